Context: an optimization exercise on an open-source flow, tuned for small area, a short achievable clock period and few clock cycles. The choices shown serve that exercise and are no tape-out recipe.
Where RTL was checked, it was by simulation tests only, not by an equivalence proof against the original.
Runs are listed by start time; runs that overlapped did not see each other's results, and the first one shown may already differ from the original design.
The series may have gaps, and a smaller design here may also do less where the tests do not look.
The RTL of runs 1 and 2 was laid out without a check of its function.

`flow/run.sh`:
```
#!/bin/bash
# synth_recipe.tcl (not shown) runs the flow's synth.tcl, then flattens the netlist and writes it again
# the make line also repeats each setting of config.mk as NAME=value (left out here)
make -C /OpenROAD-flow-scripts/flow DESIGN_CONFIG=/design/flow/config.mk WORK_HOME=/design/flow/orfs CLKGATE_MAP_FILE= SYNTH_SCRIPT=/design/flow/synth_recipe.tcl finish
```
`flow/design.v`:
```
module crc32_table (
    input  wire [7:0]  idx,
    output reg  [31:0] val
);
    always @(*) begin
        case (idx)
            8'h00: val = 32'h00000000;
            8'h01: val = 32'h77073096;
            8'h02: val = 32'hEE0E612C;
            8'h03: val = 32'h990951BA;
            8'h04: val = 32'h076DC419;
            8'h05: val = 32'h706AF48F;
            8'h06: val = 32'hE963A535;
            8'h07: val = 32'h9E6495A3;
            8'h08: val = 32'h0EDB8832;
            8'h09: val = 32'h79DCB8A4;
            8'h0A: val = 32'hE0D5E91E;
            8'h0B: val = 32'h97D2D988;
            8'h0C: val = 32'h09B64C2B;
            8'h0D: val = 32'h7EB17CBD;
            8'h0E: val = 32'hE7B82D07;
            8'h0F: val = 32'h90BF1D91;
            8'h10: val = 32'h1DB71064;
            8'h11: val = 32'h6AB020F2;
            8'h12: val = 32'hF3B97148;
            8'h13: val = 32'h84BE41DE;
            8'h14: val = 32'h1ADAD47D;
            8'h15: val = 32'h6DDDE4EB;
            8'h16: val = 32'hF4D4B551;
            8'h17: val = 32'h83D385C7;
            8'h18: val = 32'h136C9856;
            8'h19: val = 32'h646BA8C0;
            8'h1A: val = 32'hFD62F97A;
            8'h1B: val = 32'h8A65C9EC;
            8'h1C: val = 32'h14015C4F;
            8'h1D: val = 32'h63066CD9;
            8'h1E: val = 32'hFA0F3D63;
            8'h1F: val = 32'h8D080DF5;
            8'h20: val = 32'h3B6E20C8;
            8'h21: val = 32'h4C69105E;
            8'h22: val = 32'hD56041E4;
            8'h23: val = 32'hA2677172;
            8'h24: val = 32'h3C03E4D1;
            8'h25: val = 32'h4B04D447;
            8'h26: val = 32'hD20D85FD;
            8'h27: val = 32'hA50AB56B;
            8'h28: val = 32'h35B5A8FA;
            8'h29: val = 32'h42B2986C;
            8'h2A: val = 32'hDBBBC9D6;
            8'h2B: val = 32'hACBCF940;
            8'h2C: val = 32'h32D86CE3;
            8'h2D: val = 32'h45DF5C75;
            8'h2E: val = 32'hDCD60DCF;
            8'h2F: val = 32'hABD13D59;
            8'h30: val = 32'h26D930AC;
            8'h31: val = 32'h51DE003A;
            8'h32: val = 32'hC8D75180;
            8'h33: val = 32'hBFD06116;
            8'h34: val = 32'h21B4F4B5;
            8'h35: val = 32'h56B3C423;
            8'h36: val = 32'hCFBA9599;
            8'h37: val = 32'hB8BDA50F;
            8'h38: val = 32'h2802B89E;
            8'h39: val = 32'h5F058808;
            8'h3A: val = 32'hC60CD9B2;
            8'h3B: val = 32'hB10BE924;
            8'h3C: val = 32'h2F6F7C87;
            8'h3D: val = 32'h58684C11;
            8'h3E: val = 32'hC1611DAB;
            8'h3F: val = 32'hB6662D3D;
            8'h40: val = 32'h76DC4190;
            8'h41: val = 32'h01DB7106;
            8'h42: val = 32'h98D220BC;
            8'h43: val = 32'hEFD5102A;
            8'h44: val = 32'h71B18589;
            8'h45: val = 32'h06B6B51F;
            8'h46: val = 32'h9FBFE4A5;
            8'h47: val = 32'hE8B8D433;
            8'h48: val = 32'h7807C9A2;
            8'h49: val = 32'h0F00F934;
            8'h4A: val = 32'h9609A88E;
            8'h4B: val = 32'hE10E9818;
            8'h4C: val = 32'h7F6A0DBB;
            8'h4D: val = 32'h086D3D2D;
            8'h4E: val = 32'h91646C97;
            8'h4F: val = 32'hE6635C01;
            8'h50: val = 32'h6B6B51F4;
            8'h51: val = 32'h1C6C6162;
            8'h52: val = 32'h856530D8;
            8'h53: val = 32'hF262004E;
            8'h54: val = 32'h6C0695ED;
            8'h55: val = 32'h1B01A57B;
            8'h56: val = 32'h8208F4C1;
            8'h57: val = 32'hF50FC457;
            8'h58: val = 32'h65B0D9C6;
            8'h59: val = 32'h12B7E950;
            8'h5A: val = 32'h8BBEB8EA;
            8'h5B: val = 32'hFCB9887C;
            8'h5C: val = 32'h62DD1DDF;
            8'h5D: val = 32'h15DA2D49;
            8'h5E: val = 32'h8CD37CF3;
            8'h5F: val = 32'hFBD44C65;
            8'h60: val = 32'h4DB26158;
            8'h61: val = 32'h3AB551CE;
            8'h62: val = 32'hA3BC0074;
            8'h63: val = 32'hD4BB30E2;
            8'h64: val = 32'h4ADFA541;
            8'h65: val = 32'h3DD895D7;
            8'h66: val = 32'hA4D1C46D;
            8'h67: val = 32'hD3D6F4FB;
            8'h68: val = 32'h4369E96A;
            8'h69: val = 32'h346ED9FC;
            8'h6A: val = 32'hAD678846;
            8'h6B: val = 32'hDA60B8D0;
            8'h6C: val = 32'h44042D73;
            8'h6D: val = 32'h33031DE5;
            8'h6E: val = 32'hAA0A4C5F;
            8'h6F: val = 32'hDD0D7CC9;
            8'h70: val = 32'h5005713C;
            8'h71: val = 32'h270241AA;
            8'h72: val = 32'hBE0B1010;
            8'h73: val = 32'hC90C2086;
            8'h74: val = 32'h5768B525;
            8'h75: val = 32'h206F85B3;
            8'h76: val = 32'hB966D409;
            8'h77: val = 32'hCE61E49F;
            8'h78: val = 32'h5EDEF90E;
            8'h79: val = 32'h29D9C998;
            8'h7A: val = 32'hB0D09822;
            8'h7B: val = 32'hC7D7A8B4;
            8'h7C: val = 32'h59B33D17;
            8'h7D: val = 32'h2EB40D81;
            8'h7E: val = 32'hB7BD5C3B;
            8'h7F: val = 32'hC0BA6CAD;
            8'h80: val = 32'hEDB88320;
            8'h81: val = 32'h9ABFB3B6;
            8'h82: val = 32'h03B6E20C;
            8'h83: val = 32'h74B1D29A;
            8'h84: val = 32'hEAD54739;
            8'h85: val = 32'h9DD277AF;
            8'h86: val = 32'h04DB2615;
            8'h87: val = 32'h73DC1683;
            8'h88: val = 32'hE3630B12;
            8'h89: val = 32'h94643B84;
            8'h8A: val = 32'h0D6D6A3E;
            8'h8B: val = 32'h7A6A5AA8;
            8'h8C: val = 32'hE40ECF0B;
            8'h8D: val = 32'h9309FF9D;
            8'h8E: val = 32'h0A00AE27;
            8'h8F: val = 32'h7D079EB1;
            8'h90: val = 32'hF00F9344;
            8'h91: val = 32'h8708A3D2;
            8'h92: val = 32'h1E01F268;
            8'h93: val = 32'h6906C2FE;
            8'h94: val = 32'hF762575D;
            8'h95: val = 32'h806567CB;
            8'h96: val = 32'h196C3671;
            8'h97: val = 32'h6E6B06E7;
            8'h98: val = 32'hFED41B76;
            8'h99: val = 32'h89D32BE0;
            8'h9A: val = 32'h10DA7A5A;
            8'h9B: val = 32'h67DD4ACC;
            8'h9C: val = 32'hF9B9DF6F;
            8'h9D: val = 32'h8EBEEFF9;
            8'h9E: val = 32'h17B7BE43;
            8'h9F: val = 32'h60B08ED5;
            8'hA0: val = 32'hD6D6A3E8;
            8'hA1: val = 32'hA1D1937E;
            8'hA2: val = 32'h38D8C2C4;
            8'hA3: val = 32'h4FDFF252;
            8'hA4: val = 32'hD1BB67F1;
            8'hA5: val = 32'hA6BC5767;
            8'hA6: val = 32'h3FB506DD;
            8'hA7: val = 32'h48B2364B;
            8'hA8: val = 32'hD80D2BDA;
            8'hA9: val = 32'hAF0A1B4C;
            8'hAA: val = 32'h36034AF6;
            8'hAB: val = 32'h41047A60;
            8'hAC: val = 32'hDF60EFC3;
            8'hAD: val = 32'hA867DF55;
            8'hAE: val = 32'h316E8EEF;
            8'hAF: val = 32'h4669BE79;
            8'hB0: val = 32'hCB61B38C;
            8'hB1: val = 32'hBC66831A;
            8'hB2: val = 32'h256FD2A0;
            8'hB3: val = 32'h5268E236;
            8'hB4: val = 32'hCC0C7795;
            8'hB5: val = 32'hBB0B4703;
            8'hB6: val = 32'h220216B9;
            8'hB7: val = 32'h5505262F;
            8'hB8: val = 32'hC5BA3BBE;
            8'hB9: val = 32'hB2BD0B28;
            8'hBA: val = 32'h2BB45A92;
            8'hBB: val = 32'h5CB36A04;
            8'hBC: val = 32'hC2D7FFA7;
            8'hBD: val = 32'hB5D0CF31;
            8'hBE: val = 32'h2CD99E8B;
            8'hBF: val = 32'h5BDEAE1D;
            8'hC0: val = 32'h9B64C2B0;
            8'hC1: val = 32'hEC63F226;
            8'hC2: val = 32'h756AA39C;
            8'hC3: val = 32'h026D930A;
            8'hC4: val = 32'h9C0906A9;
            8'hC5: val = 32'hEB0E363F;
            8'hC6: val = 32'h72076785;
            8'hC7: val = 32'h05005713;
            8'hC8: val = 32'h95BF4A82;
            8'hC9: val = 32'hE2B87A14;
            8'hCA: val = 32'h7BB12BAE;
            8'hCB: val = 32'h0CB61B38;
            8'hCC: val = 32'h92D28E9B;
            8'hCD: val = 32'hE5D5BE0D;
            8'hCE: val = 32'h7CDCEFB7;
            8'hCF: val = 32'h0BDBDF21;
            8'hD0: val = 32'h86D3D2D4;
            8'hD1: val = 32'hF1D4E242;
            8'hD2: val = 32'h68DDB3F8;
            8'hD3: val = 32'h1FDA836E;
            8'hD4: val = 32'h81BE16CD;
            8'hD5: val = 32'hF6B9265B;
            8'hD6: val = 32'h6FB077E1;
            8'hD7: val = 32'h18B74777;
            8'hD8: val = 32'h88085AE6;
            8'hD9: val = 32'hFF0F6A70;
            8'hDA: val = 32'h66063BCA;
            8'hDB: val = 32'h11010B5C;
            8'hDC: val = 32'h8F659EFF;
            8'hDD: val = 32'hF862AE69;
            8'hDE: val = 32'h616BFFD3;
            8'hDF: val = 32'h166CCF45;
            8'hE0: val = 32'hA00AE278;
            8'hE1: val = 32'hD70DD2EE;
            8'hE2: val = 32'h4E048354;
            8'hE3: val = 32'h3903B3C2;
            8'hE4: val = 32'hA7672661;
            8'hE5: val = 32'hD06016F7;
            8'hE6: val = 32'h4969474D;
            8'hE7: val = 32'h3E6E77DB;
            8'hE8: val = 32'hAED16A4A;
            8'hE9: val = 32'hD9D65ADC;
            8'hEA: val = 32'h40DF0B66;
            8'hEB: val = 32'h37D83BF0;
            8'hEC: val = 32'hA9BCAE53;
            8'hED: val = 32'hDEBB9EC5;
            8'hEE: val = 32'h47B2CF7F;
            8'hEF: val = 32'h30B5FFE9;
            8'hF0: val = 32'hBDBDF21C;
            8'hF1: val = 32'hCABAC28A;
            8'hF2: val = 32'h53B39330;
            8'hF3: val = 32'h24B4A3A6;
            8'hF4: val = 32'hBAD03605;
            8'hF5: val = 32'hCDD70693;
            8'hF6: val = 32'h54DE5729;
            8'hF7: val = 32'h23D967BF;
            8'hF8: val = 32'hB3667A2E;
            8'hF9: val = 32'hC4614AB8;
            8'hFA: val = 32'h5D681B02;
            8'hFB: val = 32'h2A6F2B94;
            8'hFC: val = 32'hB40BBE37;
            8'hFD: val = 32'hC30C8EA1;
            8'hFE: val = 32'h5A05DF1B;
            8'hFF: val = 32'h2D02EF8D;
            default: val = 32'h00000000;
        endcase
    end
endmodule
module frame_parser (
    input  wire        clk,
    input  wire        rst,             
    input  wire        in_valid,
    output wire        in_ready,
    input  wire [31:0] in_data,
    input  wire [2:0]  in_bytes,
    input  wire        in_last,
    output reg         out_valid,
    input  wire        out_ready,
    output reg  [4:0]  out_info,        
    output reg  [31:0] out_stored,
    output reg  [31:0] out_calc,
    output reg  [7:0]  out_type,
    output reg  [31:0] out_length,
    output reg  [31:0] out_data_start,
    output reg  [31:0] out_data_end,
    output reg  [31:0] out_vlq_count
);
    localparam [1:0] KIND_FRAME    = 2'd0;
    localparam [1:0] KIND_MISMATCH = 2'd1;
    localparam [1:0] KIND_NONE     = 2'd2;
    reg [31:0] buf_data;
    reg [2:0]  buf_cnt;       
    reg        buf_last;
    reg        buf_full;
    assign in_ready = !buf_full;
    wire       have_byte = buf_full && (buf_cnt != 3'd0);
    wire [7:0] cur       = buf_data[7:0];
    wire       at_end    = buf_full && (buf_cnt == 3'd0) && buf_last;
    wire       finish    = at_end && (!out_valid || out_ready);
    reg [31:0] pos;           
    reg [7:0]  hdr0, hdr1;    
    reg [31:0] stored;
    reg [7:0]  ftype;
    reg [31:0] vlq_acc;
    reg [31:0] vlq_cnt;
    reg        vlq_term;
    reg        vlq_ovf;
    reg [31:0] remaining;     
    reg [31:0] crc;
    wire [31:0] tbl_val;
    crc32_table u_table (
        .idx (crc[7:0] ^ cur),
        .val (tbl_val)
    );
    wire [31:0] crc_next = tbl_val ^ (crc >> 8);
    wire [31:0] vlq_next = {vlq_acc[24:0], cur[6:0]};
    wire        sig_ok    = (pos >= 32'd2) && (hdr0 == 8'h44) && (hdr1 == 8'h00);
    wire        trunc     = !vlq_term || (remaining != 32'd0);
    wire [31:0] calc      = ~crc;
    wire        chk_valid = !trunc && !vlq_ovf && (calc == stored);
    wire [31:0] ds        = 32'd7 + vlq_cnt;
    wire [31:0] de        = ds + vlq_acc;
    always @(posedge clk) begin
        if (rst) begin
            buf_full  <= 1'b0;
            buf_cnt   <= 3'd0;
            buf_last  <= 1'b0;
            out_valid <= 1'b0;
            pos       <= 32'd0;
            stored    <= 32'd0;
            ftype     <= 8'd0;
            vlq_acc   <= 32'd0;
            vlq_cnt   <= 32'd0;
            vlq_term  <= 1'b0;
            vlq_ovf   <= 1'b0;
            remaining <= 32'd0;
            crc       <= 32'hFFFFFFFF;
        end else begin
            if (out_valid && out_ready)
                out_valid <= 1'b0;
            if (in_valid && in_ready) begin
                buf_data <= in_data;
                buf_cnt  <= in_bytes;
                buf_last <= in_last;
                buf_full <= 1'b1;
            end
            if (have_byte) begin
                buf_data <= buf_data >> 8;
                buf_cnt  <= buf_cnt - 3'd1;
                if (buf_cnt == 3'd1 && !buf_last)
                    buf_full <= 1'b0;
                pos <= pos + 32'd1;
                if (pos == 32'd0)
                    hdr0 <= cur;
                else if (pos == 32'd1)
                    hdr1 <= cur;
                else if (pos == 32'd2)
                    stored[31:24] <= cur;
                else if (pos == 32'd3)
                    stored[23:16] <= cur;
                else if (pos == 32'd4)
                    stored[15:8] <= cur;
                else if (pos == 32'd5)
                    stored[7:0] <= cur;
                else if (pos == 32'd6)
                    ftype <= cur;
                else if (!vlq_term) begin
                    if (vlq_acc[31:25] != 7'd0)
                        vlq_ovf <= 1'b1;
                    vlq_acc <= vlq_next;
                    vlq_cnt <= vlq_cnt + 32'd1;
                    if (!cur[7]) begin
                        vlq_term  <= 1'b1;
                        remaining <= vlq_next;
                    end
                end else if (remaining != 32'd0) begin
                    crc       <= crc_next;
                    remaining <= remaining - 32'd1;
                end
            end
            if (finish) begin
                out_valid <= 1'b1;
                if (pos == 32'd0) begin
                    out_info       <= {3'b000, KIND_NONE};
                    out_stored     <= 32'd0;
                    out_calc       <= 32'd0;
                    out_type       <= 8'd0;
                    out_length     <= 32'd0;
                    out_data_start <= 32'd0;
                    out_data_end   <= 32'd0;
                    out_vlq_count  <= 32'd0;
                end else if (!sig_ok) begin
                    out_info       <= {3'b000, KIND_MISMATCH};
                    out_stored     <= 32'd0;
                    out_calc       <= 32'd0;
                    out_type       <= 8'd0;
                    out_length     <= 32'd0;
                    out_data_start <= 32'd0;
                    out_data_end   <= 32'd0;
                    out_vlq_count  <= 32'd0;
                end else begin
                    out_info       <= {vlq_ovf, trunc, chk_valid, KIND_FRAME};
                    out_stored     <= stored;
                    out_calc       <= calc;
                    out_type       <= ftype;
                    out_length     <= vlq_acc;
                    out_data_start <= ds;
                    out_data_end   <= de;
                    out_vlq_count  <= vlq_cnt;
                end
                buf_full  <= 1'b0;
                pos       <= 32'd0;
                stored    <= 32'd0;
                ftype     <= 8'd0;
                vlq_acc   <= 32'd0;
                vlq_cnt   <= 32'd0;
                vlq_term  <= 1'b0;
                vlq_ovf   <= 1'b0;
                remaining <= 32'd0;
                crc       <= 32'hFFFFFFFF;
            end
        end
    end
endmodule
```
`flow/constraint.sdc`:
```
create_clock -name core_clock -period 5.0 [get_ports {clk}]
set_input_delay 1.0000 -clock core_clock [delete_from_list [all_inputs] [get_ports {clk}]]
set_output_delay 1.0000 -clock core_clock [all_outputs]
set_load 0.01 [all_outputs]
```
`flow/config.mk`:
```
export PLATFORM = sky130hd
export DESIGN_NAME = frame_parser
export DESIGN_NICKNAME = frame_parser
export VERILOG_FILES = /design/flow/design.v
export SDC_FILE = /design/flow/constraint.sdc
export NUM_CORES = 4
export LEC_CHECK = 0
export CAP_MARGIN = 20
export CORE_MARGIN = 2
export CORE_UTILIZATION = 40
export SLEW_MARGIN = 20
export SYNTH_MEMORY_MAX_BITS = 16384
```
==> flow_summary.yaml, run 1 <==
critical_path:
  end_kind: "flop"
  crit_chain: "inv_1 > ha_1 > nor2b_1 > or4b_2 > buf_4 > nor2_1 > xor2_1 > ha_1 > a21oi_1 > o21bai_1 > a221oi_2 > and3_1 > a211oi_1 > a2111oi_0 > xor2_1 > nor2_1"
  critPathLaunchType: "flop"
  cp_num_buf_inv: 2
  worstPathArrival_ns: 5.01
  path_delay_family: "compound AO/OA/AOI/OAI gates"
  r2r_slack_ns: 0.33
  cp_max_fo: 5
  critical_path_class: "reg2reg"
  required_ns: 5.34
  crit_path_max_incr_delay_ns: 0.66
  crit_path_top_delay_cell: "or4b_2"
routing:
  drc_errors: 0
  top_layer: "met4"
  num_vias: 15900
  first_pass_iters: 5
  routed_via_density: 5.28
  antenna_left: 0
  dr_wl_met3_um: 3170
  wl_met2_um: 28800
  met1_length_um: 27200
  drtIter0Drc: 1090
  post_drt_wl_per_cell_um: 20.2
  wl_um: 61000
synth:
  synth_top_area_frac: 0.358
  synthDistinctLibCells: 61
  ys_seq_area_frac: 0.554
  synth_async_sr_flop_share: 0
  syn_area_um2: 21200
  avgSynthCellArea_um2: 10.3
  synth_area_leaders: "edfxtp_1 36%, dfxtp_1 20%, xnor2_1 4.8%, and2_1 4.6%, nand2_1 4.5%"
  ys_ff_latch: 461
  synth-main-ff-cell: "edfxtp_1"
  yosysWarnings: 2
  synth_cells: 2061
  synth-edff-count: 253
  ys_top_cells_by_count: "253 x edfxtp_1, 253 x nand2_1, 219 x nor2_1"
  synth_top_area_cell: "edfxtp_1"
grt:
  grt_max_degree: 131
  grt_pass1_vias: 15400
  antenna_found_initial: 0
  grt.total_usage: 0.222
  grt-ovfl-total: 0
  grt_pass1_wl_um: 92700
layout:
  drive_gt1_frac: 0.0618
  areaGrowthSynthToFinish_pct: 23.1
  nets: 2377
timing:
  drv_slew: 0
  slew_headroom: 0.364
  setup_viol: 0
  min_period_over_period: 0.934
  finClkSkew_ns: 0.0198
  final.setup.worst_slack_ns: 0.328
  fin_hold_ws_ns: 0.470
  rsz0062_at_grt: "false"
  min_period_ns: 4.67
  fmax_mhz: 214
  hold_viol_final: 0
  tightest_slew_ns: 0.950
  tns_ns: 0
clock_tree:
  cts_tree: "built"
  htree_levels: 2
  clk_pin_slew_ns: 0.06
  cts_setup_buffers: 0
  clk_path_buf_depth: 3
  cts_root_buf: "clkbuf_16"
  cts_buffers: 49
  cts_sinks: 461
  clock_latency_ns: 0.61
floorplan:
  core_um2: 52600
  die_area_um2: 54900
  initial_core_util: 0.404
  die_h_um: 234
  die_w_um: 234
  io_pins: 247
  row_count: 84
placed_design:
  post-place-ws_ns: 0.267
  dp_hpwl_um: 43400
  gp_congestion: 0.912
  portBuffers: 246
outcome:
  outcome: "complete, no violations"
run:
  cap_violations: 0
min_path:
  hold_class: "reg2reg"
## stage by stage
| step | utilization | area (um^2) | instances |
|---|---|---|---|
| finish | 0.497 | 26100 | 3019 |
| global route | 0.497 | 26100 | 3018 |
| CTS | 0.497 | 26100 | 3018 |
| detailed placement | 0.467 | 24500 | 2926 |
| global placement | 0.466 | 24500 | 2924 |
| floorplan | - | 21200 | 2061 |
## layout by cell type, fill, tap and decap left out, types with 18 or more instances in the layout
cell / netlist / routed
clkdlybuf4s50_1: 0 / 246
buf_4: 3 / 36
dfxtp_1: 208 / 208
o211ai_1: 39 / 39
or3_1: 29 / 29
and3_1: 19 / 19
ha_1: 47 / 47
mux2i_1: 43 / 43
nor2_1: 219 / 217
nand3_1: 43 / 43
a21oi_1: 113 / 111
inv_1: 27 / 27
a21o_1: 19 / 18
clkbuf_16: 0 / 49
nor3_1: 45 / 45
nand2_1: 253 / 253
nand4_1: 24 / 24
xor2_1: 83 / 83
xnor2_1: 117 / 117
and2_1: 156 / 156
o21ai_0: 50 / 50
nor4_1: 26 / 26
edfxtp_1: 253 / 253
## worst reg2reg max path, cell delays in order, from the launching register on
cell and delay, ns:
dfxtp_1 0.34, inv_1 0.10, ha_1 0.23, nor2b_1 0.15
or4b_2 0.67, buf_4 0.19, nor2_1 0.16, xor2_1 0.39
ha_1 0.38, a21oi_1 0.27, o21bai_1 0.12, a221oi_2 0.34
and3_1 0.23, a211oi_1 0.12, a2111oi_0 0.50, xor2_1 0.19
nor2_1 0.05
## metal layers
layer,GRT usage,up-vias
met3,0.0345,109
met2,0.367,465
met5,0,-
li1,-,7697
met1,0.298,7658
met4,0.0735,0
## area by class of cell
class                      instances  area (um^2)
antenna                            1         2.50
clock buffer                      68         1340
clock inverter                    24          245
fill                            4818        26400
inverter                          27          101
multi-input combinational       1463         8990
sequential                       461        11800
tap                              688          861
timing repair buffer             287         2830
## cells by family after synthesis
| family | count (synthesis) | synth area share |
|---|---|---|
| simple gates | 865 | 0.198 |
| flops | 461 | 0.554 |
| compound gates | 307 | 0.0906 |
| xor+xnor | 200 | 0.0826 |
| buf+inv | 137 | 0.0253 |
| fa+ha+maj | 48 | 0.0287 |
| mux | 43 | 0.0203 |
## final timing paths
path,from,depth (start not counted),to
max,vlq_cnt[0]$_SDFFE_PP0P_,16,out_data_end[29]$_SDFFCE_PP0P_
min,remaining[1]$_SDFFE_PP0P_,2,remaining[1]$_SDFFE_PP0P_
max reg2reg,vlq_cnt[0]$_SDFFE_PP0P_,16,out_data_end[29]$_SDFFCE_PP0P_
min reg2reg,remaining[1]$_SDFFE_PP0P_,2,remaining[1]$_SDFFE_PP0P_
## repair_timing
action,4_1_cts,5_1_grt
hold buffers,0,0
resized for setup,0,1
setup endpoints to repair,0,1
Power of run 1 is not shown: the default activity estimate is doubtful for this run.
==> run 2, diff against run 1 <==
==> flow/design.v (replaced) <==
module crc32_step32 (
    input  wire [31:0] r,
    input  wire [31:0] d,
    output wire [31:0] q
);
    function [31:0] step;
        input [31:0] c0;
        integer i;
        reg [31:0] c;
        begin
            c = c0;
            for (i = 0; i < 32; i = i + 1)
                c = c[0] ? ((c >> 1) ^ 32'hEDB88320) : (c >> 1);
            step = c;
        end
    endfunction
    assign q = step(r ^ d);
endmodule
module frame_parser (
    input  wire        clk,
    input  wire        rst,             
    input  wire        in_valid,
    output wire        in_ready,
    input  wire [31:0] in_data,
    input  wire [2:0]  in_bytes,
    input  wire        in_last,
    output reg         out_valid,
    input  wire        out_ready,
    output wire [4:0]  out_info,        
    output wire [31:0] out_stored,
    output wire [31:0] out_calc,
    output wire [7:0]  out_type,
    output wire [31:0] out_length,
    output wire [31:0] out_data_start,
    output wire [31:0] out_data_end,
    output wire [31:0] out_vlq_count
);
    localparam [1:0] KIND_FRAME    = 2'd0;
    localparam [1:0] KIND_MISMATCH = 2'd1;
    localparam [1:0] KIND_NONE     = 2'd2;
    function [31:0] s_pre;
        input [1:0] p;
        case (p)
            2'd0: s_pre = 32'hFFFFFFFF;
            2'd1: s_pre = 32'hF0958FD9;
            2'd2: s_pre = 32'h9A1C9D90;
            default: s_pre = 32'hA32E2681;
        endcase
    endfunction
    function [31:0] crc_inv1;
        input [31:0] r;
        crc_inv1 = {r[30:0] ^ (32'hEDB88320 & {31{r[31]}}) , r[31]} ^ 32'd0;
    endfunction
    function [31:0] funnel;
        input [31:0] x;
        input [31:0] y;
        input [1:0]  o;
        case (o)
            2'd1: funnel = {x[7:0],  y[31:8]};
            2'd2: funnel = {x[15:0], y[31:16]};
            2'd3: funnel = {x[23:0], y[31:24]};
            default: funnel = x;
        endcase
    endfunction
    function [31:0] lanemask;
        input [3:0] m;
        lanemask = {{8{m[3]}}, {8{m[2]}}, {8{m[1]}}, {8{m[0]}}};
    endfunction
    function [3:0] thermo;    
        input [2:0] n;
        thermo = {n > 3'd3, n > 3'd2, n > 3'd1, n > 3'd0};
    endfunction
    reg        in_ready_r;
    reg [1:0]  in_bi;           
    reg [31:0] ib_data;
    reg [2:0]  ib_n;
    reg        ib_last;
    reg [1:0]  ib_bi;
    reg        ib_full;
    reg [3:0]  ib_pmask;        
    reg [31:0] g_data;
    reg        g_ld;            
    reg        g_part;          
    reg        sh_busy;
    reg [1:0]  sh_kind;
    reg [15:0] sh_hi;
    reg        sh_single;
    reg        rec_free;        
    reg [31:0] stored;
    reg [7:0]  ftype;
    reg [31:0] acc;
    reg [15:0] cnt;
    reg [15:0] ds;
    reg [31:0] de;
    reg [31:0] crc;
    reg [1:0]  kind;
    reg        ovf, trunc, chk;
    reg        term;            
    reg        done;            
    reg [14:0] rg;              
    reg [1:0]  o_reg;           
    reg [1:0]  vp;              
    reg        r_fresh;         
    reg [4:0]  inv_cnt;         
    reg        fin_pend;        
    assign in_ready       = in_ready_r;
    assign out_info       = {ovf, trunc, chk, kind};
    assign out_stored     = stored;
    assign out_calc       = ~crc;
    assign out_type       = ftype;
    assign out_length     = acc;
    assign out_data_start = {16'd0, ds};
    assign out_data_end   = de;
    assign out_vlq_count  = {16'd0, cnt};
    wire accept = in_valid && in_ready_r;
    wire [7:0] l0 = ib_data[7:0];
    wire [7:0] l1 = ib_data[15:8];
    wire [7:0] l2 = ib_data[23:16];
    wire [7:0] l3 = ib_data[31:24];
    wire s0 = ib_full && (ib_bi == 2'd0);
    wire s1 = ib_full && (ib_bi == 2'd1);
    wire s2 = ib_full && (ib_bi == 2'd2);
    wire do_s0     = s0 && !sh_busy;
    wire do_s1     = s1 && rec_free;
    wire do_single = sh_busy && sh_single && rec_free;
    wire commit    = do_s1 || do_single;
    wire frame_c   = (sh_kind == KIND_FRAME);
    wire c_vlq  = do_s1 && frame_c && (ib_n == 3'd4);
    wire c_term = c_vlq && !l3[7];
    wire c_last = do_single || (do_s1 && ib_last);
    wire p_act   = s2 && (kind == KIND_FRAME) && !done;
    wire serial  = p_act && !term;
    wire payload = p_act && term;
    wire skip2   = s2 && !p_act;
    reg [7:0] vb;
    always @(*) begin
        case (vp)
            2'd0: vb = l0;
            2'd1: vb = l1;
            2'd2: vb = l2;
            default: vb = l3;
        endcase
    end
    wire v_ok   = {1'b0, vp} < ib_n;
    wire v_do   = serial && v_ok;
    wire v_term = v_do && !vb[7];
    wire v_exh  = serial && (!v_ok || (vb[7] && ((vp == 2'd3) || ({1'b0, vp} + 3'd1 == ib_n))));
    wire consume = do_s0 || do_s1 || skip2 || v_exh || payload;
    wire        t_now = c_term || v_term;
    wire [31:0] L     = c_term ? {25'd0, l3[6:0]} : {acc[24:0], vb[6:0]};
    wire [15:0] ds_v  = ds + 16'd1;
    wire [1:0]  o_new = c_term ? l3[1:0] : (ds_v[1:0] + L[1:0]);
    wire [1:0]  p_new = 2'd0 - L[1:0];
    wire [14:0] rg_new = (|L[31:16]) ? 15'h7FFF : ({1'b0, L[15:2]} + {14'd0, |L[1:0]});
    wire        l_zero = (L == 32'd0);
    wire        g_do  = g_ld && (rg != 15'd0);
    wire        rg_one = (rg == 15'd1);
    wire        f1    = g_do && rg_one && !g_part;      
    wire [31:0] crc_g;
    crc32_step32 u_step (.r(crc), .d(g_data), .q(crc_g));
    wire [2:0]  o_p    = (o_reg == 2'd0) ? 3'd4 : {1'b0, o_reg};
    wire        lb     = payload && ib_last;
    wire        case_a = lb && g_do && g_part;
    wire        rg_zero_after = (rg == 15'd0) || (g_do && rg_one);
    wire        lb_tr  = lb && !case_a && !rg_zero_after;
    wire [3:0]  ge_o   = {o_p <= 3'd3, o_p <= 3'd2, o_p <= 3'd1, 1'b0};    
    wire [3:0]  fl_m   = ib_pmask & thermo(ib_n) & ge_o;
    wire        flush  = lb_tr && (fl_m != 4'd0);
    wire [2:0]  inv_a  = o_p - ib_n;                     
    wire [2:0]  inv_b  = 3'd4 - (ib_n - o_p);            
    wire        inv_en = (inv_cnt != 5'd0) && !g_do;
    wire [2:0]  o_np   = (o_new == 2'd0) ? 3'd4 : {1'b0, o_new};
    wire [3:0]  gt_t   = {vp < 2'd3, vp < 2'd2, vp < 2'd1, 1'b0};   
    wire [3:0]  xm_ref = gt_t & thermo(ib_n);
    wire [3:0]  lt_on  = thermo(o_np);
    wire        reform = v_term;
    wire        ref_ok = (xm_ref & lt_on) != 4'd0;
    wire taken = out_valid && out_ready;
    wire sh_busy_n  = do_s0 ? 1'b1 : (commit ? 1'b0 : sh_busy);
    wire rec_free_n = taken ? 1'b1 : (commit ? 1'b0 : rec_free);
    wire term_n     = commit ? c_term : (v_term ? 1'b1 : term);
    wire [1:0] kind_n = commit ? sh_kind : kind;
    wire done_n;
    wire ib_full_n = accept ? 1'b1 : (ib_full && !consume);
    wire [1:0] bi_n = accept ? in_bi : ib_bi;
    wire pred = (bi_n == 2'd0) ? !sh_busy_n :
                (bi_n == 2'd1) ? rec_free_n :
                ((kind_n != KIND_FRAME) || done_n || term_n);
    wire in_ready_n = !ib_full_n || pred;
    wire done_set = (commit && (c_last || !frame_c || (c_term && l_zero))) ||
                    (v_term && l_zero) ||
                    (v_exh && ib_last) ||
                    lb || f1;
    assign done_n = commit ? (c_last || !frame_c || (c_term && l_zero)) : (done || done_set);
    reg [31:0] crc_d;
    always @(*) begin
        crc_d = crc;
        if (inv_en)
            crc_d = crc_inv1(crc);
        if (lb_tr && !flush && r_fresh && !g_do)
            crc_d = 32'hFFFFFFFF;
        if (t_now)
            crc_d = (c_term && ib_last) ? 32'hFFFFFFFF : s_pre(p_new);
        if (commit && !c_term)
            crc_d = 32'hFFFFFFFF;
        if (g_do)
            crc_d = crc_g;
    end
    wire eq = (crc_d == ~stored);
    wire inv_fire = inv_en && (inv_cnt == 5'd1);
    always @(posedge clk) begin
        de  <= {16'd0, ds} + acc;
        crc <= crc_d;
        if (rst) begin
            in_ready_r <= 1'b1;
            in_bi      <= 2'd0;
            ib_full    <= 1'b0;
            g_ld       <= 1'b0;
            sh_busy    <= 1'b0;
            rec_free   <= 1'b1;
            out_valid  <= 1'b0;
            inv_cnt    <= 5'd0;
            fin_pend   <= 1'b0;
            vp         <= 2'd0;
            done       <= 1'b1;
        end else begin
            in_ready_r <= in_ready_n;
            if (accept) begin
                ib_data  <= in_data;
                ib_n     <= in_bytes;
                ib_last  <= in_last;
                ib_bi    <= in_bi;
                ib_pmask <= ((in_bi == 2'd2) && term_n) ? 4'b1111 : 4'b0000;
                in_bi    <= in_last ? 2'd0 : ((in_bi == 2'd2) ? 2'd2 : in_bi + 2'd1);
            end
            ib_full <= ib_full_n;
            if (reform) begin
                g_data <= funnel(ib_data & lanemask(xm_ref), 32'd0, o_new);
                g_ld   <= ref_ok;
                g_part <= ib_last && (ib_n < o_np);
            end else if (flush) begin
                g_data <= funnel(32'd0, ib_data & lanemask(fl_m), o_reg);
                g_ld   <= 1'b1;
                g_part <= 1'b1;
            end else if (accept) begin
                g_data <= funnel(in_data & lanemask(thermo(in_bytes)),
                                 ib_data & lanemask(ib_pmask),
                                 c_term ? l3[1:0] : o_reg);
                g_ld   <= (in_bi == 2'd2) && term_n &&
                          !(((c_term ? l3[1:0] : o_reg) == 2'd0) && (in_bytes == 3'd0));
                g_part <= in_last && ({1'b0, in_bytes} <
                          (((c_term ? l3[1:0] : o_reg) == 2'd0) ? 4'd4 : {2'b0, (c_term ? l3[1:0] : o_reg)}));
            end else if (g_do) begin
                g_ld   <= 1'b0;
            end
            if (do_s0) begin
                sh_single <= ib_last;
                sh_kind   <= (ib_n == 3'd0) ? KIND_NONE :
                             ((ib_n < 3'd2) || (l0 != 8'h44) || (l1 != 8'h00)) ? KIND_MISMATCH :
                             KIND_FRAME;
                sh_hi     <= {(ib_n > 3'd2) ? l2 : 8'd0, (ib_n > 3'd3) ? l3 : 8'd0};
            end
            sh_busy  <= sh_busy_n;
            rec_free <= rec_free_n;
            if (commit) begin
                kind    <= sh_kind;
                stored  <= frame_c ? {sh_hi,
                                      (do_s1 && ib_n > 3'd0) ? l0 : 8'd0,
                                      (do_s1 && ib_n > 3'd1) ? l1 : 8'd0} : 32'd0;
                ftype   <= (frame_c && do_s1 && ib_n > 3'd2) ? l2 : 8'd0;
                acc     <= c_vlq ? {25'd0, l3[6:0]} : 32'd0;
                cnt     <= c_vlq ? 16'd1 : 16'd0;
                ds      <= !frame_c ? 16'd0 : (c_vlq ? 16'd8 : 16'd7);
                ovf     <= 1'b0;
                chk     <= 1'b0;
                trunc   <= frame_c && c_last && !(c_term && l_zero);
                term    <= c_term;
                vp      <= 2'd0;
                r_fresh <= 1'b1;
                fin_pend <= c_last || !frame_c || (c_term && l_zero);
            end else begin
                fin_pend <= 1'b0;
                if (v_do) begin
                    acc <= {acc[24:0], vb[6:0]};
                    if (acc[31:25] != 7'd0)
                        ovf <= 1'b1;
                    cnt <= cnt + 16'd1;
                    ds  <= ds_v;
                end
                if (v_term) begin
                    term    <= 1'b1;
                    vp      <= 2'd0;
                    ib_pmask <= gt_t;
                    if (l_zero)
                        fin_pend <= 1'b1;
                end else if (v_exh) begin
                    vp <= 2'd0;
                    if (ib_last) begin
                        trunc    <= 1'b1;
                        fin_pend <= 1'b1;
                    end
                end else if (v_do) begin
                    vp <= vp + 2'd1;
                end
                if (g_do)
                    r_fresh <= 1'b0;
                if (case_a) begin
                    trunc   <= 1'b1;
                    inv_cnt <= {inv_a[1:0], 3'd0};
                end else if (lb_tr) begin
                    trunc <= 1'b1;
                    if (flush)
                        inv_cnt <= {inv_b[1:0], 3'd0};
                    else
                        fin_pend <= 1'b1;
                end else if (inv_en) begin
                    inv_cnt <= inv_cnt - 5'd1;
                end
            end
            if (t_now) begin
                o_reg <= o_new;
                rg    <= rg_new;
            end else if (g_do) begin
                rg <= rg - 15'd1;
            end
            done <= done_n;
            if (f1)
                chk <= !ovf && eq;
            else if (fin_pend)
                chk <= (kind == KIND_FRAME) && !trunc && !ovf && eq;
            if (f1 || fin_pend || inv_fire)
                out_valid <= 1'b1;
            else if (taken)
                out_valid <= 1'b0;
        end
    end
endmodule
==> run 2 against run 1 <==
Wire length up 29%. Worst setup slack worse by 0.062 ns. First-iteration DRC count up 120%. Cell count up 2.8%. Worst hold slack better by 0.025 ns. Largest cell class is now multi-input gates. Non-clock buffer count up 26. Global-route usage up 6.4 points. Flip-flop and latch count down 159. Die area down 2.1%. Highest routed layer is now met5. Via count up 13%.
==> flow_summary.yaml, run 2 <==
clock_tree:
  cts_buffers: 36
  cts_sinks: 302
  clk_pin_slew_ns: 0.07
  cts_root_buf: "clkbuf_16"
  cts_tree: "built"
  cts_hold_buf: 0
  clock_latency_ns: 0.57
  cts_setup_buffers: 0
  ctsResizeCount: 0
  htree_levels: 2
  clk_path_buf_depth: 3
grt:
  grt-ovfl-total: 0
  grt_max_degree: 65
  grt_pass1_vias: 17000
  antenna_found_initial: 1
  grt_pass1_wl_um: 114000
  grt.total_usage: 0.286
timing:
  fin_hold_ws_ns: 0.495
  fmax_mhz: 211
  tightest_slew_ns: 1.09
  setup_viol: 0
  rsz0062_at_grt: "false"
  drv_slew: 0
  tns_ns: 0
  finClkSkew_ns: 0.0289
  hold_viol_final: 0
  min_period_ns: 4.73
  min_period_over_period: 0.947
  slew_headroom: 0.269
synth:
  synth_top_area_cell: "edfxtp_1"
  syn_area_um2: 20800
  synth_area_leaders: "edfxtp_1 32%, xnor2_1 9.8%, dfxtp_1 7.8%, xor2_1 3.7%, nor2_1 3.3%"
  yosysWarnings: 2
  synth_cells: 2172
  ys_ff_latch: 302
  synth_top_area_frac: 0.320
  synth_most_common_cell: "xnor2_1"
  synth-edff-count: 221
  synth_async_sr_flop_share: 0
  synth-main-ff-cell: "edfxtp_1"
  synthDistinctLibCells: 78
  ys_top_cells_by_count: "232 x xnor2_1, 221 x edfxtp_1, 181 x nor2_1"
  avgSynthCellArea_um2: 9.56
  ys_seq_area_frac: 0.398
placed_design:
  dp.cells: 3040
  gp_congestion: 1.02
  portBuffers: 214
  dp_hpwl_um: 60700
layout:
  stdcell_count: 3105
  drive_gt1_frac: 0.0948
  antennaDiodeCount: 0
  fillers: 4847
  areaGrowthSynthToFinish_pct: 21.6
  regArea_um2: 8260
  final_cell_mix: "227 x xnor2_1, 221 x edfxtp_1, 214 x clkdlybuf4s50_1"
  multi_input_area_um2: 11700
  nets: 2494
  final_common_cell: "xnor2_1"
routing:
  routed_via_density: 5.80
  first_pass_iters: 8
  top_layer: "met5"
  antenna_left: 0
  met1_length_um: 33200
  num_vias: 18000
  wl_um: 78500
  drc_errors: 0
  wl_met2_um: 34900
  post_drt_wl_per_cell_um: 25.3
  drtIter0Drc: 2351
  dr_wl_met3_um: 6880
outcome:
  outcome: "complete, no violations"
floorplan:
  die_area_um2: 53700
  die_h_um: 232
  io_pins: 247
  core_um2: 51300
  row_count: 83
  initial_core_util: 0.405
  die_w_um: 232
critical_path:
  required_ns: 5.39
  end_kind: "flop"
  critical_path_class: "reg2reg"
  cp_max_fo: 4
  worstPathArrival_ns: 5.13
  critPathLaunchType: "flop"
min_path:
  hold_class: "reg2reg"
run:
  cap_violations: 0
-- run 2: logic make-up after synthesis --
kind of cell,count (synthesis),synth area share
mux,10,0.00488
other cells,1,0.000181
fa+ha+maj,55,0.0335
flops,302,0.398
buf+inv,257,0.0528
xor+xnor,376,0.193
compound gates,467,0.149
simple gates,704,0.169
-- run 2: path summary, 6_finish.rpt --
| kind | start | to | slack (ns) | depth (start not counted) |
|---|---|---|---|---|
| worst max-delay path | g_data[2]$_SDFFCE_PP0P_ | chk$_DFFE_PP_ | 0.27 | 14 |
| worst min-delay path | inv_cnt[4]$_SDFFE_PP0P_ | inv_cnt[4]$_SDFFE_PP0P_ | 0.50 | 2 |
| worst max register to register | g_data[2]$_SDFFCE_PP0P_ | chk$_DFFE_PP_ | 0.27 | 14 |
| worst min register to register | inv_cnt[4]$_SDFFE_PP0P_ | inv_cnt[4]$_SDFFE_PP0P_ | 0.50 | 2 |
-- run 2: metal layers --
| layer | vias up | GRT usage |
|---|---|---|
| li1 | 8203 | - |
| met1 | 8650 | 0.398 |
| met2 | 962 | 0.442 |
| met3 | 177 | 0.0443 |
| met4 | 2 | 0.124 |
| met5 | - | 0 |
-- run 2: metrics by stage --
| stage | utilization | worst slack [ns] | instance area (um^2) |
|---|---|---|---|
| 5_1_grt | 0.492 | 0.00283 | 25300 |
| 3_3_place_gp | 0.468 | 0.256 | 24000 |
| 4_1_cts | 0.490 | 0.167 | 25100 |
| 2_1_floorplan | - | 0.458 | 20900 |
| 6_report | 0.492 | 0.267 | 25300 |
| 3_5_place_dp | 0.468 | 0.180 | 24000 |
-- run 2: cell type report --
type,instances,share of cell area
clock buffer,49,0.0392
multi-input combinational,1644,0.462
clock inverter,15,0.00669
inverter,102,0.0152
timing repair buffer,313,0.116
sequential,302,0.327
tap,680,0.0337
-- run 2: worst max-delay path, stage by stage, from the launching register on --
cell and delay, ns:
edfxtp_1 0.46, xnor2_2 0.37, xnor3_2 0.56, xnor3_2 0.43, xnor2_2 0.16, xnor2_2 0.33, xor2_1 0.38, xnor2_4 0.22
xor2_2 0.28, xor2_1 0.15, o22a_1 0.23, a221oi_1 0.35, nand4_1 0.20, a31oi_1 0.18, nor4bb_1 0.27
Power of run 2 is not shown: default switching activity piles up to over one toggle a cycle in this logic, so the estimate is an artifact.
==> run 3, diff against run 2 <==
--- a/flow/design.v
+++ b/flow/design.v
@@ -4,16 +4,37 @@
     output wire [31:0] q
 );
-    function [31:0] step;
-        input [31:0] c0;
-        integer i;
-        reg [31:0] c;
-        begin
-            c = c0;
-            for (i = 0; i < 32; i = i + 1)
-                c = c[0] ? ((c >> 1) ^ 32'hEDB88320) : (c >> 1);
-            step = c;
-        end
-    endfunction
-    assign q = step(r ^ d);
+    wire [31:0] x = r ^ d;
+    assign q[0] = ^(x & 32'h04D101DF);
+    assign q[1] = ^(x & 32'h09A203BE);
+    assign q[2] = ^(x & 32'h1344077D);
+    assign q[3] = ^(x & 32'h26880EFA);
+    assign q[4] = ^(x & 32'h4D101DF4);
+    assign q[5] = ^(x & 32'h9A203BE9);
+    assign q[6] = ^(x & 32'h3091760D);
+    assign q[7] = ^(x & 32'h6122EC1A);
+    assign q[8] = ^(x & 32'hC245D835);
+    assign q[9] = ^(x & 32'h805AB1B5);
+    assign q[10] = ^(x & 32'h046462B5);
+    assign q[11] = ^(x & 32'h08C8C56A);
+    assign q[12] = ^(x & 32'h11918AD4);
+    assign q[13] = ^(x & 32'h232315A9);
+    assign q[14] = ^(x & 32'h46462B53);
+    assign q[15] = ^(x & 32'h8C8C56A6);
+    assign q[16] = ^(x & 32'h1DC9AC92);
+    assign q[17] = ^(x & 32'h3B935924);
+    assign q[18] = ^(x & 32'h7726B249);
+    assign q[19] = ^(x & 32'hEE4D6493);
+    assign q[20] = ^(x & 32'hD84BC8F9);
+    assign q[21] = ^(x & 32'hB446902D);
+    assign q[22] = ^(x & 32'h6C5C2184);
+    assign q[23] = ^(x & 32'hD8B84309);
+    assign q[24] = ^(x & 32'hB5A187CC);
+    assign q[25] = ^(x & 32'h6F920E46);
+    assign q[26] = ^(x & 32'hDF241C8C);
+    assign q[27] = ^(x & 32'hBA9938C7);
+    assign q[28] = ^(x & 32'h71E37051);
+    assign q[29] = ^(x & 32'hE3C6E0A3);
+    assign q[30] = ^(x & 32'hC35CC098);
+    assign q[31] = ^(x & 32'h826880EF);
 endmodule
 module frame_parser (
@@ -104,5 +125,6 @@
     reg [4:0]  inv_cnt;         
     reg        fin_pend;        
-    assign in_ready       = in_ready_r;
+    reg        rdy_t_r;         
+    assign in_ready       = in_ready_r || (rdy_t_r && out_ready);
     assign out_info       = {ovf, trunc, chk, kind};
     assign out_stored     = stored;
@@ -113,5 +135,7 @@
     assign out_data_end   = de;
     assign out_vlq_count  = {16'd0, cnt};
-    wire accept = in_valid && in_ready_r;
+    wire accept = in_valid && in_ready;
+    wire taken  = out_valid && out_ready;
+    wire rec_ok = rec_free || taken;
     wire [7:0] l0 = ib_data[7:0];
     wire [7:0] l1 = ib_data[15:8];
@@ -122,6 +146,6 @@
     wire s2 = ib_full && (ib_bi == 2'd2);
     wire do_s0     = s0 && !sh_busy;
-    wire do_s1     = s1 && rec_free;
-    wire do_single = sh_busy && sh_single && rec_free;
+    wire do_s1     = s1 && rec_ok;
+    wire do_single = sh_busy && sh_single && rec_ok;
     wire commit    = do_s1 || do_single;
     wire frame_c   = (sh_kind == KIND_FRAME);
@@ -170,4 +194,5 @@
     wire [2:0]  inv_b  = 3'd4 - (ib_n - o_p);            
     wire        inv_en = (inv_cnt != 5'd0) && !g_do;
+    wire        inv_fire = inv_en && (inv_cnt == 5'd1);
     wire [2:0]  o_np   = (o_new == 2'd0) ? 3'd4 : {1'b0, o_new};
     wire [3:0]  gt_t   = {vp < 2'd3, vp < 2'd2, vp < 2'd1, 1'b0};   
@@ -176,7 +201,6 @@
     wire        reform = v_term;
     wire        ref_ok = (xm_ref & lt_on) != 4'd0;
-    wire taken = out_valid && out_ready;
     wire sh_busy_n  = do_s0 ? 1'b1 : (commit ? 1'b0 : sh_busy);
-    wire rec_free_n = taken ? 1'b1 : (commit ? 1'b0 : rec_free);
+    wire rec_free_n = commit ? 1'b0 : (taken ? 1'b1 : rec_free);
     wire term_n     = commit ? c_term : (v_term ? 1'b1 : term);
     wire [1:0] kind_n = commit ? sh_kind : kind;
@@ -188,4 +212,7 @@
                 ((kind_n != KIND_FRAME) || done_n || term_n);
     wire in_ready_n = !ib_full_n || pred;
+    wire fire       = fin_pend || inv_fire;
+    wire out_valid_n = fire || (out_valid && !taken);
+    wire rdy_t_n    = ib_full_n && (bi_n == 2'd1) && out_valid_n;
     wire done_set = (commit && (c_last || !frame_c || (c_term && l_zero))) ||
                     (v_term && l_zero) ||
@@ -207,6 +234,5 @@
             crc_d = crc_g;
     end
-    wire eq = (crc_d == ~stored);
-    wire inv_fire = inv_en && (inv_cnt == 5'd1);
+    wire eq = (crc == ~stored);
     always @(posedge clk) begin
         de  <= {16'd0, ds} + acc;
@@ -214,4 +240,5 @@
         if (rst) begin
             in_ready_r <= 1'b1;
+            rdy_t_r    <= 1'b0;
             in_bi      <= 2'd0;
             ib_full    <= 1'b0;
@@ -226,4 +253,5 @@
         end else begin
             in_ready_r <= in_ready_n;
+            rdy_t_r    <= rdy_t_n;
             if (accept) begin
                 ib_data  <= in_data;
@@ -280,5 +308,5 @@
                 fin_pend <= c_last || !frame_c || (c_term && l_zero);
             end else begin
-                fin_pend <= 1'b0;
+                fin_pend <= f1;
                 if (v_do) begin
                     acc <= {acc[24:0], vb[6:0]};
@@ -325,12 +353,7 @@
             end
             done <= done_n;
-            if (f1)
-                chk <= !ovf && eq;
-            else if (fin_pend)
+            if (fin_pend)
                 chk <= (kind == KIND_FRAME) && !trunc && !ovf && eq;
-            if (f1 || fin_pend || inv_fire)
-                out_valid <= 1'b1;
-            else if (taken)
-                out_valid <= 1'b0;
+            out_valid <= out_valid_n;
         end
     end
==> run 3 against run 2 <==
Sequential share of layout area up 3.5 points. Global-route usage shrank 1.1 points. Count of clock-buffer cells in the layout rose by 1. Wire length is 9.5% lower. Synthesized cell count shrank 11%. Largest cell class unchanged.
==> flow_summary.yaml, run 3 <==
clock_tree:
  cts_sinks: 303
  cts_tree: "built"
  cts_setup_buffers: 0
  htree_levels: 2
  cts_root_buf: "clkbuf_16"
  ctsResizeCount: 0
  clk_pin_slew_ns: 0.06
  cts_buffers: 38
  clk_path_buf_depth: 3
  clock_latency_ns: 0.57
  cts_hold_buf: 0
grt:
  grt_pass1_vias: 15500
  grt_pass1_wl_um: 104000
  grt-ovfl-total: 0
  grt_max_degree: 65
  grt.total_usage: 0.276
  antenna_found_initial: 2
placed_design:
  portBuffers: 214
  gp_congestion: 0.968
  dp.cells: 2709
  dp_hpwl_um: 53400
outcome:
  outcome: "complete, no violations"
critical_path:
  critical_path_class: "reg2reg"
  crit_path_top_delay_cell: "nor3_1"
  crit_path_max_incr_delay_ns: 0.70
  cp_max_fo: 9
  critPathLaunchType: "flop"
  worstPathArrival_ns: 4.79
  end_kind: "flop"
  critPathMostFrequentCell: "ha_1"
  r2r_slack_ns: 0.56
  required_ns: 5.35
  crit_chain: "inv_1 > ha_1 > a222oi_1 > mux2i_1 > nand2_1 > o21ai_0 > buf_4 > ha_1 > xnor2_1 > xnor2_1 > a21oi_1 > ha_1 > inv_1 > nand2_1 > nor3_1 > a222oi_1 > o32ai_1"
layout:
  areaGrowthSynthToFinish_pct: 21.5
  multi_input_area_um2: 10200
  stdcell_count: 2780
  fillers: 4435
  regArea_um2: 8600
  final_common_cell: "xnor2_1"
  final_util: 0.495
  final_cell_mix: "273 x xnor2_1, 253 x edfxtp_1, 214 x clkdlybuf4s50_1"
  nets: 2230
  drive_gt1_frac: 0.0652
routing:
  post_drt_wl_per_cell_um: 25.6
  met1_length_um: 30800
  wl_met2_um: 31800
  wl_um: 71100
  num_vias: 16400
  top_layer: "met5"
  routed_via_density: 5.90
  dr_wl_met3_um: 6530
  drc_errors: 0
  first_pass_iters: 10
  drtIter0Drc: 2062
  antenna_left: 0
min_path:
  hold_class: "reg2reg"
timing:
  setup_viol: 0
  fin_hold_ws_ns: 0.492
  tightest_slew_ns: 1.06
  min_period_over_period: 0.888
  hold_viol_final: 0
  tns_ns: 0
  rsz0062_at_grt: "false"
  slew_headroom: 0.288
  min_period_ns: 4.44
  fmax_mhz: 225
  finClkSkew_ns: 0.0170
  drv_slew: 0
synth:
  synth_async_sr_flop_share: 0
  ys_ff_latch: 303
  avgSynthCellArea_um2: 10.1
  synth-edff-count: 253
  synth_most_common_cell: "xnor2_1"
  synth-main-ff-cell: "edfxtp_1"
  ys_seq_area_frac: 0.440
  synthDistinctLibCells: 86
  ys_top_cells_by_count: "273 x xnor2_1, 253 x edfxtp_1, 137 x nor2_1"
  synth_top_area_cell: "edfxtp_1"
  synth_top_area_frac: 0.389
  yosysWarnings: 1
  syn_area_um2: 19500
  synth_cells: 1937
  synth_area_leaders: "edfxtp_1 39%, xnor2_1 12%, dfxtp_1 5.1%, xor2_1 4.0%, ha_1 3.5%"
floorplan:
  initial_core_util: 0.408
  die_h_um: 225
  io_pins: 247
  row_count: 80
  die_w_um: 225
  core_um2: 47900
  die_area_um2: 50600
run:
  cap_violations: 0
## run 3: cell count changes after synthesis, sizes merged, moves of 28 or more
cell,before,now
a22oi,17,45
dfxtp,81,50
a21oi,120,79
clkbuf,99,62
edfxtp,221,253
nor2,181,137
nand3,98,55
nand2,150,118
a31oi,46,16
## run 3: cell type report
type | instances | share of cell area
Clock buffer | 50 | 0.0450
Inverter | 80 | 0.0127
Timing Repair Buffer | 256 | 0.104
Multi-Input combinational cell | 1455 | 0.430
Clock inverter | 20 | 0.0135
Sequential cell | 303 | 0.362
Tap cell | 615 | 0.0324
Antenna cell | 1 | 0.000105
## run 3: routing by layer
layer  GRT usage  vias up
li1            -     7388
met1       0.397     7984
met2       0.421      905
met3      0.0516      129
met4      0.0820        2
met5           0        -
## run 3: through the flow
stage	area [um^2]	worst slack (ns)
floorplan	19700	0.636
global placement	22300	0.317
detailed placement	22300	0.267
CTS	23700	0.679
global route	23700	0.287
finish	23700	0.562
## run 3: critical path, delay by kind of cell, from the launching register on
family / cells / cell delay [ns]
buffers and inverters: 3 / 0.46
muxes: 1 / 0.14
AOI/OAI and AO/OA: 5 / 1.09
and+or+nand+nor: 3 / 0.87
xor gates and xnor gates: 2 / 0.32
adders and majority gates: 3 / 0.80
DFF: 1 / 0.54
## run 3: worst paths after layout
kind	from	to	cells past startpoint
worst max-delay path	vp[1]$_SDFFE_PP0P_	g_data[25]$_DFFE_PP_	17
worst min-delay path	in_bi[0]$_SDFFE_PP0P_	in_bi[0]$_SDFFE_PP0P_	2
worst min register to register	in_bi[0]$_SDFFE_PP0P_	in_bi[0]$_SDFFE_PP0P_	2
worst max register to register	vp[1]$_SDFFE_PP0P_	g_data[25]$_DFFE_PP_	17
## run 3: cell families (layout without fill, tap and decap cells)
logic type | count (synthesis) | in the layout | synth area share
and+or+nand+nor | 574 | 574 | 0.153
AOI/OAI and AO/OA | 406 | 406 | 0.143
xor gates and xnor gates | 368 | 368 | 0.167
DFF | 303 | 303 | 0.440
buffers and inverters | 210 | 406 | 0.0482
adders and majority gates | 56 | 56 | 0.0362
muxes | 19 | 19 | 0.0120
other | 1 | 33 | 0.000192
Testbench counts for the RTL of run 3, summed over its fixed seeds: cycles 45,661.
Power of run 3 is not shown: the default activity estimate is doubtful for this run.
==> run 4, diff against run 3 <==
--- a/flow/design.v
+++ b/flow/design.v
@@ -114,5 +114,6 @@
     reg [15:0] ds;
     reg [31:0] de;
-    reg [31:0] crc;
+    reg [31:0] crc_n;           
+    wire [31:0] crc = ~crc_n;
     reg [1:0]  kind;
     reg        ovf, trunc, chk;
@@ -120,4 +121,7 @@
     reg        done;            
     reg [14:0] rg;              
+    reg        rg_nz;           
+    reg        rg_one;          
+    reg        ref_pend;        
     reg [1:0]  o_reg;           
     reg [1:0]  vp;              
@@ -129,5 +133,5 @@
     assign out_info       = {ovf, trunc, chk, kind};
     assign out_stored     = stored;
-    assign out_calc       = ~crc;
+    assign out_calc       = crc_n;
     assign out_type       = ftype;
     assign out_length     = acc;
@@ -136,4 +140,6 @@
     assign out_vlq_count  = {16'd0, cnt};
     wire accept = in_valid && in_ready;
+    wire [1:0] o_sel    = (ib_bi == 2'd1) ? ib_data[25:24] : o_reg;
+    wire       term_acc = (ib_bi == 2'd1) ? ((sh_kind == 2'd0) && (ib_n == 3'd4) && !ib_data[31]) : term;
     wire taken  = out_valid && out_ready;
     wire rec_ok = rec_free || taken;
@@ -155,5 +161,5 @@
     wire p_act   = s2 && (kind == KIND_FRAME) && !done;
     wire serial  = p_act && !term;
-    wire payload = p_act && term;
+    wire payload = p_act && term && !ref_pend;
     wire skip2   = s2 && !p_act;
     reg [7:0] vb;
@@ -171,13 +177,13 @@
     wire v_exh  = serial && (!v_ok || (vb[7] && ((vp == 2'd3) || ({1'b0, vp} + 3'd1 == ib_n))));
     wire consume = do_s0 || do_s1 || skip2 || v_exh || payload;
-    wire        t_now = c_term || v_term;
-    wire [31:0] L     = c_term ? {25'd0, l3[6:0]} : {acc[24:0], vb[6:0]};
     wire [15:0] ds_v  = ds + 16'd1;
-    wire [1:0]  o_new = c_term ? l3[1:0] : (ds_v[1:0] + L[1:0]);
-    wire [1:0]  p_new = 2'd0 - L[1:0];
-    wire [14:0] rg_new = (|L[31:16]) ? 15'h7FFF : ({1'b0, L[15:2]} + {14'd0, |L[1:0]});
-    wire        l_zero = (L == 32'd0);
-    wire        g_do  = g_ld && (rg != 15'd0);
-    wire        rg_one = (rg == 15'd1);
+    wire [1:0]  lo2   = c_term ? l3[1:0] : vb[1:0];            
+    wire [1:0]  o_new = c_term ? l3[1:0] : (ds_v[1:0] + vb[1:0]);
+    wire [1:0]  p_new = 2'd0 - lo2;
+    wire        l_zero = (l3[6:0] == 7'd0);                    
+    wire [14:0] rg_acc = (|acc[31:16]) ? 15'h7FFF : ({1'b0, acc[15:2]} + {14'd0, |acc[1:0]});
+    wire        acc_zero = (acc == 32'd0);
+    wire        acc_le4  = (acc[31:3] == 29'd0) && (acc[2:0] <= 3'd4);
+    wire        g_do  = g_ld && rg_nz;
     wire        f1    = g_do && rg_one && !g_part;      
     wire [31:0] crc_g;
@@ -186,5 +192,5 @@
     wire        lb     = payload && ib_last;
     wire        case_a = lb && g_do && g_part;
-    wire        rg_zero_after = (rg == 15'd0) || (g_do && rg_one);
+    wire        rg_zero_after = !rg_nz || (g_do && rg_one);
     wire        lb_tr  = lb && !case_a && !rg_zero_after;
     wire [3:0]  ge_o   = {o_p <= 3'd3, o_p <= 3'd2, o_p <= 3'd1, 1'b0};    
@@ -195,10 +201,12 @@
     wire        inv_en = (inv_cnt != 5'd0) && !g_do;
     wire        inv_fire = inv_en && (inv_cnt == 5'd1);
-    wire [2:0]  o_np   = (o_new == 2'd0) ? 3'd4 : {1'b0, o_new};
     wire [3:0]  gt_t   = {vp < 2'd3, vp < 2'd2, vp < 2'd1, 1'b0};   
-    wire [3:0]  xm_ref = gt_t & thermo(ib_n);
-    wire [3:0]  lt_on  = thermo(o_np);
-    wire        reform = v_term;
-    wire        ref_ok = (xm_ref & lt_on) != 4'd0;
+    wire [3:0]  xm_ref = ib_pmask & thermo(ib_n);
+    wire        reform = ref_pend;
+    wire        ref_ok = ((xm_ref & thermo(o_p)) != 4'd0) && !acc_zero;
+    wire [3:0]  xm = reform ? xm_ref : (flush ? 4'd0 : thermo(in_bytes));
+    wire [3:0]  ym = reform ? 4'd0 : (flush ? fl_m : ib_pmask);
+    wire [31:0] gx = (reform ? ib_data : in_data) & lanemask(xm);
+    wire [31:0] gy = ib_data & lanemask(ym);
     wire sh_busy_n  = do_s0 ? 1'b1 : (commit ? 1'b0 : sh_busy);
     wire rec_free_n = commit ? 1'b0 : (taken ? 1'b1 : rec_free);
@@ -210,5 +218,5 @@
     wire pred = (bi_n == 2'd0) ? !sh_busy_n :
                 (bi_n == 2'd1) ? rec_free_n :
-                ((kind_n != KIND_FRAME) || done_n || term_n);
+                ((kind_n != KIND_FRAME) || (term_n && !v_term));
     wire in_ready_n = !ib_full_n || pred;
     wire fire       = fin_pend || inv_fire;
@@ -216,5 +224,5 @@
     wire rdy_t_n    = ib_full_n && (bi_n == 2'd1) && out_valid_n;
     wire done_set = (commit && (c_last || !frame_c || (c_term && l_zero))) ||
-                    (v_term && l_zero) ||
+                    (ref_pend && acc_zero) ||
                     (v_exh && ib_last) ||
                     lb || f1;
@@ -227,5 +235,5 @@
         if (lb_tr && !flush && r_fresh && !g_do)
             crc_d = 32'hFFFFFFFF;
-        if (t_now)
+        if (c_term || v_term)
             crc_d = (c_term && ib_last) ? 32'hFFFFFFFF : s_pre(p_new);
         if (commit && !c_term)
@@ -237,5 +245,6 @@
     always @(posedge clk) begin
         de  <= {16'd0, ds} + acc;
-        crc <= crc_d;
+        crc_n <= ~crc_d;
+        g_data <= funnel(gx, gy, o_sel);
         if (rst) begin
             in_ready_r <= 1'b1;
@@ -251,4 +260,5 @@
             vp         <= 2'd0;
             done       <= 1'b1;
+            ref_pend   <= 1'b0;
         end else begin
             in_ready_r <= in_ready_n;
@@ -259,26 +269,17 @@
                 ib_last  <= in_last;
                 ib_bi    <= in_bi;
-                ib_pmask <= ((in_bi == 2'd2) && term_n) ? 4'b1111 : 4'b0000;
+                ib_pmask <= ((in_bi == 2'd2) && term_acc) ? 4'b1111 : 4'b0000;
                 in_bi    <= in_last ? 2'd0 : ((in_bi == 2'd2) ? 2'd2 : in_bi + 2'd1);
             end
             ib_full <= ib_full_n;
             if (reform) begin
-                g_data <= funnel(ib_data & lanemask(xm_ref), 32'd0, o_new);
                 g_ld   <= ref_ok;
-                g_part <= ib_last && (ib_n < o_np);
+                g_part <= ib_last && (ib_n < o_p);
             end else if (flush) begin
-                g_data <= funnel(32'd0, ib_data & lanemask(fl_m), o_reg);
                 g_ld   <= 1'b1;
                 g_part <= 1'b1;
-            end else if (accept) begin
-                g_data <= funnel(in_data & lanemask(thermo(in_bytes)),
-                                 ib_data & lanemask(ib_pmask),
-                                 c_term ? l3[1:0] : o_reg);
-                g_ld   <= (in_bi == 2'd2) && term_n &&
-                          !(((c_term ? l3[1:0] : o_reg) == 2'd0) && (in_bytes == 3'd0));
-                g_part <= in_last && ({1'b0, in_bytes} <
-                          (((c_term ? l3[1:0] : o_reg) == 2'd0) ? 4'd4 : {2'b0, (c_term ? l3[1:0] : o_reg)}));
-            end else if (g_do) begin
-                g_ld   <= 1'b0;
+            end else begin
+                g_ld   <= accept && (in_bi == 2'd2) && term_acc && !((o_sel == 2'd0) && (in_bytes == 3'd0));
+                g_part <= in_last && ({1'b0, in_bytes} < ((o_sel == 2'd0) ? 4'd4 : {2'b0, o_sel}));
             end
             if (do_s0) begin
@@ -320,6 +321,5 @@
                     vp      <= 2'd0;
                     ib_pmask <= gt_t;
-                    if (l_zero)
-                        fin_pend <= 1'b1;
+                    r_fresh <= 1'b1;
                 end else if (v_exh) begin
                     vp <= 2'd0;
@@ -333,4 +333,6 @@
                 if (g_do)
                     r_fresh <= 1'b0;
+                if (ref_pend && acc_zero)
+                    fin_pend <= 1'b1;
                 if (case_a) begin
                     trunc   <= 1'b1;
@@ -346,9 +348,19 @@
                 end
             end
-            if (t_now) begin
+            ref_pend <= v_term;
+            if (c_term || v_term)
                 o_reg <= o_new;
-                rg    <= rg_new;
+            if (c_term) begin
+                rg     <= {10'd0, l3[6:2]} + {14'd0, |l3[1:0]};
+                rg_nz  <= !l_zero;
+                rg_one <= !l_zero && (l3[6:0] <= 7'd4);
+            end else if (ref_pend) begin
+                rg     <= rg_acc;
+                rg_nz  <= !acc_zero;
+                rg_one <= !acc_zero && acc_le4;
             end else if (g_do) begin
-                rg <= rg - 15'd1;
+                rg     <= rg - 15'd1;
+                rg_nz  <= !rg_one;
+                rg_one <= (rg == 15'd2);
             end
             done <= done_n;
--- a/flow/config.mk
+++ b/flow/config.mk
@@ -9,4 +9,5 @@
 export CORE_MARGIN = 2
 export CORE_UTILIZATION = 40
+export SETUP_SLACK_MARGIN = 2.6
 export SLEW_MARGIN = 20
 export SYNTH_MEMORY_MAX_BITS = 16384
==> run 4 against run 3 <==
Still clean on timing, DRC and antenna. Sequential share of layout area shrank 5.2 points. First-iteration DRC count grew 4.3%. Cell count grew 5.7%. Worst setup slack gained 1.7 ns. Count of clock-buffer cells in the layout shrank 2. Non-clock buffer count grew 239. Critical path type unchanged. Critical endpoint is now g_data[26]$_DFF_P_.
==> flow_summary.yaml, run 4 <==
outcome:
  outcome: "complete, no violations"
routing:
  post_drt_wl_per_cell_um: 25.2
  antenna_left: 0
  wl_um: 74100
  drc_errors: 0
  drtIter0Drc: 2151
  routed_via_density: 5.72
  num_vias: 16800
  first_pass_iters: 10
critical_path:
  r2r_cells: 11
  critPathCapture: "g_data[26]$_DFF_P_"
  end_kind: "flop"
  r2r-end: "g_data[26]$_DFF_P_"
  critPathLaunchType: "flop"
  rr_startpoint: "o_reg[0]$_DFFE_PP_"
  r2r_slack_ns: 2.21
  worstPathArrival_ns: 3.24
  worstSetupStartpoint: "o_reg[0]$_DFFE_PP_"
  critical_path_class: "reg2reg"
  cp_max_fo: 5
  required_ns: 5.45
timing:
  tns_ns: 0
  fmax_mhz: 359
  hold_viol_final: 0
  setup_viol: 0
  rsz0062_at_grt: "true"
  tightest_slew_ns: 1.20
  min_period_over_period: 0.557
  drv_slew: 0
  slew_headroom: 0.194
  finClkSkew_ns: 0.0307
  min_period_ns: 2.79
layout:
  stdcell_count: 2939
  nets: 2404
  drive_gt1_frac: 0.300
  final_cell_mix: "234 x xnor2_1, 221 x buf_4, 192 x edfxtp_1"
  final_util: 0.580
  areaGrowthSynthToFinish_pct: 42.5
  antennaDiodeCount: 0
  final_common_cell: "xnor2_1"
  design_area_um2: 26400
synth:
  syn_area_um2: 18500
  synth_top_area_frac: 0.312
  synthSimpleGateAreaFrac: 0.157
  synth-xor-area-share: 0.201
  synth_compound_area_frac: 0.120
  synthDistinctLibCells: 78
  synth_cells: 1857
  synth-edff-count: 192
  synth-adder-area-share: 0.0342
  yosysWarnings: 1
  ys_top_cells_by_count: "248 x xnor2_1, 192 x edfxtp_1, 157 x nand2_1"
  ys_seq_area_frac: 0.436
  synth.area.mux_share: 0.0128
  synth_most_common_cell: "xnor2_1"
  synth_top_area_cell: "edfxtp_1"
  synth_area_leaders: "edfxtp_1 31%, dfxtp_1 12%, xnor2_1 12%, xor2_1 5.6%, ha_1 3.3%"
  synth-main-ff-cell: "edfxtp_1"
  ys_ff_latch: 307
  synth_async_sr_flop_share: 0
  avgSynthCellArea_um2: 9.96
  synth_comb_area_leader: "XOR/XNOR gates"
min_path:
  hold_class: "reg2reg"
  hold_start: "in_bi[1]$_SDFFE_PP0P_"
placed_design:
  gp_congestion: 0.969
  dp_hpwl_um: 50600
  dp.cells: 2617
  portBuffers: 214
  place_area_um2: 21300
floorplan:
  row_count: 78
  initial_core_util: 0.407
  die_h_um: 219
  io_pins: 247
  die_w_um: 219
  core_um2: 45500
  die_area_um2: 48000
clock_tree:
  clock_latency_ns: 0.57
  cts_tree: "built"
  htree_levels: 2
  clk_pin_slew_ns: 0.06
  cts_buffers: 34
  cts_sinks: 307
  cts_root_buf: "clkbuf_16"
  clk_path_buf_depth: 3
grt:
  grt_pass1_wl_um: 105000
  grt_max_degree: 65
  grt.total_usage: 0.298
  grt_pass1_vias: 15800
  grt-ovfl-total: 0
  antenna_found_initial: 0
run:
  cap_violations: 0
==> run 4: changes by cell type after synthesis, moves of 23 or more <==
cell,before,now
nand2_1,118,157
xnor2_1,273,248
a22oi_1,45,16
dfxtp_1,50,115
edfxtp_1,253,192
a21oi_1,79,102
xor2_1,90,118
o22ai_1,9,34
inv_1,79,38
xnor2_2,4,28
==> run 4: cell families (layout without fill, tap and decap cells) <==
kind of cell,count (synthesis),count (layout)
fa+ha+maj,50,50
mux,23,23
flops,307,307
xor+xnor,397,397
buf+inv,152,595
simple gates,581,589
other cells,1,32
compound gates,346,346
==> run 4: metrics by stage <==
step | hold slack (ns) | worst slack [ns]
floorplan | 0.467 | 1.76
global placement | 0.490 | 1.12
detailed placement | 0.497 | 1.02
CTS | 0.506 | 2.34
global route | 0.535 | 2.19
finish | 0.515 | 2.21
==> run 4: how the worst min path moves through the flow <==
| stage | endpoint | slack (ns) | cells after the start |
|---|---|---|---|
| floorplan | inv_cnt[4]$_SDFFE_PP0P_ | 0.47 | 2 |
| global placement | inv_cnt[4]$_SDFFE_PP0P_ | 0.49 | 2 |
| detailed placement | inv_cnt[4]$_SDFFE_PP0P_ | 0.50 | 2 |
| CTS | stored[18]$_SDFFCE_PN0P_ | 0.51 | 1 |
| global route | stored[28]$_SDFFCE_PN0P_ | 0.54 | 1 |
| finish | in_bi[1]$_SDFFE_PP0P_ | 0.51 | 2 |
==> run 4: timing repair <==
action | CTS | global route
resized for setup | 533 | 189
setup endpoints to repair | 515 | 210
hold buffers | 0 | 0
pin swaps | 125 | 101
setup buffers | 171 | 79
gates cloned | 9 | 2
==> run 4: per-layer routing <==
metal  global-route usage  part of all wire
met4                0.127             0.055
met2                0.473              0.45
met3               0.0467             0.077
met1                0.403              0.41
met5                    0                 0
==> run 4: layout make-up <==
| cell class | count | area (um^2) |
|---|---|---|
| flip-flops and latches | 307 | 8180 |
| clock buffers | 48 | 986 |
| inverters | 39 | 165 |
| fillers | 3891 | 19100 |
| clock inverters | 13 | 128 |
| well taps | 600 | 751 |
| multi-input cells | 1437 | 11800 |
| repair buffers | 495 | 4380 |
==> run 4: worst max-delay path, stage by stage, from the launching register on <==
cell and delay (ns):
edfxtp_1 0.52, buf_6 0.19, ha_4 0.16, o211a_1 0.12, a311o_2 0.43, a31oi_4 0.32
buf_4 0.17, buf_4 0.12, a32oi_1 0.15, a221oi_2 0.29, nand2_1 0.11, o21ai_2 0.11
Testbench counts for the RTL of run 4, summed over its fixed seeds: cycles 45,907.
Power of run 4 is not shown: the default activity estimate is doubtful for this run.
==> run 5, diff against run 4 <==
--- a/flow/design.v
+++ b/flow/design.v
@@ -127,4 +127,6 @@
     reg [1:0]  vp;              
     reg        r_fresh;         
+    reg [1:0]  p_reg;           
+    reg        clr_pend;        
     reg [4:0]  inv_cnt;         
     reg        fin_pend;        
@@ -233,10 +235,10 @@
         if (inv_en)
             crc_d = crc_inv1(crc);
-        if (lb_tr && !flush && r_fresh && !g_do)
-            crc_d = 32'hFFFFFFFF;
-        if (c_term || v_term)
-            crc_d = (c_term && ib_last) ? 32'hFFFFFFFF : s_pre(p_new);
-        if (commit && !c_term)
+        if (clr_pend)
             crc_d = 32'hFFFFFFFF;
+        if (ref_pend)
+            crc_d = s_pre(p_reg);
+        if (commit)
+            crc_d = (c_term && !ib_last) ? s_pre(2'd0 - ib_data[25:24]) : 32'hFFFFFFFF;
         if (g_do)
             crc_d = crc_g;
@@ -261,4 +263,5 @@
             done       <= 1'b1;
             ref_pend   <= 1'b0;
+            clr_pend   <= 1'b0;
         end else begin
             in_ready_r <= in_ready_n;
@@ -321,4 +324,5 @@
                     vp      <= 2'd0;
                     ib_pmask <= gt_t;
+                    p_reg   <= 2'd0 - vb[1:0];
                     r_fresh <= 1'b1;
                 end else if (v_exh) begin
@@ -365,4 +369,5 @@
             end
             done <= done_n;
+            clr_pend <= lb_tr && !flush && r_fresh && !g_do;
             if (fin_pend)
                 chk <= (kind == KIND_FRAME) && !trunc && !ovf && eq;
==> flow/flow/run.sh (new file) <==
#!/bin/bash
# The standard layout (standard.sh, all steps), with the port buffers
# that buffer_ports inserts made sky130_fd_sc_hd__buf_1 instead of its default pick.
set -euo pipefail
bash standard.sh "BUFFER_PORTS_ARGS=-buffer_cell sky130_fd_sc_hd__buf_1" finish > orfs_make.log 2>&1
==> flow/standard.sh (new file) <==
#!/bin/bash
# synth_recipe.tcl (not shown) runs the flow's synth.tcl, then flattens the netlist and writes it again
# the make line also repeats each setting of config.mk as NAME=value (left out here)
make -C /OpenROAD-flow-scripts/flow DESIGN_CONFIG=/design/flow/config.mk WORK_HOME=/design/flow/orfs CLKGATE_MAP_FILE= SYNTH_SCRIPT=/design/flow/synth_recipe.tcl "${@:-finish}"
--- a/flow/config.mk
+++ b/flow/config.mk
@@ -9,5 +9,5 @@
 export CORE_MARGIN = 2
 export CORE_UTILIZATION = 40
-export SETUP_SLACK_MARGIN = 2.6
+export SETUP_SLACK_MARGIN = 2.5
 export SLEW_MARGIN = 20
 export SYNTH_MEMORY_MAX_BITS = 16384
removed: flow/run.sh
==> run 5 against run 4 <==
Count of clock-buffer cells in the layout down 1. Fmax rose by 8.6%. Cell area is 13% lower. Worst hold slack worse by 0.019 ns. Wire length is 6.4% lower. Sequential share of layout area grew 4.5 points. First-iteration DRC count down 26%. Synthesized cell count is 0.22% higher. Cell count shrank 5.3%. Core utilization decreased by 8.4 points. Critical path depth down 2. Register-to-register slack better by 0.22 ns. Critical path type unchanged. Critical endpoint is now g_data[9]$_DFF_P_. Highest routed layer is now met5.
==> flow_summary.yaml, run 5 <==
outcome:
  outcome: "complete, no violations"
routing:
  drtIter0Drc: 1600
  num_vias: 15800
  first_pass_iters: 6
  antenna_left: 0
  wl_um: 69400
  routed_via_density: 5.67
  drc_errors: 0
  post_drt_wl_per_cell_um: 24.9
timing:
  rsz0062_at_grt: "true"
  hold_viol_final: 0
  slew_headroom: 0.338
  drv_slew: 0
  tns_ns: 0
  tightest_slew_ns: 0.991
  fmax_mhz: 390
  final.setup.worst_slack_ns: 2.44
  setup_viol: 0
  fin_hold_ws_ns: 0.496
  min_period_over_period: 0.513
  finClkSkew_ns: 0.0257
  min_period_ns: 2.56
critical_path:
  end_kind: "flop"
  cp_max_fo: 7
  cp_num_buf_inv: 2
  crit_path_max_incr_delay_ns: 0.54
  critPathLaunchType: "flop"
  crit_path_top_delay_cell: "a211oi_4"
  path_delay_family: "compound AO/OA/AOI/OAI gates"
  crit_chain: "inv_2 > ha_4 > and2b_2 > a32oi_4 > a211oi_4 > buf_4 > nor3_4 > a22o_1 > a221o_1"
  required_ns: 5.45
  worstPathArrival_ns: 3.02
  critical_path_class: "reg2reg"
placed_design:
  post-place-ws_ns: 1.46
  dp_hpwl_um: 51000
  dp.cells: 2637
  gp_congestion: 1.02
  portBuffers: 214
grt:
  grt-ovfl-total: 0
  grt_max_degree: 50
  grt_pass1_vias: 14800
  met1_usage: 0.396
  antenna_found_initial: 2
  grt.total_usage: 0.278
  met2_usage: 0.424
  grtUsageMet3: 0.0500
  busiest_layer: "met2"
  grt_pass1_wl_um: 98800
synth:
  ys_ff_latch: 310
  synth-main-ff-cell: "edfxtp_1"
  synth_async_sr_flop_share: 0
  synth_cells: 1861
  syn_area_um2: 18700
  ys_seq_area_frac: 0.436
  synth_area_leaders: "edfxtp_1 31%, dfxtp_1 12%, xnor2_1 12%, xor2_1 5.5%, ha_1 3.7%"
  ys_top_cells_by_count: "251 x xnor2_1, 194 x edfxtp_1, 165 x nand2_1"
  avgSynthCellArea_um2: 10.0
  synth-edff-count: 194
  synth_top_area_frac: 0.312
  yosysWarnings: 1
  synth_most_common_cell: "xnor2_1"
  synth_top_area_cell: "edfxtp_1"
  synthDistinctLibCells: 82
clock_tree:
  clk_path_buf_depth: 3
  clock_latency_ns: 0.57
  cts_tree: "built"
  cts_root_buf: "clkbuf_16"
  cts_hold_buf: 0
  clk_pin_slew_ns: 0.06
  htree_levels: 2
  cts_sinks: 310
  cts_buffers: 38
layout:
  drive_gt1_frac: 0.164
  final_common_cell: "xnor2_1"
  areaGrowthSynthToFinish_pct: 23.1
  antennaDiodeCount: 0
  nets: 2246
  final_cell_mix: "224 x xnor2_1, 211 x buf_1, 194 x edfxtp_1"
  stdcell_count: 2784
  fillers: 4299
floorplan:
  die_w_um: 220
  die_h_um: 220
  initial_core_util: 0.403
  io_pins: 247
  row_count: 79
  core_um2: 46400
  die_area_um2: 48400
min_path:
  hold_class: "reg2reg"
run:
  cap_violations: 0
run 5: cell count changes after synthesis, moves of 8 or more:
| cell | change |
|---|---|
| a21oi_1 | -9 |
| a22oi_1 | +9 |
| o211ai_1 | +26 |
| and2_1 | +21 |
| and3_1 | -33 |
| xnor2_2 | -14 |
| o22ai_1 | -26 |
| inv_1 | +9 |
| a22o_1 | +13 |
| nand2_1 | +8 |
| clkbuf_1 | -8 |
run 5: path summary, 6_finish.rpt:
path / cells after the start / start / slack, ns / to
worst max-delay path: 9 / o_reg[0]$_DFFE_PP_ / 2.44 / g_data[9]$_DFF_P_
worst min-delay path: 2 / inv_cnt[4]$_SDFFE_PP0P_ / 0.50 / inv_cnt[4]$_SDFFE_PP0P_
worst max register to register: 9 / o_reg[0]$_DFFE_PP_ / 2.44 / g_data[9]$_DFF_P_
worst min register to register: 2 / inv_cnt[4]$_SDFFE_PP0P_ / 0.50 / inv_cnt[4]$_SDFFE_PP0P_
run 5: tightest hold or removal path: stages (launching register included):
cell,delay [ns]
dfxtp_1,0.31
o21ai_0,0.07
a21oi_1,0.07
run 5: final cells by class:
cell class	count	area [um^2]	area share
timing repair buffer	320	1690	0.0736
clock inverter	20	231	0.0101
inverter	49	186	0.00811
clock buffer	47	1040	0.0451
sequential	310	8170	0.356
multi-input combinational	1431	10900	0.475
tap	607	759	0.0330
run 5: layer usage:
| layer | up-vias | part of all wire |
|---|---|---|
| li1 | 7141 | - |
| met1 | 7769 | 0.44 |
| met2 | 739 | 0.45 |
| met3 | 140 | 0.072 |
| met4 | 4 | 0.036 |
| met5 | - | 0.00040 |
run 5: cell families (layout without fill, tap and decap cells):
logic type,after synthesis,in the layout,synth area share
AOI/OAI and AO/OA,362,362,0.131
xor gates and xnor gates,388,388,0.192
adders and majority gates,56,56,0.0379
buffers and inverters,152,436,0.0378
DFF,310,310,0.436
muxes,31,31,0.0174
other,1,32,0.000201
and+or+nand+nor,561,562,0.148
run 5: repair_timing:
| action | CTS | global route |
|---|---|---|
| gates resized for setup | 87 | 97 |
| setup buffers | 32 | 44 |
| setup endpoints to repair | 226 | 140 |
| endpoints found under the hold margin | 0 | 0 |
| pin swaps | 20 | 34 |
| cloned | 1 | 2 |
run 5: metrics by stage:
stage                      util  instance area [um^2]
after floorplan               -                 18900
after global placement    0.434                 20100
after detailed placement  0.434                 20100
after CTS                 0.478                 22200
after global routing      0.496                 23000
final                     0.496                 23000
Testbench counts for the RTL of run 5, summed over its fixed seeds: cycles 45,907.
Power of run 5 is not shown: the default activity estimate is doubtful for this run.
==> run 6, diff against run 5 <==
--- a/flow/design.v
+++ b/flow/design.v
@@ -84,4 +84,15 @@
         endcase
     endfunction
+    function [3:0] funnel4;
+        input [3:0] x;
+        input [3:0] y;
+        input [1:0] o;
+        case (o)
+            2'd1: funnel4 = {x[0],   y[3:1]};
+            2'd2: funnel4 = {x[1:0], y[3:2]};
+            2'd3: funnel4 = {x[2:0], y[3]};
+            default: funnel4 = x;
+        endcase
+    endfunction
     function [31:0] lanemask;
         input [3:0] m;
@@ -121,7 +132,11 @@
     reg        done;            
     reg [14:0] rg;              
+    reg        rg_x;            
     reg        rg_nz;           
     reg        rg_one;          
-    reg        ref_pend;        
+    reg        rg_pend;         
+    reg        vq;              
+    reg        pk_fin;          
+    reg [3:0]  pk_mask;         
     reg [1:0]  o_reg;           
     reg [1:0]  vp;              
@@ -142,6 +157,9 @@
     assign out_vlq_count  = {16'd0, cnt};
     wire accept = in_valid && in_ready;
-    wire [1:0] o_sel    = (ib_bi == 2'd1) ? ib_data[25:24] : o_reg;
-    wire       term_acc = (ib_bi == 2'd1) ? ((sh_kind == 2'd0) && (ib_n == 3'd4) && !ib_data[31]) : term;
+    reg         de_c16;         
+    wire [16:0] de_lo = {1'b0, ds} + {1'b0, acc[15:0]};
+    wire       ib_b1    = ib_full && (ib_bi == 2'd1);    
+    wire [1:0] o_sel    = ib_b1 ? ib_data[25:24] : o_reg;
+    wire       term_acc = ib_b1 ? ((sh_kind == 2'd0) && (ib_n == 3'd4) && !ib_data[31]) : term;
     wire taken  = out_valid && out_ready;
     wire rec_ok = rec_free || taken;
@@ -157,4 +175,7 @@
     wire do_single = sh_busy && sh_single && rec_ok;
     wire commit    = do_s1 || do_single;
+    wire [1:0] s0_kind = (ib_n == 3'd0) ? KIND_NONE :
+                         ((ib_n < 3'd2) || (l0 != 8'h44) || (l1 != 8'h00)) ? KIND_MISMATCH :
+                         KIND_FRAME;
     wire frame_c   = (sh_kind == KIND_FRAME);
     wire c_vlq  = do_s1 && frame_c && (ib_n == 3'd4);
@@ -162,27 +183,29 @@
     wire c_last = do_single || (do_s1 && ib_last);
     wire p_act   = s2 && (kind == KIND_FRAME) && !done;
-    wire serial  = p_act && !term;
-    wire payload = p_act && term && !ref_pend;
+    wire payload = p_act && term;
+    wire v_last  = p_act && !term && ib_last;       
     wire skip2   = s2 && !p_act;
+    wire c_cont = c_vlq && l3[7] && !ib_last;
+    wire pk_act = (vq || c_cont) && in_valid && !pk_fin;
     reg [7:0] vb;
     always @(*) begin
         case (vp)
-            2'd0: vb = l0;
-            2'd1: vb = l1;
-            2'd2: vb = l2;
-            default: vb = l3;
+            2'd0: vb = in_data[7:0];
+            2'd1: vb = in_data[15:8];
+            2'd2: vb = in_data[23:16];
+            default: vb = in_data[31:24];
         endcase
     end
-    wire v_ok   = {1'b0, vp} < ib_n;
-    wire v_do   = serial && v_ok;
+    wire v_ok   = {1'b0, vp} < in_bytes;
+    wire v_do   = pk_act && v_ok;
     wire v_term = v_do && !vb[7];
-    wire v_exh  = serial && (!v_ok || (vb[7] && ((vp == 2'd3) || ({1'b0, vp} + 3'd1 == ib_n))));
-    wire consume = do_s0 || do_s1 || skip2 || v_exh || payload;
+    wire v_fin  = pk_act && (!v_ok || !vb[7] || (vp == 2'd3) || ({1'b0, vp} + 3'd1 == in_bytes));
+    wire consume = do_s0 || do_s1 || s2;
     wire [15:0] ds_v  = ds + 16'd1;
     wire [1:0]  lo2   = c_term ? l3[1:0] : vb[1:0];            
-    wire [1:0]  o_new = c_term ? l3[1:0] : (ds_v[1:0] + vb[1:0]);
+    wire [1:0]  o_new = c_term ? l3[1:0] : (c_cont ? (2'd1 + vb[1:0]) : (ds_v[1:0] + vb[1:0]));
     wire [1:0]  p_new = 2'd0 - lo2;
     wire        l_zero = (l3[6:0] == 7'd0);                    
-    wire [14:0] rg_acc = (|acc[31:16]) ? 15'h7FFF : ({1'b0, acc[15:2]} + {14'd0, |acc[1:0]});
+    wire [14:0] rg_acc = (|acc[31:16]) ? 15'h7FFF : {1'b0, acc[15:2]};
     wire        acc_zero = (acc == 32'd0);
     wire        acc_le4  = (acc[31:3] == 29'd0) && (acc[2:0] <= 3'd4);
@@ -204,11 +227,10 @@
     wire        inv_fire = inv_en && (inv_cnt == 5'd1);
     wire [3:0]  gt_t   = {vp < 2'd3, vp < 2'd2, vp < 2'd1, 1'b0};   
-    wire [3:0]  xm_ref = ib_pmask & thermo(ib_n);
-    wire        reform = ref_pend;
-    wire        ref_ok = ((xm_ref & thermo(o_p)) != 4'd0) && !acc_zero;
-    wire [3:0]  xm = reform ? xm_ref : (flush ? 4'd0 : thermo(in_bytes));
-    wire [3:0]  ym = reform ? 4'd0 : (flush ? fl_m : ib_pmask);
-    wire [31:0] gx = (reform ? ib_data : in_data) & lanemask(xm);
+    wire [3:0]  xm = flush ? 4'd0 : (thermo(in_bytes) & pk_mask);
+    wire [3:0]  ym = flush ? fl_m : ib_pmask;
+    wire [31:0] gx = in_data & lanemask(xm);
     wire [31:0] gy = ib_data & lanemask(ym);
+    wire [3:0]  gm = funnel4(xm, ym, o_sel);     
+    wire        g_ld_acc = accept && (in_bi == 2'd2) && term_acc && (gm != 4'd0);
     wire sh_busy_n  = do_s0 ? 1'b1 : (commit ? 1'b0 : sh_busy);
     wire rec_free_n = commit ? 1'b0 : (taken ? 1'b1 : rec_free);
@@ -219,14 +241,19 @@
     wire [1:0] bi_n = accept ? in_bi : ib_bi;
     wire pred = (bi_n == 2'd0) ? !sh_busy_n :
-                (bi_n == 2'd1) ? rec_free_n :
-                ((kind_n != KIND_FRAME) || (term_n && !v_term));
-    wire in_ready_n = !ib_full_n || pred;
+                (bi_n == 2'd1) ? rec_free_n : 1'b1;
+    wire vq_n     = (v_term || (accept && in_last)) ? 1'b0 : (commit ? c_cont : vq);
+    wire pk_fin_n = accept ? 1'b0 : (v_fin || pk_fin);
+    wire vc1_n    = accept ? ((in_bytes == 3'd4) && in_data[31] && !in_last)
+                           : ((ib_n == 3'd4) && ib_data[31] && !ib_last);
+    wire [1:0] sh_kind_n = do_s0 ? s0_kind : sh_kind;
+    wire block_n  = (vq_n && !pk_fin_n) ||
+                    (ib_full_n && (bi_n == 2'd1) && vc1_n && (sh_kind_n == KIND_FRAME));
+    wire in_ready_n = (!ib_full_n || pred) && !block_n;
     wire fire       = fin_pend || inv_fire;
     wire out_valid_n = fire || (out_valid && !taken);
-    wire rdy_t_n    = ib_full_n && (bi_n == 2'd1) && out_valid_n;
+    wire rdy_t_n    = ib_full_n && (bi_n == 2'd1) && out_valid_n && !block_n;
     wire done_set = (commit && (c_last || !frame_c || (c_term && l_zero))) ||
-                    (ref_pend && acc_zero) ||
-                    (v_exh && ib_last) ||
-                    lb || f1;
+                    (rg_pend && acc_zero) ||
+                    v_last || lb || f1;
     assign done_n = commit ? (c_last || !frame_c || (c_term && l_zero)) : (done || done_set);
     reg [31:0] crc_d;
@@ -237,5 +264,5 @@
         if (clr_pend)
             crc_d = 32'hFFFFFFFF;
-        if (ref_pend)
+        if (rg_pend)
             crc_d = s_pre(p_reg);
         if (commit)
@@ -246,5 +273,7 @@
     wire eq = (crc == ~stored);
     always @(posedge clk) begin
-        de  <= {16'd0, ds} + acc;
+        de[15:0]  <= de_lo[15:0];
+        de[31:16] <= acc[31:16] + {15'd0, de_c16};
+        de_c16    <= de_lo[16] && !commit;
         crc_n <= ~crc_d;
         g_data <= funnel(gx, gy, o_sel);
@@ -262,5 +291,8 @@
             vp         <= 2'd0;
             done       <= 1'b1;
-            ref_pend   <= 1'b0;
+            rg_pend    <= 1'b0;
+            vq         <= 1'b0;
+            pk_fin     <= 1'b0;
+            pk_mask    <= 4'b1111;
             clr_pend   <= 1'b0;
         end else begin
@@ -272,23 +304,20 @@
                 ib_last  <= in_last;
                 ib_bi    <= in_bi;
-                ib_pmask <= ((in_bi == 2'd2) && term_acc) ? 4'b1111 : 4'b0000;
+                ib_pmask <= ((in_bi == 2'd2) && term_acc) ? pk_mask : 4'b0000;
                 in_bi    <= in_last ? 2'd0 : ((in_bi == 2'd2) ? 2'd2 : in_bi + 2'd1);
             end
             ib_full <= ib_full_n;
-            if (reform) begin
-                g_ld   <= ref_ok;
-                g_part <= ib_last && (ib_n < o_p);
-            end else if (flush) begin
+            if (flush) begin
                 g_ld   <= 1'b1;
                 g_part <= 1'b1;
             end else begin
-                g_ld   <= accept && (in_bi == 2'd2) && term_acc && !((o_sel == 2'd0) && (in_bytes == 3'd0));
+                g_ld   <= g_ld_acc;
                 g_part <= in_last && ({1'b0, in_bytes} < ((o_sel == 2'd0) ? 4'd4 : {2'b0, o_sel}));
             end
+            vq     <= vq_n;
+            pk_fin <= pk_fin_n;
             if (do_s0) begin
                 sh_single <= ib_last;
-                sh_kind   <= (ib_n == 3'd0) ? KIND_NONE :
-                             ((ib_n < 3'd2) || (l0 != 8'h44) || (l1 != 8'h00)) ? KIND_MISMATCH :
-                             KIND_FRAME;
+                sh_kind   <= s0_kind;
                 sh_hi     <= {(ib_n > 3'd2) ? l2 : 8'd0, (ib_n > 3'd3) ? l3 : 8'd0};
             end
@@ -301,12 +330,13 @@
                                       (do_s1 && ib_n > 3'd1) ? l1 : 8'd0} : 32'd0;
                 ftype   <= (frame_c && do_s1 && ib_n > 3'd2) ? l2 : 8'd0;
-                acc     <= c_vlq ? {25'd0, l3[6:0]} : 32'd0;
-                cnt     <= c_vlq ? 16'd1 : 16'd0;
-                ds      <= !frame_c ? 16'd0 : (c_vlq ? 16'd8 : 16'd7);
+                acc     <= !c_vlq ? 32'd0 : (v_do ? {18'd0, l3[6:0], vb[6:0]} : {25'd0, l3[6:0]});
+                cnt     <= !c_vlq ? 16'd0 : (v_do ? 16'd2 : 16'd1);
+                ds      <= !frame_c ? 16'd0 : (!c_vlq ? 16'd7 : (v_do ? 16'd9 : 16'd8));
                 ovf     <= 1'b0;
                 chk     <= 1'b0;
                 trunc   <= frame_c && c_last && !(c_term && l_zero);
-                term    <= c_term;
-                vp      <= 2'd0;
+                term    <= c_term || v_term;
+                if (v_term)
+                    p_reg <= 2'd0 - vb[1:0];
                 r_fresh <= 1'b1;
                 fin_pend <= c_last || !frame_c || (c_term && l_zero);
@@ -322,20 +352,14 @@
                 if (v_term) begin
                     term    <= 1'b1;
-                    vp      <= 2'd0;
-                    ib_pmask <= gt_t;
                     p_reg   <= 2'd0 - vb[1:0];
                     r_fresh <= 1'b1;
-                end else if (v_exh) begin
-                    vp <= 2'd0;
-                    if (ib_last) begin
-                        trunc    <= 1'b1;
-                        fin_pend <= 1'b1;
-                    end
-                end else if (v_do) begin
-                    vp <= vp + 2'd1;
+                end
+                if (v_last) begin
+                    trunc    <= 1'b1;
+                    fin_pend <= 1'b1;
                 end
                 if (g_do)
                     r_fresh <= 1'b0;
-                if (ref_pend && acc_zero)
+                if (rg_pend && acc_zero)
                     fin_pend <= 1'b1;
                 if (case_a) begin
@@ -352,19 +376,32 @@
                 end
             end
-            ref_pend <= v_term;
+            if (accept) begin
+                vp      <= 2'd0;
+                pk_mask <= 4'b1111;
+            end else if (v_term) begin
+                pk_mask <= gt_t;
+            end else if (v_do && !v_fin) begin
+                vp <= vp + 2'd1;
+            end
+            rg_pend <= v_term;
             if (c_term || v_term)
                 o_reg <= o_new;
             if (c_term) begin
-                rg     <= {10'd0, l3[6:2]} + {14'd0, |l3[1:0]};
+                rg     <= {10'd0, l3[6:2]};
+                rg_x   <= |l3[1:0];
                 rg_nz  <= !l_zero;
                 rg_one <= !l_zero && (l3[6:0] <= 7'd4);
-            end else if (ref_pend) begin
+            end else if (rg_pend) begin
                 rg     <= rg_acc;
+                rg_x   <= |acc[1:0];
                 rg_nz  <= !acc_zero;
                 rg_one <= !acc_zero && acc_le4;
             end else if (g_do) begin
-                rg     <= rg - 15'd1;
+                if (rg_x)
+                    rg_x <= 1'b0;
+                else
+                    rg   <= rg - 15'd1;
                 rg_nz  <= !rg_one;
-                rg_one <= (rg == 15'd2);
+                rg_one <= rg_x ? (rg == 15'd1) : (rg == 15'd2);
             end
             done <= done_n;
==> run 6 against run 5 <==
Sequential share of layout area increased by 1.3 points. Worst setup slack improved by 0.052 ns. Synthesized cell count decreased by 3.3%. Count of clock-buffer cells in the layout increased by 1. Via count decreased by 6.6%. Area after synthesis increased by 0.29%.
==> flow_summary.yaml, run 6 <==
outcome:
  outcome: "complete, no violations"
routing:
  num_vias: 14800
  first_pass_iters: 7
  post_drt_wl_per_cell_um: 23.6
  drtIter0Drc: 1621
  routed_via_density: 5.45
  antenna_left: 0
  drc_errors: 0
  wl_um: 63800
layout:
  antennaDiodeCount: 0
  regArea_um2: 8300
  final_util: 0.485
  multi_input_area_um2: 10400
  final_cell_mix: "210 x buf_1, 208 x xnor2_1, 194 x edfxtp_1"
  fillers: 4284
  stdcell_count: 2708
  areaGrowthSynthToFinish_pct: 20.0
  final_common_cell: "buf_1"
  drive_gt1_frac: 0.151
  nets: 2166
clock_tree:
  clk_path_buf_depth: 3
  cts_sinks: 317
  clk_pin_slew_ns: 0.07
  cts_hold_buf: 0
  cts_tree: "built"
  clock_latency_ns: 0.56
  cts_root_buf: "clkbuf_16"
  htree_levels: 2
  cts_buffers: 38
synth:
  ys_ff_latch: 317
  synth_async_sr_flop_share: 0
  synth-main-ff-cell: "edfxtp_1"
  synth_cells: 1799
  ys_top_cells_by_count: "209 x xnor2_1, 194 x edfxtp_1, 194 x nand2_1"
  synth-edff-count: 194
  synth_most_common_cell: "xnor2_1"
  synth_area_leaders: "edfxtp_1 31%, dfxtp_1 13%, xnor2_1 9.8%, xor2_1 4.4%, nand2_1 3.9%"
  synthDistinctLibCells: 78
  synth_top_area_cell: "edfxtp_1"
  yosysWarnings: 1
  syn_area_um2: 18700
  avgSynthCellArea_um2: 10.4
  synth_top_area_frac: 0.311
  ys_seq_area_frac: 0.442
timing:
  slew_headroom: 0.404
  tns_ns: 0
  hold_viol_final: 0
  setup_viol: 0
  final.setup.worst_slack_ns: 2.49
  tightest_slew_ns: 0.894
  drv_slew: 0
  finClkSkew_ns: 0.0180
  fmax_mhz: 398
  min_period_over_period: 0.503
  rsz0062_at_grt: "true"
  min_period_ns: 2.51
placed_design:
  dp.cells: 2570
  gp_congestion: 0.965
  dp_hpwl_um: 46700
  post-place-ws_ns: 1.11
  portBuffers: 214
grt:
  busiest_layer: "met2"
  met2_usage: 0.407
  grt_pass1_vias: 13800
  met1_usage: 0.359
  antenna_found_initial: 0
  grt_pass1_wl_um: 91900
  grtUsageMet3: 0.0437
  grt-ovfl-total: 0
  grt.total_usage: 0.258
  grt_max_degree: 49
floorplan:
  core_um2: 46400
  initial_core_util: 0.404
  io_pins: 247
  die_w_um: 220
  die_h_um: 220
  die_area_um2: 48600
  row_count: 79
run:
  cap_violations: 0
critical_path:
  critical_path_class: "reg2reg"
  end_kind: "flop"
  cp_max_fo: 9
  required_ns: 5.28
  critPathLaunchType: "flop"
  worstPathArrival_ns: 2.79
min_path:
  hold_class: "reg2reg"
==> run 6: cell count changes after synthesis, sizes merged, moves of 9 or more <==
cell    delta
a32oi      -9
and2      -18
inv       -13
mux2      -10
nand2     +31
nand2b     +9
nand3     -12
nor2      -24
nor3      -10
o21ai     +18
o221a     +10
o22ai     +32
xor2      -21
==> run 6: area by class of cell <==
| class | count | area share |
|---|---|---|
| flip-flops and latches | 317 | 0.369 |
| inverters | 35 | 0.00623 |
| well taps | 607 | 0.0338 |
| clock inverters | 20 | 0.0125 |
| clock buffers | 48 | 0.0457 |
| repair buffers | 299 | 0.0691 |
| multi-input cells | 1382 | 0.464 |
==> run 6: path summary, 6_finish.rpt <==
kind	cells after the start	endpoint	startpoint	slack, ns
hold reg to reg	2	pk_mask[0]$_SDFFE_PP1P_	pk_mask[0]$_SDFFE_PP1P_	0.44
setup reg to reg	8	acc[5]$_DFFE_PP_	ib_n[2]$_DFFE_PP_	2.49
hold / removal	2	pk_mask[0]$_SDFFE_PP1P_	pk_mask[0]$_SDFFE_PP1P_	0.44
setup / recovery	8	acc[5]$_DFFE_PP_	ib_n[2]$_DFFE_PP_	2.49
==> run 6: routing by layer <==
metal / up-vias / share of wire
li1: 6850 / -
met2: 582 / 0.46
met5: - / 0
met3: 117 / 0.066
met4: 0 / 0.033
met1: 7209 / 0.44
==> run 6: logic make-up (layout without fill, tap and decap cells) <==
group / Yosys count / count (layout) / share of synthesized area
AO/OA/AOI/OAI: 360 / 362 / 0.121
XOR/XNOR: 369 / 369 / 0.212
adder cells (fa/ha/maj): 53 / 53 / 0.0358
buffers and inverters: 134 / 402 / 0.0356
flip-flops: 317 / 317 / 0.442
multiplexers: 20 / 20 / 0.0108
other: 1 / 32 / 0.000200
AND/OR/NAND/NOR: 545 / 546 / 0.142
==> run 6: metrics by stage <==
stage / cell area, um^2 / hold slack (ns)
final: 22500 / 0.444
after global routing: 22500 / 0.476
after CTS: 22000 / 0.446
after detailed placement: 20200 / 0.437
after global placement: 20200 / 0.430
after floorplan: 19000 / 0.420
==> run 6: worst max-delay path, cell delays in order, from the launching register on <==
cell	delay, ns
edfxtp_1	0.43
or3b_4	0.45
nor3b_4	0.25
and2_4	0.21
o2111ai_4	0.19
buf_4	0.22
buf_4	0.16
a21oi_1	0.19
o22ai_2	0.12
==> run 6: timing repair <==
item,in CTS,in global routing
gates cloned,3,2
setup buffers,26,38
setup endpoints to repair,228,165
pin swaps,9,14
resized for setup,60,45
Testbench counts for the RTL of run 6, summed over its fixed seeds: cycles 45,661.
Power of run 6 is not shown: the default activity estimate is doubtful for this run.
==> run 7, diff against run 6 <==
--- a/flow/design.v
+++ b/flow/design.v
@@ -5,36 +5,105 @@
 );
     wire [31:0] x = r ^ d;
-    assign q[0] = ^(x & 32'h04D101DF);
-    assign q[1] = ^(x & 32'h09A203BE);
-    assign q[2] = ^(x & 32'h1344077D);
-    assign q[3] = ^(x & 32'h26880EFA);
-    assign q[4] = ^(x & 32'h4D101DF4);
-    assign q[5] = ^(x & 32'h9A203BE9);
-    assign q[6] = ^(x & 32'h3091760D);
-    assign q[7] = ^(x & 32'h6122EC1A);
-    assign q[8] = ^(x & 32'hC245D835);
-    assign q[9] = ^(x & 32'h805AB1B5);
-    assign q[10] = ^(x & 32'h046462B5);
-    assign q[11] = ^(x & 32'h08C8C56A);
-    assign q[12] = ^(x & 32'h11918AD4);
-    assign q[13] = ^(x & 32'h232315A9);
-    assign q[14] = ^(x & 32'h46462B53);
-    assign q[15] = ^(x & 32'h8C8C56A6);
-    assign q[16] = ^(x & 32'h1DC9AC92);
-    assign q[17] = ^(x & 32'h3B935924);
-    assign q[18] = ^(x & 32'h7726B249);
-    assign q[19] = ^(x & 32'hEE4D6493);
-    assign q[20] = ^(x & 32'hD84BC8F9);
-    assign q[21] = ^(x & 32'hB446902D);
-    assign q[22] = ^(x & 32'h6C5C2184);
-    assign q[23] = ^(x & 32'hD8B84309);
-    assign q[24] = ^(x & 32'hB5A187CC);
-    assign q[25] = ^(x & 32'h6F920E46);
-    assign q[26] = ^(x & 32'hDF241C8C);
-    assign q[27] = ^(x & 32'hBA9938C7);
-    assign q[28] = ^(x & 32'h71E37051);
-    assign q[29] = ^(x & 32'hE3C6E0A3);
-    assign q[30] = ^(x & 32'hC35CC098);
-    assign q[31] = ^(x & 32'h826880EF);
+    wire t32 = x[0] ^ x[22];
+    wire t33 = x[2] ^ x[7];
+    wire t34 = x[1] ^ x[23];
+    wire t35 = x[3] ^ x[6];
+    wire t36 = x[4] ^ t32;
+    wire t37 = x[5] ^ x[8];
+    wire t38 = x[17] ^ x[24];
+    wire t39 = x[18] ^ x[25];
+    wire t40 = x[10] ^ x[26];
+    wire t41 = x[11] ^ x[27];
+    wire t42 = x[12] ^ x[28];
+    wire t43 = x[13] ^ x[29];
+    wire t44 = x[14] ^ x[30];
+    wire t45 = x[15] ^ x[31];
+    wire t46 = x[9] ^ x[21];
+    wire t47 = x[20] ^ t33;
+    wire t48 = x[7] ^ x[19];
+    wire t49 = x[16] ^ x[23];
+    wire t50 = x[5] ^ t45;
+    wire t51 = x[24] ^ x[28];
+    wire t52 = x[25] ^ x[29];
+    wire t53 = x[19] ^ x[27];
+    wire t54 = t34 ^ t40;
+    wire t55 = x[0] ^ t42;
+    wire t56 = t38 ^ t43;
+    wire t57 = t39 ^ t44;
+    wire t58 = x[16] ^ t36;
+    wire t59 = x[8] ^ x[26];
+    wire t60 = x[3] ^ x[4];
+    wire t61 = x[2] ^ x[9];
+    wire t62 = x[9] ^ x[11];
+    wire t63 = x[6] ^ x[30];
+    wire t64 = t33 ^ t46;
+    wire t65 = t37 ^ t38;
+    wire t66 = t35 ^ t37;
+    wire t67 = x[31] ^ t41;
+    wire t68 = x[13] ^ t36;
+    wire t69 = t32 ^ t50;
+    wire t70 = x[3] ^ x[10];
+    wire t71 = x[14] ^ x[20];
+    wire t72 = x[1] ^ x[21];
+    wire t73 = x[10] ^ x[15];
+    wire t74 = x[5] ^ x[14];
+    wire t75 = x[18] ^ x[26];
+    wire t76 = x[4] ^ x[15];
+    wire t77 = x[19] ^ x[25];
+    wire t78 = t35 ^ t48;
+    wire t79 = x[12] ^ t37;
+    wire t80 = x[24] ^ t40;
+    wire t81 = t41 ^ t63;
+    wire t82 = t49 ^ t71;
+    wire t83 = x[22] ^ t53;
+    wire t84 = x[6] ^ t49;
+    wire t85 = t51 ^ t76;
+    wire t86 = x[31] ^ t53;
+    wire t87 = x[22] ^ t48;
+    wire t88 = x[2] ^ t42;
+    wire t89 = x[30] ^ t39;
+    wire t90 = x[28] ^ t44;
+    wire t91 = x[21] ^ t42;
+    wire t92 = t34 ^ t47;
+    wire t93 = t52 ^ t54;
+    wire t94 = t47 ^ t79;
+    wire t95 = t46 ^ t55;
+    wire t96 = t43 ^ t55;
+    wire t97 = t44 ^ t56;
+    wire t98 = t52 ^ t65;
+    wire t99 = t50 ^ t58;
+    wire t100 = x[17] ^ t68;
+    assign q[0] = t35 ^ t58 ^ t59 ^ t92;
+    assign q[1] = x[27] ^ t34 ^ t60 ^ t64 ^ t65;
+    assign q[2] = x[10] ^ t36 ^ t39 ^ t51 ^ t61 ^ t66;
+    assign q[3] = x[4] ^ x[5] ^ t62 ^ t78 ^ t93;
+    assign q[4] = x[4] ^ t80 ^ t81 ^ t94;
+    assign q[5] = x[7] ^ x[13] ^ x[25] ^ t66 ^ t67 ^ t95;
+    assign q[6] = t61 ^ t70 ^ t82 ^ t96;
+    assign q[7] = x[11] ^ t60 ^ t72 ^ t73 ^ t97;
+    assign q[8] = x[2] ^ x[11] ^ x[12] ^ t57 ^ t99;
+    assign q[9] = x[19] ^ t45 ^ t94 ^ t100;
+    assign q[10] = t64 ^ t68 ^ t74 ^ t75;
+    assign q[11] = x[14] ^ t34 ^ t66 ^ t73 ^ t83;
+    assign q[12] = t47 ^ t62 ^ t84 ^ t85;
+    assign q[13] = x[0] ^ x[7] ^ x[12] ^ x[16] ^ x[21] ^ t70 ^ t98;
+    assign q[14] = x[1] ^ t39 ^ t59 ^ t62 ^ t63 ^ t100;
+    assign q[15] = x[9] ^ x[12] ^ x[18] ^ t33 ^ t54 ^ t74 ^ t86;
+    assign q[16] = x[13] ^ x[16] ^ t41 ^ t54 ^ t85 ^ t87;
+    assign q[17] = t41 ^ t82 ^ t88 ^ t98;
+    assign q[18] = x[15] ^ x[26] ^ t35 ^ t56 ^ t89 ^ t95;
+    assign q[19] = x[1] ^ x[27] ^ x[31] ^ t40 ^ t43 ^ t48 ^ t57 ^ t58;
+    assign q[20] = x[17] ^ t41 ^ t78 ^ t90 ^ t99;
+    assign q[21] = x[3] ^ x[17] ^ x[29] ^ t69 ^ t75 ^ t88;
+    assign q[22] = x[18] ^ x[30] ^ t43 ^ t47 ^ t59 ^ t83;
+    assign q[23] = x[0] ^ x[3] ^ x[8] ^ x[20] ^ x[23] ^ t46 ^ t86 ^ t90;
+    assign q[24] = x[8] ^ x[29] ^ t35 ^ t40 ^ t45 ^ t49 ^ t51 ^ t64;
+    assign q[25] = x[20] ^ t38 ^ t61 ^ t81 ^ t93;
+    assign q[26] = x[3] ^ t33 ^ t67 ^ t80 ^ t89 ^ t91;
+    assign q[27] = x[6] ^ x[16] ^ t67 ^ t77 ^ t92 ^ t96;
+    assign q[28] = t36 ^ t84 ^ t91 ^ t97;
+    assign q[29] = x[7] ^ t34 ^ t56 ^ t57 ^ t69;
+    assign q[30] = x[20] ^ x[24] ^ t45 ^ t57 ^ t60 ^ t87;
+    assign q[31] = t33 ^ t35 ^ t69 ^ t72 ^ t77;
 endmodule
 module frame_parser (
==> flow/flow/run.sh (replaced) <==
#!/bin/bash
# The standard layout (standard.sh, all steps) with two changes:
#  - the port buffers that buffer_ports inserts are sky130_fd_sc_hd__buf_1
#    instead of its default pick;
#  - clock tree synthesis builds from clkbuf_8 and adds no dummy loads.
set -euo pipefail
bash standard.sh \
  "BUFFER_PORTS_ARGS=-buffer_cell sky130_fd_sc_hd__buf_1" \
  "CTS_ARGS=-sink_clustering_enable -repair_clock_nets -dont_use_dummy_load -buf_list sky130_fd_sc_hd__clkbuf_8" \
  finish > orfs_make.log 2>&1
==> run 7 against run 6 <==
Synthesized cell count shrank 3.4%. First-iteration DRC count shrank 11%. Flip-flop and latch count is the same. Register-to-register slack is essentially flat.
==> flow_summary.yaml, run 7 <==
grt:
  grt_pass1_vias: 14000
  grt.total_usage: 0.258
  antenna_found_initial: 0
  grt-ovfl-total: 0
  grt_max_degree: 65
  grt_pass1_wl_um: 89400
layout:
  fillers: 4059
  final_common_cell: "xnor2_1"
  nets: 2120
  final_cell_mix: "232 x xnor2_1, 210 x buf_1, 194 x edfxtp_1"
  drive_gt1_frac: 0.165
  areaGrowthSynthToFinish_pct: 21.0
  antennaDiodeCount: 0
timing:
  finClkSkew_ns: 0.0733
  rsz0062_at_grt: "true"
  slew_headroom: 0.399
  min_period_ns: 2.52
  final.setup.worst_slack_ns: 2.48
  drv_slew: 0
  fmax_mhz: 398
  tightest_slew_ns: 0.900
  tns_ns: 0
  setup_viol: 0
  min_period_over_period: 0.503
  hold_viol_final: 0
floorplan:
  die_h_um: 215
  row_count: 77
  die_area_um2: 46200
  initial_core_util: 0.404
  io_pins: 247
  die_w_um: 215
  core_um2: 44000
synth:
  synth-xor-area-share: 0.181
  synth-edff-count: 194
  ys_seq_area_frac: 0.466
  yosysWarnings: 1
  synth_most_common_cell: "xnor2_1"
  ys_ff_latch: 317
  avgSynthCellArea_um2: 10.2
  synth-main-ff-cell: "edfxtp_1"
  synth_top_area_frac: 0.327
  synthDistinctLibCells: 75
  synthSimpleGateAreaFrac: 0.146
  synth-adder-area-share: 0.0377
  synth_top_area_cell: "edfxtp_1"
  synth_comb_area_leader: "XOR/XNOR gates"
  ys_top_cells_by_count: "269 x xnor2_1, 194 x edfxtp_1, 164 x nand2_1"
  synth.area.mux_share: 0.00682
  synth_compound_area_frac: 0.125
  synth_area_leaders: "edfxtp_1 33%, dfxtp_1 14%, xnor2_1 13%, xor2_1 3.7%, ha_1 3.7%"
  syn_area_um2: 17800
  synth_async_sr_flop_share: 0
  synth_cells: 1738
critical_path:
  crit_chain: "buf_6 > o211a_1 > a311oi_2 > or3_4 > o211ai_1 > buf_4 > buf_6 > nor2_4 > nand2_1 > nand3_1 > a22o_1"
  critical_path_class: "reg2reg"
  critPathMostFrequentCell: "buf_6"
  worstPathArrival_ns: 3.04
  end_kind: "flop"
  critPathLaunchType: "flop"
  path_delay_family: "compound AO/OA/AOI/OAI gates"
  cp_num_buf_inv: 3
  required_ns: 5.52
  crit_path_max_incr_delay_ns: 0.50
  cp_max_fo: 8
  crit_path_top_delay_cell: "edfxtp_1"
placed_design:
  gp_congestion: 0.999
  post-place-ws_ns: 1.55
  dp_hpwl_um: 44500
  portBuffers: 214
run:
  cap_violations: 0
routing:
  drtIter0Drc: 1445
  post_drt_wl_per_cell_um: 23.4
  first_pass_iters: 9
  wl_um: 61300
  num_vias: 14500
  antenna_left: 0
  routed_via_density: 5.55
  drc_errors: 0
min_path:
  hold_class: "reg2reg"
clock_tree:
  htree_levels: 2
  cts_root_buf: "clkbuf_8"
  clk_path_buf_depth: 3
  cts_buffers: 56
  cts_tree: "built"
  clock_latency_ns: 0.66
  cts_sinks: 317
  clk_pin_slew_ns: 0.06
  cts_hold_buf: 0
outcome:
  outcome: "complete, no violations"
-- run 7: metrics by stage --
step	std cells	area (um^2)	hold WS [ns]	util
3_5_place_dp	2494	19200	0.437	0.437
5_1_grt	2617	21500	0.466	0.489
2_1_floorplan	1769	18100	0.420	-
4_1_cts	2595	20900	0.450	0.475
6_report	2617	21500	0.443	0.489
3_3_place_gp	2494	19200	0.438	0.437
-- run 7: cells by family (layout without fill, tap and decap cells) --
logic type	count (synthesis)	after routing
buf+inv	136	389
xor+xnor	357	357
other cells	1	32
simple gates	524	527
flops	317	317
compound gates	338	338
fa+ha+maj	53	53
mux	12	12
-- run 7: what timing repair did --
action	in CTS	in global routing
setup buffers	42	20
pin swaps	21	34
cloned	3	1
setup endpoints to repair	258	152
gates resized for setup	126	86
-- run 7: layer usage --
layer	wire length, um	global-route usage	vias up
met5	0	0	-
met4	2840	0.126	0
met3	4980	0.0410	154
met2	28800	0.418	733
met1	24800	0.336	6992
li1	-	-	6651
-- run 7: area by class of cell --
type,instances,area [um^2],area share
Multi-Input combinational cell,1319,10000,0.465
Sequential cell,317,8320,0.386
Timing Repair Buffer,297,1540,0.0717
Clock buffer,56,771,0.0358
Tap cell,592,741,0.0344
Inverter,36,149,0.00691
-- run 7: final timing paths --
path              depth (start not counted)                 end         startpoint  slack (ns)
hold reg to reg                           1      de[16]$_DFF_P_     de_c16$_DFF_P_        0.44
hold / removal                            1      de[16]$_DFF_P_     de_c16$_DFF_P_        0.44
setup reg to reg                         11  g_data[26]$_DFF_P_  ib_n[1]$_DFFE_PP_        2.48
setup / recovery                         11  g_data[26]$_DFF_P_  ib_n[1]$_DFFE_PP_        2.48
Testbench counts for the RTL of run 7, summed over its fixed seeds: cycles 45,661.
Power of run 7 is not shown: the default activity estimate is doubtful for this run.
==> run 8, diff against run 7 <==
--- a/flow/design.v
+++ b/flow/design.v
@@ -330,5 +330,5 @@
         crc_d = crc;
         if (inv_en)
-            crc_d = crc_inv1(crc);
+            crc_d = crc_inv1(crc_inv1(crc));
         if (clr_pend)
             crc_d = 32'hFFFFFFFF;
@@ -434,9 +434,9 @@
                 if (case_a) begin
                     trunc   <= 1'b1;
-                    inv_cnt <= {inv_a[1:0], 3'd0};
+                    inv_cnt <= {1'b0, inv_a[1:0], 2'd0};
                 end else if (lb_tr) begin
                     trunc <= 1'b1;
                     if (flush)
-                        inv_cnt <= {inv_b[1:0], 3'd0};
+                        inv_cnt <= {1'b0, inv_b[1:0], 2'd0};
                     else
                         fin_pend <= 1'b1;
==> run 8 against run 7 <==
Still clean on timing, DRC and antenna. Flip-flop and latch count is the same. Non-clock buffer count down 3. Wire length grew 3.1%. Critical path type is now reg2out.
==> flow_summary.yaml, run 8 <==
outcome:
  outcome: "complete, no violations"
critical_path:
  rr_startpoint: "crc_n[6]$_DFF_P_"
  worstSetupStartpoint: "crc_n[8]$_DFF_P_"
  crit_chain: "buf_1"
  required_ns: 4.00
  path_delay_family: "flip-flops"
  crit_path_top_delay_cell: "dfxtp_1"
  critPathCapture: "out_calc[8]"
  critPathLaunchType: "flop"
  r2r-end: "crc_n[5]$_DFF_P_"
  crit_path_max_incr_delay_ns: 0.68
  r2r_cells: 7
  end_kind: "output pin"
  worstPathArrival_ns: 1.51
  critical_path_class: "reg2out"
  r2r_slack_ns: 2.52
  cp_num_buf_inv: 1
  cp.depth: 1
  cp_max_fo: 5
synth:
  syn_area_um2: 18400
  ys_top_cells_by_count: "221 x xnor2_1, 194 x edfxtp_1, 176 x nand2_1"
  synth_area_leaders: "edfxtp_1 32%, dfxtp_1 13%, xnor2_1 11%, xor2_1 4.6%, nand2_1 3.6%"
  synth-main-ff-cell: "edfxtp_1"
  synth-edff-count: 194
  synthDistinctLibCells: 81
  synth_most_common_cell: "xnor2_1"
  synth_async_sr_flop_share: 0
  ys_ff_latch: 317
  synth_top_area_cell: "edfxtp_1"
  synth_top_area_frac: 0.317
  avgSynthCellArea_um2: 10.4
  ys_seq_area_frac: 0.451
  synth_cells: 1770
  yosysWarnings: 1
clock_tree:
  clk_path_buf_depth: 3
  cts_root_buf: "clkbuf_8"
  cts_tree: "built"
  clock_latency_ns: 0.67
  htree_levels: 2
  cts_sinks: 317
  cts_buffers: 56
  clk_pin_slew_ns: 0.06
timing:
  min_period_over_period: 0.502
  rsz0062_at_grt: "true"
  tightest_slew_ns: 1.04
  fmax_mhz: 398
  slew_headroom: 0.307
  finClkSkew_ns: 0.0727
  hold_viol_final: 0
  min_period_ns: 2.51
  tns_ns: 0
  drv_slew: 0
  setup_viol: 0
routing:
  num_vias: 14600
  post_drt_wl_per_cell_um: 23.8
  drc_errors: 0
  routed_via_density: 5.50
  wl_um: 63200
  drtIter0Drc: 1529
  antenna_left: 0
  first_pass_iters: 6
layout:
  final_common_cell: "buf_1"
  antennaDiodeCount: 0
  design_area_um2: 21700
  final_util: 0.477
  nets: 2152
  areaGrowthSynthToFinish_pct: 18.0
  stdcell_count: 2657
  final_cell_mix: "211 x buf_1, 207 x xnor2_1, 194 x edfxtp_1"
  drive_gt1_frac: 0.147
grt:
  grt_max_degree: 44
  grt_pass1_vias: 14100
  grt-ovfl-total: 0
  antenna_found_initial: 0
  grt_pass1_wl_um: 91300
  grt.total_usage: 0.260
min_path:
  min_path_cells: 1
  hold_class: "reg2reg"
floorplan:
  row_count: 78
  die_area_um2: 47600
  die_w_um: 218
  die_h_um: 218
  initial_core_util: 0.405
  core_um2: 45400
  io_pins: 247
placed_design:
  dp_hpwl_um: 46800
  portBuffers: 214
  dp.cells: 2538
  gp_congestion: 0.987
  place_area_um2: 19800
run:
  cap_violations: 0
==> run 8: changes by cell type after synthesis, sizes merged, moves of 11 or more <==
cell    before  now
nand2      164  177
nor2b       28   17
and2        68   80
xor2        76   99
o21ai       89  100
a222oi      20    7
o22ai       10   36
xnor2      281  266
nor4        16   27
==> run 8: cell families after synthesis <==
kind of cell / Yosys count / synth area share
AO/OA/AOI/OAI: 364 / 0.129
XOR/XNOR: 365 / 0.198
adder cells (fa/ha/maj): 53 / 0.0365
buffers and inverters: 134 / 0.0348
flip-flops: 317 / 0.451
multiplexers: 8 / 0.00443
other: 1 / 0.000204
AND/OR/NAND/NOR: 528 / 0.145
==> run 8: worst min path at each step <==
| stage | startpoint | to | slack [ns] |
|---|---|---|---|
| CTS | de_c16$_DFF_P_ | de[16]$_DFF_P_ | 0.45 |
| global route | de_c16$_DFF_P_ | de[16]$_DFF_P_ | 0.46 |
| global placement | de_c16$_DFF_P_ | de[16]$_DFF_P_ | 0.43 |
| finish | de_c16$_DFF_P_ | de[16]$_DFF_P_ | 0.45 |
| detailed placement | de_c16$_DFF_P_ | de[16]$_DFF_P_ | 0.45 |
| floorplan | de_c16$_DFF_P_ | de[16]$_DFF_P_ | 0.42 |
==> run 8: cell type report <==
type                       instances  area [um^2]
fill                            4279        23700
multi-input combinational       1351        10100
sequential                       317         8300
timing repair buffer             294         1570
clock buffer                      56          771
tap                              600          751
inverter                          39          146
==> run 8: routing by layer <==
layer | GRT usage | vias to the layer above | wire [um]
met1 | 0.354 | 7108 | 27100
met3 | 0.0349 | 124 | 4280
li1 | - | 6769 | -
met4 | 0.104 | 0 | 2350
met5 | 0 | - | 0
met2 | 0.418 | 623 | 29500
==> run 8: through the flow <==
stage / worst slack (ns) / hold WS (ns)
global route: 2.47 / 0.465
detailed placement: 1.44 / 0.446
floorplan: 1.78 / 0.420
finish: 2.49 / 0.447
CTS: 2.46 / 0.446
global placement: 1.52 / 0.432
==> run 8: what timing repair did <==
item | in CTS | in global routing
setup buffers | 35 | 21
endpoints found under the setup margin | 220 | 147
cloned | 3 | 3
gates resized for setup | 66 | 43
pin swaps | 9 | 11
hold buffers | 0 | 0
Testbench counts for the RTL of run 8, summed over its fixed seeds: cycles 45,109.
Power of run 8 is not shown: the default activity estimate is doubtful for this run.
==> run 9, diff against run 8 <==
--- a/flow/design.v
+++ b/flow/design.v
@@ -179,6 +179,7 @@
     reg [1:0]  ib_bi;
     reg        ib_full;
+    reg        ib_n4;           
+    reg        ib_l3nz;         
     reg [3:0]  ib_pmask;        
-    reg [31:0] g_data;
     reg        g_ld;            
     reg        g_part;          
@@ -215,4 +216,8 @@
     reg [4:0]  inv_cnt;         
     reg        fin_pend;        
+    reg        lbtr_r;          
+    reg        lnz_r;           
+    reg [3:0]  flm_r;           
+    reg        flush_r;         
     reg        rdy_t_r;         
     assign in_ready       = in_ready_r || (rdy_t_r && out_ready);
@@ -229,6 +234,7 @@
     wire [16:0] de_lo = {1'b0, ds} + {1'b0, acc[15:0]};
     wire       ib_b1    = ib_full && (ib_bi == 2'd1);    
-    wire [1:0] o_sel    = ib_b1 ? ib_data[25:24] : o_reg;
-    wire       term_acc = ib_b1 ? ((sh_kind == 2'd0) && (ib_n == 3'd4) && !ib_data[31]) : term;
+    reg  [1:0] osel_r;
+    wire [1:0] o_sel    = osel_r;
+    wire       term_acc = ib_b1 ? ((sh_kind == 2'd0) && ib_n4 && !ib_data[31]) : term;
     wire taken  = out_valid && out_ready;
     wire rec_ok = rec_free || taken;
@@ -248,5 +254,5 @@
                          KIND_FRAME;
     wire frame_c   = (sh_kind == KIND_FRAME);
-    wire c_vlq  = do_s1 && frame_c && (ib_n == 3'd4);
+    wire c_vlq  = do_s1 && frame_c && ib_n4;
     wire c_term = c_vlq && !l3[7];
     wire c_last = do_single || (do_s1 && ib_last);
@@ -282,13 +288,13 @@
     wire        f1    = g_do && rg_one && !g_part;      
     wire [31:0] crc_g;
-    crc32_step32 u_step (.r(crc), .d(g_data), .q(crc_g));
+    crc32_step32 u_step (.r(crc), .d(32'd0), .q(crc_g));
     wire [2:0]  o_p    = (o_reg == 2'd0) ? 3'd4 : {1'b0, o_reg};
     wire        lb     = payload && ib_last;
     wire        case_a = lb && g_do && g_part;
     wire        rg_zero_after = !rg_nz || (g_do && rg_one);
-    wire        lb_tr  = lb && !case_a && !rg_zero_after;
+    wire        lb_tr  = lbtr_r;
     wire [3:0]  ge_o   = {o_p <= 3'd3, o_p <= 3'd2, o_p <= 3'd1, 1'b0};    
-    wire [3:0]  fl_m   = ib_pmask & thermo(ib_n) & ge_o;
-    wire        flush  = lb_tr && (fl_m != 4'd0);
+    wire [3:0]  fl_m   = flm_r;
+    wire        flush  = flush_r;
     wire [2:0]  inv_a  = o_p - ib_n;                     
     wire [2:0]  inv_b  = 3'd4 - (ib_n - o_p);            
@@ -298,15 +304,35 @@
     wire [3:0]  xm = flush ? 4'd0 : (thermo(in_bytes) & pk_mask);
     wire [3:0]  ym = flush ? fl_m : ib_pmask;
-    wire [31:0] gx = in_data & lanemask(xm);
-    wire [31:0] gy = ib_data & lanemask(ym);
     wire [3:0]  gm = funnel4(xm, ym, o_sel);     
-    wire        g_ld_acc = accept && (in_bi == 2'd2) && term_acc && (gm != 4'd0);
+    wire        rg_nz_n  = c_term ? !l_zero : (rg_pend ? !acc_zero : (g_do ? !rg_one : rg_nz));
+    wire        pa_n = ib_b1 ? (term_acc && ib_l3nz)
+                             : (term && (rg_pend ? lnz_r : (g_do ? !rg_one : rg_nz)));
+    wire        g_ld_acc = accept && (in_bi == 2'd2) && (gm != 4'd0) && pa_n;
+    wire        g_ld_n   = flush || g_ld_acc;
+    wire        accv     = accept && (in_bi == 2'd2) && pa_n;
+    wire [3:0]  xm_g     = xm & {4{accv}};
+    wire [3:0]  ym_g     = flush ? fl_m : (ib_pmask & {4{accv}});
+    wire [31:0] g_cut    = funnel(in_data & lanemask(xm_g), ib_data & lanemask(ym_g), o_sel);
     wire sh_busy_n  = do_s0 ? 1'b1 : (commit ? 1'b0 : sh_busy);
     wire rec_free_n = commit ? 1'b0 : (taken ? 1'b1 : rec_free);
     wire term_n     = commit ? c_term : (v_term ? 1'b1 : term);
     wire [1:0] kind_n = commit ? sh_kind : kind;
+    wire term_nx   = commit ? (c_term || v_term) : (v_term || term);
+    wire rg_one_nx = c_term ? (!l_zero && (l3[6:0] <= 7'd4)) :
+                     rg_pend ? (!acc_zero && acc_le4) :
+                     g_do ? (rg_x ? (rg == 15'd1) : (rg == 15'd2)) : rg_one;
+    wire gpart_nx  = in_last && ({1'b0, in_bytes} < ((o_sel == 2'd0) ? 4'd4 : {2'b0, o_sel}));
+    wire gdo_nx    = g_ld_n && rg_nz_n;
+    wire [2:0] o_sp = (o_sel == 2'd0) ? 3'd4 : {1'b0, o_sel};
+    wire [3:0] flm_n = (((in_bi == 2'd2) && term_acc) ? pk_mask : 4'b0000) & thermo(in_bytes) &
+                       {o_sp <= 3'd3, o_sp <= 3'd2, o_sp <= 3'd1, 1'b0};
+    wire lbtr_n    = accept && in_last && (in_bi == 2'd2) && (kind_n == KIND_FRAME) && !done_n &&
+                     term_nx && !(gdo_nx && gpart_nx) && rg_nz_n && !(gdo_nx && rg_one_nx);
     wire done_n;
     wire ib_full_n = accept ? 1'b1 : (ib_full && !consume);
     wire [1:0] bi_n = accept ? in_bi : ib_bi;
+    wire [1:0] o_reg_n = (!rst && (c_term || v_term)) ? o_new : o_reg;
+    wire [1:0] osel_n  = (!rst && ib_full_n && (bi_n == 2'd1)) ?
+                         (accept ? in_data[25:24] : ib_data[25:24]) : o_reg_n;
     wire pred = (bi_n == 2'd0) ? !sh_busy_n :
                 (bi_n == 2'd1) ? rec_free_n : 1'b1;
@@ -314,5 +340,5 @@
     wire pk_fin_n = accept ? 1'b0 : (v_fin || pk_fin);
     wire vc1_n    = accept ? ((in_bytes == 3'd4) && in_data[31] && !in_last)
-                           : ((ib_n == 3'd4) && ib_data[31] && !ib_last);
+                           : (ib_n4 && ib_data[31] && !ib_last);
     wire [1:0] sh_kind_n = do_s0 ? s0_kind : sh_kind;
     wire block_n  = (vq_n && !pk_fin_n) ||
@@ -345,6 +371,6 @@
         de[31:16] <= acc[31:16] + {15'd0, de_c16};
         de_c16    <= de_lo[16] && !commit;
-        crc_n <= ~crc_d;
-        g_data <= funnel(gx, gy, o_sel);
+        crc_n <= ~(crc_d ^ g_cut);
+        osel_r <= osel_n;
         if (rst) begin
             in_ready_r <= 1'b1;
@@ -365,4 +391,6 @@
             pk_mask    <= 4'b1111;
             clr_pend   <= 1'b0;
+            lbtr_r     <= 1'b0;
+            flush_r    <= 1'b0;
         end else begin
             in_ready_r <= in_ready_n;
@@ -371,4 +399,6 @@
                 ib_data  <= in_data;
                 ib_n     <= in_bytes;
+                ib_n4    <= (in_bytes == 3'd4);
+                ib_l3nz  <= (in_data[30:24] != 7'd0);
                 ib_last  <= in_last;
                 ib_bi    <= in_bi;
@@ -377,9 +407,8 @@
             end
             ib_full <= ib_full_n;
+            g_ld <= g_ld_n;
             if (flush) begin
-                g_ld   <= 1'b1;
                 g_part <= 1'b1;
             end else begin
-                g_ld   <= g_ld_acc;
                 g_part <= in_last && ({1'b0, in_bytes} < ((o_sel == 2'd0) ? 4'd4 : {2'b0, o_sel}));
             end
@@ -476,4 +505,10 @@
             done <= done_n;
             clr_pend <= lb_tr && !flush && r_fresh && !g_do;
+            lbtr_r   <= lbtr_n;
+            flush_r  <= lbtr_n && (flm_n != 4'd0);
+            if (accept)
+                flm_r <= flm_n;
+            if (v_term)
+                lnz_r <= ((commit ? {18'd0, l3[6:0], vb[6:0]} : {acc[24:0], vb[6:0]}) != 32'd0);
             if (fin_pend)
                 chk <= (kind == KIND_FRAME) && !trunc && !ovf && eq;
==> run 9 against run 8 <==
Still clean on timing, DRC and antenna. Fmax fell by 0.56%. Non-clock buffer count down 28. Sequential share of layout area fell by 0.31 points. Synthesized cell count increased by 2.9%. Wire length shrank 4.5%. Flip-flop and latch count fell by 22. Cell count is 1.1% lower.
==> flow_summary.yaml, run 9 <==
synth:
  ys_seq_area_frac: 0.439
  synth_async_sr_flop_share: 0
  ys_top_cells_by_count: "245 x xnor2_1, 200 x edfxtp_1, 149 x nand2_1"
  synth_cells: 1821
  ys_ff_latch: 295
  yosysWarnings: 1
  synth_most_common_cell: "xnor2_1"
  synth_top_area_frac: 0.333
  synth_top_area_cell: "edfxtp_1"
  avgSynthCellArea_um2: 9.89
  synth-main-ff-cell: "edfxtp_1"
  syn_area_um2: 18000
  synth-edff-count: 200
  synthDistinctLibCells: 82
  synth_area_leaders: "edfxtp_1 33%, xnor2_1 12%, dfxtp_1 11%, xor2_1 5.0%, ha_1 3.9%"
outcome:
  outcome: "complete, no violations"
critical_path:
  worstPathArrival_ns: 3.02
  end_kind: "flop"
  cp_max_fo: 57
  critPathLaunchType: "input port"
  critical_path_class: "in2reg"
  required_ns: 5.49
floorplan:
  die_area_um2: 46700
  initial_core_util: 0.406
  die_h_um: 216
  core_um2: 44300
  die_w_um: 216
  io_pins: 247
  row_count: 77
clock_tree:
  clk_pin_slew_ns: 0.06
  htree_levels: 2
  cts_buffers: 52
  clock_latency_ns: 0.65
  clk_path_buf_depth: 3
  cts_tree: "built"
  cts_root_buf: "clkbuf_8"
  cts_sinks: 295
grt:
  grt_max_degree: 58
  antenna_found_initial: 3
  grt_pass1_wl_um: 89300
  grt-ovfl-total: 0
  grt_pass1_vias: 14000
  grt.total_usage: 0.251
routing:
  drtIter0Drc: 1818
  num_vias: 15000
  routed_via_density: 5.71
  drc_errors: 0
  first_pass_iters: 10
  post_drt_wl_per_cell_um: 23.0
  wl_um: 60400
  antenna_left: 0
layout:
  drive_gt1_frac: 0.131
  areaGrowthSynthToFinish_pct: 16.3
  nets: 2135
  final_cell_mix: "237 x xnor2_1, 210 x buf_1, 200 x edfxtp_1"
  final_common_cell: "xnor2_1"
timing:
  setup_viol: 0
  slew_headroom: 0.290
  tightest_slew_ns: 1.06
  min_period_ns: 2.52
  hold_viol_final: 0
  rsz0062_at_grt: "true"
  final.setup.worst_slack_ns: 2.48
  fmax_mhz: 396
  finClkSkew_ns: 0.0710
  min_period_over_period: 0.505
  tns_ns: 0
  drv_slew: 0
placed_design:
  post-place-ws_ns: 1.37
  dp_hpwl_um: 43300
  portBuffers: 214
  gp_congestion: 0.941
run:
  cap_violations: 0
min_path:
  hold_class: "reg2reg"
-- run 9: cell count changes in the layout (fill, tap and decap cells not counted), sizes merged, moves of 14 or more --
cell	change
buf	-28
nand3	+14
o22ai	-18
dfxtp	-28
xnor2	-19
a21oi	+37
nand2	-28
o21ai	-30
a222oi	+15
-- run 9: worst max-delay path, cell delays in order --
cell      delay, ns
buf_2          0.13
a21oi_4        0.38
a21oi_4        0.07
clkbuf_8       0.31
nor3_1         0.28
o211ai_1       0.13
a21oi_1        0.24
nand4_1        0.17
nor4_1         0.30
-- run 9: logic make-up after synthesis --
| group | Yosys count | synth area share |
|---|---|---|
| simple gates | 549 | 0.157 |
| other cells | 1 | 0.000208 |
| buf+inv | 186 | 0.0491 |
| compound gates | 370 | 0.135 |
| xor+xnor | 352 | 0.173 |
| mux | 11 | 0.00632 |
| flops | 295 | 0.439 |
| fa+ha+maj | 57 | 0.0400 |
-- run 9: layout make-up --
class | count | area [um^2]
fill | 4196 | 23400
multi-input combinational | 1373 | 10000
sequential | 295 | 7960
timing repair buffer | 266 | 1300
tap | 592 | 741
clock buffer | 52 | 716
inverter | 50 | 194
antenna | 1 | 2.50
-- run 9: per-stage QoR --
step	hold slack [ns]	cells	instance area [um^2]	utilization
2_1_floorplan	0.420	1852	18500	-
3_3_place_gp	0.433	2537	19300	0.436
3_5_place_dp	0.435	2539	19300	0.436
4_1_cts	0.447	2617	20600	0.465
5_1_grt	0.461	2629	20900	0.473
6_report	0.442	2629	20900	0.473
-- run 9: path summary, 6_finish.rpt --
| kind | start | endpoint | slack [ns] | cells after the start |
|---|---|---|---|---|
| max reg2reg | sh_kind[1]$_DFFE_PN_ | crc_n[3]$_DFF_P_ | 2.49 | 10 |
| min | de_c16$_DFF_P_ | de[16]$_DFF_P_ | 0.44 | 1 |
| min reg2reg | de_c16$_DFF_P_ | de[16]$_DFF_P_ | 0.44 | 1 |
| max | out_ready | flush_r$_SDFF_PP0_ | 2.48 | 9 |
-- run 9: repair_timing --
| action | CTS | global route |
|---|---|---|
| hold buffers | 0 | 0 |
| resized for setup | 90 | 50 |
| endpoints found under the setup margin | 186 | 67 |
| setup buffers | 24 | 11 |
| pin swaps | 15 | 16 |
| cloned | 2 | 0 |
-- run 9: per-layer routing --
metal,wire length (um),global-route usage
met1,25800,0.360
met2,26500,0.375
met3,5870,0.0521
met4,2190,0.0904
met5,0,0
Testbench counts for the RTL of run 9, summed over its fixed seeds: cycles 45,109.
Power of run 9 is not shown: the default activity estimate is doubtful for this run.
==> run 10, diff against run 9 <==
--- a/flow/design.v
+++ b/flow/design.v
@@ -327,12 +327,24 @@
     wire [3:0] flm_n = (((in_bi == 2'd2) && term_acc) ? pk_mask : 4'b0000) & thermo(in_bytes) &
                        {o_sp <= 3'd3, o_sp <= 3'd2, o_sp <= 3'd1, 1'b0};
-    wire lbtr_n    = accept && in_last && (in_bi == 2'd2) && (kind_n == KIND_FRAME) && !done_n &&
-                     term_nx && !(gdo_nx && gpart_nx) && rg_nz_n && !(gdo_nx && rg_one_nx);
+    wire craw      = frame_c && ib_n4 && !l3[7];
+    wire kindF_x   = ib_b1 ? frame_c : (kind == KIND_FRAME);
+    wire done_x    = ib_b1 ? (!frame_c || (craw && l_zero))
+                           : (done || (rg_pend && acc_zero) || f1 || v_last || lb);
+    wire term_x    = ib_b1 ? craw : term;
+    wire rgnz_x    = ib_b1 ? !l_zero : (rg_pend ? !acc_zero : (g_do ? !rg_one : rg_nz));
+    wire rgone_x   = ib_b1 ? (!l_zero && (l3[6:0] <= 7'd4)) :
+                     rg_pend ? (!acc_zero && acc_le4) :
+                     g_do ? (rg_x ? (rg == 15'd1) : (rg == 15'd2)) : rg_one;
+    wire gdo_x     = g_ld_acc && rgnz_x;
+    wire lbtr_n    = accept && in_last && (in_bi == 2'd2) && kindF_x && !done_x &&
+                     term_x && !(gdo_x && gpart_nx) && rgnz_x && !(gdo_x && rgone_x);
     wire done_n;
     wire ib_full_n = accept ? 1'b1 : (ib_full && !consume);
     wire [1:0] bi_n = accept ? in_bi : ib_bi;
-    wire [1:0] o_reg_n = (!rst && (c_term || v_term)) ? o_new : o_reg;
-    wire [1:0] osel_n  = (!rst && ib_full_n && (bi_n == 2'd1)) ?
-                         (accept ? in_data[25:24] : ib_data[25:24]) : o_reg_n;
+    wire pk_act_r  = (vq || (ib_b1 && frame_c && ib_n4 && l3[7] && !ib_last)) && in_valid && !pk_fin;
+    wire v_term_r  = pk_act_r && v_ok && !vb[7];
+    wire [1:0] osel_n  = (accept && (in_bi == 2'd1)) ? in_data[25:24] :
+                         v_term_r ? ((ib_b1 ? 2'd1 : ds_v[1:0]) + vb[1:0]) :
+                         ib_b1 ? ib_data[25:24] : o_reg;
     wire pred = (bi_n == 2'd0) ? !sh_busy_n :
                 (bi_n == 2'd1) ? rec_free_n : 1'b1;
@@ -510,5 +522,5 @@
                 flm_r <= flm_n;
             if (v_term)
-                lnz_r <= ((commit ? {18'd0, l3[6:0], vb[6:0]} : {acc[24:0], vb[6:0]}) != 32'd0);
+                lnz_r <= ((ib_b1 ? {18'd0, l3[6:0], vb[6:0]} : {acc[24:0], vb[6:0]}) != 32'd0);
             if (fin_pend)
                 chk <= (kind == KIND_FRAME) && !trunc && !ovf && eq;
==> run 10 against run 9 <==
Critical endpoint is now crc_n[20]$_DFF_P_. Cell count rose by 2.9%. Critical path type is now reg2reg. Worst hold slack improved by 0.010 ns. First-iteration DRC count rose by 4.4%. Highest routed layer unchanged. Clock skew rose by 0.019 ns. Cell area rose by 5.6%. Register-to-register slack got worse by 0.16 ns. Synthesized cell count rose by 0.77%. Flip-flop and latch count did not move. Core utilization rose by 1.5 points. Still clean. Wire length rose by 5.5%. Area after synthesis rose by 1.9%.
==> flow_summary.yaml, run 10 <==
outcome:
  outcome: "complete, no violations"
critical_path:
  worstPathArrival_ns: 3.15
  end_kind: "flop"
  critical_path_class: "reg2reg"
  required_ns: 5.48
  r2r-end: "crc_n[20]$_DFF_P_"
  critPathMostFrequentCell: "buf_6"
  crit_chain: "nand3b_1 > buf_4 > nor3_4 > buf_6 > a22oi_4 > buf_6 > nor4b_4 > buf_6 > and2_4 > a221oi_2 > xor2_1"
  critPathLaunchType: "flop"
  cp_max_fo: 7
  r2r_cells: 11
  crit_path_top_delay_cell: "edfxtp_1"
  r2r_slack_ns: 2.33
  crit_path_max_incr_delay_ns: 0.45
  rr_startpoint: "ib_bi[1]$_DFFE_PN_"
timing:
  slew_headroom: 0.380
  hold_viol_final: 0
  setup_viol: 0
  finClkSkew_ns: 0.0898
  tns_ns: 0
  tightest_slew_ns: 0.924
  fmax_mhz: 374
  min_period_over_period: 0.535
  min_period_ns: 2.67
  drv_slew: 0
  rsz0062_at_grt: "true"
synth:
  synth_cells: 1835
  syn_area_um2: 18400
  avgSynthCellArea_um2: 10.0
  ys_ff_latch: 295
  synthDistinctLibCells: 89
  synth_top_area_frac: 0.327
  synth_top_area_cell: "edfxtp_1"
  yosysWarnings: 1
  synth_most_common_cell: "xnor2_1"
  synth_area_leaders: "edfxtp_1 33%, xnor2_1 11%, dfxtp_1 10%, xor2_1 5.4%, ha_1 4.0%"
  ys_top_cells_by_count: "236 x xnor2_1, 200 x edfxtp_1, 157 x nand2_1"
  synth_async_sr_flop_share: 0
  synth-main-ff-cell: "edfxtp_1"
  ys_seq_area_frac: 0.431
  synth-edff-count: 200
layout:
  drive_gt1_frac: 0.181
  nets: 2207
  antennaDiodeCount: 0
  final_common_cell: "xnor2_1"
  stdcell_count: 2706
  areaGrowthSynthToFinish_pct: 20.5
  final_cell_mix: "233 x xnor2_1, 209 x buf_1, 200 x edfxtp_1"
routing:
  first_pass_iters: 6
  antenna_left: 0
  post_drt_wl_per_cell_um: 23.6
  drc_errors: 0
  wl_um: 63700
  num_vias: 15400
  drtIter0Drc: 1898
  routed_via_density: 5.70
floorplan:
  die_h_um: 218
  core_um2: 45400
  die_area_um2: 47600
  row_count: 78
  die_w_um: 218
  initial_core_util: 0.404
  io_pins: 247
run:
  cap_violations: 0
clock_tree:
  clk_pin_slew_ns: 0.06
  cts_sinks: 295
  htree_levels: 2
  clk_path_buf_depth: 3
  cts_root_buf: "clkbuf_8"
  clock_latency_ns: 0.65
  cts_buffers: 50
  cts_tree: "built"
grt:
  antenna_found_initial: 0
  grt_pass1_wl_um: 92400
  grt-ovfl-total: 0
  grt_pass1_vias: 14500
  grt_max_degree: 65
  grt.total_usage: 0.257
min_path:
  hold_class: "reg2reg"
  holdPathEnd: "de[16]$_DFF_P_"
  hold_start: "de_c16$_DFF_P_"
  min_path_cells: 1
placed_design:
  portBuffers: 214
  dp.cells: 2568
  gp_congestion: 0.933
  dp_hpwl_um: 45300
## run 10: area by class of cell
cell class | count | area (um^2)
Tap cell | 600 | 751
Multi-Input combinational cell | 1388 | 10700
Clock buffer | 50 | 688
Sequential cell | 295 | 7950
Timing Repair Buffer | 325 | 1880
Inverter | 48 | 195
Fill cell | 4224 | 23300
## run 10: repair_timing
item                                    in CTS  in global routing
pin swaps                                   28                 53
hold buffers                                 0                  0
gates cloned                                 2                  4
setup buffers                               53                 29
endpoints found under the setup margin     297                146
gates resized for setup                    134                 96
## run 10: metal layers
layer / routed length [um] / part of all wire / vias to the layer above / global-route usage
met1: 27000 / 0.42 / 7551 / 0.356
met2: 29200 / 0.46 / 740 / 0.400
met4: 2610 / 0.041 / 0 / 0.106
li1: - / - / 6973 / -
met5: 0 / 0 / - / 0
met3: 4940 / 0.077 / 154 / 0.0422
## run 10: kinds of logic (layout without fill, tap and decap cells)
kind of cell	count (synthesis)	count (layout)	synth area share
AND/OR/NAND/NOR	553	553	0.156
AO/OA/AOI/OAI	363	364	0.136
adder cells (fa/ha/maj)	59	59	0.0406
other	1	32	0.000204
buffers and inverters	184	423	0.0492
flip-flops	295	295	0.431
XOR/XNOR	360	360	0.176
multiplexers	20	20	0.0114
## run 10: worst max-delay path by stage
stage                    startpoint                    end  cells past startpoint
6_report         ib_bi[1]$_DFFE_PN_      crc_n[20]$_DFF_P_                     11
5_1_grt          ib_bi[1]$_DFFE_PN_      crc_n[25]$_DFF_P_                     11
4_1_cts        sh_kind[0]$_DFFE_PN_      crc_n[15]$_DFF_P_                     10
3_5_place_dp            in_bytes[1]  acc[28]$_SDFFCE_PN0P_                     11
3_3_place_gp            in_bytes[1]  acc[30]$_SDFFCE_PN0P_                     11
2_1_floorplan           in_bytes[1]       acc[0]$_DFFE_PP_                     10
## run 10: stage by stage
step	hold slack (ns)	setup slack, ns	area, um^2	util
final	0.452	2.33	22100	0.487
after global routing	0.466	2.27	22100	0.487
after CTS	0.457	2.46	21300	0.470
after detailed placement	0.444	1.29	19600	0.432
after global placement	0.433	1.30	19600	0.432
after floorplan	0.420	1.43	18700	-
## run 10: critical path: cells and delay by family (launching register included)
| family | cells | cell delay, ns |
|---|---|---|
| buf+inv | 4 | 0.72 |
| simple gates | 4 | 1.00 |
| xor+xnor | 1 | 0.17 |
| compound gates | 2 | 0.17 |
| flops | 1 | 0.45 |
Testbench counts for the RTL of run 10, summed over its fixed seeds: cycles 45,109.
Power of run 10 is not shown: the default activity estimate is doubtful for this run.

==> afterwards: timing with drivers on the ports <==
In the flow no input, the clock included, has a driving cell. The finished layouts below were timed again as built, in two steps. Step 1: set_driving_cell puts a clkbuf_16 on clk and a buf_2 on each other input, an assumption about the parent block. Step 2 moves the port delays by t, midway between the first and last clock arrival at a register: inputs arrive t later, outputs are due t later. That takes back most of the time a late clock gives input paths. Three values: ideal, step 1, step 2; two values: the first two.
run	t, ns	setup WS [ns]	hold WS [ns]	worst register clock-pin slew, ns
run 1	0.660	0.328 / 0.328 / 0.328	0.470 / 0.470 / 0.470	0.06 / 0.06
run 2	0.607	0.267 / 0.267 / 0.267	0.495 / 0.495 / 0.495	0.07 / 0.07
run 3	0.609	0.562 / 0.562 / 0.116	0.492 / 0.492 / 0.492	0.07 / 0.07
run 4	0.607	2.214 / 2.214 / 1.768	0.515 / 0.515 / 0.515	0.07 / 0.07
run 5	0.608	2.435 / 2.435 / 2.046	0.496 / 0.496 / 0.496	0.06 / 0.06
run 6	0.613	2.487 / 2.476 / 1.957	0.444 / 0.444 / 0.444	0.07 / 0.07
run 7	0.672	2.484 / 2.465 / 2.004	0.443 / 0.443 / 0.443	0.06 / 0.06
run 8	0.684	2.491 / 2.441 / 2.024	0.447 / 0.447 / 0.447	0.07 / 0.07
run 9	0.663	2.477 / 2.486 / 1.843	0.442 / 0.442 / 0.442	0.06 / 0.06
run 10	0.653	2.326 / 2.326 / 1.879	0.452 / 0.452 / 0.452	0.07 / 0.07
After both steps setup and hold are still met in every run listed. The setup slack of run 9, which loses most, moves by +0.009 ns with the drivers and by -0.634 ns with both steps.
